Background: an optimization exercise with open tools, aiming at small area. Do not read the settings as production practice.
The RTL was checked by simulation tests, not by an equivalence proof against the original design.
The runs stand in the order in which they began. Some may have run side by side, so a run need not build on the results above it, and the first need not be the original design.
The series may have gaps, and a smaller design here may also do less where the tests do not look.

`design/flow/design.v`:
```
module stc_cos_rom (
    input  wire [9:0] idx,
    output wire [7:0] data
);
    reg [7:0] rom [0:1023];
    initial $readmemh("stc_cos.hex", rom);
    assign data = rom[idx];
endmodule
module stc_voct_rom (
    input  wire [9:0]  idx,
    output wire [15:0] data
);
    reg [15:0] rom [0:1023];
    initial $readmemh("stc_voct.hex", rom);
    assign data = rom[idx];
endmodule
module stc_ratio_rom (
    input  wire [9:0]  idx,
    output wire [13:0] data
);
    reg [15:0] rom [0:1023];
    initial $readmemh("stc_ratio.hex", rom);
    wire [15:0] word = rom[idx];
    assign data = word[13:0];
endmodule
module stc_wave_rom (
    input  wire [3:0] tsel,
    input  wire [9:0] idx,
    output wire [7:0] data
);
    wire [7:0] pos = idx[7:0] + {1'b0, tsel, 3'b000};
    assign data = pos - 8'd128;
endmodule
module stc_osc_core (
    input  wire        clk,
    input  wire        rst,
    input  wire [1:0]  cmd,
    input  wire [63:0] ciw,
    output wire [15:0] sample_out,
    output wire        status
);
    localparam [1:0] CMD_NOP   = 2'b00;
    localparam [1:0] CMD_CTRL  = 2'b01;
    localparam [1:0] CMD_AUDIO = 2'b10;
    localparam [1:0] CMD_RESET = 2'b11;
    localparam [1:0] MODE_WT = 2'b00;
    localparam [1:0] MODE_FM = 2'b01;
    localparam [9:0]  DEPTH_MAX_RAW    = 10'd1013;
    localparam [13:0] RATIO_OFFSET_RAW = 14'd256;
    reg [1:0]  mode_q;
    reg        status_q;
    reg [9:0]  depth_q;       
    reg [6:0]  gain_a_q;      
    reg [6:0]  gain_b_q;      
    reg [31:0] dev_q;         
    reg [31:0] wa_phase_q, wa_inc_q;
    reg [31:0] wb_phase_q, wb_inc_q;
    reg [3:0]  wa_tsel_q, wb_tsel_q;
    reg [31:0] car_phase_q, car_inc_q;
    reg [31:0] mod_phase_q, mod_inc_q;
    reg [15:0] sample_q;
    assign sample_out = sample_q;
    assign status     = status_q;
    wire [9:0] pitch = ciw[9:0];
    wire [9:0] voct  = ciw[19:10];
    wire [9:0] k2    = ciw[29:20];
    wire [9:0] cv1   = ciw[39:30];
    wire [9:0] k3    = ciw[49:40];
    wire [9:0] cv2   = ciw[59:50];
    wire       sw    = ciw[60];
    wire [1:0] new_mode = sw ? MODE_FM : MODE_WT;
    wire [9:0]  base_freq = 10'd32 + {1'b0, pitch[9:1]};
    wire [15:0] voct_factor;
    stc_voct_rom u_voct (.idx(voct), .data(voct_factor));
    wire [25:0] freq_p    = base_freq * voct_factor;    
    wire [31:0] frequency = {freq_p, 6'b0};             
    wire [10:0] depth_sum = k3 + cv2;
    wire [9:0]  depth_new = (depth_sum > {1'b0, DEPTH_MAX_RAW}) ? DEPTH_MAX_RAW
                                                                : depth_sum[9:0];
    wire [10:0] wave_sum_raw = k2 + cv1;
    wire [9:0]  wave_sum     = wave_sum_raw[10] ? 10'd1023 : wave_sum_raw[9:0];
    wire [3:0]  tsel_upper   = wave_sum[9:6];
    wire [3:0]  tsel_lower   = (tsel_upper == 4'd0) ? 4'd0 : tsel_upper - 4'd1;
    wire [6:0]  gain_b_new   = {1'b0, wave_sum[5:0]};
    wire [6:0]  gain_a_new   = 7'd64 - gain_b_new;
    wire [13:0] ratio_rk;
    stc_ratio_rom u_ratio (.idx(k2), .data(ratio_rk));
    wire [13:0] ratio_new   = ratio_rk + {4'b0, cv1} + RATIO_OFFSET_RAW;
    wire [45:0] f_times_r   = frequency * ratio_new;
    wire [35:0] modfreq_new = f_times_r[45:10];
    wire [45:0] mv_times_d  = modfreq_new * depth_new;
    wire [31:0] dev_new     = {4'b0, mv_times_d[45:18]};
    wire [31:0] inc_freq    = {frequency[29:0], 2'b00};
    wire [31:0] inc_modfreq = {modfreq_new[29:0], 2'b00};
    wire [31:0] wa_phase_next = wa_phase_q + wa_inc_q;
    wire [31:0] wb_phase_next = wb_phase_q + wb_inc_q;
    wire [7:0]  wave_a, wave_b;
    stc_wave_rom u_wave_a (.tsel(wa_tsel_q), .idx(wa_phase_next[31:22]), .data(wave_a));
    stc_wave_rom u_wave_b (.tsel(wb_tsel_q), .idx(wb_phase_next[31:22]), .data(wave_b));
    wire signed [14:0] mix = $signed({1'b0, gain_a_q}) * $signed(wave_a)
                           + $signed({1'b0, gain_b_q}) * $signed(wave_b);
    wire signed [25:0] depth_mix = $signed({1'b0, depth_q}) * mix;
    wire signed [25:0] wt_y      = depth_mix >>> 8;
    wire [15:0]        wt_sample = wt_y[15:0];
    wire [31:0] mod_phase_next = mod_phase_q + mod_inc_q;
    wire [7:0]  mod_sample;
    stc_cos_rom u_cos_mod (.idx(mod_phase_next[31:22]), .data(mod_sample));
    wire signed [40:0] dev_times_m = $signed({1'b0, dev_q}) * $signed(mod_sample);
    wire [31:0]        pm_offset   = {dev_times_m[22:0], 9'b0};
    wire [31:0] car_phase_next = car_phase_q + car_inc_q;
    wire [31:0] car_read_phase = car_phase_next + pm_offset;
    wire [7:0]  car_sample;
    stc_cos_rom u_cos_car (.idx(car_read_phase[31:22]), .data(car_sample));
    wire [15:0] fm_sample = {car_sample, 8'b0};
    always @(posedge clk) begin
        if (rst || cmd == CMD_RESET) begin
            mode_q      <= MODE_WT;
            status_q    <= 1'b0;
            depth_q     <= 10'd0;
            gain_a_q    <= 7'd64;
            gain_b_q    <= 7'd0;
            dev_q       <= 32'd0;
            wa_phase_q  <= 32'd0;
            wa_inc_q    <= 32'd0;
            wa_tsel_q   <= 4'd0;
            wb_phase_q  <= 32'd0;
            wb_inc_q    <= 32'd0;
            wb_tsel_q   <= 4'd0;
            car_phase_q <= 32'd0;
            car_inc_q   <= 32'd0;
            mod_phase_q <= 32'd0;
            mod_inc_q   <= 32'd0;
            sample_q    <= 16'd0;
        end else begin
            case (cmd)
                CMD_CTRL: begin
                    mode_q   <= new_mode;
                    status_q <= (new_mode == MODE_FM);
                    depth_q  <= depth_new;
                    if (new_mode == MODE_WT) begin
                        gain_a_q  <= gain_a_new;
                        gain_b_q  <= gain_b_new;
                        wa_inc_q  <= inc_freq;
                        wa_tsel_q <= tsel_lower;
                        wb_inc_q  <= inc_freq;
                        wb_tsel_q <= tsel_upper;
                    end else begin
                        dev_q     <= dev_new;
                        car_inc_q <= inc_freq;
                        mod_inc_q <= inc_modfreq;
                    end
                end
                CMD_AUDIO: begin
                    case (mode_q)
                        MODE_WT: begin
                            wa_phase_q <= wa_phase_next;
                            wb_phase_q <= wb_phase_next;
                            sample_q   <= wt_sample;
                        end
                        MODE_FM: begin
                            mod_phase_q <= mod_phase_next;
                            car_phase_q <= car_phase_next;
                            sample_q    <= fm_sample;
                        end
                        default: sample_q <= 16'd0;
                    endcase
                end
                default: ;  
            endcase
        end
    end
endmodule
```
`design/flow/stc_cos.hex`:
```
7f
7f
7f
7f
7f
7f
7f
7f
7f
7f
7f
7f
7f
7f
7f
7e
7e
7e
7e
7e
7e
7e
7e
7e
7e
7e
7d
7d
7d
7d
7d
7d
7d
7c
7c
7c
7c
7c
7c
7b
7b
7b
7b
7b
7a
7a
7a
7a
7a
79
79
79
79
78
78
78
78
77
77
77
76
76
76
76
75
75
75
74
74
74
73
73
73
72
72
72
71
71
71
70
70
70
6f
6f
6f
6e
6e
6d
6d
6d
6c
6c
6b
6b
6a
6a
6a
69
69
68
68
67
67
66
66
66
65
65
64
64
63
63
62
62
61
61
60
60
5f
5f
5e
5e
5d
5d
5c
5b
5b
5a
5a
59
59
58
58
57
56
56
55
55
54
54
53
52
52
51
51
50
4f
4f
4e
4e
4d
4c
4c
4b
4a
4a
49
48
48
47
47
46
45
45
44
43
43
42
41
41
40
3f
3f
3e
3d
3d
3c
3b
3a
3a
39
38
38
37
36
36
35
34
33
33
32
31
31
30
2f
2e
2e
2d
2c
2c
2b
2a
29
29
28
27
26
26
25
24
23
23
22
21
20
20
1f
1e
1d
1d
1c
1b
1a
1a
19
18
17
16
16
15
14
13
13
12
11
10
10
0f
0e
0d
0c
0c
0b
0a
09
09
08
07
06
05
05
04
03
02
02
01
00
ff
fe
fe
fd
fc
fb
fb
fa
f9
f8
f7
f7
f6
f5
f4
f4
f3
f2
f1
f0
f0
ef
ee
ed
ed
ec
eb
ea
ea
e9
e8
e7
e6
e6
e5
e4
e3
e3
e2
e1
e0
e0
df
de
dd
dd
dc
db
da
da
d9
d8
d7
d7
d6
d5
d4
d4
d3
d2
d2
d1
d0
cf
cf
ce
cd
cd
cc
cb
ca
ca
c9
c8
c8
c7
c6
c6
c5
c4
c3
c3
c2
c1
c1
c0
bf
bf
be
bd
bd
bc
bb
bb
ba
b9
b9
b8
b8
b7
b6
b6
b5
b4
b4
b3
b2
b2
b1
b1
b0
af
af
ae
ae
ad
ac
ac
ab
ab
aa
aa
a9
a8
a8
a7
a7
a6
a6
a5
a5
a4
a3
a3
a2
a2
a1
a1
a0
a0
9f
9f
9e
9e
9d
9d
9c
9c
9b
9b
9a
9a
9a
99
99
98
98
97
97
96
96
96
95
95
94
94
93
93
93
92
92
91
91
91
90
90
90
8f
8f
8f
8e
8e
8e
8d
8d
8d
8c
8c
8c
8b
8b
8b
8a
8a
8a
8a
89
89
89
88
88
88
88
87
87
87
87
86
86
86
86
86
85
85
85
85
85
84
84
84
84
84
84
83
83
83
83
83
83
83
82
82
82
82
82
82
82
82
82
82
82
81
81
81
81
81
81
81
81
81
81
81
81
81
81
81
81
81
81
81
81
81
81
81
81
81
81
81
81
81
82
82
82
82
82
82
82
82
82
82
82
83
83
83
83
83
83
83
84
84
84
84
84
84
85
85
85
85
85
86
86
86
86
86
87
87
87
87
88
88
88
88
89
89
89
8a
8a
8a
8a
8b
8b
8b
8c
8c
8c
8d
8d
8d
8e
8e
8e
8f
8f
8f
90
90
90
91
91
91
92
92
93
93
93
94
94
95
95
96
96
96
97
97
98
98
99
99
9a
9a
9a
9b
9b
9c
9c
9d
9d
9e
9e
9f
9f
a0
a0
a1
a1
a2
a2
a3
a3
a4
a5
a5
a6
a6
a7
a7
a8
a8
a9
aa
aa
ab
ab
ac
ac
ad
ae
ae
af
af
b0
b1
b1
b2
b2
b3
b4
b4
b5
b6
b6
b7
b8
b8
b9
b9
ba
bb
bb
bc
bd
bd
be
bf
bf
c0
c1
c1
c2
c3
c3
c4
c5
c6
c6
c7
c8
c8
c9
ca
ca
cb
cc
cd
cd
ce
cf
cf
d0
d1
d2
d2
d3
d4
d4
d5
d6
d7
d7
d8
d9
da
da
db
dc
dd
dd
de
df
e0
e0
e1
e2
e3
e3
e4
e5
e6
e6
e7
e8
e9
ea
ea
eb
ec
ed
ed
ee
ef
f0
f0
f1
f2
f3
f4
f4
f5
f6
f7
f7
f8
f9
fa
fb
fb
fc
fd
fe
fe
ff
00
01
02
02
03
04
05
05
06
07
08
09
09
0a
0b
0c
0c
0d
0e
0f
10
10
11
12
13
13
14
15
16
16
17
18
19
1a
1a
1b
1c
1d
1d
1e
1f
20
20
21
22
23
23
24
25
26
26
27
28
29
29
2a
2b
2c
2c
2d
2e
2e
2f
30
31
31
32
33
33
34
35
36
36
37
38
38
39
3a
3a
3b
3c
3d
3d
3e
3f
3f
40
41
41
42
43
43
44
45
45
46
47
47
48
48
49
4a
4a
4b
4c
4c
4d
4e
4e
4f
4f
50
51
51
52
52
53
54
54
55
55
56
56
57
58
58
59
59
5a
5a
5b
5b
5c
5d
5d
5e
5e
5f
5f
60
60
61
61
62
62
63
63
64
64
65
65
66
66
66
67
67
68
68
69
69
6a
6a
6a
6b
6b
6c
6c
6d
6d
6d
6e
6e
6f
6f
6f
70
70
70
71
71
71
72
72
72
73
73
73
74
74
74
75
75
75
76
76
76
76
77
77
77
78
78
78
78
79
79
79
79
7a
7a
7a
7a
7a
7b
7b
7b
7b
7b
7c
7c
7c
7c
7c
7c
7d
7d
7d
7d
7d
7d
7d
7e
7e
7e
7e
7e
7e
7e
7e
7e
7e
7e
7f
7f
7f
7f
7f
7f
7f
7f
7f
7f
7f
7f
7f
7f
```
`design/flow/stc_ratio.hex`:
```
0000
0000
0000
0000
0000
0000
0000
0000
0000
0000
0000
0000
0000
0000
0000
0000
0000
0000
0000
0000
0000
0000
0000
0000
0000
0000
0000
0000
0000
0000
0000
0000
0000
0000
0000
0000
0000
0000
0000
0000
0000
0000
0000
0000
0000
0000
0000
0000
0000
0000
0000
0000
0000
0000
0000
0000
0000
0000
0000
0000
0000
0000
0000
0000
0400
0400
0400
0400
0400
0400
0400
0400
0400
0400
0400
0400
0400
0400
0400
0400
0400
0400
0400
0400
0400
0400
0400
0400
0400
0400
0400
0400
0400
0400
0400
0400
0400
0400
0400
0400
0400
0400
0400
0400
0400
0400
0400
0400
0400
0400
0400
0400
0400
0400
0400
0400
0400
0400
0400
0400
0400
0400
0400
0400
0400
0400
0400
0400
0800
0800
0800
0800
0800
0800
0800
0800
0800
0800
0800
0800
0800
0800
0800
0800
0800
0800
0800
0800
0800
0800
0800
0800
0800
0800
0800
0800
0800
0800
0800
0800
0800
0800
0800
0800
0800
0800
0800
0800
0800
0800
0800
0800
0800
0800
0800
0800
0800
0800
0800
0800
0800
0800
0800
0800
0800
0800
0800
0800
0800
0800
0800
0800
0c00
0c00
0c00
0c00
0c00
0c00
0c00
0c00
0c00
0c00
0c00
0c00
0c00
0c00
0c00
0c00
0c00
0c00
0c00
0c00
0c00
0c00
0c00
0c00
0c00
0c00
0c00
0c00
0c00
0c00
0c00
0c00
0c00
0c00
0c00
0c00
0c00
0c00
0c00
0c00
0c00
0c00
0c00
0c00
0c00
0c00
0c00
0c00
0c00
0c00
0c00
0c00
0c00
0c00
0c00
0c00
0c00
0c00
0c00
0c00
0c00
0c00
0c00
0c00
1000
1000
1000
1000
1000
1000
1000
1000
1000
1000
1000
1000
1000
1000
1000
1000
1000
1000
1000
1000
1000
1000
1000
1000
1000
1000
1000
1000
1000
1000
1000
1000
1000
1000
1000
1000
1000
1000
1000
1000
1000
1000
1000
1000
1000
1000
1000
1000
1000
1000
1000
1000
1000
1000
1000
1000
1000
1000
1000
1000
1000
1000
1000
1000
1400
1400
1400
1400
1400
1400
1400
1400
1400
1400
1400
1400
1400
1400
1400
1400
1400
1400
1400
1400
1400
1400
1400
1400
1400
1400
1400
1400
1400
1400
1400
1400
1400
1400
1400
1400
1400
1400
1400
1400
1400
1400
1400
1400
1400
1400
1400
1400
1400
1400
1400
1400
1400
1400
1400
1400
1400
1400
1400
1400
1400
1400
1400
1400
1800
1800
1800
1800
1800
1800
1800
1800
1800
1800
1800
1800
1800
1800
1800
1800
1800
1800
1800
1800
1800
1800
1800
1800
1800
1800
1800
1800
1800
1800
1800
1800
1800
1800
1800
1800
1800
1800
1800
1800
1800
1800
1800
1800
1800
1800
1800
1800
1800
1800
1800
1800
1800
1800
1800
1800
1800
1800
1800
1800
1800
1800
1800
1800
1c00
1c00
1c00
1c00
1c00
1c00
1c00
1c00
1c00
1c00
1c00
1c00
1c00
1c00
1c00
1c00
1c00
1c00
1c00
1c00
1c00
1c00
1c00
1c00
1c00
1c00
1c00
1c00
1c00
1c00
1c00
1c00
1c00
1c00
1c00
1c00
1c00
1c00
1c00
1c00
1c00
1c00
1c00
1c00
1c00
1c00
1c00
1c00
1c00
1c00
1c00
1c00
1c00
1c00
1c00
1c00
1c00
1c00
1c00
1c00
1c00
1c00
1c00
1c00
2000
2000
2000
2000
2000
2000
2000
2000
2000
2000
2000
2000
2000
2000
2000
2000
2000
2000
2000
2000
2000
2000
2000
2000
2000
2000
2000
2000
2000
2000
2000
2000
2000
2000
2000
2000
2000
2000
2000
2000
2000
2000
2000
2000
2000
2000
2000
2000
2000
2000
2000
2000
2000
2000
2000
2000
2000
2000
2000
2000
2000
2000
2000
2000
2400
2400
2400
2400
2400
2400
2400
2400
2400
2400
2400
2400
2400
2400
2400
2400
2400
2400
2400
2400
2400
2400
2400
2400
2400
2400
2400
2400
2400
2400
2400
2400
2400
2400
2400
2400
2400
2400
2400
2400
2400
2400
2400
2400
2400
2400
2400
2400
2400
2400
2400
2400
2400
2400
2400
2400
2400
2400
2400
2400
2400
2400
2400
2400
2800
2800
2800
2800
2800
2800
2800
2800
2800
2800
2800
2800
2800
2800
2800
2800
2800
2800
2800
2800
2800
2800
2800
2800
2800
2800
2800
2800
2800
2800
2800
2800
2800
2800
2800
2800
2800
2800
2800
2800
2800
2800
2800
2800
2800
2800
2800
2800
2800
2800
2800
2800
2800
2800
2800
2800
2800
2800
2800
2800
2800
2800
2800
2800
2c00
2c00
2c00
2c00
2c00
2c00
2c00
2c00
2c00
2c00
2c00
2c00
2c00
2c00
2c00
2c00
2c00
2c00
2c00
2c00
2c00
2c00
2c00
2c00
2c00
2c00
2c00
2c00
2c00
2c00
2c00
2c00
2c00
2c00
2c00
2c00
2c00
2c00
2c00
2c00
2c00
2c00
2c00
2c00
2c00
2c00
2c00
2c00
2c00
2c00
2c00
2c00
2c00
2c00
2c00
2c00
2c00
2c00
2c00
2c00
2c00
2c00
2c00
2c00
3000
3000
3000
3000
3000
3000
3000
3000
3000
3000
3000
3000
3000
3000
3000
3000
3000
3000
3000
3000
3000
3000
3000
3000
3000
3000
3000
3000
3000
3000
3000
3000
3000
3000
3000
3000
3000
3000
3000
3000
3000
3000
3000
3000
3000
3000
3000
3000
3000
3000
3000
3000
3000
3000
3000
3000
3000
3000
3000
3000
3000
3000
3000
3000
3400
3400
3400
3400
3400
3400
3400
3400
3400
3400
3400
3400
3400
3400
3400
3400
3400
3400
3400
3400
3400
3400
3400
3400
3400
3400
3400
3400
3400
3400
3400
3400
3400
3400
3400
3400
3400
3400
3400
3400
3400
3400
3400
3400
3400
3400
3400
3400
3400
3400
3400
3400
3400
3400
3400
3400
3400
3400
3400
3400
3400
3400
3400
3400
3800
3800
3800
3800
3800
3800
3800
3800
3800
3800
3800
3800
3800
3800
3800
3800
3800
3800
3800
3800
3800
3800
3800
3800
3800
3800
3800
3800
3800
3800
3800
3800
3800
3800
3800
3800
3800
3800
3800
3800
3800
3800
3800
3800
3800
3800
3800
3800
3800
3800
3800
3800
3800
3800
3800
3800
3800
3800
3800
3800
3800
3800
3800
3800
3800
3800
3800
3800
3800
3800
3800
3800
3800
3800
3800
3800
3800
3800
3800
3800
3800
3800
3800
3800
3800
3800
3800
3800
3800
3800
3800
3800
3800
3800
3800
3800
3800
3800
3800
3800
3800
3800
3800
3800
3800
3800
3800
3800
3800
3800
3800
3800
3800
3800
3800
3800
3800
3800
3800
3800
3800
3800
3800
3800
3800
3800
3800
3800
```
`design/flow/stc_voct.hex`:
```
0400
0403
0407
040a
040e
0411
0415
0419
041c
0420
0423
0427
042a
042e
0432
0435
0439
043d
0440
0444
0448
044c
044f
0453
0457
045b
045e
0462
0466
046a
046e
0471
0475
0479
047d
0481
0485
0489
048d
0491
0495
0499
049d
04a1
04a5
04a9
04ad
04b1
04b5
04b9
04bd
04c1
04c5
04c9
04ce
04d2
04d6
04da
04de
04e3
04e7
04eb
04ef
04f4
04f8
04fc
0501
0505
0509
050e
0512
0516
051b
051f
0524
0528
052d
0531
0536
053a
053f
0543
0548
054c
0551
0556
055a
055f
0564
0568
056d
0572
0576
057b
0580
0585
058a
058e
0593
0598
059d
05a2
05a7
05ac
05b1
05b5
05ba
05bf
05c4
05c9
05ce
05d3
05d9
05de
05e3
05e8
05ed
05f2
05f7
05fc
0602
0607
060c
0611
0617
061c
0621
0627
062c
0631
0637
063c
0641
0647
064c
0652
0657
065d
0662
0668
066d
0673
0679
067e
0684
068a
068f
0695
069b
06a0
06a6
06ac
06b2
06b8
06bd
06c3
06c9
06cf
06d5
06db
06e1
06e7
06ed
06f3
06f9
06ff
0705
070b
0711
0717
071d
0724
072a
0730
0736
073d
0743
0749
0750
0756
075c
0763
0769
076f
0776
077c
0783
0789
0790
0797
079d
07a4
07aa
07b1
07b8
07be
07c5
07cc
07d3
07da
07e0
07e7
07ee
07f5
07fc
0803
080a
0811
0818
081f
0826
082d
0834
083b
0842
0849
0851
0858
085f
0866
086e
0875
087c
0884
088b
0893
089a
08a1
08a9
08b0
08b8
08c0
08c7
08cf
08d6
08de
08e6
08ee
08f5
08fd
0905
090d
0915
091d
0924
092c
0934
093c
0944
094c
0955
095d
0965
096d
0975
097d
0986
098e
0996
099e
09a7
09af
09b8
09c0
09c9
09d1
09da
09e2
09eb
09f3
09fc
0a05
0a0d
0a16
0a1f
0a28
0a30
0a39
0a42
0a4b
0a54
0a5d
0a66
0a6f
0a78
0a81
0a8a
0a93
0a9d
0aa6
0aaf
0ab8
0ac2
0acb
0ad4
0ade
0ae7
0af1
0afa
0b04
0b0d
0b17
0b21
0b2a
0b34
0b3e
0b47
0b51
0b5b
0b65
0b6f
0b79
0b83
0b8d
0b97
0ba1
0bab
0bb5
0bbf
0bca
0bd4
0bde
0be8
0bf3
0bfd
0c07
0c12
0c1c
0c27
0c31
0c3c
0c47
0c51
0c5c
0c67
0c72
0c7c
0c87
0c92
0c9d
0ca8
0cb3
0cbe
0cc9
0cd4
0cdf
0ceb
0cf6
0d01
0d0c
0d18
0d23
0d2e
0d3a
0d45
0d51
0d5c
0d68
0d74
0d7f
0d8b
0d97
0da3
0daf
0dba
0dc6
0dd2
0dde
0dea
0df6
0e03
0e0f
0e1b
0e27
0e34
0e40
0e4c
0e59
0e65
0e72
0e7e
0e8b
0e97
0ea4
0eb1
0ebe
0eca
0ed7
0ee4
0ef1
0efe
0f0b
0f18
0f25
0f32
0f40
0f4d
0f5a
0f67
0f75
0f82
0f90
0f9d
0fab
0fb8
0fc6
0fd4
0fe2
0fef
0ffd
100b
1019
1027
1035
1043
1051
105f
106e
107c
108a
1099
10a7
10b6
10c4
10d3
10e1
10f0
10ff
110d
111c
112b
113a
1149
1158
1167
1176
1185
1195
11a4
11b3
11c2
11d2
11e1
11f1
1201
1210
1220
1230
123f
124f
125f
126f
127f
128f
129f
12b0
12c0
12d0
12e0
12f1
1301
1312
1322
1333
1344
1354
1365
1376
1387
1398
13a9
13ba
13cb
13dc
13ee
13ff
1410
1422
1433
1445
1456
1468
147a
148b
149d
14af
14c1
14d3
14e5
14f7
150a
151c
152e
1541
1553
1566
1578
158b
159e
15b0
15c3
15d6
15e9
15fc
160f
1622
1636
1649
165c
1670
1683
1697
16aa
16be
16d2
16e6
16fa
170e
1722
1736
174a
175e
1772
1787
179b
17b0
17c4
17d9
17ee
1802
1817
182c
1841
1856
186b
1881
1896
18ab
18c1
18d6
18ec
1901
1917
192d
1943
1959
196f
1985
199b
19b1
19c8
19de
19f5
1a0b
1a22
1a38
1a4f
1a66
1a7d
1a94
1aab
1ac2
1ad9
1af1
1b08
1b20
1b37
1b4f
1b67
1b7e
1b96
1bae
1bc6
1bde
1bf7
1c0f
1c27
1c40
1c58
1c71
1c8a
1ca2
1cbb
1cd4
1ced
1d06
1d20
1d39
1d52
1d6c
1d85
1d9f
1db9
1dd3
1ded
1e07
1e21
1e3b
1e55
1e6f
1e8a
1ea4
1ebf
1eda
1ef4
1f0f
1f2a
1f45
1f61
1f7c
1f97
1fb3
1fce
1fea
2006
2021
203d
2059
2075
2092
20ae
20ca
20e7
2103
2120
213d
215a
2177
2194
21b1
21ce
21ec
2209
2227
2244
2262
2280
229e
22bc
22da
22f8
2317
2335
2354
2373
2391
23b0
23cf
23ee
240e
242d
244c
246c
248b
24ab
24cb
24eb
250b
252b
254c
256c
258c
25ad
25ce
25ef
2610
2631
2652
2673
2695
26b6
26d8
26f9
271b
273d
275f
2782
27a4
27c6
27e9
280c
282e
2851
2874
2897
28bb
28de
2902
2925
2949
296d
2991
29b5
29d9
29fe
2a22
2a47
2a6b
2a90
2ab5
2ada
2aff
2b25
2b4a
2b70
2b96
2bbc
2be2
2c08
2c2e
2c54
2c7b
2ca1
2cc8
2cef
2d16
2d3d
2d65
2d8c
2db4
2ddb
2e03
2e2b
2e53
2e7b
2ea4
2ecc
2ef5
2f1e
2f47
2f70
2f99
2fc2
2fec
3016
303f
3069
3093
30bd
30e8
3112
313d
3168
3193
31be
31e9
3214
3240
326b
3297
32c3
32ef
331c
3348
3374
33a1
33ce
33fb
3428
3456
3483
34b1
34de
350c
353a
3569
3597
35c6
35f4
3623
3652
3681
36b1
36e0
3710
3740
3770
37a0
37d0
3801
3831
3862
3893
38c4
38f6
3927
3959
398b
39bd
39ef
3a21
3a54
3a86
3ab9
3aec
3b1f
3b53
3b86
3bba
3bee
3c22
3c56
3c8b
3cbf
3cf4
3d29
3d5e
3d93
3dc9
3dfe
3e34
3e6a
3ea1
3ed7
3f0e
3f44
3f7b
3fb2
3fea
4021
4059
4091
40c9
4101
413a
4172
41ab
41e4
421e
4257
4291
42cb
4305
433f
4379
43b4
43ef
442a
4465
44a0
44dc
4518
4554
4590
45cc
4609
4646
4683
46c0
46fe
473b
4779
47b7
47f6
4834
4873
48b2
48f1
4930
4970
49b0
49f0
4a30
4a70
4ab1
4af2
4b33
4b74
4bb6
4bf8
4c3a
4c7c
4cbe
4d01
4d44
4d87
4dca
4e0e
4e52
4e96
4eda
4f1f
4f63
4fa8
4fee
5033
5079
50bf
5105
514b
5192
51d9
5220
5267
52af
52f6
533e
5387
53cf
5418
5461
54ab
54f4
553e
5588
55d2
561d
5668
56b3
56fe
574a
5795
57e2
582e
587a
58c7
5914
5962
59af
59fd
5a4c
5a9a
5ae9
5b38
5b87
5bd6
5c26
5c76
5cc7
5d17
5d68
5db9
5e0b
5e5c
5eae
5f01
5f53
5fa6
5ff9
604c
60a0
60f4
6148
619d
61f2
6247
629c
62f2
6348
639e
63f4
644b
64a2
64fa
6552
65aa
6602
665b
66b3
670d
6766
67c0
681a
6875
68cf
692a
6986
69e1
6a3d
6a9a
6af6
6b53
6bb0
6c0e
6c6c
6cca
6d29
6d87
6de7
6e46
6ea6
6f06
6f66
6fc7
7028
708a
70ec
714e
71b0
7213
7276
72d9
733d
73a1
7406
746b
74d0
7535
759b
7601
7668
76cf
7736
779d
7805
786d
78d6
793f
79a8
7a12
7a7c
7ae7
7b51
7bbc
7c28
7c94
7d00
7d6d
7dda
7e47
7eb5
7f23
7f91
8000
```
`design/flow/run.sh`:
```
#!/bin/bash
# synth_recipe.tcl (not shown) runs the flow's synth.tcl, then flattens the netlist and writes it again
# the make line also repeats each setting of config.mk as NAME=value (left out here)
make -C /OpenROAD-flow-scripts/flow DESIGN_CONFIG=/design/flow/config.mk WORK_HOME=/design/flow/orfs CLKGATE_MAP_FILE= SYNTH_SCRIPT=/design/flow/synth_recipe.tcl finish
```
`design/flow/config.mk`:
```
export PLATFORM = sky130hd
export DESIGN_NAME = stc_osc_core
export DESIGN_NICKNAME = stc_osc_core
export VERILOG_FILES = /design/flow/design.v
export SDC_FILE = /design/flow/constraint.sdc
export NUM_CORES = 4
export LEC_CHECK = 0
export CAP_MARGIN = 20
export CORE_MARGIN = 2
export CORE_UTILIZATION = 40
export SLEW_MARGIN = 20
export SYNTH_MEMORY_MAX_BITS = 65536
```
`design/flow/constraint.sdc`:
```
create_clock -name core_clock -period 26.0 [get_ports {clk}]
set_input_delay 5.2000 -clock core_clock [delete_from_list [all_inputs] [get_ports {clk}]]
set_output_delay 5.2000 -clock core_clock [all_outputs]
set_load 0.01 [all_outputs]
```
==> flow_metrics.tcl, run 1 <==
set metrics [dict create \
    status "no timing/DRC/antenna violations" \
    cts_tree "built" \
    vias_per_cell 5.98 \
    slew_headroom_pct 23.0 \
    tns_ns 0 \
    clk_pin_slew_ns 0.06 \
    synth_fa_ha_area_share_pct 37.7 \
    avgSynthCellArea_um2 7.65 \
    min_path_cells 2 \
    overflow 0 \
    hold_path.class "reg -> reg" \
    fmax_mhz 40.1 \
    hpwl_mm 220 \
    clock_latency_ns 0.64 \
    worstHoldStart "wb_tsel_q[2]" \
    vias 70800 \
    ys_ff_latch 244 \
    dr_wl_met2_mm 125 \
    muxShareOfSynthArea_pct 1.16 \
    post_drt_wl_per_cell_um 24.4 \
    syn_area_um2 71600 \
    highest_layer "met5" \
    grt_pass1_wl_mm 439 \
    start_util_pct 40.2 \
    syn_to_final_growth_pct 10.2 \
    yosys_warnings 4 \
    skew_ns 0.0224 \
    drv_slew 0 \
    grt_usage_pct 31.2 \
    dp_cells 11800 \
    dominantRegCellSynth "dfxtp_1" \
    cap_violations 0 \
    wl_met1_mm 123 \
    antenna_found_initial 25 \
    ys_async_sr_fraction_pct 0 \
    syn_nets 11000 \
    setup_viol 0 \
    synth_cell_types 124 \
    syn_inst 9356 \
    slowest_stage "fa_1" \
    fin_cells 11800 \
    synth-compound-area-share_pct 20.5 \
    numPortBuffers 80 \
    min_to "wb_tsel_q[2]" \
    cp.required_ns 26.52 \
    yosysSeqAreaShare_pct 6.83 \
    nFillCells 18100 \
    worst_slew_pin_slew_ns 1.15 \
    ant_nets 0 \
    rows 155 \
    finalCritPeriodShare_pct 96.0 \
    post-route-min-period_ns 24.95 \
    reg2reg_from "wa_inc_q[8]" \
    clkSinkCount 244 \
    numCtsBuffers 31 \
    drive_above_1_share_pct 8.77 \
    cts_setup_buffers 0 \
    gp_congestion 1.06 \
    crit_arrival_ns 25.47 \
    pin_count 85 \
    yosys.area_share.simple_pct 20.5 \
    crit_type "in -> reg" \
    slowest_delay_ns 0.58 \
    cts_hold_buf 0 \
    r2r_end "sample_q[15]" \
    synth_xor_xnor_area_share_pct 3.69 \
    startpoint_type "input pin" \
    drc 0 \
    clk_path_buf_depth 3 \
    grt_pass1_vias 70800 \
    cts_max_level 1 \
    r2r_cells 67 \
    drtIter0Drc 7753 \
    cp-end-kind "register" \
    reg2reg_setup_slack_ns 9.44 \
    hold_viol 0 \
    nNetsFinal 11100 \
    grt_max_degree 131 \
    crit_fanout 14 \
    drt-total-wl_mm 288 \
    die_w_um 427 \
    coreArea_um2 178000 \
    synth_comb_area_leader "adder cells" \
    post_cts_resized 0 \
    drtPass1Iterations 6 \
    die_h_um 427 \
    cts_root_buf "clkbuf_16" \
    synth_edf_count 0 \
    wl_met3_mm 25.9 \
    die_area_um2 182000 \
]
[cells by family after synthesis]
logic type	after synthesis
AO/OA/AOI/OAI	2271
XOR/XNOR	286
adder cells (fa/ha/maj)	1570
buffers and inverters	1761
flip-flops	244
multiplexers	56
AND/OR/NAND/NOR	3168
[synth_stat cells, types with 41 or more instances]
library cell | n | area share [%]
o31ai_1 | 43 | 0.45
ha_1 | 588 | 10
nor2_1 | 734 | 3.8
dfxtp_1 | 244 | 6.8
o221ai_1 | 43 | 0.53
nand3_1 | 134 | 0.94
fa_1 | 982 | 27
a31oi_1 | 88 | 0.77
nor2b_1 | 153 | 1.3
xor2_1 | 78 | 0.95
o21ai_0 | 474 | 3.3
nand2b_1 | 105 | 0.92
and2_1 | 407 | 3.6
xnor2_1 | 196 | 2.4
inv_1 | 1146 | 6.0
o21bai_1 | 54 | 0.57
o311ai_0 | 47 | 0.58
a21oi_1 | 723 | 5.1
a21o_1 | 71 | 0.74
nand2_1 | 1255 | 6.6
and3_1 | 41 | 0.36
nor3_1 | 159 | 1.1
o211ai_1 | 96 | 1.0
buf_2 | 103 | 0.72
buf_1 | 63 | 0.33
a221oi_1 | 46 | 0.56
o22ai_1 | 45 | 0.39
clkbuf_1 | 406 | 2.1
a211oi_1 | 128 | 1.3
[critical path, delay by kind of cell]
| kind | cells | cell delay, ns |
|---|---|---|
| simple gates | 10 | 1.46 |
| buf+inv | 23 | 2.76 |
| compound gates | 36 | 6.67 |
| xor+xnor | 4 | 0.44 |
| fa+ha+maj | 20 | 8.89 |
[layout by cell type (no fill, tap or decap), drive strengths merged, types with 244 or more instances in the layout]
master / n
fa: 982
o21ai: 497
a21oi: 726
and2: 408
nor2: 740
inv: 1158
buf: 584
nand2: 1260
ha: 588
dfxtp: 244
[layout make-up]
class / count / area [um2] / share of cell area (%)
multi-input cells: 7351 / 60100 / 76.2
repair buffers: 659 / 5400 / 6.85
flip-flops and latches: 244 / 4880 / 6.19
inverters: 1157 / 4350 / 5.51
well taps: 2355 / 2950 / 3.74
clock buffers: 37 / 858 / 1.09
clock inverters: 20 / 323 / 0.409
diodes: 8 / 20.0 / 0.0254
[worst max path at each step]
| stage | start | endpoint | slack, ns | cells past startpoint |
|---|---|---|---|---|
| after global placement | ciw[10] | dev_q[22] | 0.1 | 89 |
| after CTS | ciw[10] | dev_q[22] | 0.57 | 89 |
| after global routing | ciw[10] | dev_q[22] | -0.04 | 93 |
| after floorplan | ciw[11] | dev_q[22] | 1.58 | 87 |
| after detailed placement | ciw[10] | dev_q[22] | -0.06 | 89 |
| final | ciw[10] | dev_q[22] | 1.05 | 93 |
[state kept, by name, indices dropped and copies added (netlist names), 10 cells and up]
register / flops
mod_inc_q: 30
mod_phase_q: 30
car_inc_q: 24
car_phase_q: 24
dev_q: 23
wa_inc_q: 22
wa_phase_q: 22
wb_phase_q: 22
sample_q: 16
depth_q: 10
[routing by layer]
| layer | track usage [%] | vias up |
|---|---|---|
| li1 | - | 31500 |
| met1 | 43.2 | 34900 |
| met2 | 47.9 | 3579 |
| met3 | 5.36 | 784 |
| met4 | 12.8 | 20 |
| met5 | 0 | - |
[through the flow]
stage	util [%]	instance area (um2)	setup slack [ns]	hold slack (ns)
3_3_place_gp	43.6	77600	0.0958	0.440
2_1_floorplan	-	71600	1.58	0.422
4_1_cts	44.3	78800	0.574	0.454
6_report	44.3	78900	1.05	0.451
5_1_grt	44.3	78900	-0.0434	0.469
3_5_place_dp	43.6	77600	-0.0594	0.447
Power of run 1 is left out: the tool's default activity adds up to more than one toggle a clock period on the data nets, which glitch-free logic cannot reach.
==> inputs of run 2 (changes only) <==
==> design/flow/design.v (replaced) <==
module stc_cos_mag (input wire [8:0] idx, output reg [6:0] mag);
    always @(*) begin
        case (idx)
            9'd0: mag = 7'd127;
            9'd1: mag = 7'd127;
            9'd2: mag = 7'd127;
            9'd3: mag = 7'd127;
            9'd4: mag = 7'd127;
            9'd5: mag = 7'd127;
            9'd6: mag = 7'd127;
            9'd7: mag = 7'd127;
            9'd8: mag = 7'd127;
            9'd9: mag = 7'd127;
            9'd10: mag = 7'd127;
            9'd11: mag = 7'd127;
            9'd12: mag = 7'd127;
            9'd13: mag = 7'd127;
            9'd14: mag = 7'd127;
            9'd15: mag = 7'd126;
            9'd16: mag = 7'd126;
            9'd17: mag = 7'd126;
            9'd18: mag = 7'd126;
            9'd19: mag = 7'd126;
            9'd20: mag = 7'd126;
            9'd21: mag = 7'd126;
            9'd22: mag = 7'd126;
            9'd23: mag = 7'd126;
            9'd24: mag = 7'd126;
            9'd25: mag = 7'd126;
            9'd26: mag = 7'd125;
            9'd27: mag = 7'd125;
            9'd28: mag = 7'd125;
            9'd29: mag = 7'd125;
            9'd30: mag = 7'd125;
            9'd31: mag = 7'd125;
            9'd32: mag = 7'd125;
            9'd33: mag = 7'd124;
            9'd34: mag = 7'd124;
            9'd35: mag = 7'd124;
            9'd36: mag = 7'd124;
            9'd37: mag = 7'd124;
            9'd38: mag = 7'd124;
            9'd39: mag = 7'd123;
            9'd40: mag = 7'd123;
            9'd41: mag = 7'd123;
            9'd42: mag = 7'd123;
            9'd43: mag = 7'd123;
            9'd44: mag = 7'd122;
            9'd45: mag = 7'd122;
            9'd46: mag = 7'd122;
            9'd47: mag = 7'd122;
            9'd48: mag = 7'd122;
            9'd49: mag = 7'd121;
            9'd50: mag = 7'd121;
            9'd51: mag = 7'd121;
            9'd52: mag = 7'd121;
            9'd53: mag = 7'd120;
            9'd54: mag = 7'd120;
            9'd55: mag = 7'd120;
            9'd56: mag = 7'd120;
            9'd57: mag = 7'd119;
            9'd58: mag = 7'd119;
            9'd59: mag = 7'd119;
            9'd60: mag = 7'd118;
            9'd61: mag = 7'd118;
            9'd62: mag = 7'd118;
            9'd63: mag = 7'd118;
            9'd64: mag = 7'd117;
            9'd65: mag = 7'd117;
            9'd66: mag = 7'd117;
            9'd67: mag = 7'd116;
            9'd68: mag = 7'd116;
            9'd69: mag = 7'd116;
            9'd70: mag = 7'd115;
            9'd71: mag = 7'd115;
            9'd72: mag = 7'd115;
            9'd73: mag = 7'd114;
            9'd74: mag = 7'd114;
            9'd75: mag = 7'd114;
            9'd76: mag = 7'd113;
            9'd77: mag = 7'd113;
            9'd78: mag = 7'd113;
            9'd79: mag = 7'd112;
            9'd80: mag = 7'd112;
            9'd81: mag = 7'd112;
            9'd82: mag = 7'd111;
            9'd83: mag = 7'd111;
            9'd84: mag = 7'd111;
            9'd85: mag = 7'd110;
            9'd86: mag = 7'd110;
            9'd87: mag = 7'd109;
            9'd88: mag = 7'd109;
            9'd89: mag = 7'd109;
            9'd90: mag = 7'd108;
            9'd91: mag = 7'd108;
            9'd92: mag = 7'd107;
            9'd93: mag = 7'd107;
            9'd94: mag = 7'd106;
            9'd95: mag = 7'd106;
            9'd96: mag = 7'd106;
            9'd97: mag = 7'd105;
            9'd98: mag = 7'd105;
            9'd99: mag = 7'd104;
            9'd100: mag = 7'd104;
            9'd101: mag = 7'd103;
            9'd102: mag = 7'd103;
            9'd103: mag = 7'd102;
            9'd104: mag = 7'd102;
            9'd105: mag = 7'd102;
            9'd106: mag = 7'd101;
            9'd107: mag = 7'd101;
            9'd108: mag = 7'd100;
            9'd109: mag = 7'd100;
            9'd110: mag = 7'd99;
            9'd111: mag = 7'd99;
            9'd112: mag = 7'd98;
            9'd113: mag = 7'd98;
            9'd114: mag = 7'd97;
            9'd115: mag = 7'd97;
            9'd116: mag = 7'd96;
            9'd117: mag = 7'd96;
            9'd118: mag = 7'd95;
            9'd119: mag = 7'd95;
            9'd120: mag = 7'd94;
            9'd121: mag = 7'd94;
            9'd122: mag = 7'd93;
            9'd123: mag = 7'd93;
            9'd124: mag = 7'd92;
            9'd125: mag = 7'd91;
            9'd126: mag = 7'd91;
            9'd127: mag = 7'd90;
            9'd128: mag = 7'd90;
            9'd129: mag = 7'd89;
            9'd130: mag = 7'd89;
            9'd131: mag = 7'd88;
            9'd132: mag = 7'd88;
            9'd133: mag = 7'd87;
            9'd134: mag = 7'd86;
            9'd135: mag = 7'd86;
            9'd136: mag = 7'd85;
            9'd137: mag = 7'd85;
            9'd138: mag = 7'd84;
            9'd139: mag = 7'd84;
            9'd140: mag = 7'd83;
            9'd141: mag = 7'd82;
            9'd142: mag = 7'd82;
            9'd143: mag = 7'd81;
            9'd144: mag = 7'd81;
            9'd145: mag = 7'd80;
            9'd146: mag = 7'd79;
            9'd147: mag = 7'd79;
            9'd148: mag = 7'd78;
            9'd149: mag = 7'd78;
            9'd150: mag = 7'd77;
            9'd151: mag = 7'd76;
            9'd152: mag = 7'd76;
            9'd153: mag = 7'd75;
            9'd154: mag = 7'd74;
            9'd155: mag = 7'd74;
            9'd156: mag = 7'd73;
            9'd157: mag = 7'd72;
            9'd158: mag = 7'd72;
            9'd159: mag = 7'd71;
            9'd160: mag = 7'd71;
            9'd161: mag = 7'd70;
            9'd162: mag = 7'd69;
            9'd163: mag = 7'd69;
            9'd164: mag = 7'd68;
            9'd165: mag = 7'd67;
            9'd166: mag = 7'd67;
            9'd167: mag = 7'd66;
            9'd168: mag = 7'd65;
            9'd169: mag = 7'd65;
            9'd170: mag = 7'd64;
            9'd171: mag = 7'd63;
            9'd172: mag = 7'd63;
            9'd173: mag = 7'd62;
            9'd174: mag = 7'd61;
            9'd175: mag = 7'd61;
            9'd176: mag = 7'd60;
            9'd177: mag = 7'd59;
            9'd178: mag = 7'd58;
            9'd179: mag = 7'd58;
            9'd180: mag = 7'd57;
            9'd181: mag = 7'd56;
            9'd182: mag = 7'd56;
            9'd183: mag = 7'd55;
            9'd184: mag = 7'd54;
            9'd185: mag = 7'd54;
            9'd186: mag = 7'd53;
            9'd187: mag = 7'd52;
            9'd188: mag = 7'd51;
            9'd189: mag = 7'd51;
            9'd190: mag = 7'd50;
            9'd191: mag = 7'd49;
            9'd192: mag = 7'd49;
            9'd193: mag = 7'd48;
            9'd194: mag = 7'd47;
            9'd195: mag = 7'd46;
            9'd196: mag = 7'd46;
            9'd197: mag = 7'd45;
            9'd198: mag = 7'd44;
            9'd199: mag = 7'd44;
            9'd200: mag = 7'd43;
            9'd201: mag = 7'd42;
            9'd202: mag = 7'd41;
            9'd203: mag = 7'd41;
            9'd204: mag = 7'd40;
            9'd205: mag = 7'd39;
            9'd206: mag = 7'd38;
            9'd207: mag = 7'd38;
            9'd208: mag = 7'd37;
            9'd209: mag = 7'd36;
            9'd210: mag = 7'd35;
            9'd211: mag = 7'd35;
            9'd212: mag = 7'd34;
            9'd213: mag = 7'd33;
            9'd214: mag = 7'd32;
            9'd215: mag = 7'd32;
            9'd216: mag = 7'd31;
            9'd217: mag = 7'd30;
            9'd218: mag = 7'd29;
            9'd219: mag = 7'd29;
            9'd220: mag = 7'd28;
            9'd221: mag = 7'd27;
            9'd222: mag = 7'd26;
            9'd223: mag = 7'd26;
            9'd224: mag = 7'd25;
            9'd225: mag = 7'd24;
            9'd226: mag = 7'd23;
            9'd227: mag = 7'd22;
            9'd228: mag = 7'd22;
            9'd229: mag = 7'd21;
            9'd230: mag = 7'd20;
            9'd231: mag = 7'd19;
            9'd232: mag = 7'd19;
            9'd233: mag = 7'd18;
            9'd234: mag = 7'd17;
            9'd235: mag = 7'd16;
            9'd236: mag = 7'd16;
            9'd237: mag = 7'd15;
            9'd238: mag = 7'd14;
            9'd239: mag = 7'd13;
            9'd240: mag = 7'd12;
            9'd241: mag = 7'd12;
            9'd242: mag = 7'd11;
            9'd243: mag = 7'd10;
            9'd244: mag = 7'd9;
            9'd245: mag = 7'd9;
            9'd246: mag = 7'd8;
            9'd247: mag = 7'd7;
            9'd248: mag = 7'd6;
            9'd249: mag = 7'd5;
            9'd250: mag = 7'd5;
            9'd251: mag = 7'd4;
            9'd252: mag = 7'd3;
            9'd253: mag = 7'd2;
            9'd254: mag = 7'd2;
            9'd255: mag = 7'd1;
            9'd256: mag = 7'd0;
            9'd257: mag = 7'd1;
            9'd258: mag = 7'd2;
            9'd259: mag = 7'd2;
            9'd260: mag = 7'd3;
            9'd261: mag = 7'd4;
            9'd262: mag = 7'd5;
            9'd263: mag = 7'd5;
            9'd264: mag = 7'd6;
            9'd265: mag = 7'd7;
            9'd266: mag = 7'd8;
            9'd267: mag = 7'd9;
            9'd268: mag = 7'd9;
            9'd269: mag = 7'd10;
            9'd270: mag = 7'd11;
            9'd271: mag = 7'd12;
            9'd272: mag = 7'd12;
            9'd273: mag = 7'd13;
            9'd274: mag = 7'd14;
            9'd275: mag = 7'd15;
            9'd276: mag = 7'd16;
            9'd277: mag = 7'd16;
            9'd278: mag = 7'd17;
            9'd279: mag = 7'd18;
            9'd280: mag = 7'd19;
            9'd281: mag = 7'd19;
            9'd282: mag = 7'd20;
            9'd283: mag = 7'd21;
            9'd284: mag = 7'd22;
            9'd285: mag = 7'd22;
            9'd286: mag = 7'd23;
            9'd287: mag = 7'd24;
            9'd288: mag = 7'd25;
            9'd289: mag = 7'd26;
            9'd290: mag = 7'd26;
            9'd291: mag = 7'd27;
            9'd292: mag = 7'd28;
            9'd293: mag = 7'd29;
            9'd294: mag = 7'd29;
            9'd295: mag = 7'd30;
            9'd296: mag = 7'd31;
            9'd297: mag = 7'd32;
            9'd298: mag = 7'd32;
            9'd299: mag = 7'd33;
            9'd300: mag = 7'd34;
            9'd301: mag = 7'd35;
            9'd302: mag = 7'd35;
            9'd303: mag = 7'd36;
            9'd304: mag = 7'd37;
            9'd305: mag = 7'd38;
            9'd306: mag = 7'd38;
            9'd307: mag = 7'd39;
            9'd308: mag = 7'd40;
            9'd309: mag = 7'd41;
            9'd310: mag = 7'd41;
            9'd311: mag = 7'd42;
            9'd312: mag = 7'd43;
            9'd313: mag = 7'd44;
            9'd314: mag = 7'd44;
            9'd315: mag = 7'd45;
            9'd316: mag = 7'd46;
            9'd317: mag = 7'd46;
            9'd318: mag = 7'd47;
            9'd319: mag = 7'd48;
            9'd320: mag = 7'd49;
            9'd321: mag = 7'd49;
            9'd322: mag = 7'd50;
            9'd323: mag = 7'd51;
            9'd324: mag = 7'd51;
            9'd325: mag = 7'd52;
            9'd326: mag = 7'd53;
            9'd327: mag = 7'd54;
            9'd328: mag = 7'd54;
            9'd329: mag = 7'd55;
            9'd330: mag = 7'd56;
            9'd331: mag = 7'd56;
            9'd332: mag = 7'd57;
            9'd333: mag = 7'd58;
            9'd334: mag = 7'd58;
            9'd335: mag = 7'd59;
            9'd336: mag = 7'd60;
            9'd337: mag = 7'd61;
            9'd338: mag = 7'd61;
            9'd339: mag = 7'd62;
            9'd340: mag = 7'd63;
            9'd341: mag = 7'd63;
            9'd342: mag = 7'd64;
            9'd343: mag = 7'd65;
            9'd344: mag = 7'd65;
            9'd345: mag = 7'd66;
            9'd346: mag = 7'd67;
            9'd347: mag = 7'd67;
            9'd348: mag = 7'd68;
            9'd349: mag = 7'd69;
            9'd350: mag = 7'd69;
            9'd351: mag = 7'd70;
            9'd352: mag = 7'd71;
            9'd353: mag = 7'd71;
            9'd354: mag = 7'd72;
            9'd355: mag = 7'd72;
            9'd356: mag = 7'd73;
            9'd357: mag = 7'd74;
            9'd358: mag = 7'd74;
            9'd359: mag = 7'd75;
            9'd360: mag = 7'd76;
            9'd361: mag = 7'd76;
            9'd362: mag = 7'd77;
            9'd363: mag = 7'd78;
            9'd364: mag = 7'd78;
            9'd365: mag = 7'd79;
            9'd366: mag = 7'd79;
            9'd367: mag = 7'd80;
            9'd368: mag = 7'd81;
            9'd369: mag = 7'd81;
            9'd370: mag = 7'd82;
            9'd371: mag = 7'd82;
            9'd372: mag = 7'd83;
            9'd373: mag = 7'd84;
            9'd374: mag = 7'd84;
            9'd375: mag = 7'd85;
            9'd376: mag = 7'd85;
            9'd377: mag = 7'd86;
            9'd378: mag = 7'd86;
            9'd379: mag = 7'd87;
            9'd380: mag = 7'd88;
            9'd381: mag = 7'd88;
            9'd382: mag = 7'd89;
            9'd383: mag = 7'd89;
            9'd384: mag = 7'd90;
            9'd385: mag = 7'd90;
            9'd386: mag = 7'd91;
            9'd387: mag = 7'd91;
            9'd388: mag = 7'd92;
            9'd389: mag = 7'd93;
            9'd390: mag = 7'd93;
            9'd391: mag = 7'd94;
            9'd392: mag = 7'd94;
            9'd393: mag = 7'd95;
            9'd394: mag = 7'd95;
            9'd395: mag = 7'd96;
            9'd396: mag = 7'd96;
            9'd397: mag = 7'd97;
            9'd398: mag = 7'd97;
            9'd399: mag = 7'd98;
            9'd400: mag = 7'd98;
            9'd401: mag = 7'd99;
            9'd402: mag = 7'd99;
            9'd403: mag = 7'd100;
            9'd404: mag = 7'd100;
            9'd405: mag = 7'd101;
            9'd406: mag = 7'd101;
            9'd407: mag = 7'd102;
            9'd408: mag = 7'd102;
            9'd409: mag = 7'd102;
            9'd410: mag = 7'd103;
            9'd411: mag = 7'd103;
            9'd412: mag = 7'd104;
            9'd413: mag = 7'd104;
            9'd414: mag = 7'd105;
            9'd415: mag = 7'd105;
            9'd416: mag = 7'd106;
            9'd417: mag = 7'd106;
            9'd418: mag = 7'd106;
            9'd419: mag = 7'd107;
            9'd420: mag = 7'd107;
            9'd421: mag = 7'd108;
            9'd422: mag = 7'd108;
            9'd423: mag = 7'd109;
            9'd424: mag = 7'd109;
            9'd425: mag = 7'd109;
            9'd426: mag = 7'd110;
            9'd427: mag = 7'd110;
            9'd428: mag = 7'd111;
            9'd429: mag = 7'd111;
            9'd430: mag = 7'd111;
            9'd431: mag = 7'd112;
            9'd432: mag = 7'd112;
            9'd433: mag = 7'd112;
            9'd434: mag = 7'd113;
            9'd435: mag = 7'd113;
            9'd436: mag = 7'd113;
            9'd437: mag = 7'd114;
            9'd438: mag = 7'd114;
            9'd439: mag = 7'd114;
            9'd440: mag = 7'd115;
            9'd441: mag = 7'd115;
            9'd442: mag = 7'd115;
            9'd443: mag = 7'd116;
            9'd444: mag = 7'd116;
            9'd445: mag = 7'd116;
            9'd446: mag = 7'd117;
            9'd447: mag = 7'd117;
            9'd448: mag = 7'd117;
            9'd449: mag = 7'd118;
            9'd450: mag = 7'd118;
            9'd451: mag = 7'd118;
            9'd452: mag = 7'd118;
            9'd453: mag = 7'd119;
            9'd454: mag = 7'd119;
            9'd455: mag = 7'd119;
            9'd456: mag = 7'd120;
            9'd457: mag = 7'd120;
            9'd458: mag = 7'd120;
            9'd459: mag = 7'd120;
            9'd460: mag = 7'd121;
            9'd461: mag = 7'd121;
            9'd462: mag = 7'd121;
            9'd463: mag = 7'd121;
            9'd464: mag = 7'd122;
            9'd465: mag = 7'd122;
            9'd466: mag = 7'd122;
            9'd467: mag = 7'd122;
            9'd468: mag = 7'd122;
            9'd469: mag = 7'd123;
            9'd470: mag = 7'd123;
            9'd471: mag = 7'd123;
            9'd472: mag = 7'd123;
            9'd473: mag = 7'd123;
            9'd474: mag = 7'd124;
            9'd475: mag = 7'd124;
            9'd476: mag = 7'd124;
            9'd477: mag = 7'd124;
            9'd478: mag = 7'd124;
            9'd479: mag = 7'd124;
            9'd480: mag = 7'd125;
            9'd481: mag = 7'd125;
            9'd482: mag = 7'd125;
            9'd483: mag = 7'd125;
            9'd484: mag = 7'd125;
            9'd485: mag = 7'd125;
            9'd486: mag = 7'd125;
            9'd487: mag = 7'd126;
            9'd488: mag = 7'd126;
            9'd489: mag = 7'd126;
            9'd490: mag = 7'd126;
            9'd491: mag = 7'd126;
            9'd492: mag = 7'd126;
            9'd493: mag = 7'd126;
            9'd494: mag = 7'd126;
            9'd495: mag = 7'd126;
            9'd496: mag = 7'd126;
            9'd497: mag = 7'd126;
            9'd498: mag = 7'd127;
            9'd499: mag = 7'd127;
            9'd500: mag = 7'd127;
            9'd501: mag = 7'd127;
            9'd502: mag = 7'd127;
            9'd503: mag = 7'd127;
            9'd504: mag = 7'd127;
            9'd505: mag = 7'd127;
            9'd506: mag = 7'd127;
            9'd507: mag = 7'd127;
            9'd508: mag = 7'd127;
            9'd509: mag = 7'd127;
            9'd510: mag = 7'd127;
            9'd511: mag = 7'd127;
            default: mag = 7'd0;
        endcase
    end
endmodule
module stc_cos_rom (input wire [9:0] idx, output wire [7:0] data);
    wire [6:0] mag;
    stc_cos_mag u_mag (.idx(idx[8:0]), .mag(mag));
    wire neg = idx[9] ^ idx[8];
    assign data = neg ? 8'd0 - {1'b0, mag} : {1'b0, mag};
endmodule
module stc_voct_rom (input wire [9:0] idx, output reg [15:0] data);
    always @(*) begin
        case (idx)
            10'd0: data = 16'd1024;
            10'd1: data = 16'd1027;
            10'd2: data = 16'd1031;
            10'd3: data = 16'd1034;
            10'd4: data = 16'd1038;
            10'd5: data = 16'd1041;
            10'd6: data = 16'd1045;
            10'd7: data = 16'd1049;
            10'd8: data = 16'd1052;
            10'd9: data = 16'd1056;
            10'd10: data = 16'd1059;
            10'd11: data = 16'd1063;
            10'd12: data = 16'd1066;
            10'd13: data = 16'd1070;
            10'd14: data = 16'd1074;
            10'd15: data = 16'd1077;
            10'd16: data = 16'd1081;
            10'd17: data = 16'd1085;
            10'd18: data = 16'd1088;
            10'd19: data = 16'd1092;
            10'd20: data = 16'd1096;
            10'd21: data = 16'd1100;
            10'd22: data = 16'd1103;
            10'd23: data = 16'd1107;
            10'd24: data = 16'd1111;
            10'd25: data = 16'd1115;
            10'd26: data = 16'd1118;
            10'd27: data = 16'd1122;
            10'd28: data = 16'd1126;
            10'd29: data = 16'd1130;
            10'd30: data = 16'd1134;
            10'd31: data = 16'd1137;
            10'd32: data = 16'd1141;
            10'd33: data = 16'd1145;
            10'd34: data = 16'd1149;
            10'd35: data = 16'd1153;
            10'd36: data = 16'd1157;
            10'd37: data = 16'd1161;
            10'd38: data = 16'd1165;
            10'd39: data = 16'd1169;
            10'd40: data = 16'd1173;
            10'd41: data = 16'd1177;
            10'd42: data = 16'd1181;
            10'd43: data = 16'd1185;
            10'd44: data = 16'd1189;
            10'd45: data = 16'd1193;
            10'd46: data = 16'd1197;
            10'd47: data = 16'd1201;
            10'd48: data = 16'd1205;
            10'd49: data = 16'd1209;
            10'd50: data = 16'd1213;
            10'd51: data = 16'd1217;
            10'd52: data = 16'd1221;
            10'd53: data = 16'd1225;
            10'd54: data = 16'd1230;
            10'd55: data = 16'd1234;
            10'd56: data = 16'd1238;
            10'd57: data = 16'd1242;
            10'd58: data = 16'd1246;
            10'd59: data = 16'd1251;
            10'd60: data = 16'd1255;
            10'd61: data = 16'd1259;
            10'd62: data = 16'd1263;
            10'd63: data = 16'd1268;
            10'd64: data = 16'd1272;
            10'd65: data = 16'd1276;
            10'd66: data = 16'd1281;
            10'd67: data = 16'd1285;
            10'd68: data = 16'd1289;
            10'd69: data = 16'd1294;
            10'd70: data = 16'd1298;
            10'd71: data = 16'd1302;
            10'd72: data = 16'd1307;
            10'd73: data = 16'd1311;
            10'd74: data = 16'd1316;
            10'd75: data = 16'd1320;
            10'd76: data = 16'd1325;
            10'd77: data = 16'd1329;
            10'd78: data = 16'd1334;
            10'd79: data = 16'd1338;
            10'd80: data = 16'd1343;
            10'd81: data = 16'd1347;
            10'd82: data = 16'd1352;
            10'd83: data = 16'd1356;
            10'd84: data = 16'd1361;
            10'd85: data = 16'd1366;
            10'd86: data = 16'd1370;
            10'd87: data = 16'd1375;
            10'd88: data = 16'd1380;
            10'd89: data = 16'd1384;
            10'd90: data = 16'd1389;
            10'd91: data = 16'd1394;
            10'd92: data = 16'd1398;
            10'd93: data = 16'd1403;
            10'd94: data = 16'd1408;
            10'd95: data = 16'd1413;
            10'd96: data = 16'd1418;
            10'd97: data = 16'd1422;
            10'd98: data = 16'd1427;
            10'd99: data = 16'd1432;
            10'd100: data = 16'd1437;
            10'd101: data = 16'd1442;
            10'd102: data = 16'd1447;
            10'd103: data = 16'd1452;
            10'd104: data = 16'd1457;
            10'd105: data = 16'd1461;
            10'd106: data = 16'd1466;
            10'd107: data = 16'd1471;
            10'd108: data = 16'd1476;
            10'd109: data = 16'd1481;
            10'd110: data = 16'd1486;
            10'd111: data = 16'd1491;
            10'd112: data = 16'd1497;
            10'd113: data = 16'd1502;
            10'd114: data = 16'd1507;
            10'd115: data = 16'd1512;
            10'd116: data = 16'd1517;
            10'd117: data = 16'd1522;
            10'd118: data = 16'd1527;
            10'd119: data = 16'd1532;
            10'd120: data = 16'd1538;
            10'd121: data = 16'd1543;
            10'd122: data = 16'd1548;
            10'd123: data = 16'd1553;
            10'd124: data = 16'd1559;
            10'd125: data = 16'd1564;
            10'd126: data = 16'd1569;
            10'd127: data = 16'd1575;
            10'd128: data = 16'd1580;
            10'd129: data = 16'd1585;
            10'd130: data = 16'd1591;
            10'd131: data = 16'd1596;
            10'd132: data = 16'd1601;
            10'd133: data = 16'd1607;
            10'd134: data = 16'd1612;
            10'd135: data = 16'd1618;
            10'd136: data = 16'd1623;
            10'd137: data = 16'd1629;
            10'd138: data = 16'd1634;
            10'd139: data = 16'd1640;
            10'd140: data = 16'd1645;
            10'd141: data = 16'd1651;
            10'd142: data = 16'd1657;
            10'd143: data = 16'd1662;
            10'd144: data = 16'd1668;
            10'd145: data = 16'd1674;
            10'd146: data = 16'd1679;
            10'd147: data = 16'd1685;
            10'd148: data = 16'd1691;
            10'd149: data = 16'd1696;
            10'd150: data = 16'd1702;
            10'd151: data = 16'd1708;
            10'd152: data = 16'd1714;
            10'd153: data = 16'd1720;
            10'd154: data = 16'd1725;
            10'd155: data = 16'd1731;
            10'd156: data = 16'd1737;
            10'd157: data = 16'd1743;
            10'd158: data = 16'd1749;
            10'd159: data = 16'd1755;
            10'd160: data = 16'd1761;
            10'd161: data = 16'd1767;
            10'd162: data = 16'd1773;
            10'd163: data = 16'd1779;
            10'd164: data = 16'd1785;
            10'd165: data = 16'd1791;
            10'd166: data = 16'd1797;
            10'd167: data = 16'd1803;
            10'd168: data = 16'd1809;
            10'd169: data = 16'd1815;
            10'd170: data = 16'd1821;
            10'd171: data = 16'd1828;
            10'd172: data = 16'd1834;
            10'd173: data = 16'd1840;
            10'd174: data = 16'd1846;
            10'd175: data = 16'd1853;
            10'd176: data = 16'd1859;
            10'd177: data = 16'd1865;
            10'd178: data = 16'd1872;
            10'd179: data = 16'd1878;
            10'd180: data = 16'd1884;
            10'd181: data = 16'd1891;
            10'd182: data = 16'd1897;
            10'd183: data = 16'd1903;
            10'd184: data = 16'd1910;
            10'd185: data = 16'd1916;
            10'd186: data = 16'd1923;
            10'd187: data = 16'd1929;
            10'd188: data = 16'd1936;
            10'd189: data = 16'd1943;
            10'd190: data = 16'd1949;
            10'd191: data = 16'd1956;
            10'd192: data = 16'd1962;
            10'd193: data = 16'd1969;
            10'd194: data = 16'd1976;
            10'd195: data = 16'd1982;
            10'd196: data = 16'd1989;
            10'd197: data = 16'd1996;
            10'd198: data = 16'd2003;
            10'd199: data = 16'd2010;
            10'd200: data = 16'd2016;
            10'd201: data = 16'd2023;
            10'd202: data = 16'd2030;
            10'd203: data = 16'd2037;
            10'd204: data = 16'd2044;
            10'd205: data = 16'd2051;
            10'd206: data = 16'd2058;
            10'd207: data = 16'd2065;
            10'd208: data = 16'd2072;
            10'd209: data = 16'd2079;
            10'd210: data = 16'd2086;
            10'd211: data = 16'd2093;
            10'd212: data = 16'd2100;
            10'd213: data = 16'd2107;
            10'd214: data = 16'd2114;
            10'd215: data = 16'd2121;
            10'd216: data = 16'd2129;
            10'd217: data = 16'd2136;
            10'd218: data = 16'd2143;
            10'd219: data = 16'd2150;
            10'd220: data = 16'd2158;
            10'd221: data = 16'd2165;
            10'd222: data = 16'd2172;
            10'd223: data = 16'd2180;
            10'd224: data = 16'd2187;
            10'd225: data = 16'd2195;
            10'd226: data = 16'd2202;
            10'd227: data = 16'd2209;
            10'd228: data = 16'd2217;
            10'd229: data = 16'd2224;
            10'd230: data = 16'd2232;
            10'd231: data = 16'd2240;
            10'd232: data = 16'd2247;
            10'd233: data = 16'd2255;
            10'd234: data = 16'd2262;
            10'd235: data = 16'd2270;
            10'd236: data = 16'd2278;
            10'd237: data = 16'd2286;
            10'd238: data = 16'd2293;
            10'd239: data = 16'd2301;
            10'd240: data = 16'd2309;
            10'd241: data = 16'd2317;
            10'd242: data = 16'd2325;
            10'd243: data = 16'd2333;
            10'd244: data = 16'd2340;
            10'd245: data = 16'd2348;
            10'd246: data = 16'd2356;
            10'd247: data = 16'd2364;
            10'd248: data = 16'd2372;
            10'd249: data = 16'd2380;
            10'd250: data = 16'd2389;
            10'd251: data = 16'd2397;
            10'd252: data = 16'd2405;
            10'd253: data = 16'd2413;
            10'd254: data = 16'd2421;
            10'd255: data = 16'd2429;
            10'd256: data = 16'd2438;
            10'd257: data = 16'd2446;
            10'd258: data = 16'd2454;
            10'd259: data = 16'd2462;
            10'd260: data = 16'd2471;
            10'd261: data = 16'd2479;
            10'd262: data = 16'd2488;
            10'd263: data = 16'd2496;
            10'd264: data = 16'd2505;
            10'd265: data = 16'd2513;
            10'd266: data = 16'd2522;
            10'd267: data = 16'd2530;
            10'd268: data = 16'd2539;
            10'd269: data = 16'd2547;
            10'd270: data = 16'd2556;
            10'd271: data = 16'd2565;
            10'd272: data = 16'd2573;
            10'd273: data = 16'd2582;
            10'd274: data = 16'd2591;
            10'd275: data = 16'd2600;
            10'd276: data = 16'd2608;
            10'd277: data = 16'd2617;
            10'd278: data = 16'd2626;
            10'd279: data = 16'd2635;
            10'd280: data = 16'd2644;
            10'd281: data = 16'd2653;
            10'd282: data = 16'd2662;
            10'd283: data = 16'd2671;
            10'd284: data = 16'd2680;
            10'd285: data = 16'd2689;
            10'd286: data = 16'd2698;
            10'd287: data = 16'd2707;
            10'd288: data = 16'd2717;
            10'd289: data = 16'd2726;
            10'd290: data = 16'd2735;
            10'd291: data = 16'd2744;
            10'd292: data = 16'd2754;
            10'd293: data = 16'd2763;
            10'd294: data = 16'd2772;
            10'd295: data = 16'd2782;
            10'd296: data = 16'd2791;
            10'd297: data = 16'd2801;
            10'd298: data = 16'd2810;
            10'd299: data = 16'd2820;
            10'd300: data = 16'd2829;
            10'd301: data = 16'd2839;
            10'd302: data = 16'd2849;
            10'd303: data = 16'd2858;
            10'd304: data = 16'd2868;
            10'd305: data = 16'd2878;
            10'd306: data = 16'd2887;
            10'd307: data = 16'd2897;
            10'd308: data = 16'd2907;
            10'd309: data = 16'd2917;
            10'd310: data = 16'd2927;
            10'd311: data = 16'd2937;
            10'd312: data = 16'd2947;
            10'd313: data = 16'd2957;
            10'd314: data = 16'd2967;
            10'd315: data = 16'd2977;
            10'd316: data = 16'd2987;
            10'd317: data = 16'd2997;
            10'd318: data = 16'd3007;
            10'd319: data = 16'd3018;
            10'd320: data = 16'd3028;
            10'd321: data = 16'd3038;
            10'd322: data = 16'd3048;
            10'd323: data = 16'd3059;
            10'd324: data = 16'd3069;
            10'd325: data = 16'd3079;
            10'd326: data = 16'd3090;
            10'd327: data = 16'd3100;
            10'd328: data = 16'd3111;
            10'd329: data = 16'd3121;
            10'd330: data = 16'd3132;
            10'd331: data = 16'd3143;
            10'd332: data = 16'd3153;
            10'd333: data = 16'd3164;
            10'd334: data = 16'd3175;
            10'd335: data = 16'd3186;
            10'd336: data = 16'd3196;
            10'd337: data = 16'd3207;
            10'd338: data = 16'd3218;
            10'd339: data = 16'd3229;
            10'd340: data = 16'd3240;
            10'd341: data = 16'd3251;
            10'd342: data = 16'd3262;
            10'd343: data = 16'd3273;
            10'd344: data = 16'd3284;
            10'd345: data = 16'd3295;
            10'd346: data = 16'd3307;
            10'd347: data = 16'd3318;
            10'd348: data = 16'd3329;
            10'd349: data = 16'd3340;
            10'd350: data = 16'd3352;
            10'd351: data = 16'd3363;
            10'd352: data = 16'd3374;
            10'd353: data = 16'd3386;
            10'd354: data = 16'd3397;
            10'd355: data = 16'd3409;
            10'd356: data = 16'd3420;
            10'd357: data = 16'd3432;
            10'd358: data = 16'd3444;
            10'd359: data = 16'd3455;
            10'd360: data = 16'd3467;
            10'd361: data = 16'd3479;
            10'd362: data = 16'd3491;
            10'd363: data = 16'd3503;
            10'd364: data = 16'd3514;
            10'd365: data = 16'd3526;
            10'd366: data = 16'd3538;
            10'd367: data = 16'd3550;
            10'd368: data = 16'd3562;
            10'd369: data = 16'd3574;
            10'd370: data = 16'd3587;
            10'd371: data = 16'd3599;
            10'd372: data = 16'd3611;
            10'd373: data = 16'd3623;
            10'd374: data = 16'd3636;
            10'd375: data = 16'd3648;
            10'd376: data = 16'd3660;
            10'd377: data = 16'd3673;
            10'd378: data = 16'd3685;
            10'd379: data = 16'd3698;
            10'd380: data = 16'd3710;
            10'd381: data = 16'd3723;
            10'd382: data = 16'd3735;
            10'd383: data = 16'd3748;
            10'd384: data = 16'd3761;
            10'd385: data = 16'd3774;
            10'd386: data = 16'd3786;
            10'd387: data = 16'd3799;
            10'd388: data = 16'd3812;
            10'd389: data = 16'd3825;
            10'd390: data = 16'd3838;
            10'd391: data = 16'd3851;
            10'd392: data = 16'd3864;
            10'd393: data = 16'd3877;
            10'd394: data = 16'd3890;
            10'd395: data = 16'd3904;
            10'd396: data = 16'd3917;
            10'd397: data = 16'd3930;
            10'd398: data = 16'd3943;
            10'd399: data = 16'd3957;
            10'd400: data = 16'd3970;
            10'd401: data = 16'd3984;
            10'd402: data = 16'd3997;
            10'd403: data = 16'd4011;
            10'd404: data = 16'd4024;
            10'd405: data = 16'd4038;
            10'd406: data = 16'd4052;
            10'd407: data = 16'd4066;
            10'd408: data = 16'd4079;
            10'd409: data = 16'd4093;
            10'd410: data = 16'd4107;
            10'd411: data = 16'd4121;
            10'd412: data = 16'd4135;
            10'd413: data = 16'd4149;
            10'd414: data = 16'd4163;
            10'd415: data = 16'd4177;
            10'd416: data = 16'd4191;
            10'd417: data = 16'd4206;
            10'd418: data = 16'd4220;
            10'd419: data = 16'd4234;
            10'd420: data = 16'd4249;
            10'd421: data = 16'd4263;
            10'd422: data = 16'd4278;
            10'd423: data = 16'd4292;
            10'd424: data = 16'd4307;
            10'd425: data = 16'd4321;
            10'd426: data = 16'd4336;
            10'd427: data = 16'd4351;
            10'd428: data = 16'd4365;
            10'd429: data = 16'd4380;
            10'd430: data = 16'd4395;
            10'd431: data = 16'd4410;
            10'd432: data = 16'd4425;
            10'd433: data = 16'd4440;
            10'd434: data = 16'd4455;
            10'd435: data = 16'd4470;
            10'd436: data = 16'd4485;
            10'd437: data = 16'd4501;
            10'd438: data = 16'd4516;
            10'd439: data = 16'd4531;
            10'd440: data = 16'd4546;
            10'd441: data = 16'd4562;
            10'd442: data = 16'd4577;
            10'd443: data = 16'd4593;
            10'd444: data = 16'd4609;
            10'd445: data = 16'd4624;
            10'd446: data = 16'd4640;
            10'd447: data = 16'd4656;
            10'd448: data = 16'd4671;
            10'd449: data = 16'd4687;
            10'd450: data = 16'd4703;
            10'd451: data = 16'd4719;
            10'd452: data = 16'd4735;
            10'd453: data = 16'd4751;
            10'd454: data = 16'd4767;
            10'd455: data = 16'd4784;
            10'd456: data = 16'd4800;
            10'd457: data = 16'd4816;
            10'd458: data = 16'd4832;
            10'd459: data = 16'd4849;
            10'd460: data = 16'd4865;
            10'd461: data = 16'd4882;
            10'd462: data = 16'd4898;
            10'd463: data = 16'd4915;
            10'd464: data = 16'd4932;
            10'd465: data = 16'd4948;
            10'd466: data = 16'd4965;
            10'd467: data = 16'd4982;
            10'd468: data = 16'd4999;
            10'd469: data = 16'd5016;
            10'd470: data = 16'd5033;
            10'd471: data = 16'd5050;
            10'd472: data = 16'd5067;
            10'd473: data = 16'd5084;
            10'd474: data = 16'd5102;
            10'd475: data = 16'd5119;
            10'd476: data = 16'd5136;
            10'd477: data = 16'd5154;
            10'd478: data = 16'd5171;
            10'd479: data = 16'd5189;
            10'd480: data = 16'd5206;
            10'd481: data = 16'd5224;
            10'd482: data = 16'd5242;
            10'd483: data = 16'd5259;
            10'd484: data = 16'd5277;
            10'd485: data = 16'd5295;
            10'd486: data = 16'd5313;
            10'd487: data = 16'd5331;
            10'd488: data = 16'd5349;
            10'd489: data = 16'd5367;
            10'd490: data = 16'd5386;
            10'd491: data = 16'd5404;
            10'd492: data = 16'd5422;
            10'd493: data = 16'd5441;
            10'd494: data = 16'd5459;
            10'd495: data = 16'd5478;
            10'd496: data = 16'd5496;
            10'd497: data = 16'd5515;
            10'd498: data = 16'd5534;
            10'd499: data = 16'd5552;
            10'd500: data = 16'd5571;
            10'd501: data = 16'd5590;
            10'd502: data = 16'd5609;
            10'd503: data = 16'd5628;
            10'd504: data = 16'd5647;
            10'd505: data = 16'd5666;
            10'd506: data = 16'd5686;
            10'd507: data = 16'd5705;
            10'd508: data = 16'd5724;
            10'd509: data = 16'd5744;
            10'd510: data = 16'd5763;
            10'd511: data = 16'd5783;
            10'd512: data = 16'd5802;
            10'd513: data = 16'd5822;
            10'd514: data = 16'd5842;
            10'd515: data = 16'd5862;
            10'd516: data = 16'd5882;
            10'd517: data = 16'd5902;
            10'd518: data = 16'd5922;
            10'd519: data = 16'd5942;
            10'd520: data = 16'd5962;
            10'd521: data = 16'd5982;
            10'd522: data = 16'd6002;
            10'd523: data = 16'd6023;
            10'd524: data = 16'd6043;
            10'd525: data = 16'd6064;
            10'd526: data = 16'd6084;
            10'd527: data = 16'd6105;
            10'd528: data = 16'd6126;
            10'd529: data = 16'd6146;
            10'd530: data = 16'd6167;
            10'd531: data = 16'd6188;
            10'd532: data = 16'd6209;
            10'd533: data = 16'd6230;
            10'd534: data = 16'd6251;
            10'd535: data = 16'd6273;
            10'd536: data = 16'd6294;
            10'd537: data = 16'd6315;
            10'd538: data = 16'd6337;
            10'd539: data = 16'd6358;
            10'd540: data = 16'd6380;
            10'd541: data = 16'd6401;
            10'd542: data = 16'd6423;
            10'd543: data = 16'd6445;
            10'd544: data = 16'd6467;
            10'd545: data = 16'd6489;
            10'd546: data = 16'd6511;
            10'd547: data = 16'd6533;
            10'd548: data = 16'd6555;
            10'd549: data = 16'd6577;
            10'd550: data = 16'd6600;
            10'd551: data = 16'd6622;
            10'd552: data = 16'd6645;
            10'd553: data = 16'd6667;
            10'd554: data = 16'd6690;
            10'd555: data = 16'd6712;
            10'd556: data = 16'd6735;
            10'd557: data = 16'd6758;
            10'd558: data = 16'd6781;
            10'd559: data = 16'd6804;
            10'd560: data = 16'd6827;
            10'd561: data = 16'd6850;
            10'd562: data = 16'd6873;
            10'd563: data = 16'd6897;
            10'd564: data = 16'd6920;
            10'd565: data = 16'd6944;
            10'd566: data = 16'd6967;
            10'd567: data = 16'd6991;
            10'd568: data = 16'd7015;
            10'd569: data = 16'd7038;
            10'd570: data = 16'd7062;
            10'd571: data = 16'd7086;
            10'd572: data = 16'd7110;
            10'd573: data = 16'd7134;
            10'd574: data = 16'd7159;
            10'd575: data = 16'd7183;
            10'd576: data = 16'd7207;
            10'd577: data = 16'd7232;
            10'd578: data = 16'd7256;
            10'd579: data = 16'd7281;
            10'd580: data = 16'd7306;
            10'd581: data = 16'd7330;
            10'd582: data = 16'd7355;
            10'd583: data = 16'd7380;
            10'd584: data = 16'd7405;
            10'd585: data = 16'd7430;
            10'd586: data = 16'd7456;
            10'd587: data = 16'd7481;
            10'd588: data = 16'd7506;
            10'd589: data = 16'd7532;
            10'd590: data = 16'd7557;
            10'd591: data = 16'd7583;
            10'd592: data = 16'd7609;
            10'd593: data = 16'd7635;
            10'd594: data = 16'd7661;
            10'd595: data = 16'd7687;
            10'd596: data = 16'd7713;
            10'd597: data = 16'd7739;
            10'd598: data = 16'd7765;
            10'd599: data = 16'd7791;
            10'd600: data = 16'd7818;
            10'd601: data = 16'd7844;
            10'd602: data = 16'd7871;
            10'd603: data = 16'd7898;
            10'd604: data = 16'd7924;
            10'd605: data = 16'd7951;
            10'd606: data = 16'd7978;
            10'd607: data = 16'd8005;
            10'd608: data = 16'd8033;
            10'd609: data = 16'd8060;
            10'd610: data = 16'd8087;
            10'd611: data = 16'd8115;
            10'd612: data = 16'd8142;
            10'd613: data = 16'd8170;
            10'd614: data = 16'd8198;
            10'd615: data = 16'd8225;
            10'd616: data = 16'd8253;
            10'd617: data = 16'd8281;
            10'd618: data = 16'd8309;
            10'd619: data = 16'd8338;
            10'd620: data = 16'd8366;
            10'd621: data = 16'd8394;
            10'd622: data = 16'd8423;
            10'd623: data = 16'd8451;
            10'd624: data = 16'd8480;
            10'd625: data = 16'd8509;
            10'd626: data = 16'd8538;
            10'd627: data = 16'd8567;
            10'd628: data = 16'd8596;
            10'd629: data = 16'd8625;
            10'd630: data = 16'd8654;
            10'd631: data = 16'd8684;
            10'd632: data = 16'd8713;
            10'd633: data = 16'd8743;
            10'd634: data = 16'd8772;
            10'd635: data = 16'd8802;
            10'd636: data = 16'd8832;
            10'd637: data = 16'd8862;
            10'd638: data = 16'd8892;
            10'd639: data = 16'd8922;
            10'd640: data = 16'd8952;
            10'd641: data = 16'd8983;
            10'd642: data = 16'd9013;
            10'd643: data = 16'd9044;
            10'd644: data = 16'd9075;
            10'd645: data = 16'd9105;
            10'd646: data = 16'd9136;
            10'd647: data = 16'd9167;
            10'd648: data = 16'd9198;
            10'd649: data = 16'd9230;
            10'd650: data = 16'd9261;
            10'd651: data = 16'd9292;
            10'd652: data = 16'd9324;
            10'd653: data = 16'd9355;
            10'd654: data = 16'd9387;
            10'd655: data = 16'd9419;
            10'd656: data = 16'd9451;
            10'd657: data = 16'd9483;
            10'd658: data = 16'd9515;
            10'd659: data = 16'd9548;
            10'd660: data = 16'd9580;
            10'd661: data = 16'd9612;
            10'd662: data = 16'd9645;
            10'd663: data = 16'd9678;
            10'd664: data = 16'd9711;
            10'd665: data = 16'd9744;
            10'd666: data = 16'd9777;
            10'd667: data = 16'd9810;
            10'd668: data = 16'd9843;
            10'd669: data = 16'd9877;
            10'd670: data = 16'd9910;
            10'd671: data = 16'd9944;
            10'd672: data = 16'd9977;
            10'd673: data = 16'd10011;
            10'd674: data = 16'd10045;
            10'd675: data = 16'd10079;
            10'd676: data = 16'd10114;
            10'd677: data = 16'd10148;
            10'd678: data = 16'd10182;
            10'd679: data = 16'd10217;
            10'd680: data = 16'd10252;
            10'd681: data = 16'd10286;
            10'd682: data = 16'd10321;
            10'd683: data = 16'd10356;
            10'd684: data = 16'd10391;
            10'd685: data = 16'd10427;
            10'd686: data = 16'd10462;
            10'd687: data = 16'd10498;
            10'd688: data = 16'd10533;
            10'd689: data = 16'd10569;
            10'd690: data = 16'd10605;
            10'd691: data = 16'd10641;
            10'd692: data = 16'd10677;
            10'd693: data = 16'd10713;
            10'd694: data = 16'd10750;
            10'd695: data = 16'd10786;
            10'd696: data = 16'd10823;
            10'd697: data = 16'd10859;
            10'd698: data = 16'd10896;
            10'd699: data = 16'd10933;
            10'd700: data = 16'd10970;
            10'd701: data = 16'd11007;
            10'd702: data = 16'd11045;
            10'd703: data = 16'd11082;
            10'd704: data = 16'd11120;
            10'd705: data = 16'd11158;
            10'd706: data = 16'd11196;
            10'd707: data = 16'd11234;
            10'd708: data = 16'd11272;
            10'd709: data = 16'd11310;
            10'd710: data = 16'd11348;
            10'd711: data = 16'd11387;
            10'd712: data = 16'd11425;
            10'd713: data = 16'd11464;
            10'd714: data = 16'd11503;
            10'd715: data = 16'd11542;
            10'd716: data = 16'd11581;
            10'd717: data = 16'd11621;
            10'd718: data = 16'd11660;
            10'd719: data = 16'd11700;
            10'd720: data = 16'd11739;
            10'd721: data = 16'd11779;
            10'd722: data = 16'd11819;
            10'd723: data = 16'd11859;
            10'd724: data = 16'd11899;
            10'd725: data = 16'd11940;
            10'd726: data = 16'd11980;
            10'd727: data = 16'd12021;
            10'd728: data = 16'd12062;
            10'd729: data = 16'd12103;
            10'd730: data = 16'd12144;
            10'd731: data = 16'd12185;
            10'd732: data = 16'd12226;
            10'd733: data = 16'd12268;
            10'd734: data = 16'd12310;
            10'd735: data = 16'd12351;
            10'd736: data = 16'd12393;
            10'd737: data = 16'd12435;
            10'd738: data = 16'd12477;
            10'd739: data = 16'd12520;
            10'd740: data = 16'd12562;
            10'd741: data = 16'd12605;
            10'd742: data = 16'd12648;
            10'd743: data = 16'd12691;
            10'd744: data = 16'd12734;
            10'd745: data = 16'd12777;
            10'd746: data = 16'd12820;
            10'd747: data = 16'd12864;
            10'd748: data = 16'd12907;
            10'd749: data = 16'd12951;
            10'd750: data = 16'd12995;
            10'd751: data = 16'd13039;
            10'd752: data = 16'd13084;
            10'd753: data = 16'd13128;
            10'd754: data = 16'd13172;
            10'd755: data = 16'd13217;
            10'd756: data = 16'd13262;
            10'd757: data = 16'd13307;
            10'd758: data = 16'd13352;
            10'd759: data = 16'd13398;
            10'd760: data = 16'd13443;
            10'd761: data = 16'd13489;
            10'd762: data = 16'd13534;
            10'd763: data = 16'd13580;
            10'd764: data = 16'd13626;
            10'd765: data = 16'd13673;
            10'd766: data = 16'd13719;
            10'd767: data = 16'd13766;
            10'd768: data = 16'd13812;
            10'd769: data = 16'd13859;
            10'd770: data = 16'd13906;
            10'd771: data = 16'd13953;
            10'd772: data = 16'd14001;
            10'd773: data = 16'd14048;
            10'd774: data = 16'd14096;
            10'd775: data = 16'd14144;
            10'd776: data = 16'd14192;
            10'd777: data = 16'd14240;
            10'd778: data = 16'd14288;
            10'd779: data = 16'd14337;
            10'd780: data = 16'd14385;
            10'd781: data = 16'd14434;
            10'd782: data = 16'd14483;
            10'd783: data = 16'd14532;
            10'd784: data = 16'd14582;
            10'd785: data = 16'd14631;
            10'd786: data = 16'd14681;
            10'd787: data = 16'd14731;
            10'd788: data = 16'd14781;
            10'd789: data = 16'd14831;
            10'd790: data = 16'd14881;
            10'd791: data = 16'd14932;
            10'd792: data = 16'd14982;
            10'd793: data = 16'd15033;
            10'd794: data = 16'd15084;
            10'd795: data = 16'd15135;
            10'd796: data = 16'd15187;
            10'd797: data = 16'd15238;
            10'd798: data = 16'd15290;
            10'd799: data = 16'd15342;
            10'd800: data = 16'd15394;
            10'd801: data = 16'd15446;
            10'd802: data = 16'd15499;
            10'd803: data = 16'd15551;
            10'd804: data = 16'd15604;
            10'd805: data = 16'd15657;
            10'd806: data = 16'd15710;
            10'd807: data = 16'd15763;
            10'd808: data = 16'd15817;
            10'd809: data = 16'd15870;
            10'd810: data = 16'd15924;
            10'd811: data = 16'd15978;
            10'd812: data = 16'd16033;
            10'd813: data = 16'd16087;
            10'd814: data = 16'd16142;
            10'd815: data = 16'd16196;
            10'd816: data = 16'd16251;
            10'd817: data = 16'd16306;
            10'd818: data = 16'd16362;
            10'd819: data = 16'd16417;
            10'd820: data = 16'd16473;
            10'd821: data = 16'd16529;
            10'd822: data = 16'd16585;
            10'd823: data = 16'd16641;
            10'd824: data = 16'd16698;
            10'd825: data = 16'd16754;
            10'd826: data = 16'd16811;
            10'd827: data = 16'd16868;
            10'd828: data = 16'd16926;
            10'd829: data = 16'd16983;
            10'd830: data = 16'd17041;
            10'd831: data = 16'd17099;
            10'd832: data = 16'd17157;
            10'd833: data = 16'd17215;
            10'd834: data = 16'd17273;
            10'd835: data = 16'd17332;
            10'd836: data = 16'd17391;
            10'd837: data = 16'd17450;
            10'd838: data = 16'd17509;
            10'd839: data = 16'd17568;
            10'd840: data = 16'd17628;
            10'd841: data = 16'd17688;
            10'd842: data = 16'd17748;
            10'd843: data = 16'd17808;
            10'd844: data = 16'd17868;
            10'd845: data = 16'd17929;
            10'd846: data = 16'd17990;
            10'd847: data = 16'd18051;
            10'd848: data = 16'd18112;
            10'd849: data = 16'd18174;
            10'd850: data = 16'd18235;
            10'd851: data = 16'd18297;
            10'd852: data = 16'd18359;
            10'd853: data = 16'd18422;
            10'd854: data = 16'd18484;
            10'd855: data = 16'd18547;
            10'd856: data = 16'd18610;
            10'd857: data = 16'd18673;
            10'd858: data = 16'd18736;
            10'd859: data = 16'd18800;
            10'd860: data = 16'd18864;
            10'd861: data = 16'd18928;
            10'd862: data = 16'd18992;
            10'd863: data = 16'd19056;
            10'd864: data = 16'd19121;
            10'd865: data = 16'd19186;
            10'd866: data = 16'd19251;
            10'd867: data = 16'd19316;
            10'd868: data = 16'd19382;
            10'd869: data = 16'd19448;
            10'd870: data = 16'd19514;
            10'd871: data = 16'd19580;
            10'd872: data = 16'd19646;
            10'd873: data = 16'd19713;
            10'd874: data = 16'd19780;
            10'd875: data = 16'd19847;
            10'd876: data = 16'd19914;
            10'd877: data = 16'd19982;
            10'd878: data = 16'd20050;
            10'd879: data = 16'd20118;
            10'd880: data = 16'd20186;
            10'd881: data = 16'd20255;
            10'd882: data = 16'd20323;
            10'd883: data = 16'd20392;
            10'd884: data = 16'd20462;
            10'd885: data = 16'd20531;
            10'd886: data = 16'd20601;
            10'd887: data = 16'd20671;
            10'd888: data = 16'd20741;
            10'd889: data = 16'd20811;
            10'd890: data = 16'd20882;
            10'd891: data = 16'd20953;
            10'd892: data = 16'd21024;
            10'd893: data = 16'd21095;
            10'd894: data = 16'd21167;
            10'd895: data = 16'd21238;
            10'd896: data = 16'd21310;
            10'd897: data = 16'd21383;
            10'd898: data = 16'd21455;
            10'd899: data = 16'd21528;
            10'd900: data = 16'd21601;
            10'd901: data = 16'd21675;
            10'd902: data = 16'd21748;
            10'd903: data = 16'd21822;
            10'd904: data = 16'd21896;
            10'd905: data = 16'd21970;
            10'd906: data = 16'd22045;
            10'd907: data = 16'd22120;
            10'd908: data = 16'd22195;
            10'd909: data = 16'd22270;
            10'd910: data = 16'd22346;
            10'd911: data = 16'd22421;
            10'd912: data = 16'd22498;
            10'd913: data = 16'd22574;
            10'd914: data = 16'd22650;
            10'd915: data = 16'd22727;
            10'd916: data = 16'd22804;
            10'd917: data = 16'd22882;
            10'd918: data = 16'd22959;
            10'd919: data = 16'd23037;
            10'd920: data = 16'd23116;
            10'd921: data = 16'd23194;
            10'd922: data = 16'd23273;
            10'd923: data = 16'd23352;
            10'd924: data = 16'd23431;
            10'd925: data = 16'd23510;
            10'd926: data = 16'd23590;
            10'd927: data = 16'd23670;
            10'd928: data = 16'd23751;
            10'd929: data = 16'd23831;
            10'd930: data = 16'd23912;
            10'd931: data = 16'd23993;
            10'd932: data = 16'd24075;
            10'd933: data = 16'd24156;
            10'd934: data = 16'd24238;
            10'd935: data = 16'd24321;
            10'd936: data = 16'd24403;
            10'd937: data = 16'd24486;
            10'd938: data = 16'd24569;
            10'd939: data = 16'd24652;
            10'd940: data = 16'd24736;
            10'd941: data = 16'd24820;
            10'd942: data = 16'd24904;
            10'd943: data = 16'd24989;
            10'd944: data = 16'd25074;
            10'd945: data = 16'd25159;
            10'd946: data = 16'd25244;
            10'd947: data = 16'd25330;
            10'd948: data = 16'd25416;
            10'd949: data = 16'd25502;
            10'd950: data = 16'd25588;
            10'd951: data = 16'd25675;
            10'd952: data = 16'd25762;
            10'd953: data = 16'd25850;
            10'd954: data = 16'd25938;
            10'd955: data = 16'd26026;
            10'd956: data = 16'd26114;
            10'd957: data = 16'd26203;
            10'd958: data = 16'd26291;
            10'd959: data = 16'd26381;
            10'd960: data = 16'd26470;
            10'd961: data = 16'd26560;
            10'd962: data = 16'd26650;
            10'd963: data = 16'd26741;
            10'd964: data = 16'd26831;
            10'd965: data = 16'd26922;
            10'd966: data = 16'd27014;
            10'd967: data = 16'd27105;
            10'd968: data = 16'd27197;
            10'd969: data = 16'd27290;
            10'd970: data = 16'd27382;
            10'd971: data = 16'd27475;
            10'd972: data = 16'd27568;
            10'd973: data = 16'd27662;
            10'd974: data = 16'd27756;
            10'd975: data = 16'd27850;
            10'd976: data = 16'd27945;
            10'd977: data = 16'd28039;
            10'd978: data = 16'd28135;
            10'd979: data = 16'd28230;
            10'd980: data = 16'd28326;
            10'd981: data = 16'd28422;
            10'd982: data = 16'd28518;
            10'd983: data = 16'd28615;
            10'd984: data = 16'd28712;
            10'd985: data = 16'd28810;
            10'd986: data = 16'd28908;
            10'd987: data = 16'd29006;
            10'd988: data = 16'd29104;
            10'd989: data = 16'd29203;
            10'd990: data = 16'd29302;
            10'd991: data = 16'd29401;
            10'd992: data = 16'd29501;
            10'd993: data = 16'd29601;
            10'd994: data = 16'd29702;
            10'd995: data = 16'd29803;
            10'd996: data = 16'd29904;
            10'd997: data = 16'd30005;
            10'd998: data = 16'd30107;
            10'd999: data = 16'd30209;
            10'd1000: data = 16'd30312;
            10'd1001: data = 16'd30415;
            10'd1002: data = 16'd30518;
            10'd1003: data = 16'd30621;
            10'd1004: data = 16'd30725;
            10'd1005: data = 16'd30829;
            10'd1006: data = 16'd30934;
            10'd1007: data = 16'd31039;
            10'd1008: data = 16'd31144;
            10'd1009: data = 16'd31250;
            10'd1010: data = 16'd31356;
            10'd1011: data = 16'd31463;
            10'd1012: data = 16'd31569;
            10'd1013: data = 16'd31676;
            10'd1014: data = 16'd31784;
            10'd1015: data = 16'd31892;
            10'd1016: data = 16'd32000;
            10'd1017: data = 16'd32109;
            10'd1018: data = 16'd32218;
            10'd1019: data = 16'd32327;
            10'd1020: data = 16'd32437;
            10'd1021: data = 16'd32547;
            10'd1022: data = 16'd32657;
            10'd1023: data = 16'd32768;
            default: data = 16'd0;
        endcase
    end
endmodule
module stc_osc_core (
    input  wire        clk,
    input  wire        rst,
    input  wire [1:0]  cmd,
    input  wire [63:0] ciw,
    output wire [15:0] sample_out,
    output wire        status
);
    localparam [1:0] CMD_CTRL  = 2'b01;
    localparam [1:0] CMD_AUDIO = 2'b10;
    localparam [1:0] CMD_RESET = 2'b11;
    reg        fm_q;          
    reg        act_q;         
    reg [23:0] inc_q;         
    reg [9:0]  depth_q;       
    reg [34:0] par_q;         
    reg [23:0] pw_q;          
    reg [23:0] pc_q;          
    reg [29:0] pm_q;          
    reg [15:0] sample_q;
    assign sample_out = sample_q;
    assign status     = fm_q;
    wire is_ctrl  = (cmd == CMD_CTRL);
    wire is_audio = (cmd == CMD_AUDIO);
    wire do_rst   = rst || (cmd == CMD_RESET);
    wire [9:0] pitch = ciw[9:0];
    wire [9:0] voct  = ciw[19:10];
    wire [9:0] k2    = ciw[29:20];
    wire [9:0] cv1   = ciw[39:30];
    wire [9:0] k3    = ciw[49:40];
    wire [9:0] cv2   = ciw[59:50];
    wire       sw    = ciw[60];
    wire [9:0]  base_freq = 10'd32 + {1'b0, pitch[9:1]};
    wire [15:0] voct_factor;
    stc_voct_rom u_voct (.idx(voct), .data(voct_factor));
    wire [10:0] depth_sum = k3 + cv2;
    wire [9:0]  depth_new = (depth_sum > 11'd1013) ? 10'd1013 : depth_sum[9:0];
    wire [10:0] wave_sum_raw = k2 + cv1;
    wire [9:0]  wave_sum     = wave_sum_raw[10] ? 10'd1023 : wave_sum_raw[9:0];
    wire [3:0]  tsel_upper   = wave_sum[9:6];
    wire        upper_nz     = (tsel_upper != 4'd0);
    wire [3:0]  tsel_lower   = tsel_upper - {3'b0, upper_nz};
    wire [3:0]  ratio_int = (k2[9:6] == 4'd15) ? 4'd14 : k2[9:6];
    wire [13:0] ratio_new = {ratio_int, 10'b0} + {4'b0, cv1} + 14'd256;
    wire [34:0] m1_a = cmd[0] ? {19'b0, voct_factor} : par_q;
    wire [9:0]  m1_b = cmd[0] ? base_freq : depth_q;
    wire [44:0] m1_p = m1_a * m1_b;
    wire [24:0] freq_p = m1_p[24:0];      
    wire [22:0] dev    = m1_p[40:18];     
    wire [23:0] pcw_next = (fm_q ? pc_q : pw_q) + inc_q;
    wire [29:0] pm_next  = pm_q + par_q[29:0];
    wire [3:0]  lower   = par_q[4:1];
    wire        nz      = par_q[0];
    wire [5:0]  gain_b  = par_q[10:5];
    wire [7:0]  pos_a   = {pcw_next[21:17] + {1'b0, lower}, pcw_next[16:14]};
    wire        wrap    = (pos_a[7:3] == 5'b11111);
    wire signed [7:0]  wave_a = {~pos_a[7], pos_a[6:0]};
    wire signed [12:0] gterm  = !nz ? 13'sd0 :
                                wrap ? -$signed({7'b0, gain_b}) * 13'sd31 : $signed({7'b0, gain_b});
    wire signed [12:0] mix8   = $signed({wave_a, 3'b0}) + gterm;
    wire [7:0] m_cos;
    stc_cos_rom u_cos_mod (.idx(pm_next[29:20]), .data(m_cos));
    wire [24:0] m2_a = cmd[0] ? freq_p : (fm_q ? {2'b0, dev} : {15'b0, depth_q});
    wire signed [14:0] m2_b = cmd[0] ? $signed({1'b0, ratio_new}) :
                              (fm_q ? {{7{m_cos[7]}}, m_cos} : {{2{mix8[12]}}, mix8});
    wire signed [39:0] m2_p = $signed({1'b0, m2_a}) * m2_b;
    wire [34:0] modfreq = m2_p[38:4];
    wire [23:0] car_read = pcw_next + {m2_p[22:0], 1'b0};
    wire [7:0]  c_cos;
    stc_cos_rom u_cos_car (.idx(car_read[23:14]), .data(c_cos));
    wire [15:0] wt_sample = m2_p[20:5];
    wire [15:0] fm_sample = {c_cos, 8'b0};
    always @(posedge clk) begin
        if (do_rst) begin
            fm_q  <= 1'b0;
            act_q <= 1'b0;
        end else if (is_ctrl) begin
            fm_q  <= sw;
            act_q <= 1'b1;
        end
    end
    always @(posedge clk) begin
        if (is_ctrl) begin
            inc_q   <= freq_p[23:0];
            depth_q <= depth_new;
            par_q   <= sw ? modfreq : {24'b0, wave_sum[5:0], tsel_lower, upper_nz};
        end
    end
    always @(posedge clk) begin
        if (do_rst) begin
            pw_q <= 24'd0;
            pc_q <= 24'd0;
            pm_q <= 30'd0;
        end else if (is_audio && act_q) begin
            if (fm_q) begin
                pc_q <= pcw_next;
                pm_q <= pm_next;
            end else begin
                pw_q <= pcw_next;
            end
        end
    end
    always @(posedge clk) begin
        if (do_rst || (is_audio && !act_q))
            sample_q <= 16'd0;
        else if (is_audio)
            sample_q <= fm_q ? fm_sample : wt_sample;
    end
endmodule
--- a/design/flow/config.mk
+++ b/design/flow/config.mk
@@ -6,4 +6,5 @@
 export NUM_CORES = 4
 export LEC_CHECK = 0
+export ABC_AREA = 1
 export CAP_MARGIN = 20
 export CORE_MARGIN = 2
removed: design/flow/stc_cos.hex
removed: design/flow/stc_ratio.hex
removed: design/flow/stc_voct.hex
==> flow_metrics.tcl, run 2 <==
set metrics [dict create \
    drive_above_1_share_pct 7.99 \
    clkSinkCount 165 \
    grt_pass1_vias 52200 \
    clk_pin_slew_ns 0.08 \
    worst-path-buf-inv 32 \
    post_drt_wl_per_cell_um 24.3 \
    hpwl_mm 174 \
    cts_tree "built" \
    yosysMostFrequentCell "nand2_1" \
    rows 126 \
    crit_arrival_ns 24.27 \
    finalCritPeriodShare_pct 91.8 \
    yosys.area_share.simple_pct 24.6 \
    critPathTopFamily "adder cells" \
    layout_commonest_cell "nand2_1" \
    gp_congestion 1.12 \
    ant_nets 0 \
    startpoint_type "input pin" \
    cts_hold_buf 0 \
    clock_latency_ns 0.50 \
    tns_ns 0 \
    cts_max_level 4 \
    drv_slew 0 \
    hold_path.class "reg -> reg" \
    drtIter0Drc 5538 \
    skew_ns 0.0211 \
    top_regs "par_q: 35 flops, pm_q: 30 flops" \
    drt-total-wl_mm 221 \
    avgSynthCellArea_um2 6.66 \
    synth_fa_ha_area_share_pct 34.2 \
    synth-compound-area-share_pct 16.9 \
    numCtsBuffers 17 \
    drtPass1Iterations 8 \
    yosys_warnings 3 \
    start_util_pct 40.4 \
    die_h_um 350 \
    ys_ff_latch 165 \
    grt_usage_pct 36.2 \
    drc 0 \
    grt_pass1_wl_mm 332 \
    antenna_found_initial 11 \
    slowest_delay_ns 0.56 \
    post-route-min-period_ns 23.87 \
    synth_edf_count 69 \
    synth_common_cells "nand2_1, inv_1, nor2_1" \
    worst_slew_pin_slew_ns 1.16 \
    die_area_um2 122000 \
    cp.required_ns 26.40 \
    synth_top_area_cell "fa_1" \
    post_cts_resized 0 \
    critPathMostFrequentCell "nand2_1" \
    fmax_mhz 41.9 \
    clk_path_buf_depth 2 \
    nNetsFinal 8467 \
    ys_async_sr_fraction_pct 0 \
    nFillCells 12500 \
    syn_to_final_growth_pct 11.9 \
    hold_viol 0 \
    synth_cell_types 72 \
    syn_area_um2 47900 \
    slowest_stage "fa_1" \
    status "no timing/DRC/antenna violations" \
    final_cell_mix "nand2_1, inv_1, nor2_1" \
    pin_count 85 \
    overflow 0 \
    synth_area_leaders "fa_1, nand2_1, inv_1" \
    synth_top_area_share_pct 24.5 \
    cts_root_buf "clkbuf_16" \
    largest_reg_flops 35 \
    crit_type "in -> reg" \
    rsz0062_at_grt "no" \
    setup_viol 0 \
    numPortBuffers 80 \
    dominantRegCellSynth "dfxtp_1" \
    syn_nets 8217 \
    synth_comb_area_leader "adder cells" \
    slew_headroom_pct 21.5 \
    yosysSeqAreaShare_pct 8.34 \
    cts_setup_buffers 0 \
    cap_violations 0 \
    die_w_um 350 \
    vias_per_cell 5.75 \
    synth_xor_xnor_area_share_pct 2.66 \
    cp-end-kind "register" \
    regMostFlops "par_q" \
    grt_max_degree 75 \
    crit_fanout 15 \
    syn_inst 7192 \
    muxShareOfSynthArea_pct 0.0209 \
    coreArea_um2 118000 \
    vias 52100 \
]
==> run 2: changes by cell type in the layout (fill, tap and decap cells not counted), moves of 132 or more <==
cell and change:
and2_1 -403, ha_1 -214, nor2b_1 -152, dfxtp_1 -149
nand2_1 +368, xnor2_1 -132, buf_4 -140, fa_1 -396
nand3_1 +193, inv_1 +184, a21oi_1 -239
==> run 2: logic make-up after synthesis <==
kind of cell    Yosys count
simple gates           2897
fa+ha+maj               957
xor+xnor                142
mux                       1
flops                   165
buf+inv                1655
compound gates         1375
==> run 2: per-layer routing <==
layer  GRT usage [%]  up-vias  share of wire (%)
li1                -    23400                  -
met1            45.3    24800                 39
met2            54.5     2947                 42
met3            9.24      870                 10
met4            25.0        8                8.7
met5               0        -              0.024
==> run 2: area by class of cell <==
cell class / count / area [um2] / share of cell area (%)
Multi-Input combinational cell: 5372 / 37600 / 70.2
Inverter: 1376 / 5160 / 9.64
Timing Repair Buffer: 510 / 4150 / 7.75
Sequential cell: 165 / 4000 / 7.46
Tap cell: 1600 / 2000 / 3.74
Clock buffer: 17 / 425 / 0.794
Clock inverter: 15 / 204 / 0.381
Antenna cell: 7 / 17.5 / 0.0327
==> run 2: tightest hold or removal path: cells and delay by family (launching register included) <==
family	cells	cell delay [ns]
DFF	1	0.30
AOI/OAI and AO/OA	1	0.05
buffers and inverters	1	0.05
==> run 2: worst paths after layout <==
kind / slack, ns / to / cells after the start / startpoint
worst max-delay path: 2.13 / sample_q[12] / 109 / ciw[10]
worst min-delay path: 0.45 / pc_q[0] / 2 / pc_q[0]
worst max register to register: 8.03 / sample_q[12] / 85 / fm_q
worst min register to register: 0.45 / pc_q[0] / 2 / pc_q[0]
==> run 2: stage by stage <==
stage                     hold WS (ns)  worst slack, ns  cell area, um2  std cells  utilization (%)
after detailed placement         0.441             2.29           52900       9023             44.7
after floorplan                  0.424             5.25           47900       7192                -
after global routing             0.494            0.961           53500       9055             45.2
after CTS                        0.453             2.75           53500       9055             45.2
final                            0.450             2.13           53600       9062             45.2
after global placement           0.437             2.35           52900       9023             44.7
Power of run 2 is left out for the same reason.
==> run 3: too many edits to list; what changed since run 2 <==
design/flow/design.v: 1665 -> 2766 lines; modules unchanged: 3
  stc_mul1: new, 545 lines, not shown
  stc_mul2: new, 554 lines, shown in part
  stc_osc_core: edited, 109 -> 111 lines
==> module stc_mul2 as of run 3, first 26 of 554 lines <==
module stc_mul2 (
    input  wire [24:0] a,
    input  wire [14:0] b,
    output wire [38:0] p
);
    wire m_one1 = b[0] ^ 1'b0;
    wire m_two2 = (b[1] & ~b[0] & ~1'b0) | (~b[1] & b[0] & 1'b0);
    wire m_one3 = b[2] ^ b[1];
    wire m_two4 = (b[3] & ~b[2] & ~b[1]) | (~b[3] & b[2] & b[1]);
    wire m_one5 = b[4] ^ b[3];
    wire m_two6 = (b[5] & ~b[4] & ~b[3]) | (~b[5] & b[4] & b[3]);
    wire m_one7 = b[6] ^ b[5];
    wire m_two8 = (b[7] & ~b[6] & ~b[5]) | (~b[7] & b[6] & b[5]);
    wire m_one9 = b[8] ^ b[7];
    wire m_two10 = (b[9] & ~b[8] & ~b[7]) | (~b[9] & b[8] & b[7]);
    wire m_one11 = b[10] ^ b[9];
    wire m_two12 = (b[11] & ~b[10] & ~b[9]) | (~b[11] & b[10] & b[9]);
    wire m_one13 = b[12] ^ b[11];
    wire m_two14 = (b[13] & ~b[12] & ~b[11]) | (~b[13] & b[12] & b[11]);
    wire m_one15 = b[14] ^ b[13];
    wire m_two16 = (b[14] & ~b[14] & ~b[13]) | (~b[14] & b[14] & b[13]);
    wire m_s17 = b[3] ^ ((((m_one1 & a[2]) | (m_two2 & a[1])) ^ b[1])) ^ ((((m_one3 & a[0])) ^ b[3]));
    wire m_c18 = (b[3] & ((((m_one1 & a[2]) | (m_two2 & a[1])) ^ b[1]))) | (((((m_one3 & a[0])) ^ b[3])) & (b[3] ^ ((((m_one1 & a[2]) | (m_two2 & a[1])) ^ b[1]))));
    wire m_s19 = ((((m_one1 & a[3]) | (m_two2 & a[2])) ^ b[1])) ^ ((((m_one3 & a[1]) | (m_two4 & a[0])) ^ b[3])) ^ m_c18;
    wire m_c20 = (((((m_one1 & a[3]) | (m_two2 & a[2])) ^ b[1])) & ((((m_one3 & a[1]) | (m_two4 & a[0])) ^ b[3]))) | (m_c18 & (((((m_one1 & a[3]) | (m_two2 & a[2])) ^ b[1])) ^ ((((m_one3 & a[1]) | (m_two4 & a[0])) ^ b[3]))));
    wire m_s21 = b[5] ^ ((((m_one1 & a[4]) | (m_two2 & a[3])) ^ b[1])) ^ ((((m_one3 & a[2]) | (m_two4 & a[1])) ^ b[3]));
==> module stc_osc_core, changes in run 3 <==
@@ -45,5 +45,6 @@
     wire [34:0] m1_a = cmd[0] ? {19'b0, voct_factor} : par_q;
     wire [9:0]  m1_b = cmd[0] ? base_freq : depth_q;
-    wire [44:0] m1_p = m1_a * m1_b;
+    wire [40:0] m1_p;
+    stc_mul1 u_mul1 (.a(m1_a), .b(m1_b), .p(m1_p));
     wire [24:0] freq_p = m1_p[24:0];      
     wire [22:0] dev    = m1_p[40:18];     
@@ -64,5 +65,6 @@
     wire signed [14:0] m2_b = cmd[0] ? $signed({1'b0, ratio_new}) :
                               (fm_q ? {{7{m_cos[7]}}, m_cos} : {{2{mix8[12]}}, mix8});
-    wire signed [39:0] m2_p = $signed({1'b0, m2_a}) * m2_b;
+    wire [38:0] m2_p;
+    stc_mul2 u_mul2 (.a(m2_a), .b(m2_b), .p(m2_p));
     wire [34:0] modfreq = m2_p[38:4];
     wire [23:0] car_read = pcw_next + {m2_p[22:0], 1'b0};
==> flow_metrics.tcl, run 3 <==
set metrics [dict create \
    grt_pass1_wl_mm 326 \
    hold_slack_ns 0.467 \
    start_util_pct 40.2 \
    synth_top_area_share_pct 16.8 \
    numCtsBuffers 17 \
    vias 50200 \
    grt_usage_pct 39.8 \
    yosys.area_share.simple_pct 23.2 \
    drt-total-wl_mm 225 \
    syn_inst 6506 \
    cts_setup_buffers 0 \
    syn_area_um2 43000 \
    hpwl_mm 176 \
    slew_headroom_pct 27.5 \
    crit_type "in -> reg" \
    rows 120 \
    overflow 0 \
    synth_xor_xnor_area_share_pct 9.36 \
    hold_path.class "reg -> reg" \
    synth_common_cells "nand2_1, inv_1, nor2_1" \
    gp_congestion 1.07 \
    yosys_warnings 3 \
    cts_tree "built" \
    slowest_stage "a21oi_1" \
    final_cell_mix "nand2_1, inv_1, buf_4" \
    grt_max_degree 66 \
    clock_latency_ns 0.49 \
    drc 0 \
    skew_ns 0.0122 \
    die_h_um 332 \
    tns_ns 0 \
    setup_viol 0 \
    critPathMostFrequentCell "fa_1" \
    synth-compound-area-share_pct 22.1 \
    syn_nets 7192 \
    hold_viol 0 \
    synth_fa_ha_area_share_pct 24.3 \
    coreArea_um2 107000 \
    ant_nets 0 \
    cts_max_level 4 \
    multi_input_area_um2 34000 \
    cp-end-kind "register" \
    crit_arrival_ns 25.55 \
    avgSynthCellArea_um2 6.61 \
    drv_slew 0 \
    seq_area_um2 4000 \
    finalCritPeriodShare_pct 96.7 \
    worst-path-buf-inv 19 \
    synth_top_area_cell "fa_1" \
    cts_root_buf "clkbuf_16" \
    ys_ff_latch 165 \
    dominantRegCellSynth "dfxtp_1" \
    die_area_um2 110000 \
    drtIter0Drc 5612 \
    final_cell_area_um2 50300 \
    die_w_um 332 \
    regMostFlops "par_q" \
    muxShareOfSynthArea_pct 0 \
    drive_above_1_share_pct 13.1 \
    numPortBuffers 80 \
    clkSinkCount 165 \
    synth_edf_count 69 \
    synth_cell_types 81 \
    cap_violations 0 \
    post_drt_wl_per_cell_um 26.8 \
    fmax_mhz 39.8 \
    worst_slew_pin_slew_ns 1.08 \
    placed_cell_area_um2 49600 \
    slowest_delay_ns 0.76 \
    cts_hold_buf 0 \
    ys_async_sr_fraction_pct 0 \
    critPathTopFamily "adder cells" \
    yosysMostFrequentCell "nand2_1" \
    antenna_found_initial 7 \
    crit_fanout 10 \
    status "no timing/DRC/antenna violations" \
    clk_path_buf_depth 2 \
    rsz0062_at_grt "no" \
    reg2reg_setup_slack_ns 6.55 \
    nFillCells 11400 \
    largest_reg_flops 35 \
    synth_area_leaders "fa_1, nand2_1, xor2_1" \
    synth_comb_area_leader "adder cells" \
    yosysSeqAreaShare_pct 9.29 \
    nNetsFinal 7638 \
    clk_pin_slew_ns 0.07 \
    post-route-min-period_ns 25.13 \
    vias_per_cell 6.00 \
    syn_to_final_growth_pct 16.9 \
    top_regs "par_q: 35 flops, pm_q: 30 flops" \
    cp.required_ns 26.42 \
    drtPass1Iterations 8 \
    layout_commonest_cell "nand2_1" \
    grt_pass1_vias 48200 \
    pin_count 85 \
    startpoint_type "input pin" \
]
==> run 3: changes by cell type after synthesis, sizes merged, moves of 42 or more <==
cell,delta
fa,-225
xor2,+314
o22ai,+308
nand2,-351
a21oi,-58
inv,-448
ha,-114
buf,+42
nand3,+47
nor2,-222
==> run 3: repair_timing <==
item	4_1_cts	5_1_grt
endpoints found under the hold margin	0	0
gates resized for setup	0	2
setup endpoints to repair	0	3
==> run 3: worst reg2reg max path: cells and delay by family (launching register included) <==
| kind | cells | cell delay, ns |
|---|---|---|
| AND/OR/NAND/NOR | 28 | 3.76 |
| adder cells (fa/ha/maj) | 22 | 8.60 |
| AO/OA/AOI/OAI | 14 | 2.60 |
| XOR/XNOR | 5 | 1.30 |
| flip-flops | 1 | 0.33 |
| buffers and inverters | 11 | 2.79 |
==> run 3: routing by layer <==
layer	up-vias	wire [um]	track usage [%]	share of wire [%]
li1	22600	-	-	-
met1	23900	85800	49.3	38
met2	3009	100000	63.5	45
met3	734	20000	6.64	8.9
met4	6	18500	27.0	8.3
met5	-	38	0	0.017
==> run 3: final timing paths <==
| kind | startpoint | endpoint | cells past startpoint |
|---|---|---|---|
| setup / recovery | ciw[10] | sample_q[14] | 91 |
| hold / removal | sample_q[6] | sample_q[6] | 2 |
| setup reg to reg | fm_q | sample_q[14] | 80 |
| hold reg to reg | sample_q[6] | sample_q[6] | 2 |
==> run 3: cell families after synthesis <==
group / Yosys count
AO/OA/AOI/OAI: 1597
XOR/XNOR: 455
adder cells (fa/ha/maj): 618
buffers and inverters: 1286
flip-flops: 165
AND/OR/NAND/NOR: 2385
==> run 3: through the flow <==
stage | setup slack (ns) | std cells | utilization [%]
2_1_floorplan | 3.13 | 6506 | -
3_3_place_gp | 0.585 | 8334 | 46.4
3_5_place_dp | 0.559 | 8334 | 46.4
4_1_cts | 1.00 | 8366 | 47.0
5_1_grt | 0.00963 | 8368 | 47.0
6_report | 0.866 | 8372 | 47.0
==> run 3: layout make-up <==
cell class | count | share of cell area, %
diodes | 4 | 0.0199
repair buffers | 789 | 12.8
clock buffers | 18 | 0.874
multi-input cells | 5055 | 67.7
clock inverters | 14 | 0.324
well taps | 1403 | 3.49
flip-flops and latches | 165 | 7.95
inverters | 924 | 6.91
Power of run 3 is left out for the same reason.
## Run 4: large edit since run 3, in outline
design/flow/design.v: 2766 -> 2988 lines; modules unchanged: 0
  stc_cos_q: new, 262 lines
  stc_cos_sm: new, 10 lines
  stc_cos_rom: edited, 6 -> 6 lines
  stc_voct_b: new, 70 lines
  stc_voct_s: new, 70 lines
  stc_voct_r: new, 1030 lines, not shown
  stc_voct_rom: edited, 1031 -> 213 lines
  stc_mul1: edited, 545 -> 573 lines, not shown
  stc_mul2: edited, 554 -> 641 lines, shown in part
  stc_osc_core: edited, 111 -> 113 lines
  removed: stc_cos_mag
==> module stc_cos_q as of run 4 <==
module stc_cos_q (input wire [7:0] idx, output reg [6:0] data);
    always @(*) begin
        case (idx)
            8'd0: data = 7'd127;
            8'd1: data = 7'd127;
            8'd2: data = 7'd127;
            8'd3: data = 7'd127;
            8'd4: data = 7'd127;
            8'd5: data = 7'd127;
            8'd6: data = 7'd127;
            8'd7: data = 7'd127;
            8'd8: data = 7'd127;
            8'd9: data = 7'd127;
            8'd10: data = 7'd127;
            8'd11: data = 7'd127;
            8'd12: data = 7'd127;
            8'd13: data = 7'd127;
            8'd14: data = 7'd127;
            8'd15: data = 7'd126;
            8'd16: data = 7'd126;
            8'd17: data = 7'd126;
            8'd18: data = 7'd126;
            8'd19: data = 7'd126;
            8'd20: data = 7'd126;
            8'd21: data = 7'd126;
            8'd22: data = 7'd126;
            8'd23: data = 7'd126;
            8'd24: data = 7'd126;
            8'd25: data = 7'd126;
            8'd26: data = 7'd125;
            8'd27: data = 7'd125;
            8'd28: data = 7'd125;
            8'd29: data = 7'd125;
            8'd30: data = 7'd125;
            8'd31: data = 7'd125;
            8'd32: data = 7'd125;
            8'd33: data = 7'd124;
            8'd34: data = 7'd124;
            8'd35: data = 7'd124;
            8'd36: data = 7'd124;
            8'd37: data = 7'd124;
            8'd38: data = 7'd124;
            8'd39: data = 7'd123;
            8'd40: data = 7'd123;
            8'd41: data = 7'd123;
            8'd42: data = 7'd123;
            8'd43: data = 7'd123;
            8'd44: data = 7'd122;
            8'd45: data = 7'd122;
            8'd46: data = 7'd122;
            8'd47: data = 7'd122;
            8'd48: data = 7'd122;
            8'd49: data = 7'd121;
            8'd50: data = 7'd121;
            8'd51: data = 7'd121;
            8'd52: data = 7'd121;
            8'd53: data = 7'd120;
            8'd54: data = 7'd120;
            8'd55: data = 7'd120;
            8'd56: data = 7'd120;
            8'd57: data = 7'd119;
            8'd58: data = 7'd119;
            8'd59: data = 7'd119;
            8'd60: data = 7'd118;
            8'd61: data = 7'd118;
            8'd62: data = 7'd118;
            8'd63: data = 7'd118;
            8'd64: data = 7'd117;
            8'd65: data = 7'd117;
            8'd66: data = 7'd117;
            8'd67: data = 7'd116;
            8'd68: data = 7'd116;
            8'd69: data = 7'd116;
            8'd70: data = 7'd115;
            8'd71: data = 7'd115;
            8'd72: data = 7'd115;
            8'd73: data = 7'd114;
            8'd74: data = 7'd114;
            8'd75: data = 7'd114;
            8'd76: data = 7'd113;
            8'd77: data = 7'd113;
            8'd78: data = 7'd113;
            8'd79: data = 7'd112;
            8'd80: data = 7'd112;
            8'd81: data = 7'd112;
            8'd82: data = 7'd111;
            8'd83: data = 7'd111;
            8'd84: data = 7'd111;
            8'd85: data = 7'd110;
            8'd86: data = 7'd110;
            8'd87: data = 7'd109;
            8'd88: data = 7'd109;
            8'd89: data = 7'd109;
            8'd90: data = 7'd108;
            8'd91: data = 7'd108;
            8'd92: data = 7'd107;
            8'd93: data = 7'd107;
            8'd94: data = 7'd106;
            8'd95: data = 7'd106;
            8'd96: data = 7'd106;
            8'd97: data = 7'd105;
            8'd98: data = 7'd105;
            8'd99: data = 7'd104;
            8'd100: data = 7'd104;
            8'd101: data = 7'd103;
            8'd102: data = 7'd103;
            8'd103: data = 7'd102;
            8'd104: data = 7'd102;
            8'd105: data = 7'd102;
            8'd106: data = 7'd101;
            8'd107: data = 7'd101;
            8'd108: data = 7'd100;
            8'd109: data = 7'd100;
            8'd110: data = 7'd99;
            8'd111: data = 7'd99;
            8'd112: data = 7'd98;
            8'd113: data = 7'd98;
            8'd114: data = 7'd97;
            8'd115: data = 7'd97;
            8'd116: data = 7'd96;
            8'd117: data = 7'd96;
            8'd118: data = 7'd95;
            8'd119: data = 7'd95;
            8'd120: data = 7'd94;
            8'd121: data = 7'd94;
            8'd122: data = 7'd93;
            8'd123: data = 7'd93;
            8'd124: data = 7'd92;
            8'd125: data = 7'd91;
            8'd126: data = 7'd91;
            8'd127: data = 7'd90;
            8'd128: data = 7'd90;
            8'd129: data = 7'd89;
            8'd130: data = 7'd89;
            8'd131: data = 7'd88;
            8'd132: data = 7'd88;
            8'd133: data = 7'd87;
            8'd134: data = 7'd86;
            8'd135: data = 7'd86;
            8'd136: data = 7'd85;
            8'd137: data = 7'd85;
            8'd138: data = 7'd84;
            8'd139: data = 7'd84;
            8'd140: data = 7'd83;
            8'd141: data = 7'd82;
            8'd142: data = 7'd82;
            8'd143: data = 7'd81;
            8'd144: data = 7'd81;
            8'd145: data = 7'd80;
            8'd146: data = 7'd79;
            8'd147: data = 7'd79;
            8'd148: data = 7'd78;
            8'd149: data = 7'd78;
            8'd150: data = 7'd77;
            8'd151: data = 7'd76;
            8'd152: data = 7'd76;
            8'd153: data = 7'd75;
            8'd154: data = 7'd74;
            8'd155: data = 7'd74;
            8'd156: data = 7'd73;
            8'd157: data = 7'd72;
            8'd158: data = 7'd72;
            8'd159: data = 7'd71;
            8'd160: data = 7'd71;
            8'd161: data = 7'd70;
            8'd162: data = 7'd69;
            8'd163: data = 7'd69;
            8'd164: data = 7'd68;
            8'd165: data = 7'd67;
            8'd166: data = 7'd67;
            8'd167: data = 7'd66;
            8'd168: data = 7'd65;
            8'd169: data = 7'd65;
            8'd170: data = 7'd64;
            8'd171: data = 7'd63;
            8'd172: data = 7'd63;
            8'd173: data = 7'd62;
            8'd174: data = 7'd61;
            8'd175: data = 7'd61;
            8'd176: data = 7'd60;
            8'd177: data = 7'd59;
            8'd178: data = 7'd58;
            8'd179: data = 7'd58;
            8'd180: data = 7'd57;
            8'd181: data = 7'd56;
            8'd182: data = 7'd56;
            8'd183: data = 7'd55;
            8'd184: data = 7'd54;
            8'd185: data = 7'd54;
            8'd186: data = 7'd53;
            8'd187: data = 7'd52;
            8'd188: data = 7'd51;
            8'd189: data = 7'd51;
            8'd190: data = 7'd50;
            8'd191: data = 7'd49;
            8'd192: data = 7'd49;
            8'd193: data = 7'd48;
            8'd194: data = 7'd47;
            8'd195: data = 7'd46;
            8'd196: data = 7'd46;
            8'd197: data = 7'd45;
            8'd198: data = 7'd44;
            8'd199: data = 7'd44;
            8'd200: data = 7'd43;
            8'd201: data = 7'd42;
            8'd202: data = 7'd41;
            8'd203: data = 7'd41;
            8'd204: data = 7'd40;
            8'd205: data = 7'd39;
            8'd206: data = 7'd38;
            8'd207: data = 7'd38;
            8'd208: data = 7'd37;
            8'd209: data = 7'd36;
            8'd210: data = 7'd35;
            8'd211: data = 7'd35;
            8'd212: data = 7'd34;
            8'd213: data = 7'd33;
            8'd214: data = 7'd32;
            8'd215: data = 7'd32;
            8'd216: data = 7'd31;
            8'd217: data = 7'd30;
            8'd218: data = 7'd29;
            8'd219: data = 7'd29;
            8'd220: data = 7'd28;
            8'd221: data = 7'd27;
            8'd222: data = 7'd26;
            8'd223: data = 7'd26;
            8'd224: data = 7'd25;
            8'd225: data = 7'd24;
            8'd226: data = 7'd23;
            8'd227: data = 7'd22;
            8'd228: data = 7'd22;
            8'd229: data = 7'd21;
            8'd230: data = 7'd20;
            8'd231: data = 7'd19;
            8'd232: data = 7'd19;
            8'd233: data = 7'd18;
            8'd234: data = 7'd17;
            8'd235: data = 7'd16;
            8'd236: data = 7'd16;
            8'd237: data = 7'd15;
            8'd238: data = 7'd14;
            8'd239: data = 7'd13;
            8'd240: data = 7'd12;
            8'd241: data = 7'd12;
            8'd242: data = 7'd11;
            8'd243: data = 7'd10;
            8'd244: data = 7'd9;
            8'd245: data = 7'd9;
            8'd246: data = 7'd8;
            8'd247: data = 7'd7;
            8'd248: data = 7'd6;
            8'd249: data = 7'd5;
            8'd250: data = 7'd5;
            8'd251: data = 7'd4;
            8'd252: data = 7'd3;
            8'd253: data = 7'd2;
            8'd254: data = 7'd2;
            8'd255: data = 7'd1;
        endcase
    end
endmodule
==> module stc_cos_sm as of run 4 <==
module stc_cos_sm (input wire [9:0] idx, output wire [6:0] mag, output wire neg);
    wire       odd  = idx[8];
    wire [7:0] j    = idx[7:0];
    wire [7:0] k    = (j ^ {8{odd}}) + {7'b0, odd};
    wire       zero = odd & (j == 8'd0);
    wire [6:0] q;
    stc_cos_q u_q (.idx(k), .data(q));
    assign mag = zero ? 7'd0 : q;
    assign neg = idx[9] ^ idx[8];
endmodule
==> module stc_cos_rom as of run 4 <==
module stc_cos_rom (input wire [9:0] idx, output wire [7:0] data);
    wire [6:0] mag;
    wire       neg;
    stc_cos_sm u_sm (.idx(idx), .mag(mag), .neg(neg));
    assign data = ({1'b0, mag} ^ {8{neg}}) + {7'b0, neg};
endmodule
==> module stc_voct_b as of run 4 <==
module stc_voct_b (input wire [5:0] idx, output reg [15:0] data);
    always @(*) begin
        case (idx)
            6'd0: data = 16'd1024;
            6'd1: data = 16'd1081;
            6'd2: data = 16'd1141;
            6'd3: data = 16'd1205;
            6'd4: data = 16'd1272;
            6'd5: data = 16'd1343;
            6'd6: data = 16'd1418;
            6'd7: data = 16'd1497;
            6'd8: data = 16'd1580;
            6'd9: data = 16'd1668;
            6'd10: data = 16'd1761;
            6'd11: data = 16'd1859;
            6'd12: data = 16'd1962;
            6'd13: data = 16'd2072;
            6'd14: data = 16'd2187;
            6'd15: data = 16'd2309;
            6'd16: data = 16'd2438;
            6'd17: data = 16'd2573;
            6'd18: data = 16'd2717;
            6'd19: data = 16'd2868;
            6'd20: data = 16'd3028;
            6'd21: data = 16'd3196;
            6'd22: data = 16'd3374;
            6'd23: data = 16'd3562;
            6'd24: data = 16'd3761;
            6'd25: data = 16'd3970;
            6'd26: data = 16'd4191;
            6'd27: data = 16'd4425;
            6'd28: data = 16'd4671;
            6'd29: data = 16'd4932;
            6'd30: data = 16'd5206;
            6'd31: data = 16'd5496;
            6'd32: data = 16'd5802;
            6'd33: data = 16'd6126;
            6'd34: data = 16'd6467;
            6'd35: data = 16'd6827;
            6'd36: data = 16'd7207;
            6'd37: data = 16'd7609;
            6'd38: data = 16'd8033;
            6'd39: data = 16'd8480;
            6'd40: data = 16'd8952;
            6'd41: data = 16'd9451;
            6'd42: data = 16'd9977;
            6'd43: data = 16'd10533;
            6'd44: data = 16'd11120;
            6'd45: data = 16'd11739;
            6'd46: data = 16'd12393;
            6'd47: data = 16'd13084;
            6'd48: data = 16'd13812;
            6'd49: data = 16'd14582;
            6'd50: data = 16'd15394;
            6'd51: data = 16'd16251;
            6'd52: data = 16'd17157;
            6'd53: data = 16'd18112;
            6'd54: data = 16'd19121;
            6'd55: data = 16'd20186;
            6'd56: data = 16'd21310;
            6'd57: data = 16'd22498;
            6'd58: data = 16'd23751;
            6'd59: data = 16'd25074;
            6'd60: data = 16'd26470;
            6'd61: data = 16'd27945;
            6'd62: data = 16'd29501;
            6'd63: data = 16'd31144;
        endcase
    end
endmodule
==> module stc_voct_s as of run 4 <==
module stc_voct_s (input wire [5:0] idx, output reg [9:0] data);
    always @(*) begin
        case (idx)
            6'd0: data = 10'd28;
            6'd1: data = 10'd30;
            6'd2: data = 10'd32;
            6'd3: data = 10'd34;
            6'd4: data = 10'd36;
            6'd5: data = 10'd38;
            6'd6: data = 10'd40;
            6'd7: data = 10'd42;
            6'd8: data = 10'd44;
            6'd9: data = 10'd46;
            6'd10: data = 10'd49;
            6'd11: data = 10'd52;
            6'd12: data = 10'd55;
            6'd13: data = 10'd58;
            6'd14: data = 10'd61;
            6'd15: data = 10'd64;
            6'd16: data = 10'd68;
            6'd17: data = 10'd72;
            6'd18: data = 10'd76;
            6'd19: data = 10'd80;
            6'd20: data = 10'd84;
            6'd21: data = 10'd89;
            6'd22: data = 10'd94;
            6'd23: data = 10'd100;
            6'd24: data = 10'd104;
            6'd25: data = 10'd110;
            6'd26: data = 10'd117;
            6'd27: data = 10'd123;
            6'd28: data = 10'd130;
            6'd29: data = 10'd137;
            6'd30: data = 10'd145;
            6'd31: data = 10'd153;
            6'd32: data = 10'd162;
            6'd33: data = 10'd170;
            6'd34: data = 10'd180;
            6'd35: data = 10'd190;
            6'd36: data = 10'd201;
            6'd37: data = 10'd212;
            6'd38: data = 10'd224;
            6'd39: data = 10'd236;
            6'd40: data = 10'd250;
            6'd41: data = 10'd263;
            6'd42: data = 10'd278;
            6'd43: data = 10'd294;
            6'd44: data = 10'd310;
            6'd45: data = 10'd327;
            6'd46: data = 10'd346;
            6'd47: data = 10'd364;
            6'd48: data = 10'd385;
            6'd49: data = 10'd406;
            6'd50: data = 10'd428;
            6'd51: data = 10'd453;
            6'd52: data = 10'd478;
            6'd53: data = 10'd504;
            6'd54: data = 10'd532;
            6'd55: data = 10'd562;
            6'd56: data = 10'd594;
            6'd57: data = 10'd626;
            6'd58: data = 10'd662;
            6'd59: data = 10'd698;
            6'd60: data = 10'd738;
            6'd61: data = 10'd778;
            6'd62: data = 10'd822;
            6'd63: data = 10'd868;
        endcase
    end
endmodule
==> module stc_voct_rom as of run 4 <==
module stc_voct_rom (
    input  wire [9:0]  idx,
    output wire [15:0] data
);
    wire [15:0] b;
    wire [9:0] sl;
    wire [3:0] r;
    wire [3:0] l = idx[3:0];
    stc_voct_b u_b (.idx(idx[9:4]), .data(b));
    stc_voct_s u_s (.idx(idx[9:4]), .data(sl));
    stc_voct_r u_r (.idx(idx), .data(r));
    wire v_s1 = b[2] ^ r[2];
    wire v_c2 = b[2] & r[2];
    wire v_s3 = b[3] ^ r[3];
    wire v_c4 = b[3] & r[3];
    wire v_s5 = ~b[4];
    wire v_s6 = ~b[5];
    wire v_s7 = ~b[6];
    wire v_s8 = b[0] ^ r[0] ^ ((sl[3] & l[0]));
    wire v_c9 = (b[0] & r[0]) | (((sl[3] & l[0])) & (b[0] ^ r[0]));
    wire v_s10 = b[1] ^ r[1] ^ ((sl[4] & l[0]));
    wire v_c11 = (b[1] & r[1]) | (((sl[4] & l[0])) & (b[1] ^ r[1]));
    wire v_s12 = ((sl[3] & l[1])) ^ ((sl[2] & l[2]));
    wire v_c13 = ((sl[3] & l[1])) & ((sl[2] & l[2]));
    wire v_s14 = ~(((sl[5] & l[0])) ^ ((sl[4] & l[1])));
    wire v_c15 = ((sl[5] & l[0])) | ((sl[4] & l[1]));
    wire v_s16 = ((sl[3] & l[2])) ^ ((sl[2] & l[3])) ^ v_s1;
    wire v_c17 = (((sl[3] & l[2])) & ((sl[2] & l[3]))) | (v_s1 & (((sl[3] & l[2])) ^ ((sl[2] & l[3]))));
    wire v_s18 = ((sl[6] & l[0])) ^ ((sl[5] & l[1])) ^ ((sl[4] & l[2]));
    wire v_c19 = (((sl[6] & l[0])) & ((sl[5] & l[1]))) | (((sl[4] & l[2])) & (((sl[6] & l[0])) ^ ((sl[5] & l[1]))));
    wire v_s20 = ((sl[3] & l[3])) ^ v_c2 ^ v_s3;
    wire v_c21 = (((sl[3] & l[3])) & v_c2) | (v_s3 & (((sl[3] & l[3])) ^ v_c2));
    wire v_s22 = v_s5 ^ ((sl[7] & l[0])) ^ ((sl[6] & l[1]));
    wire v_c23 = (v_s5 & ((sl[7] & l[0]))) | (((sl[6] & l[1])) & (v_s5 ^ ((sl[7] & l[0]))));
    wire v_s24 = ((sl[5] & l[2])) ^ ((sl[4] & l[3])) ^ v_c4;
    wire v_c25 = (((sl[5] & l[2])) & ((sl[4] & l[3]))) | (v_c4 & (((sl[5] & l[2])) ^ ((sl[4] & l[3]))));
    wire v_s26 = b[4] ^ v_s6 ^ ((sl[8] & l[0]));
    wire v_c27 = (b[4] & v_s6) | (((sl[8] & l[0])) & (b[4] ^ v_s6));
    wire v_s28 = ((sl[7] & l[1])) ^ ((sl[6] & l[2])) ^ ((sl[5] & l[3]));
    wire v_c29 = (((sl[7] & l[1])) & ((sl[6] & l[2]))) | (((sl[5] & l[3])) & (((sl[7] & l[1])) ^ ((sl[6] & l[2]))));
    wire v_s30 = b[5] ^ v_s7 ^ ((sl[9] & l[0]));
    wire v_c31 = (b[5] & v_s7) | (((sl[9] & l[0])) & (b[5] ^ v_s7));
    wire v_s32 = ((sl[8] & l[1])) ^ ((sl[7] & l[2])) ^ ((sl[6] & l[3]));
    wire v_c33 = (((sl[8] & l[1])) & ((sl[7] & l[2]))) | (((sl[6] & l[3])) & (((sl[8] & l[1])) ^ ((sl[7] & l[2]))));
    wire v_s34 = ~(b[6] ^ b[7]);
    wire v_c35 = b[6] | b[7];
    wire v_s36 = ((sl[9] & l[1])) ^ ((sl[8] & l[2])) ^ ((sl[7] & l[3]));
    wire v_c37 = (((sl[9] & l[1])) & ((sl[8] & l[2]))) | (((sl[7] & l[3])) & (((sl[9] & l[1])) ^ ((sl[8] & l[2]))));
    wire v_s38 = ~(b[8] ^ ((sl[9] & l[2])));
    wire v_c39 = b[8] | ((sl[9] & l[2]));
    wire v_s40 = ((sl[2] & l[1])) ^ ((sl[1] & l[2]));
    wire v_c41 = ((sl[2] & l[1])) & ((sl[1] & l[2]));
    wire v_s42 = ((sl[1] & l[3])) ^ v_s12 ^ v_c9;
    wire v_c43 = (((sl[1] & l[3])) & v_s12) | (v_c9 & (((sl[1] & l[3])) ^ v_s12));
    wire v_s44 = v_c13 ^ v_s14 ^ v_c11;
    wire v_c45 = (v_c13 & v_s14) | (v_c11 & (v_c13 ^ v_s14));
    wire v_s46 = v_c15 ^ v_s18 ^ v_c17;
    wire v_c47 = (v_c15 & v_s18) | (v_c17 & (v_c15 ^ v_s18));
    wire v_s48 = v_c19 ^ v_s22 ^ v_c21;
    wire v_c49 = (v_c19 & v_s22) | (v_c21 & (v_c19 ^ v_s22));
    wire v_s50 = v_c23 ^ v_c25 ^ v_s26;
    wire v_c51 = (v_c23 & v_c25) | (v_s26 & (v_c23 ^ v_c25));
    wire v_s52 = v_c27 ^ v_c29 ^ v_s30;
    wire v_c53 = (v_c27 & v_c29) | (v_s30 & (v_c27 ^ v_c29));
    wire v_s54 = v_s34 ^ v_c31 ^ v_c33;
    wire v_c55 = (v_s34 & v_c31) | (v_c33 & (v_s34 ^ v_c31));
    wire v_s56 = ((sl[8] & l[3])) ^ v_c35 ^ v_s38;
    wire v_c57 = (((sl[8] & l[3])) & v_c35) | (v_s38 & (((sl[8] & l[3])) ^ v_c35));
    wire v_s58 = ~(b[9] ^ ((sl[9] & l[3])));
    wire v_c59 = b[9] | ((sl[9] & l[3]));
    wire v_s60 = ((sl[2] & l[0])) ^ ((sl[1] & l[1]));
    wire v_c61 = ((sl[2] & l[0])) & ((sl[1] & l[1]));
    wire v_s62 = ((sl[0] & l[3])) ^ v_s40 ^ v_s8;
    wire v_c63 = (((sl[0] & l[3])) & v_s40) | (v_s8 & (((sl[0] & l[3])) ^ v_s40));
    wire v_s64 = v_c41 ^ v_s10 ^ v_s42;
    wire v_c65 = (v_c41 & v_s10) | (v_s42 & (v_c41 ^ v_s10));
    wire v_s66 = v_s16 ^ v_c43 ^ v_s44;
    wire v_c67 = (v_s16 & v_c43) | (v_s44 & (v_s16 ^ v_c43));
    wire v_s68 = v_s20 ^ v_c45 ^ v_s46;
    wire v_c69 = (v_s20 & v_c45) | (v_s46 & (v_s20 ^ v_c45));
    wire v_s70 = v_s24 ^ v_c47 ^ v_s48;
    wire v_c71 = (v_s24 & v_c47) | (v_s48 & (v_s24 ^ v_c47));
    wire v_s72 = v_s28 ^ v_c49 ^ v_s50;
    wire v_c73 = (v_s28 & v_c49) | (v_s50 & (v_s28 ^ v_c49));
    wire v_s74 = v_s32 ^ v_c51 ^ v_s52;
    wire v_c75 = (v_s32 & v_c51) | (v_s52 & (v_s32 ^ v_c51));
    wire v_s76 = v_s36 ^ v_c53 ^ v_s54;
    wire v_c77 = (v_s36 & v_c53) | (v_s54 & (v_s36 ^ v_c53));
    wire v_s78 = v_c37 ^ v_s56 ^ v_c55;
    wire v_c79 = (v_c37 & v_s56) | (v_c55 & (v_c37 ^ v_s56));
    wire v_s80 = v_c39 ^ v_s58 ^ v_c57;
    wire v_c81 = (v_c39 & v_s58) | (v_c57 & (v_c39 ^ v_s58));
    wire v_s82 = ~(b[10] ^ v_c59);
    wire v_c83 = b[10] | v_c59;
    wire v_s84 = ~b[11];
    wire v_s85 = ~b[12];
    wire v_s86 = ~b[13];
    wire v_s87 = ~b[14];
    wire v_s88 = ~b[15];
    wire v_g89 = ((sl[1] & l[0])) & ((sl[0] & l[1]));
    wire v_p90 = ((sl[1] & l[0])) ^ ((sl[0] & l[1]));
    wire v_g91 = v_s60 & ((sl[0] & l[2]));
    wire v_p92 = v_s60 ^ ((sl[0] & l[2]));
    wire v_g93 = v_c61 & v_s62;
    wire v_p94 = v_c61 ^ v_s62;
    wire v_g95 = v_c63 & v_s64;
    wire v_p96 = v_c63 ^ v_s64;
    wire v_g97 = v_c65 & v_s66;
    wire v_p98 = v_c65 ^ v_s66;
    wire v_g99 = v_c67 & v_s68;
    wire v_p100 = v_c67 ^ v_s68;
    wire v_g101 = v_c69 & v_s70;
    wire v_p102 = v_c69 ^ v_s70;
    wire v_g103 = v_c71 & v_s72;
    wire v_p104 = v_c71 ^ v_s72;
    wire v_g105 = v_c73 & v_s74;
    wire v_p106 = v_c73 ^ v_s74;
    wire v_g107 = v_c75 & v_s76;
    wire v_p108 = v_c75 ^ v_s76;
    wire v_g109 = v_c77 & v_s78;
    wire v_p110 = v_c77 ^ v_s78;
    wire v_g111 = v_c79 & v_s80;
    wire v_p112 = v_c79 ^ v_s80;
    wire v_g113 = v_c81 & v_s82;
    wire v_p114 = v_c81 ^ v_s82;
    wire v_g115 = v_c83 & v_s84;
    wire v_p116 = v_c83 ^ v_s84;
    wire v_g117 = b[11] & v_s85;
    wire v_p118 = b[11] ^ v_s85;
    wire v_g119 = b[12] & v_s86;
    wire v_p120 = b[12] ^ v_s86;
    wire v_g121 = b[13] & v_s87;
    wire v_p122 = b[13] ^ v_s87;
    wire v_g123 = b[14] & v_s88;
    wire v_p124 = b[14] ^ v_s88;
    wire v_P125 = v_p90 & ((sl[0] & l[0]));
    wire v_G126 = v_g93 | (v_p94 & v_g91);
    wire v_P127 = v_p94 & v_p92;
    wire v_G128 = v_g97 | (v_p98 & v_g95);
    wire v_P129 = v_p98 & v_p96;
    wire v_G130 = v_g101 | (v_p102 & v_g99);
    wire v_P131 = v_p102 & v_p100;
    wire v_G132 = v_g105 | (v_p106 & v_g103);
    wire v_P133 = v_p106 & v_p104;
    wire v_G134 = v_g109 | (v_p110 & v_g107);
    wire v_P135 = v_p110 & v_p108;
    wire v_G136 = v_g113 | (v_p114 & v_g111);
    wire v_P137 = v_p114 & v_p112;
    wire v_G138 = v_g117 | (v_p118 & v_g115);
    wire v_P139 = v_p118 & v_p116;
    wire v_G140 = v_g121 | (v_p122 & v_g119);
    wire v_P141 = v_p122 & v_p120;
    wire v_G142 = v_G126 | (v_P127 & v_g89);
    wire v_P143 = v_P127 & v_P125;
    wire v_G144 = v_G130 | (v_P131 & v_G128);
    wire v_P145 = v_P131 & v_P129;
    wire v_G146 = v_G134 | (v_P135 & v_G132);
    wire v_P147 = v_P135 & v_P133;
    wire v_G148 = v_G138 | (v_P139 & v_G136);
    wire v_P149 = v_P139 & v_P137;
    wire v_G150 = v_G144 | (v_P145 & v_G142);
    wire v_P151 = v_P145 & v_P143;
    wire v_G152 = v_G148 | (v_P149 & v_G146);
    wire v_P153 = v_P149 & v_P147;
    wire v_G154 = v_G152 | (v_P153 & v_G150);
    wire v_P155 = v_P153 & v_P151;
    wire v_G156 = v_G146 | (v_P147 & v_G150);
    wire v_P157 = v_P147 & v_P151;
    wire v_G158 = v_G128 | (v_P129 & v_G142);
    wire v_P159 = v_P129 & v_P143;
    wire v_G160 = v_G132 | (v_P133 & v_G150);
    wire v_P161 = v_P133 & v_P151;
    wire v_G162 = v_G136 | (v_P137 & v_G156);
    wire v_P163 = v_P137 & v_P157;
    wire v_G164 = v_G140 | (v_P141 & v_G154);
    wire v_P165 = v_P141 & v_P155;
    wire v_G166 = v_g91 | (v_p92 & v_g89);
    wire v_P167 = v_p92 & v_P125;
    wire v_G168 = v_g95 | (v_p96 & v_G142);
    wire v_P169 = v_p96 & v_P143;
    wire v_G170 = v_g99 | (v_p100 & v_G158);
    wire v_P171 = v_p100 & v_P159;
    wire v_G172 = v_g103 | (v_p104 & v_G150);
    wire v_P173 = v_p104 & v_P151;
    wire v_G174 = v_g107 | (v_p108 & v_G160);
    wire v_P175 = v_p108 & v_P161;
    wire v_G176 = v_g111 | (v_p112 & v_G156);
    wire v_P177 = v_p112 & v_P157;
    wire v_G178 = v_g115 | (v_p116 & v_G162);
    wire v_P179 = v_p116 & v_P163;
    wire v_G180 = v_g119 | (v_p120 & v_G154);
    wire v_P181 = v_p120 & v_P155;
    wire v_G182 = v_g123 | (v_p124 & v_G164);
    wire v_P183 = v_p124 & v_P165;
    wire v_s184 = v_p92 ^ v_g89;
    wire v_s185 = v_p94 ^ v_G166;
    wire v_s186 = v_p96 ^ v_G142;
    wire v_s187 = v_p98 ^ v_G168;
    wire v_s188 = v_p100 ^ v_G158;
    wire v_s189 = v_p102 ^ v_G170;
    wire v_s190 = v_p104 ^ v_G150;
    wire v_s191 = v_p106 ^ v_G172;
    wire v_s192 = v_p108 ^ v_G160;
    wire v_s193 = v_p110 ^ v_G174;
    wire v_s194 = v_p112 ^ v_G156;
    wire v_s195 = v_p114 ^ v_G176;
    wire v_s196 = v_p116 ^ v_G162;
    wire v_s197 = v_p118 ^ v_G178;
    wire v_s198 = v_p120 ^ v_G154;
    wire v_s199 = v_p122 ^ v_G180;
    wire v_s200 = v_p124 ^ v_G164;
    assign data = {v_s200, v_s199, v_s198, v_s197, v_s196, v_s195, v_s194, v_s193, v_s192, v_s191, v_s190, v_s189, v_s188, v_s187, v_s186, v_s185};
endmodule
==> module stc_mul2 as of run 4, first 35 of 641 lines <==
module stc_mul2 (
    input  wire [24:0] a,
    input  wire [14:0] b,
    input  wire        n,
    output wire [38:0] p
);
    wire m_one1 = b[0] ^ 1'b0;
    wire m_two2 = (b[1] & ~b[0] & ~1'b0) | (~b[1] & b[0] & 1'b0);
    wire m_neg3 = b[1] ^ n;
    wire m_one4 = b[2] ^ b[1];
    wire m_two5 = (b[3] & ~b[2] & ~b[1]) | (~b[3] & b[2] & b[1]);
    wire m_neg6 = b[3] ^ n;
    wire m_one7 = b[4] ^ b[3];
    wire m_two8 = (b[5] & ~b[4] & ~b[3]) | (~b[5] & b[4] & b[3]);
    wire m_neg9 = b[5] ^ n;
    wire m_one10 = b[6] ^ b[5];
    wire m_two11 = (b[7] & ~b[6] & ~b[5]) | (~b[7] & b[6] & b[5]);
    wire m_neg12 = b[7] ^ n;
    wire m_one13 = b[8] ^ b[7];
    wire m_two14 = (b[9] & ~b[8] & ~b[7]) | (~b[9] & b[8] & b[7]);
    wire m_neg15 = b[9] ^ n;
    wire m_one16 = b[10] ^ b[9];
    wire m_two17 = (b[11] & ~b[10] & ~b[9]) | (~b[11] & b[10] & b[9]);
    wire m_neg18 = b[11] ^ n;
    wire m_one19 = b[12] ^ b[11];
    wire m_two20 = (b[13] & ~b[12] & ~b[11]) | (~b[13] & b[12] & b[11]);
    wire m_neg21 = b[13] ^ n;
    wire m_one22 = b[14] ^ b[13];
    wire m_two23 = (b[14] & ~b[14] & ~b[13]) | (~b[14] & b[14] & b[13]);
    wire m_neg24 = b[14] ^ n;
    wire m_s25 = m_neg18 ^ ((((m_one1 & a[10]) | (m_two2 & a[9])) ^ m_neg3));
    wire m_c26 = m_neg18 & ((((m_one1 & a[10]) | (m_two2 & a[9])) ^ m_neg3));
    wire m_s27 = ((((m_one1 & a[11]) | (m_two2 & a[10])) ^ m_neg3)) ^ ((((m_one4 & a[9]) | (m_two5 & a[8])) ^ m_neg6));
    wire m_c28 = ((((m_one1 & a[11]) | (m_two2 & a[10])) ^ m_neg3)) & ((((m_one4 & a[9]) | (m_two5 & a[8])) ^ m_neg6));
    wire m_s29 = m_neg21 ^ ((((m_one1 & a[12]) | (m_two2 & a[11])) ^ m_neg3)) ^ ((((m_one4 & a[10]) | (m_two5 & a[9])) ^ m_neg6));
==> module stc_osc_core, changes in run 4 <==
@@ -60,11 +60,13 @@
                                 wrap ? -$signed({7'b0, gain_b}) * 13'sd31 : $signed({7'b0, gain_b});
     wire signed [12:0] mix8   = $signed({wave_a, 3'b0}) + gterm;
-    wire [7:0] m_cos;
-    stc_cos_rom u_cos_mod (.idx(pm_next[29:20]), .data(m_cos));
+    wire [6:0] m_mag;
+    wire       m_neg;
+    stc_cos_sm u_cos_mod (.idx(pm_next[29:20]), .mag(m_mag), .neg(m_neg));
     wire [24:0] m2_a = cmd[0] ? freq_p : (fm_q ? {2'b0, dev} : {15'b0, depth_q});
     wire signed [14:0] m2_b = cmd[0] ? $signed({1'b0, ratio_new}) :
-                              (fm_q ? {{7{m_cos[7]}}, m_cos} : {{2{mix8[12]}}, mix8});
+                              (fm_q ? {8'b0, m_mag} : {{2{mix8[12]}}, mix8});
+    wire        m2_n = !cmd[0] && fm_q && m_neg;    
     wire [38:0] m2_p;
-    stc_mul2 u_mul2 (.a(m2_a), .b(m2_b), .p(m2_p));
+    stc_mul2 u_mul2 (.a(m2_a), .b(m2_b), .n(m2_n), .p(m2_p));
     wire [34:0] modfreq = m2_p[38:4];
     wire [23:0] car_read = pcw_next + {m2_p[22:0], 1'b0};
--- a/design/flow/config.mk
+++ b/design/flow/config.mk
@@ -9,5 +9,5 @@
 export CAP_MARGIN = 20
 export CORE_MARGIN = 2
-export CORE_UTILIZATION = 40
+export CORE_UTILIZATION = 55
 export SLEW_MARGIN = 20
 export SYNTH_MEMORY_MAX_BITS = 65536
==> flow_metrics.tcl, run 4 <==
set metrics [dict create \
    worst-path-buf-inv 23 \
    clock_latency_ns 0.49 \
    rows 99 \
    start_util_pct 55.7 \
    grt_pass1_wl_mm 227 \
    tns_ns 0 \
    drtPass1Iterations 8 \
    top_regs "par_q: 35 flops, pm_q: 30 flops" \
    crit_arrival_ns 25.11 \
    vias 41500 \
    hold_viol 0 \
    ys_async_sr_fraction_pct 0 \
    crit_start "ciw[15]" \
    overflow 0 \
    clk_pin_slew_ns 0.07 \
    grtUsageMet1_pct 49.7 \
    post_drt_wl_per_cell_um 20.8 \
    cts_hold_buf 0 \
    grt_busiest_layer "met2" \
    yosysSeqAreaShare_pct 9.81 \
    hpwl_mm 112 \
    drc 0 \
    hold_path.class "reg -> reg" \
    post-route-min-period_ns 24.78 \
    cts_max_level 4 \
    met3_usage_pct 8.61 \
    syn_nets 6547 \
    pin_count 85 \
    synth_top_area_share_pct 18.6 \
    synth_cell_types 70 \
    largest_reg_flops 35 \
    slew_headroom_pct 19.3 \
    clk_path_buf_depth 2 \
    numCtsBuffers 17 \
    dominantRegCellSynth "dfxtp_1" \
    cts_root_buf "clkbuf_16" \
    worst_slew_pin_slew_ns 1.19 \
    cts_tree "built" \
    yosysMostFrequentCell "nand2_1" \
    avgSynthCellArea_um2 7.06 \
    cp-end-kind "register" \
    regMostFlops "par_q" \
    synth_edf_count 69 \
    syn_area_um2 40700 \
    fmax_mhz 40.4 \
    syn_to_final_growth_pct 10.8 \
    syn_inst 5761 \
    antenna_found_initial 7 \
    yosys_warnings 5 \
    nNetsFinal 6716 \
    skew_ns 0.0269 \
    synth_common_cells "nand2_1, inv_1, xor2_1" \
    reg2reg_from "fm_q" \
    drt-total-wl_mm 144 \
    grt_pass1_vias 40400 \
    setup_viol 0 \
    layout_commonest_cell "nand2_1" \
    drtIter0Drc 4042 \
    critPathMostFrequentCell "fa_1" \
    die_h_um 276 \
    critPathTopFamily "adder cells" \
    grt_max_degree 70 \
    vias_per_cell 6.00 \
    startpoint_type "input pin" \
    crit_fanout 14 \
    coreArea_um2 73100 \
    slowest_stage "fa_1" \
    ant_nets 0 \
    status "no timing/DRC/antenna violations" \
    final_cell_mix "nand2_1, inv_1, xor2_1" \
    crit_type "in -> reg" \
    grtUsageMet2_pct 59.0 \
    drive_above_1_share_pct 9.78 \
    synth_area_leaders "fa_1, ha_1, nand2_1" \
    die_area_um2 76200 \
    numPortBuffers 80 \
    nFillCells 6998 \
    gp_congestion 1.01 \
    synth_top_area_cell "fa_1" \
    worstHoldStart "pc_q[1]" \
    die_w_um 276 \
    drv_slew 0 \
    grt_usage_pct 37.6 \
    finalCritPeriodShare_pct 95.3 \
    cp.required_ns 26.33 \
    cap_violations 0 \
    clkSinkCount 165 \
    ys_ff_latch 165 \
    slowest_delay_ns 0.58 \
]
==> run 4: cell types whose count changed in the layout (fill, tap and decap cells not counted), sizes merged, moves of 65 or more <==
cell,before,now
inv,913,981
xnor2,47,112
nand3,379,269
o21ai,497,367
a21oi,423,267
ha,257,339
nand2,1305,1024
nor2,542,391
buf,713,354
==> run 4: cell families (layout without fill, tap and decap cells) <==
kind of cell | count (synthesis) | after routing | synth area share, %
AO/OA/AOI/OAI | 1297 | 1297 | 19.3
XOR/XNOR | 498 | 498 | 10.8
adder cells (fa/ha/maj) | 718 | 718 | 29.1
buffers and inverters | 1269 | 1451 | 12.0
flip-flops | 165 | 165 | 9.81
multiplexers | 3 | 3 | 0.0830
other | 0 | 5 | 0
AND/OR/NAND/NOR | 1811 | 1811 | 19.1
==> run 4: timing repair <==
action / CTS / global route
gates resized for setup: 0 / 38
setup buffers: 0 / 2
endpoints found under the setup margin: 0 / 8
==> run 4: layout make-up <==
type / count / area, um2 / share of cell area (%)
multi-input cells: 4327 / 32100 / 71.1
flip-flops and latches: 165 / 4000 / 8.86
inverters: 989 / 3720 / 8.25
repair buffers: 430 / 3510 / 7.78
well taps: 959 / 1200 / 2.66
clock buffers: 18 / 429 / 0.952
clock inverters: 14 / 160 / 0.355
diodes: 5 / 12.5 / 0.0278
==> run 4: path summary, 6_finish.rpt <==
kind,to,slack [ns],cells past startpoint
setup reg to reg,sample_q[14],7.58,87
setup / recovery,sample_q[14],1.22,102
hold reg to reg,pc_q[1],0.46,2
hold / removal,pc_q[1],0.46,2
==> run 4: metrics by stage <==
step | hold WS [ns] | area (um2) | cells | utilization [%] | setup slack (ns)
4_1_cts | 0.462 | 44900 | 6900 | 61.4 | 0.259
6_report | 0.460 | 45100 | 6907 | 61.7 | 1.22
3_5_place_dp | 0.451 | 44300 | 6868 | 60.6 | -0.195
5_1_grt | 0.479 | 45100 | 6902 | 61.7 | -0.0143
2_1_floorplan | 0.425 | 40700 | 5761 | - | 1.81
3_3_place_gp | 0.441 | 44300 | 6867 | 60.6 | -0.0834
==> run 4: routing by layer <==
layer	routed length [um]	vias up	share of wire, %
li1	-	19300	-
met1	58700	19600	41
met2	64000	2153	45
met3	14600	420	10
met4	6380	2	4.4
met5	13	-	0.0090
==> run 4: worst reg2reg max path, delay by kind of cell, from the launching register on <==
| family | cells | cell delay [ns] |
|---|---|---|
| AND/OR/NAND/NOR | 29 | 3.71 |
| flip-flops | 1 | 0.41 |
| adder cells (fa/ha/maj) | 15 | 5.42 |
| buffers and inverters | 13 | 2.24 |
| XOR/XNOR | 3 | 0.92 |
| AO/OA/AOI/OAI | 27 | 5.56 |
Power of run 4 is left out for the same reason.
==> inputs of run 5 (changes only) <==
--- a/design/flow/design.v
+++ b/design/flow/design.v
@@ -2237,4 +2237,6 @@
     input  wire [14:0] b,
     input  wire        n,
+    input  wire [22:0] c,
+    output wire [9:0] q,
     output wire [38:0] p
 );
@@ -2872,4 +2874,193 @@
     wire m_s632 = m_p457 ^ m_G592;
     wire m_s633 = m_p459 ^ m_G556;
+    wire q_s1 = c[0] ^ m_neg3;
+    wire q_c2 = c[0] & m_neg3;
+    wire q_s3 = c[1] ^ (((((m_one1 & a[1]) | (m_two2 & a[0])) ^ m_neg3)));
+    wire q_c4 = c[1] & (((((m_one1 & a[1]) | (m_two2 & a[0])) ^ m_neg3)));
+    wire q_s5 = c[2] ^ (((((m_one4 & a[0])) ^ m_neg6))) ^ m_s310;
+    wire q_c6 = (c[2] & (((((m_one4 & a[0])) ^ m_neg6)))) | (m_s310 & (c[2] ^ (((((m_one4 & a[0])) ^ m_neg6)))));
+    wire q_s7 = c[3] ^ m_c311 ^ m_s312;
+    wire q_c8 = (c[3] & m_c311) | (m_s312 & (c[3] ^ m_c311));
+    wire q_s9 = c[4] ^ m_c313 ^ m_s314;
+    wire q_c10 = (c[4] & m_c313) | (m_s314 & (c[4] ^ m_c313));
+    wire q_s11 = c[5] ^ m_c315 ^ m_s316;
+    wire q_c12 = (c[5] & m_c315) | (m_s316 & (c[5] ^ m_c315));
+    wire q_s13 = c[6] ^ m_c317 ^ m_s318;
+    wire q_c14 = (c[6] & m_c317) | (m_s318 & (c[6] ^ m_c317));
+    wire q_s15 = c[7] ^ m_c319 ^ m_s320;
+    wire q_c16 = (c[7] & m_c319) | (m_s320 & (c[7] ^ m_c319));
+    wire q_s17 = c[8] ^ m_c321 ^ m_s322;
+    wire q_c18 = (c[8] & m_c321) | (m_s322 & (c[8] ^ m_c321));
+    wire q_s19 = c[9] ^ m_c323 ^ m_s324;
+    wire q_c20 = (c[9] & m_c323) | (m_s324 & (c[9] ^ m_c323));
+    wire q_s21 = c[10] ^ m_c325 ^ m_s326;
+    wire q_c22 = (c[10] & m_c325) | (m_s326 & (c[10] ^ m_c325));
+    wire q_s23 = c[11] ^ m_c327 ^ m_s328;
+    wire q_c24 = (c[11] & m_c327) | (m_s328 & (c[11] ^ m_c327));
+    wire q_s25 = c[12] ^ m_c329 ^ m_s330;
+    wire q_c26 = (c[12] & m_c329) | (m_s330 & (c[12] ^ m_c329));
+    wire q_s27 = c[13] ^ m_c331 ^ m_s332;
+    wire q_c28 = (c[13] & m_c331) | (m_s332 & (c[13] ^ m_c331));
+    wire q_s29 = c[14] ^ m_c333 ^ m_s334;
+    wire q_c30 = (c[14] & m_c333) | (m_s334 & (c[14] ^ m_c333));
+    wire q_s31 = c[15] ^ m_c335 ^ m_s336;
+    wire q_c32 = (c[15] & m_c335) | (m_s336 & (c[15] ^ m_c335));
+    wire q_s33 = c[16] ^ m_c337 ^ m_s338;
+    wire q_c34 = (c[16] & m_c337) | (m_s338 & (c[16] ^ m_c337));
+    wire q_s35 = c[17] ^ m_c339 ^ m_s340;
+    wire q_c36 = (c[17] & m_c339) | (m_s340 & (c[17] ^ m_c339));
+    wire q_s37 = c[18] ^ m_c341 ^ m_s342;
+    wire q_c38 = (c[18] & m_c341) | (m_s342 & (c[18] ^ m_c341));
+    wire q_s39 = c[19] ^ m_c343 ^ m_s344;
+    wire q_c40 = (c[19] & m_c343) | (m_s344 & (c[19] ^ m_c343));
+    wire q_s41 = c[20] ^ m_c345 ^ m_s346;
+    wire q_c42 = (c[20] & m_c345) | (m_s346 & (c[20] ^ m_c345));
+    wire q_s43 = c[21] ^ m_c347 ^ m_s348;
+    wire q_c44 = (c[21] & m_c347) | (m_s348 & (c[21] ^ m_c347));
+    wire q_s45 = c[22] ^ m_c349 ^ m_s350;
+    wire q_c46 = (c[22] & m_c349) | (m_s350 & (c[22] ^ m_c349));
+    wire q_g47 = q_s1 & (((((m_one1 & a[0])) ^ m_neg3)));
+    wire q_p48 = q_s1 ^ (((((m_one1 & a[0])) ^ m_neg3)));
+    wire q_g49 = q_c2 & q_s3;
+    wire q_p50 = q_c2 ^ q_s3;
+    wire q_g51 = q_c4 & q_s5;
+    wire q_p52 = q_c4 ^ q_s5;
+    wire q_g53 = q_c6 & q_s7;
+    wire q_p54 = q_c6 ^ q_s7;
+    wire q_g55 = q_c8 & q_s9;
+    wire q_p56 = q_c8 ^ q_s9;
+    wire q_g57 = q_c10 & q_s11;
+    wire q_p58 = q_c10 ^ q_s11;
+    wire q_g59 = q_c12 & q_s13;
+    wire q_p60 = q_c12 ^ q_s13;
+    wire q_g61 = q_c14 & q_s15;
+    wire q_p62 = q_c14 ^ q_s15;
+    wire q_g63 = q_c16 & q_s17;
+    wire q_p64 = q_c16 ^ q_s17;
+    wire q_g65 = q_c18 & q_s19;
+    wire q_p66 = q_c18 ^ q_s19;
+    wire q_g67 = q_c20 & q_s21;
+    wire q_p68 = q_c20 ^ q_s21;
+    wire q_g69 = q_c22 & q_s23;
+    wire q_p70 = q_c22 ^ q_s23;
+    wire q_g71 = q_c24 & q_s25;
+    wire q_p72 = q_c24 ^ q_s25;
+    wire q_g73 = q_c26 & q_s27;
+    wire q_p74 = q_c26 ^ q_s27;
+    wire q_g75 = q_c28 & q_s29;
+    wire q_p76 = q_c28 ^ q_s29;
+    wire q_g77 = q_c30 & q_s31;
+    wire q_p78 = q_c30 ^ q_s31;
+    wire q_g79 = q_c32 & q_s33;
+    wire q_p80 = q_c32 ^ q_s33;
+    wire q_g81 = q_c34 & q_s35;
+    wire q_p82 = q_c34 ^ q_s35;
+    wire q_g83 = q_c36 & q_s37;
+    wire q_p84 = q_c36 ^ q_s37;
+    wire q_g85 = q_c38 & q_s39;
+    wire q_p86 = q_c38 ^ q_s39;
+    wire q_g87 = q_c40 & q_s41;
+    wire q_p88 = q_c40 ^ q_s41;
+    wire q_g89 = q_c42 & q_s43;
+    wire q_p90 = q_c42 ^ q_s43;
+    wire q_g91 = q_c44 & q_s45;
+    wire q_p92 = q_c44 ^ q_s45;
+    wire q_G93 = q_g49 | (q_p50 & q_g47);
+    wire q_P94 = q_p50 & q_p48;
+    wire q_G95 = q_g53 | (q_p54 & q_g51);
+    wire q_P96 = q_p54 & q_p52;
+    wire q_G97 = q_g57 | (q_p58 & q_g55);
+    wire q_P98 = q_p58 & q_p56;
+    wire q_G99 = q_g61 | (q_p62 & q_g59);
+    wire q_P100 = q_p62 & q_p60;
+    wire q_G101 = q_g65 | (q_p66 & q_g63);
+    wire q_P102 = q_p66 & q_p64;
+    wire q_G103 = q_g69 | (q_p70 & q_g67);
+    wire q_P104 = q_p70 & q_p68;
+    wire q_G105 = q_g73 | (q_p74 & q_g71);
+    wire q_P106 = q_p74 & q_p72;
+    wire q_G107 = q_g77 | (q_p78 & q_g75);
+    wire q_P108 = q_p78 & q_p76;
+    wire q_G109 = q_g81 | (q_p82 & q_g79);
+    wire q_P110 = q_p82 & q_p80;
+    wire q_G111 = q_g85 | (q_p86 & q_g83);
+    wire q_P112 = q_p86 & q_p84;
+    wire q_G113 = q_g89 | (q_p90 & q_g87);
+    wire q_P114 = q_p90 & q_p88;
+    wire q_G115 = q_G95 | (q_P96 & q_G93);
+    wire q_P116 = q_P96 & q_P94;
+    wire q_G117 = q_G99 | (q_P100 & q_G97);
+    wire q_P118 = q_P100 & q_P98;
+    wire q_G119 = q_G103 | (q_P104 & q_G101);
+    wire q_P120 = q_P104 & q_P102;
+    wire q_G121 = q_G107 | (q_P108 & q_G105);
+    wire q_P122 = q_P108 & q_P106;
+    wire q_G123 = q_G111 | (q_P112 & q_G109);
+    wire q_P124 = q_P112 & q_P110;
+    wire q_G125 = q_G117 | (q_P118 & q_G115);
+    wire q_P126 = q_P118 & q_P116;
+    wire q_G127 = q_G121 | (q_P122 & q_G119);
+    wire q_P128 = q_P122 & q_P120;
+    wire q_G129 = q_G127 | (q_P128 & q_G125);
+    wire q_P130 = q_P128 & q_P126;
+    wire q_G131 = q_G119 | (q_P120 & q_G125);
+    wire q_P132 = q_P120 & q_P126;
+    wire q_G133 = q_G123 | (q_P124 & q_G129);
+    wire q_P134 = q_P124 & q_P130;
+    wire q_G135 = q_G97 | (q_P98 & q_G115);
+    wire q_P136 = q_P98 & q_P116;
+    wire q_G137 = q_G101 | (q_P102 & q_G125);
+    wire q_P138 = q_P102 & q_P126;
+    wire q_G139 = q_G105 | (q_P106 & q_G131);
+    wire q_P140 = q_P106 & q_P132;
+    wire q_G141 = q_G109 | (q_P110 & q_G129);
+    wire q_P142 = q_P110 & q_P130;
+    wire q_G143 = q_G113 | (q_P114 & q_G133);
+    wire q_P144 = q_P114 & q_P134;
+    wire q_G145 = q_g51 | (q_p52 & q_G93);
+    wire q_P146 = q_p52 & q_P94;
+    wire q_G147 = q_g55 | (q_p56 & q_G115);
+    wire q_P148 = q_p56 & q_P116;
+    wire q_G149 = q_g59 | (q_p60 & q_G135);
+    wire q_P150 = q_p60 & q_P136;
+    wire q_G151 = q_g63 | (q_p64 & q_G125);
+    wire q_P152 = q_p64 & q_P126;
+    wire q_G153 = q_g67 | (q_p68 & q_G137);
+    wire q_P154 = q_p68 & q_P138;
+    wire q_G155 = q_g71 | (q_p72 & q_G131);
+    wire q_P156 = q_p72 & q_P132;
+    wire q_G157 = q_g75 | (q_p76 & q_G139);
+    wire q_P158 = q_p76 & q_P140;
+    wire q_G159 = q_g79 | (q_p80 & q_G129);
+    wire q_P160 = q_p80 & q_P130;
+    wire q_G161 = q_g83 | (q_p84 & q_G141);
+    wire q_P162 = q_p84 & q_P142;
+    wire q_G163 = q_g87 | (q_p88 & q_G133);
+    wire q_P164 = q_p88 & q_P134;
+    wire q_G165 = q_g91 | (q_p92 & q_G143);
+    wire q_P166 = q_p92 & q_P144;
+    wire q_s167 = q_p50 ^ q_g47;
+    wire q_s168 = q_p52 ^ q_G93;
+    wire q_s169 = q_p54 ^ q_G145;
+    wire q_s170 = q_p56 ^ q_G115;
+    wire q_s171 = q_p58 ^ q_G147;
+    wire q_s172 = q_p60 ^ q_G135;
+    wire q_s173 = q_p62 ^ q_G149;
+    wire q_s174 = q_p64 ^ q_G125;
+    wire q_s175 = q_p66 ^ q_G151;
+    wire q_s176 = q_p68 ^ q_G137;
+    wire q_s177 = q_p70 ^ q_G153;
+    wire q_s178 = q_p72 ^ q_G131;
+    wire q_s179 = q_p74 ^ q_G155;
+    wire q_s180 = q_p76 ^ q_G139;
+    wire q_s181 = q_p78 ^ q_G157;
+    wire q_s182 = q_p80 ^ q_G129;
+    wire q_s183 = q_p82 ^ q_G159;
+    wire q_s184 = q_p84 ^ q_G141;
+    wire q_s185 = q_p86 ^ q_G161;
+    wire q_s186 = q_p88 ^ q_G133;
+    wire q_s187 = q_p90 ^ q_G163;
+    wire q_s188 = q_p92 ^ q_G143;
+    assign q = {q_s188, q_s187, q_s186, q_s185, q_s184, q_s183, q_s182, q_s181, q_s180, q_s179};
     assign p = {m_s633, m_s632, m_s631, m_s630, m_s629, m_s628, m_s627, m_s626, m_s625, m_s624, m_s623, m_s622, m_s621, m_s620, m_s619, m_s618, m_s617, m_s616, m_s615, m_s614, m_s613, m_s612, m_s611, m_s610, m_s609, m_s608, m_s607, m_s606, m_s605, m_s604, m_s603, m_s602, m_s601, m_s600, m_s599, m_s598, m_s597, m_s596, m_p385};
 endmodule
@@ -2943,9 +3134,9 @@
     wire        m2_n = !cmd[0] && fm_q && m_neg;    
     wire [38:0] m2_p;
-    stc_mul2 u_mul2 (.a(m2_a), .b(m2_b), .n(m2_n), .p(m2_p));
+    wire [9:0]  car_idx;      
+    stc_mul2 u_mul2 (.a(m2_a), .b(m2_b), .n(m2_n), .c(pcw_next[23:1]), .q(car_idx), .p(m2_p));
     wire [34:0] modfreq = m2_p[38:4];
-    wire [23:0] car_read = pcw_next + {m2_p[22:0], 1'b0};
     wire [7:0]  c_cos;
-    stc_cos_rom u_cos_car (.idx(car_read[23:14]), .data(c_cos));
+    stc_cos_rom u_cos_car (.idx(car_idx), .data(c_cos));
     wire [15:0] wt_sample = m2_p[20:5];
     wire [15:0] fm_sample = {c_cos, 8'b0};
--- a/design/flow/config.mk
+++ b/design/flow/config.mk
@@ -10,4 +10,5 @@
 export CORE_MARGIN = 2
 export CORE_UTILIZATION = 55
+export GPL_TIMING_DRIVEN = 0
 export SLEW_MARGIN = 20
 export SYNTH_MEMORY_MAX_BITS = 65536
==> flow_metrics.tcl, run 5 <==
set metrics [dict create \
    numCtsBuffers 17 \
    dominantRegCellSynth "dfxtp_1" \
    cts_root_buf "clkbuf_16" \
    post-route-min-period_ns 25.13 \
    worst_slew_pin_slew_ns 1.26 \
    synth_common_cells "inv_1, nand2_1, nor2_1" \
    synth_edf_count 69 \
    tns_ns 0 \
    syn_inst 5649 \
    final_cell_area_um2 43600 \
    avgSynthCellArea_um2 7.15 \
    ys_async_sr_fraction_pct 0 \
    drc 0 \
    ant_nets 0 \
    drtPass1Iterations 7 \
    slowest_delay_ns 0.65 \
    post_drt_wl_per_cell_um 24.1 \
    hpwl_mm 131 \
    clk_pin_slew_ns 0.08 \
    yosysSeqAreaShare_pct 9.89 \
    cp.required_ns 26.42 \
    nNetsFinal 6577 \
    clock_latency_ns 0.50 \
    coreArea_um2 72800 \
    start_util_pct 55.5 \
    drive_above_1_share_pct 5.62 \
    crit_arrival_ns 25.55 \
    largest_reg_flops 35 \
    drt-total-wl_mm 162 \
    crit_fanout 10 \
    cap_violations 0 \
    pin_count 85 \
    fmax_mhz 39.8 \
    vias 42100 \
    rows 99 \
    ys_ff_latch 165 \
    fin_ws_ns 0.866 \
    cp-end-kind "register" \
    cts_tree "built" \
    grt_max_degree 27 \
    clk_path_buf_depth 2 \
    slew_headroom_pct 15.9 \
    crit_type "in -> reg" \
    finalCritPeriodShare_pct 96.7 \
    synth_top_area_cell "fa_1" \
    hold_slack_ns 0.457 \
    overflow 0 \
    antenna_found_initial 13 \
    hold_path.class "reg -> reg" \
    status "no timing/DRC/antenna violations" \
    die_w_um 275 \
    drtIter0Drc 5775 \
    critPathMostFrequentCell "fa_1" \
    final_cell_mix "inv_1, nand2_1, nor2_1" \
    synth_top_area_share_pct 19.9 \
    vias_per_cell 6.24 \
    grt_usage_pct 42.5 \
    startpoint_type "input pin" \
    synth_area_leaders "fa_1, ha_1, inv_1" \
    cts_max_level 4 \
    die_h_um 275 \
    placed_cell_area_um2 42400 \
    yosysMostFrequentCell "inv_1" \
    grt_pass1_wl_mm 243 \
    drv_slew 0 \
    layout_commonest_cell "inv_1" \
    preCtsSetupSlack_ns -2.65 \
    slowest_stage "clkdlybuf4s50_1" \
    die_area_um2 75600 \
    cts_hold_buf 0 \
    grt_pass1_vias 40400 \
    syn_nets 6458 \
    clkSinkCount 165 \
    synth_cell_types 77 \
    hold_viol 0 \
    yosys_warnings 5 \
    top_regs "par_q: 35 flops, pm_q: 30 flops" \
    regMostFlops "par_q" \
    setup_viol 0 \
    numPortBuffers 79 \
    gp_congestion 1.09 \
    syn_to_final_growth_pct 8.01 \
    syn_area_um2 40400 \
    skew_ns 0.0221 \
]
[run 5: cell count changes in the layout (fill, tap and decap cells not counted), sizes merged, moves of 12 or more]
cell / change
a21oi: -12
buf: -259
clkbuf: +205
fa: +23
inv: +22
nand2: -106
nand3: -45
nor2: +57
o21ai: -12
o21bai: -33
xnor2: +28
xor2: -15
[run 5: logic make-up after synthesis]
family | Yosys count | share of synthesized area, %
AOI/OAI and AO/OA | 1239 | 18.5
muxes | 4 | 0.115
buffers and inverters | 1284 | 12.3
adders and majority gates | 741 | 30.4
DFF | 165 | 9.89
and+or+nand+nor | 1705 | 17.7
xor gates and xnor gates | 511 | 11.2
[run 5: worst max-delay path: cells and delay by family]
family          cells  cell delay (ns)
simple gates       20             2.62
fa+ha+maj          21             8.54
compound gates     28             4.50
buf+inv            20             3.38
xor+xnor            6             1.31
[run 5: through the flow]
| stage | instances | utilization (%) |
|---|---|---|
| after global placement | 6687 | 58.2 |
| after global routing | 6740 | 59.9 |
| after detailed placement | 6689 | 58.3 |
| final | 6748 | 59.9 |
| after CTS | 6725 | 59.4 |
| after floorplan | 5649 | - |
[run 5: path summary, 6_finish.rpt]
check / startpoint / endpoint / slack [ns] / depth (start not counted)
worst max-delay path: ciw[16] / sample_q[14] / 0.87 / 95
worst min-delay path: pw_q[1] / pw_q[1] / 0.46 / 2
worst max register to register: fm_q / sample_q[14] / 6.38 / 104
worst min register to register: pw_q[1] / pw_q[1] / 0.46 / 2
[run 5: area by class of cell]
cell class                 instances  area [um2]
antenna                            8        20.0
buffer                           274        1270
clock buffer                      18         429
clock inverter                    14         180
fill                            6997       29200
inverter                        1008        3820
multi-input combinational       4200       31700
sequential                       165        3990
tap                              959        1200
timing repair buffer             102         975
[run 5: layer usage]
layer  vias up  wire, um  track usage, %
li1      18700         -               -
met1     19700     62300            55.2
met2      2954     66400            62.0
met3       683     22600            14.1
met4        16     11000            23.6
met5         -       123               0
[run 5: what timing repair did]
action / in CTS / in global routing
setup buffers: 6 / 15
resized for setup: 92 / 132
pin swaps: 2 / 5
endpoints found under the setup margin: 8 / 8
Power of run 5 is left out for the same reason.
==> inputs of run 6 (changes only) <==
--- a/design/flow/design.v
+++ b/design/flow/design.v
@@ -3065,4 +3065,126 @@
     assign p = {m_s633, m_s632, m_s631, m_s630, m_s629, m_s628, m_s627, m_s626, m_s625, m_s624, m_s623, m_s622, m_s621, m_s620, m_s619, m_s618, m_s617, m_s616, m_s615, m_s614, m_s613, m_s612, m_s611, m_s610, m_s609, m_s608, m_s607, m_s606, m_s605, m_s604, m_s603, m_s602, m_s601, m_s600, m_s599, m_s598, m_s597, m_s596, m_p385};
 endmodule
+module stc_add24 (
+    input  wire [23:0] x,
+    input  wire [23:0] y,
+    output wire [23:0] s
+);
+    wire a_s1 = x[0] ^ y[0];
+    wire a_c2 = x[0] & y[0];
+    wire a_s3 = x[1] ^ y[1] ^ a_c2;
+    wire a_c4 = (x[1] & y[1]) | (a_c2 & (x[1] ^ y[1]));
+    wire a_s5 = x[2] ^ y[2] ^ a_c4;
+    wire a_c6 = (x[2] & y[2]) | (a_c4 & (x[2] ^ y[2]));
+    wire a_s7 = x[3] ^ y[3] ^ a_c6;
+    wire a_c8 = (x[3] & y[3]) | (a_c6 & (x[3] ^ y[3]));
+    wire a_s9 = x[4] ^ y[4] ^ a_c8;
+    wire a_c10 = (x[4] & y[4]) | (a_c8 & (x[4] ^ y[4]));
+    wire a_s11 = x[5] ^ y[5] ^ a_c10;
+    wire a_c12 = (x[5] & y[5]) | (a_c10 & (x[5] ^ y[5]));
+    wire a_s13 = x[6] ^ y[6] ^ a_c12;
+    wire a_c14 = (x[6] & y[6]) | (a_c12 & (x[6] ^ y[6]));
+    wire a_s15 = x[7] ^ y[7] ^ a_c14;
+    wire a_c16 = (x[7] & y[7]) | (a_c14 & (x[7] ^ y[7]));
+    wire a_s17 = x[8] ^ y[8] ^ a_c16;
+    wire a_c18 = (x[8] & y[8]) | (a_c16 & (x[8] ^ y[8]));
+    wire a_s19 = x[9] ^ y[9] ^ a_c18;
+    wire a_c20 = (x[9] & y[9]) | (a_c18 & (x[9] ^ y[9]));
+    wire a_s21 = x[10] ^ y[10] ^ a_c20;
+    wire a_c22 = (x[10] & y[10]) | (a_c20 & (x[10] ^ y[10]));
+    wire a_s23 = x[11] ^ y[11] ^ a_c22;
+    wire a_c24 = (x[11] & y[11]) | (a_c22 & (x[11] ^ y[11]));
+    wire a_s25 = x[12] ^ y[12] ^ a_c24;
+    wire a_c26 = (x[12] & y[12]) | (a_c24 & (x[12] ^ y[12]));
+    wire a_s27 = x[13] ^ y[13] ^ a_c26;
+    wire a_c28 = (x[13] & y[13]) | (a_c26 & (x[13] ^ y[13]));
+    wire a_s29 = x[14] ^ y[14] ^ a_c28;
+    wire a_c30 = (x[14] & y[14]) | (a_c28 & (x[14] ^ y[14]));
+    wire a_s31 = x[15] ^ y[15] ^ a_c30;
+    wire a_c32 = (x[15] & y[15]) | (a_c30 & (x[15] ^ y[15]));
+    wire a_s33 = x[16] ^ y[16] ^ a_c32;
+    wire a_c34 = (x[16] & y[16]) | (a_c32 & (x[16] ^ y[16]));
+    wire a_s35 = x[17] ^ y[17] ^ a_c34;
+    wire a_c36 = (x[17] & y[17]) | (a_c34 & (x[17] ^ y[17]));
+    wire a_s37 = x[18] ^ y[18] ^ a_c36;
+    wire a_c38 = (x[18] & y[18]) | (a_c36 & (x[18] ^ y[18]));
+    wire a_s39 = x[19] ^ y[19] ^ a_c38;
+    wire a_c40 = (x[19] & y[19]) | (a_c38 & (x[19] ^ y[19]));
+    wire a_s41 = x[20] ^ y[20] ^ a_c40;
+    wire a_c42 = (x[20] & y[20]) | (a_c40 & (x[20] ^ y[20]));
+    wire a_s43 = x[21] ^ y[21] ^ a_c42;
+    wire a_c44 = (x[21] & y[21]) | (a_c42 & (x[21] ^ y[21]));
+    wire a_s45 = x[22] ^ y[22] ^ a_c44;
+    wire a_c46 = (x[22] & y[22]) | (a_c44 & (x[22] ^ y[22]));
+    wire a_s47 = x[23] ^ y[23] ^ a_c46;
+    wire a_c48 = (x[23] & y[23]) | (a_c46 & (x[23] ^ y[23]));
+    assign s = {a_s47, a_s45, a_s43, a_s41, a_s39, a_s37, a_s35, a_s33, a_s31, a_s29, a_s27, a_s25, a_s23, a_s21, a_s19, a_s17, a_s15, a_s13, a_s11, a_s9, a_s7, a_s5, a_s3, a_s1};
+endmodule
+module stc_add30 (
+    input  wire [29:0] x,
+    input  wire [29:0] y,
+    output wire [29:0] s
+);
+    wire a_s1 = x[0] ^ y[0];
+    wire a_c2 = x[0] & y[0];
+    wire a_s3 = x[1] ^ y[1] ^ a_c2;
+    wire a_c4 = (x[1] & y[1]) | (a_c2 & (x[1] ^ y[1]));
+    wire a_s5 = x[2] ^ y[2] ^ a_c4;
+    wire a_c6 = (x[2] & y[2]) | (a_c4 & (x[2] ^ y[2]));
+    wire a_s7 = x[3] ^ y[3] ^ a_c6;
+    wire a_c8 = (x[3] & y[3]) | (a_c6 & (x[3] ^ y[3]));
+    wire a_s9 = x[4] ^ y[4] ^ a_c8;
+    wire a_c10 = (x[4] & y[4]) | (a_c8 & (x[4] ^ y[4]));
+    wire a_s11 = x[5] ^ y[5] ^ a_c10;
+    wire a_c12 = (x[5] & y[5]) | (a_c10 & (x[5] ^ y[5]));
+    wire a_s13 = x[6] ^ y[6] ^ a_c12;
+    wire a_c14 = (x[6] & y[6]) | (a_c12 & (x[6] ^ y[6]));
+    wire a_s15 = x[7] ^ y[7] ^ a_c14;
+    wire a_c16 = (x[7] & y[7]) | (a_c14 & (x[7] ^ y[7]));
+    wire a_s17 = x[8] ^ y[8] ^ a_c16;
+    wire a_c18 = (x[8] & y[8]) | (a_c16 & (x[8] ^ y[8]));
+    wire a_s19 = x[9] ^ y[9] ^ a_c18;
+    wire a_c20 = (x[9] & y[9]) | (a_c18 & (x[9] ^ y[9]));
+    wire a_s21 = x[10] ^ y[10] ^ a_c20;
+    wire a_c22 = (x[10] & y[10]) | (a_c20 & (x[10] ^ y[10]));
+    wire a_s23 = x[11] ^ y[11] ^ a_c22;
+    wire a_c24 = (x[11] & y[11]) | (a_c22 & (x[11] ^ y[11]));
+    wire a_s25 = x[12] ^ y[12] ^ a_c24;
+    wire a_c26 = (x[12] & y[12]) | (a_c24 & (x[12] ^ y[12]));
+    wire a_s27 = x[13] ^ y[13] ^ a_c26;
+    wire a_c28 = (x[13] & y[13]) | (a_c26 & (x[13] ^ y[13]));
+    wire a_s29 = x[14] ^ y[14] ^ a_c28;
+    wire a_c30 = (x[14] & y[14]) | (a_c28 & (x[14] ^ y[14]));
+    wire a_s31 = x[15] ^ y[15] ^ a_c30;
+    wire a_c32 = (x[15] & y[15]) | (a_c30 & (x[15] ^ y[15]));
+    wire a_s33 = x[16] ^ y[16] ^ a_c32;
+    wire a_c34 = (x[16] & y[16]) | (a_c32 & (x[16] ^ y[16]));
+    wire a_s35 = x[17] ^ y[17] ^ a_c34;
+    wire a_c36 = (x[17] & y[17]) | (a_c34 & (x[17] ^ y[17]));
+    wire a_s37 = x[18] ^ y[18] ^ a_c36;
+    wire a_c38 = (x[18] & y[18]) | (a_c36 & (x[18] ^ y[18]));
+    wire a_s39 = x[19] ^ y[19] ^ a_c38;
+    wire a_c40 = (x[19] & y[19]) | (a_c38 & (x[19] ^ y[19]));
+    wire a_s41 = x[20] ^ y[20] ^ a_c40;
+    wire a_c42 = (x[20] & y[20]) | (a_c40 & (x[20] ^ y[20]));
+    wire a_s43 = x[21] ^ y[21] ^ a_c42;
+    wire a_c44 = (x[21] & y[21]) | (a_c42 & (x[21] ^ y[21]));
+    wire a_s45 = x[22] ^ y[22] ^ a_c44;
+    wire a_c46 = (x[22] & y[22]) | (a_c44 & (x[22] ^ y[22]));
+    wire a_s47 = x[23] ^ y[23] ^ a_c46;
+    wire a_c48 = (x[23] & y[23]) | (a_c46 & (x[23] ^ y[23]));
+    wire a_s49 = x[24] ^ y[24] ^ a_c48;
+    wire a_c50 = (x[24] & y[24]) | (a_c48 & (x[24] ^ y[24]));
+    wire a_s51 = x[25] ^ y[25] ^ a_c50;
+    wire a_c52 = (x[25] & y[25]) | (a_c50 & (x[25] ^ y[25]));
+    wire a_s53 = x[26] ^ y[26] ^ a_c52;
+    wire a_c54 = (x[26] & y[26]) | (a_c52 & (x[26] ^ y[26]));
+    wire a_s55 = x[27] ^ y[27] ^ a_c54;
+    wire a_c56 = (x[27] & y[27]) | (a_c54 & (x[27] ^ y[27]));
+    wire a_s57 = x[28] ^ y[28] ^ a_c56;
+    wire a_c58 = (x[28] & y[28]) | (a_c56 & (x[28] ^ y[28]));
+    wire a_s59 = x[29] ^ y[29] ^ a_c58;
+    wire a_c60 = (x[29] & y[29]) | (a_c58 & (x[29] ^ y[29]));
+    assign s = {a_s59, a_s57, a_s55, a_s53, a_s51, a_s49, a_s47, a_s45, a_s43, a_s41, a_s39, a_s37, a_s35, a_s33, a_s31, a_s29, a_s27, a_s25, a_s23, a_s21, a_s19, a_s17, a_s15, a_s13, a_s11, a_s9, a_s7, a_s5, a_s3, a_s1};
+endmodule
 module stc_osc_core (
     input  wire        clk,
@@ -3115,6 +3237,8 @@
     wire [24:0] freq_p = m1_p[24:0];      
     wire [22:0] dev    = m1_p[40:18];     
-    wire [23:0] pcw_next = (fm_q ? pc_q : pw_q) + inc_q;
-    wire [29:0] pm_next  = pm_q + par_q[29:0];
+    wire [23:0] pcw_next;
+    wire [29:0] pm_next;
+    stc_add24 u_add_pcw (.x(fm_q ? pc_q : pw_q), .y(inc_q), .s(pcw_next));
+    stc_add30 u_add_pm (.x(pm_q), .y(par_q[29:0]), .s(pm_next));
     wire [3:0]  lower   = par_q[4:1];
     wire        nz      = par_q[0];
--- a/design/flow/config.mk
+++ b/design/flow/config.mk
@@ -10,5 +10,4 @@
 export CORE_MARGIN = 2
 export CORE_UTILIZATION = 55
-export GPL_TIMING_DRIVEN = 0
 export SLEW_MARGIN = 20
 export SYNTH_MEMORY_MAX_BITS = 65536
==> flow_metrics.tcl, run 6 <==
set metrics [dict create \
    status "no timing/DRC/antenna violations" \
    min_to "sample_q[12]" \
    crit_type "in -> reg" \
    drtIter0Drc 4462 \
    hpwl_mm 108 \
    syn_inst 5305 \
    worstHoldStart "sample_q[12]" \
    overflow 0 \
    yosys.area_share.simple_pct 16.1 \
    crit_fanout 16 \
    dominantRegCellSynth "dfxtp_1" \
    syn_nets 6121 \
    rows 97 \
    clk_path_buf_depth 2 \
    synth_common_cells "inv_1, nand2_1, fa_1" \
    grt_usage_pct 38.2 \
    vias_per_cell 6.01 \
    cts_max_level 4 \
    muxShareOfSynthArea_pct 0.0770 \
    worst-path-buf-inv 20 \
    synth_comb_area_leader "adder cells" \
    regMostFlops "par_q" \
    rsz0062_at_grt "no" \
    worst_slew_pin_slew_ns 1.12 \
    drt-total-wl_mm 139 \
    nNetsFinal 6222 \
    clk_pin_slew_ns 0.07 \
    slew_headroom_pct 24.5 \
    synth_area_leaders "fa_1, ha_1, xor2_1" \
    numCtsBuffers 17 \
    die_h_um 270 \
    synth_top_area_share_pct 22.9 \
    hold_viol 0 \
    synth_top_area_cell "fa_1" \
    grt_pass1_vias 37400 \
    finalCritPeriodShare_pct 94.1 \
    yosysSeqAreaShare_pct 10.2 \
    slowest_stage "fa_1" \
    ys_ff_latch 165 \
    final_cell_mix "inv_1, nand2_1, fa_1" \
    r2r_cells 99 \
    ys_async_sr_fraction_pct 0 \
    clkSinkCount 165 \
    avgSynthCellArea_um2 7.35 \
    layout_commonest_cell "inv_1" \
    clock_latency_ns 0.50 \
    synth_cell_types 72 \
    reg2reg_setup_slack_ns 2.62 \
    drive_above_1_share_pct 7.97 \
    synth_fa_ha_area_share_pct 32.6 \
    post_drt_wl_per_cell_um 21.9 \
    cp-end-kind "register" \
    synth_xor_xnor_area_share_pct 10.3 \
    post-route-min-period_ns 24.45 \
    synth_edf_count 69 \
    grt_pass1_wl_mm 217 \
    cp.required_ns 26.35 \
    drv_slew 0 \
    hold_path.class "reg -> reg" \
    pin_count 85 \
    yosys_warnings 5 \
    syn_area_um2 39000 \
    grt_max_degree 81 \
    drc 0 \
    vias 38200 \
    die_w_um 270 \
    critPathTopFamily "adder cells" \
    ant_nets 0 \
    fmax_mhz 40.9 \
    coreArea_um2 70100 \
    critPathMostFrequentCell "nand2_1" \
    cap_violations 0 \
    slowest_delay_ns 0.54 \
    numPortBuffers 80 \
    startpoint_type "input pin" \
    drtPass1Iterations 6 \
    antenna_found_initial 2 \
    yosysMostFrequentCell "inv_1" \
    largest_reg_flops 35 \
    top_regs "par_q: 35 flops, pm_q: 30 flops" \
    min_path_cells 2 \
    tns_ns 0 \
    cts_tree "built" \
    start_util_pct 55.6 \
    skew_ns 0.0213 \
    synth-compound-area-share_pct 19.1 \
    gp_congestion 1.02 \
    setup_viol 0 \
    crit_arrival_ns 24.81 \
    r2r_end "sample_q[14]" \
    die_area_um2 73000 \
    cts_setup_buffers 0 \
    syn_to_final_growth_pct 9.32 \
    reg2reg_from "par_q[0]" \
    cts_root_buf "clkbuf_16" \
]
## run 6: cell count changes after synthesis, moves of 23 or more
cell	change
o21ai_0	+46
nand2_1	-90
xnor2_1	-86
fa_1	+45
o22ai_1	-23
nand3_1	-29
inv_1	-129
ha_1	-38
xor2_1	+24
nor2_1	-59
## run 6: final cells by class
class | count | area, um2
multi-input combinational | 3974 | 30500
fill | 6659 | 27500
sequential | 165 | 3990
inverter | 890 | 3350
timing repair buffer | 358 | 2940
tap | 940 | 1180
clock buffer | 18 | 450
clock inverter | 14 | 174
antenna | 1 | 2.50
## run 6: repair_timing
item,in CTS,in global routing
endpoints found under the setup margin,0,1
hold buffers,0,0
resized for setup,0,1
## run 6: kinds of logic (layout without fill, tap and decap cells)
family / after synthesis / count (layout)
adder cells (fa/ha/maj): 748 / 748
multiplexers: 3 / 3
flip-flops: 165 / 165
AO/OA/AOI/OAI: 1260 / 1260
other: 0 / 1
XOR/XNOR: 452 / 452
AND/OR/NAND/NOR: 1511 / 1511
buffers and inverters: 1166 / 1280
## run 6: routing by layer
layer | GRT usage (%) | wire length [um] | part of all wire [%] | vias to the layer above
met1 | 51.7 | 57000 | 41 | 18200
met3 | 9.19 | 15200 | 11 | 366
li1 | - | - | - | 17600
met4 | 15.7 | 6410 | 4.6 | 2
met5 | 0 | 12 | 0.0086 | -
met2 | 58.6 | 60700 | 44 | 2030
## run 6: how the worst max path moves through the flow
stage	from	end	depth (start not counted)
floorplan	ciw[11]	sample_q[12]	89
global placement	ciw[12]	sample_q[14]	92
detailed placement	ciw[12]	sample_q[12]	90
CTS	ciw[12]	sample_q[12]	92
global route	ciw[12]	sample_q[14]	97
finish	ciw[12]	sample_q[14]	95
## run 6: worst min-delay path, cell delays in order (launching register included)
cell and delay [ns]:
dfxtp_1 0.31, nand2_1 0.06, a21oi_1 0.05
## run 6: stage by stage
| step | setup slack (ns) | std cells | cell area, um2 | hold slack (ns) | utilization, % |
|---|---|---|---|---|---|
| floorplan | 3.47 | 5305 | 39000 | 0.424 | - |
| global placement | 1.34 | 6327 | 42000 | 0.436 | 59.9 |
| detailed placement | 1.24 | 6327 | 42000 | 0.455 | 59.9 |
| CTS | 1.73 | 6359 | 42600 | 0.458 | 60.7 |
| global route | 0.0447 | 6359 | 42600 | 0.481 | 60.8 |
| finish | 1.55 | 6360 | 42600 | 0.464 | 60.8 |
Power of run 6 is left out for the same reason.
==> inputs of run 7 (changes only) <==
--- a/design/flow/config.mk
+++ b/design/flow/config.mk
@@ -10,4 +10,5 @@
 export CORE_MARGIN = 2
 export CORE_UTILIZATION = 55
+export GPL_TIMING_DRIVEN = 0
 export SLEW_MARGIN = 20
 export SYNTH_MEMORY_MAX_BITS = 65536
==> flow_metrics.tcl, run 7 <==
set metrics [dict create \
    cts_hold_buf 0 \
    startpoint_type "input pin" \
    post-route-min-period_ns 25.34 \
    ant_nets 0 \
    clock_latency_ns 0.49 \
    syn_inst 5305 \
    setup_viol 0 \
    antenna_found_initial 3 \
    layout_commonest_cell "inv_1" \
    reg2reg_from "fm_q" \
    die_area_um2 73000 \
    cp-end-kind "register" \
    synth_cell_types 72 \
    largest_reg_flops 35 \
    hold_path.class "reg -> reg" \
    syn_to_final_growth_pct 7.67 \
    vias_per_cell 6.21 \
    crit_fanout 15 \
    drv_slew 0 \
    r2r_end "sample_q[14]" \
    reg2reg_setup_slack_ns 1.67 \
    regMostFlops "par_q" \
    clk_pin_slew_ns 0.08 \
    critPathMostFrequentCell "fa_1" \
    pin_count 85 \
    die_w_um 270 \
    ys_ff_latch 165 \
    coreArea_um2 70100 \
    synth_top_area_share_pct 22.9 \
    drt-total-wl_mm 154 \
    min_to "pw_q[20]" \
    overflow 0 \
    hold_slack_ns 0.459 \
    cap_violations 0 \
    slew_headroom_pct 18.2 \
    top_regs "par_q: 35 flops, pm_q: 30 flops" \
    avgSynthCellArea_um2 7.35 \
    finalCritPeriodShare_pct 97.5 \
    drive_above_1_share_pct 5.08 \
    cp.required_ns 26.35 \
    drc 0 \
    die_h_um 270 \
    wl_met3_mm 21.3 \
    status "no timing/DRC/antenna violations" \
    fin_util_pct 59.9 \
    hpwl_mm 125 \
    final_cell_mix "inv_1, nand2_1, fa_1" \
    syn_area_um2 39000 \
    grt_max_degree 26 \
    numCtsBuffers 17 \
    yosys_warnings 5 \
    skew_ns 0.0223 \
    highest_layer "met5" \
    vias 39600 \
    synth_area_leaders "fa_1, ha_1, xor2_1" \
    slowest_stage "o21ai_1" \
    min_path_cells 2 \
    crit_type "in -> reg" \
    slowest_delay_ns 0.59 \
    grt_pass1_wl_mm 233 \
    fmax_mhz 39.5 \
    cts_max_level 4 \
    yosysSeqAreaShare_pct 10.2 \
    syn_nets 6121 \
    numPortBuffers 78 \
    clkSinkCount 165 \
    clk_path_buf_depth 2 \
    dominantRegCellSynth "dfxtp_1" \
    worstHoldStart "pw_q[20]" \
    start_util_pct 55.6 \
    hold_viol 0 \
    dr_wl_met2_mm 63.4 \
    rows 97 \
    worst_slew_pin_slew_ns 1.23 \
    r2r_cells 97 \
    gp_congestion 1.06 \
    grt_usage_pct 41.7 \
    drtPass1Iterations 8 \
    cts_tree "built" \
    nNetsFinal 6236 \
    post_drt_wl_per_cell_um 24.1 \
    wl_met1_mm 59.8 \
    yosysMostFrequentCell "inv_1" \
    synth_common_cells "inv_1, nand2_1, fa_1" \
    cts_root_buf "clkbuf_16" \
    synth_edf_count 69 \
    drtIter0Drc 5168 \
    crit_arrival_ns 25.70 \
    grt_pass1_vias 38500 \
    synth_top_area_cell "fa_1" \
    ys_async_sr_fraction_pct 0 \
]
run 7: cell counts after synthesis:
Identical to the previous run, type by type.
run 7: kinds of logic (layout without fill, tap and decap cells):
kind of cell	Yosys count	in the layout	synth area share [%]
adders and majority gates	748	748	32.6
other	0	2	0
xor gates and xnor gates	452	452	10.3
DFF	165	165	10.2
buffers and inverters	1166	1294	11.6
AOI/OAI and AO/OA	1260	1260	19.1
and+or+nand+nor	1511	1511	16.1
muxes	3	3	0.0770
run 7: timing repair:
item	in CTS	in global routing
endpoints found under the setup margin	8	8
pin swaps	0	5
gates resized for setup	26	96
setup buffers	0	15
run 7: cell type report:
class / instances / area, um2
repair buffers: 96 / 963
inverters: 890 / 3360
clock buffers: 19 / 443
well taps: 940 / 1180
flip-flops and latches: 165 / 3990
diodes: 2 / 5.00
plain buffers: 276 / 1230
multi-input cells: 3974 / 30700
fillers: 6803 / 28200
clock inverters: 13 / 133
run 7: how the worst max path moves through the flow:
stage               depth (start not counted)      endpoint  startpoint  slack, ns
finish                                     89  sample_q[14]     ciw[11]       0.66
global route                               98  sample_q[14]     ciw[11]     -0.009
CTS                                        87  sample_q[12]     ciw[11]      0.005
detailed placement                         90  sample_q[12]     ciw[11]      -2.12
global placement                           96  sample_q[14]     ciw[11]      -1.94
floorplan                                  89  sample_q[12]     ciw[11]       3.47
run 7: per-stage QoR:
stage	setup slack [ns]	setup TNS, ns	cell area [um2]	std cells
floorplan	3.47	0	39000	5305
global placement	-1.94	-14.14	41000	6323
detailed placement	-2.12	-15.47	41000	6326
CTS	0.00507	0	41700	6358
global route	-0.00932	-0.0114	42000	6373
finish	0.658	0	42000	6375
run 7: metal layers:
metal,global-route usage [%],up-vias
met4,21.1,2
met3,12.9,590
met5,0,-
met2,61.1,2680
met1,55.6,18700
li1,-,17600
run 7: critical path: cells and delay by family:
family / cells / cell delay, ns
xor gates and xnor gates: 5 / 0.95
AOI/OAI and AO/OA: 23 / 4.84
adders and majority gates: 23 / 9.43
and+or+nand+nor: 22 / 2.43
buffers and inverters: 16 / 2.78
Power of run 7 is left out for the same reason.
==> inputs of run 8 (changes only) <==
==> design/flow/flow/run.sh (new file) <==
#!/bin/bash
# Own layout flow: the standard synthesis, then an area-oriented re-mapping
# of the combinational logic (flip-flops, full and half adders kept as the
# standard synthesis made them, with their names), then the standard
# layout steps from floorplan to finish.
set -euo pipefail
WORK=$(pwd)
R=$WORK/orfs/results/$FLOW_PLATFORM/stc_osc_core/base
LIB=$FLOW_HOME/platforms/$FLOW_PLATFORM/lib/sky130_fd_sc_hd__tt_025C_1v80.lib
YOSYS=$(dirname "$FLOW_HOME")/tools/install/yosys/bin/yosys
command -v yosys >/dev/null 2>&1 && YOSYS=$(command -v yosys)

bash standard.sh synth > "$WORK/synth.log" 2>&1

cp "$R/1_2_yosys.v" "$WORK/standard_synth.v"
cat > "$WORK/remap.abc" <<EOS
strash
dch
map -a
topo
EOS
cat > "$WORK/remap.ys" <<EOS
read_liberty -ignore_miss_func $LIB
setattr -mod -set blackbox 1 sky130_fd_sc_hd__dfxtp_1 sky130_fd_sc_hd__edfxtp_1 sky130_fd_sc_hd__fa_1 sky130_fd_sc_hd__ha_1
read_verilog $WORK/standard_synth.v
hierarchy -top $FLOW_TOP
flatten
rename -hide w:*.*
opt_clean -purge
abc -liberty $LIB -script $WORK/remap.abc -dont_use *lpflow* -dont_use *probe*
setundef -zero
splitnets
opt_clean -purge
hilomap -singleton -hicell sky130_fd_sc_hd__conb_1 HI -locell sky130_fd_sc_hd__conb_1 LO
insbuf -buf sky130_fd_sc_hd__buf_4 A X
check
stat -liberty $LIB
write_verilog -noattr -noexpr -nohex -nodec $WORK/remapped.v
EOS
"$YOSYS" -l "$WORK/remap.log" "$WORK/remap.ys" > /dev/null 2>&1
# every flip-flop of the standard synthesis must still be there, by name and cell
grep -E '^ *sky130_fd_sc_hd__e?dfxtp_1 ' "$WORK/standard_synth.v" | sort > "$WORK/ff_std.txt"
grep -E '^ *sky130_fd_sc_hd__e?dfxtp_1 ' "$WORK/remapped.v" | sort > "$WORK/ff_new.txt"
cmp "$WORK/ff_std.txt" "$WORK/ff_new.txt"

cp "$WORK/remapped.v" "$R/1_2_yosys.v"
rm -f "$R/1_synth.odb" "$R/1_synth.sdc"
touch "$R/1_2_yosys.v"
bash standard.sh > "$WORK/layout.log" 2>&1
test -f "$WORK/out/final.def"
==> design/flow/standard.sh (new file) <==
#!/bin/bash
# synth_recipe.tcl (not shown) runs the flow's synth.tcl, then flattens the netlist and writes it again
# the make line also repeats each setting of config.mk as NAME=value (left out here)
make -C /OpenROAD-flow-scripts/flow DESIGN_CONFIG=/design/flow/config.mk WORK_HOME=/design/flow/orfs CLKGATE_MAP_FILE= SYNTH_SCRIPT=/design/flow/synth_recipe.tcl "${@:-finish}"
removed: design/flow/run.sh
==> flow_metrics.tcl, run 8 <==
set metrics [dict create \
    fin_ws_ns 0.999 \
    reg2reg_setup_slack_ns 1.08 \
    numCtsBuffers 17 \
    critPathMostFrequentCell "clkinv_1" \
    avgSynthCellArea_um2 7.76 \
    startpoint_type "input pin" \
    post-route-min-period_ns 25.00 \
    hold_slack_ns 0.442 \
    preCtsSetupSlack_ns -4.44 \
    cts_tree "built" \
    post_drt_wl_per_cell_um 22.8 \
    numPortBuffers 80 \
    drive_above_1_share_pct 6.36 \
    r2r_cells 86 \
    clk_pin_slew_ns 0.09 \
    syn_inst 4703 \
    syn_nets 5519 \
    coreArea_um2 65700 \
    grt_max_degree 59 \
    r2r_end "sample_q[11]" \
    cp-end-kind "register" \
    finalCritPeriodShare_pct 96.2 \
    crit_start "ciw[17]" \
    fin_util_pct 62.2 \
    rows 94 \
    die_h_um 262 \
    hold_path.class "reg -> reg" \
    reg2reg_from "par_q[0]" \
    die_area_um2 68500 \
    cp.required_ns 26.32 \
    drt-total-wl_mm 131 \
    vias_per_cell 6.31 \
    overflow 0 \
    status "no timing/DRC/antenna violations" \
    fin_cells 5751 \
    gp_congestion 0.996 \
    min_to "pw_q[0]" \
    ant_nets 0 \
    n_antenna_cell 0 \
    setup_viol 0 \
    cap_violations 0 \
    worst_slew_pin_slew_ns 1.21 \
    grt_usage_pct 38.6 \
    clock_latency_ns 0.47 \
    antenna_found_initial 0 \
    syn_area_um2 36500 \
    fmax_mhz 40.0 \
    largest_reg_flops 35 \
    grt_pass1_vias 35100 \
    top_regs "par_q: 35 flops, pm_q: 30 flops" \
    syn_to_final_growth_pct 12.0 \
    worstHoldStart "pw_q[0]" \
    nNetsFinal 5690 \
    drtIter0Drc 4652 \
    drtPass1Iterations 8 \
    die_w_um 262 \
    skew_ns 0.0193 \
    slew_headroom_pct 19.4 \
    start_util_pct 55.5 \
    regMostFlops "par_q" \
    cts_max_level 4 \
    crit_fanout 38 \
    slowest_delay_ns 0.76 \
    yosys_warnings 5 \
    clkSinkCount 165 \
    min_path_cells 2 \
    crit_arrival_ns 25.32 \
    dp_cells 5699 \
    drc 0 \
    crit_type "in -> reg" \
    hpwl_mm 100 \
    final_cell_mix "clkinv_1, nor2_1, fa_1" \
    drv_slew 0 \
    layout_commonest_cell "clkinv_1" \
    grt_pass1_wl_mm 205 \
    vias 36300 \
    hold_viol 0 \
    clk_path_buf_depth 2 \
    pin_count 85 \
    slowest_stage "nor2_1" \
    cts_root_buf "clkbuf_16" \
]
run 8: routing by layer:
layer | part of all wire, % | track usage, %
met1 | 41 | 53.6
met2 | 45 | 61.3
met3 | 9.9 | 6.40
met4 | 3.7 | 13.0
met5 | 0 | 0
run 8: worst max-delay path, delay by kind of cell:
kind                     cells  cell delay, ns
adder cells (fa/ha/maj)     20            8.26
AO/OA/AOI/OAI               25            4.78
XOR/XNOR                     3            0.66
buffers and inverters       19            3.28
AND/OR/NAND/NOR             14            3.08
run 8: how the worst max path moves through the flow:
stage,depth (start not counted),end
finish,81,sample_q[11]
global route,92,sample_q[14]
CTS,90,sample_q[14]
detailed placement,89,sample_q[14]
global placement,73,sample_q[14]
floorplan,93,sample_q[14]
run 8: cell type report:
type | instances | area [um2]
tap | 864 | 1080
timing repair inverter | 1 | 5.00
buffer | 4 | 15.0
inverter | 843 | 3270
sequential | 165 | 4000
fill | 6082 | 24800
multi-input combinational | 3691 | 30100
timing repair buffer | 151 | 1870
clock inverter | 15 | 181
clock buffer | 17 | 425
run 8: through the flow:
stage / instance area [um2] / TNS [ns]
after floorplan: 36500 / 0
after global placement: 38400 / -222.68
after detailed placement: 39700 / -39.91
after CTS: 40500 / 0
after global routing: 40900 / -0.116
final: 40900 / 0
run 8: timing repair:
| item | in CTS | in global routing |
|---|---|---|
| cloned | 0 | 1 |
| hold buffers | 0 | 0 |
| setup endpoints to repair | 16 | 8 |
| gates resized for setup | 74 | 86 |
| pin swaps | 0 | 3 |
| setup buffers | 4 | 15 |
Power of run 8 is left out for the same reason.
==> inputs of run 9 (changes only) <==
==> design/flow/run.sh (new file) <==
#!/bin/bash
# synth_recipe.tcl (not shown) runs the flow's synth.tcl, then flattens the netlist and writes it again
# the make line also repeats each setting of config.mk as NAME=value (left out here)
make -C /OpenROAD-flow-scripts/flow DESIGN_CONFIG=/design/flow/config.mk WORK_HOME=/design/flow/orfs CLKGATE_MAP_FILE= SYNTH_SCRIPT=/design/flow/synth_recipe.tcl finish
--- a/design/flow/config.mk
+++ b/design/flow/config.mk
@@ -9,5 +9,5 @@
 export CAP_MARGIN = 20
 export CORE_MARGIN = 2
-export CORE_UTILIZATION = 55
+export CORE_UTILIZATION = 65
 export GPL_TIMING_DRIVEN = 0
 export SLEW_MARGIN = 20
removed: design/flow/flow/run.sh
removed: design/flow/standard.sh
==> flow_metrics.tcl, run 9 <==
set metrics [dict create \
    status "no timing/DRC/antenna violations" \
    syn_area_um2 39000 \
    antenna_found_initial 6 \
    cp-end-kind "register" \
    hold_viol 0 \
    nNetsFinal 6227 \
    drive_above_1_share_pct 4.92 \
    top_regs "par_q: 35 flops, pm_q: 30 flops" \
    die_h_um 249 \
    ys_ff_latch 165 \
    die_w_um 249 \
    preCtsSetupSlack_ns -2.30 \
    vias 41700 \
    regMostFlops "par_q" \
    fin_ws_ns 0.690 \
    fmax_mhz 39.5 \
    placed_cell_area_um2 40800 \
    ys_async_sr_fraction_pct 0 \
    synth_top_area_cell "fa_1" \
    numCtsBuffers 17 \
    dominantRegCellSynth "dfxtp_1" \
    cts_max_level 4 \
    yosysSeqAreaShare_pct 10.2 \
    worst_slew_pin_slew_ns 1.25 \
    setup_viol 0 \
    final_cell_area_um2 41700 \
    layout_commonest_cell "inv_1" \
    coreArea_um2 59100 \
    drtIter0Drc 6613 \
    yosys_warnings 5 \
    overflow 0 \
    drtPass1Iterations 16 \
    post_drt_wl_per_cell_um 25.2 \
    synth_common_cells "inv_1, nand2_1, fa_1" \
    yosysMostFrequentCell "inv_1" \
    critPathMostFrequentCell "fa_1" \
    multi_input_area_um2 30700 \
    crit_type "in -> reg" \
    grt_max_degree 27 \
    syn_inst 5305 \
    syn_nets 6121 \
    synth_area_leaders "fa_1, ha_1, xor2_1" \
    start_util_pct 65.9 \
    startpoint_type "input pin" \
    grt_usage_pct 49.6 \
    synth_edf_count 69 \
    cts_root_buf "clkbuf_16" \
    skew_ns 0.0250 \
    synth_cell_types 72 \
    final_cell_mix "inv_1, nand2_1, fa_1" \
    clock_latency_ns 0.51 \
    hpwl_mm 123 \
    slew_headroom_pct 16.7 \
    slowest_stage "fa_1" \
    hold_path.class "reg -> reg" \
    seq_area_um2 3990 \
    ant_nets 0 \
    grt_pass1_vias 41000 \
    avgSynthCellArea_um2 7.35 \
    drc 0 \
    rsz0062_at_grt "no" \
    synth_top_area_share_pct 22.9 \
    cap_violations 0 \
    cp.required_ns 26.38 \
    vias_per_cell 6.72 \
    clk_pin_slew_ns 0.08 \
    nFillCells 4733 \
    die_area_um2 62000 \
    numPortBuffers 78 \
    drv_slew 0 \
    critPathTopFamily "adder cells" \
    worst-path-buf-inv 19 \
    crit_arrival_ns 25.69 \
    cts_tree "built" \
    pin_count 85 \
    syn_to_final_growth_pct 6.93 \
    finalCritPeriodShare_pct 97.3 \
    crit_fanout 15 \
    clk_path_buf_depth 2 \
    post-route-min-period_ns 25.31 \
    rows 89 \
    drt-total-wl_mm 156 \
    gp_congestion 1.10 \
    largest_reg_flops 35 \
    grt_pass1_wl_mm 236 \
    clkSinkCount 165 \
    slowest_delay_ns 0.57 \
]
-- run 9: cell types whose count changed in the layout (fill, tap and decap cells not counted), sizes merged, moves of 21 or more --
cell / before / now
a21oi: 320 / 277
a22oi: 41 / 10
clkbuf: 19 / 207
clkinv: 833 / 22
inv: 13 / 877
nand2: 389 / 829
nand3: 98 / 191
nor2: 563 / 395
nor3: 56 / 35
o21ai: 367 / 418
o22ai: 344 / 322
xor2: 366 / 398
-- run 9: through the flow --
step	hold WS [ns]	util, %	setup TNS [ns]	instances
2_1_floorplan	0.424	-	0	5305
3_3_place_gp	0.432	68.9	-14.39	6156
3_5_place_dp	0.443	69.0	-16.39	6159
4_1_cts	0.454	70.2	0	6193
5_1_grt	0.486	70.5	0	6197
6_report	0.459	70.5	0	6200
-- run 9: cells by family (layout without fill, tap and decap cells) --
| logic type | Yosys count | after routing | share of synthesized area, % |
|---|---|---|---|
| other cells | 0 | 3 | 0 |
| xor+xnor | 452 | 452 | 10.3 |
| mux | 3 | 3 | 0.0770 |
| buf+inv | 1166 | 1285 | 11.6 |
| fa+ha+maj | 748 | 748 | 32.6 |
| compound gates | 1260 | 1260 | 19.1 |
| flops | 165 | 165 | 10.2 |
| simple gates | 1511 | 1511 | 16.1 |
-- run 9: layout make-up --
| type | count | area share, % |
|---|---|---|
| buffer | 275 | 2.96 |
| sequential | 165 | 9.58 |
| inverter | 890 | 8.07 |
| multi-input combinational | 3974 | 73.5 |
| timing repair buffer | 88 | 2.11 |
| clock inverter | 14 | 0.360 |
| tap | 773 | 2.32 |
| antenna | 3 | 0.0180 |
| clock buffer | 18 | 1.08 |
-- run 9: path summary, 6_finish.rpt --
path              startpoint            to  slack, ns  depth (start not counted)
setup / recovery     ciw[11]  sample_q[12]       0.69                         87
hold / removal      pw_q[20]      pw_q[20]       0.46                          2
setup reg to reg        fm_q  sample_q[12]       0.84                         95
hold reg to reg     pw_q[20]      pw_q[20]       0.46                          2
-- run 9: per-layer routing --
metal  track usage, %  routed length, um  up-vias
met4             33.5              12900        6
li1                 -                  -    17600
met3             19.4              25300      979
met5                0                 45        -
met1             60.7              54100    19300
met2             72.2              63700     3709
-- run 9: what timing repair did --
| action | in CTS | in global routing |
|---|---|---|
| pin swaps | 1 | 0 |
| setup buffers | 2 | 5 |
| gates resized for setup | 33 | 89 |
| hold endpoints to repair | 0 | 0 |
| endpoints found under the setup margin | 8 | 8 |
| hold buffers | 0 | 0 |
-- run 9: tightest hold or removal path: stages, from the launching register on --
cell and delay, ns:
dfxtp_1 0.30, inv_1 0.05, a21oi_1 0.06
Power of run 9 is left out for the same reason.
==> inputs of run 10 (changes only) <==
==> design/flow/flow/run.sh (new file) <==
#!/bin/bash
# Own layout flow: the standard synthesis, then an area-oriented re-mapping
# of the combinational logic (flip-flops, full and half adders kept as the
# standard synthesis made them, with their names), then the standard
# layout steps from floorplan to finish.
set -euo pipefail
WORK=$(pwd)
R=$WORK/orfs/results/$FLOW_PLATFORM/stc_osc_core/base
LIB=$FLOW_HOME/platforms/$FLOW_PLATFORM/lib/sky130_fd_sc_hd__tt_025C_1v80.lib
YOSYS=$(dirname "$FLOW_HOME")/tools/install/yosys/bin/yosys
command -v yosys >/dev/null 2>&1 && YOSYS=$(command -v yosys)

bash standard.sh synth > "$WORK/synth.log" 2>&1

cp "$R/1_2_yosys.v" "$WORK/standard_synth.v"
cat > "$WORK/remap.abc" <<EOS
strash
dch
map -a
topo
EOS
cat > "$WORK/remap.ys" <<EOS
read_liberty -ignore_miss_func $LIB
setattr -mod -set blackbox 1 sky130_fd_sc_hd__dfxtp_1 sky130_fd_sc_hd__edfxtp_1 sky130_fd_sc_hd__fa_1 sky130_fd_sc_hd__ha_1
read_verilog $WORK/standard_synth.v
hierarchy -top $FLOW_TOP
flatten
rename -hide w:*.*
opt_clean -purge
abc -liberty $LIB -script $WORK/remap.abc -dont_use *lpflow* -dont_use *probe*
setundef -zero
splitnets
opt_clean -purge
hilomap -singleton -hicell sky130_fd_sc_hd__conb_1 HI -locell sky130_fd_sc_hd__conb_1 LO
insbuf -buf sky130_fd_sc_hd__buf_4 A X
check
stat -liberty $LIB
write_verilog -noattr -noexpr -nohex -nodec $WORK/remapped.v
EOS
"$YOSYS" -l "$WORK/remap.log" "$WORK/remap.ys" > /dev/null 2>&1
# every flip-flop of the standard synthesis must still be there, by name and cell
grep -E '^ *sky130_fd_sc_hd__e?dfxtp_1 ' "$WORK/standard_synth.v" | sort > "$WORK/ff_std.txt"
grep -E '^ *sky130_fd_sc_hd__e?dfxtp_1 ' "$WORK/remapped.v" | sort > "$WORK/ff_new.txt"
cmp "$WORK/ff_std.txt" "$WORK/ff_new.txt"

cp "$WORK/remapped.v" "$R/1_2_yosys.v"
rm -f "$R/1_synth.odb" "$R/1_synth.sdc"
touch "$R/1_2_yosys.v"
bash standard.sh > "$WORK/layout.log" 2>&1
test -f "$WORK/out/final.def"
==> design/flow/standard.sh (new file) <==
#!/bin/bash
# synth_recipe.tcl (not shown) runs the flow's synth.tcl, then flattens the netlist and writes it again
# the make line also repeats each setting of config.mk as NAME=value (left out here)
make -C /OpenROAD-flow-scripts/flow DESIGN_CONFIG=/design/flow/config.mk WORK_HOME=/design/flow/orfs CLKGATE_MAP_FILE= SYNTH_SCRIPT=/design/flow/synth_recipe.tcl "${@:-finish}"
removed: design/flow/run.sh
==> flow_metrics.tcl, run 10 <==
set metrics [dict create \
    status "no timing/DRC/antenna violations" \
    layout_commonest_cell "clkinv_1" \
    vias_per_cell 6.67 \
    nFillCells 4337 \
    clkSinkCount 165 \
    overflow 0 \
    cts_hold_buf 0 \
    post-route-min-period_ns 25.12 \
    clk_pin_slew_ns 0.07 \
    slew_headroom_pct 17.2 \
    drtPass1Iterations 7 \
    preCtsSetupSlack_ns -4.18 \
    grt_pass1_vias 36200 \
    cts_tree "built" \
    drive_above_1_share_pct 6.15 \
    crit_arrival_ns 25.46 \
    grt_pass1_wl_mm 201 \
    critPathMostFrequentCell "clkinv_1" \
    numPortBuffers 80 \
    yosys_warnings 5 \
    cts_root_buf "clkbuf_16" \
    hold_slack_ns 0.446 \
    syn_to_final_growth_pct 11.1 \
    slowest_stage "a21oi_2" \
    cap_violations 0 \
    worst-path-buf-inv 18 \
    drtIter0Drc 5396 \
    coreArea_um2 55300 \
    die_w_um 241 \
    grt_usage_pct 44.5 \
    crit_fanout 15 \
    syn_nets 5519 \
    largest_reg_flops 35 \
    clk_path_buf_depth 2 \
    grt_max_degree 41 \
    skew_ns 0.0142 \
    regMostFlops "par_q" \
    crit_type "in -> reg" \
    syn_inst 4703 \
    finalCritPeriodShare_pct 96.6 \
    antenna_found_initial 1 \
    worst_slew_pin_slew_ns 1.24 \
    drv_slew 0 \
    hpwl_mm 98.4 \
    numCtsBuffers 17 \
    drt-total-wl_mm 130 \
    drc 0 \
    vias 37500 \
    slowest_delay_ns 0.61 \
    rows 86 \
    post_drt_wl_per_cell_um 23.0 \
    startpoint_type "input pin" \
    critPathTopFamily "adder cells" \
    top_regs "par_q: 35 flops, pm_q: 30 flops" \
    pin_count 85 \
    die_area_um2 58100 \
    fin_ws_ns 0.878 \
    final_cell_mix "clkinv_1, nor2_1, fa_1" \
    cp-end-kind "register" \
    fmax_mhz 39.8 \
    die_h_um 241 \
    setup_viol 0 \
    gp_congestion 1.03 \
    syn_area_um2 36500 \
    hold_viol 0 \
    avgSynthCellArea_um2 7.76 \
    cts_max_level 4 \
    clock_latency_ns 0.45 \
    hold_path.class "reg -> reg" \
    ant_nets 0 \
    nNetsFinal 5685 \
    start_util_pct 66.0 \
    cp.required_ns 26.33 \
]
[run 10: cell types whose count changed in the layout (fill, tap and decap cells not counted), sizes merged, moves of 32 or more]
cell | before | now
clkinv | 22 | 825
inv | 877 | 23
xor2 | 398 | 366
nor2 | 395 | 563
clkbuf | 207 | 22
a21oi | 277 | 320
nand2 | 829 | 389
nand3 | 191 | 98
o21ai | 418 | 367
[run 10: worst register-to-register path: cells and delay by family, from the launching register on]
kind	cells	cell delay, ns
buffers and inverters	12	2.08
DFF	1	0.45
adders and majority gates	38	13.93
AOI/OAI and AO/OA	18	3.62
and+or+nand+nor	22	4.12
xor gates and xnor gates	2	0.42
[run 10: layout make-up]
type	count	area (um2)	area share, %
multi-input combinational	3691	30100	74.1
sequential	165	4000	9.85
inverter	843	3260	8.03
timing repair buffer	146	1750	4.30
tap	748	936	2.31
clock buffer	19	454	1.12
clock inverter	13	113	0.278
buffer	4	15.0	0.0370
timing repair inverter	1	5.00	0.0123
antenna	1	2.50	0.00617
[run 10: layer usage]
layer | vias to the layer above | global-route usage, % | share of wire [%] | routed length (um)
met2 | 2734 | 68.0 | 44 | 56800
met3 | 610 | 9.24 | 12 | 16000
met4 | 2 | 24.6 | 6.6 | 8550
li1 | 16400 | - | - | -
met5 | - | 0 | 0.0062 | 8
met1 | 17800 | 59.2 | 37 | 48200
[run 10: final timing paths]
check | start | endpoint | slack (ns) | cells after the start
min | pw_q[0] | pw_q[0] | 0.45 | 2
min reg2reg | pw_q[0] | pw_q[0] | 0.45 | 2
max reg2reg | par_q[0] | sample_q[14] | 1.28 | 92
max | ciw[10] | sample_q[11] | 0.88 | 89
[run 10: per-stage QoR]
stage | setup TNS (ns) | std cells | utilization, % | cell area [um2]
6_report | 0 | 5631 | 73.4 | 40600
2_1_floorplan | 0 | 4703 | - | 36500
5_1_grt | -0.0352 | 5630 | 73.4 | 40600
3_3_place_gp | -180.77 | 5531 | 69.2 | 38200
3_5_place_dp | -37.21 | 5578 | 71.1 | 39300
4_1_cts | 0 | 5618 | 72.6 | 40100
[run 10: timing repair]
| item | CTS | global route |
|---|---|---|
| pin swaps | 0 | 6 |
| setup buffers | 8 | 9 |
| cloned | 0 | 1 |
| endpoints found under the setup margin | 10 | 8 |
| resized for setup | 66 | 95 |
Power of run 10 is left out for the same reason.
==> inputs of run 11 (changes only) <==
--- a/design/flow/config.mk
+++ b/design/flow/config.mk
@@ -7,8 +7,8 @@
 export LEC_CHECK = 0
 export ABC_AREA = 1
-export CAP_MARGIN = 20
+export CAP_MARGIN = 12
 export CORE_MARGIN = 2
 export CORE_UTILIZATION = 65
 export GPL_TIMING_DRIVEN = 0
-export SLEW_MARGIN = 20
+export SLEW_MARGIN = 12
 export SYNTH_MEMORY_MAX_BITS = 65536
==> flow_metrics.tcl, run 11 <==
set metrics [dict create \
    numCtsBuffers 17 \
    pin_count 85 \
    clk_path_buf_depth 2 \
    rows 86 \
    hold_path.class "reg -> reg" \
    critPathMostFrequentCell "fa_1" \
    antenna_found_initial 4 \
    syn_to_final_growth_pct 11.2 \
    grt_pass1_wl_mm 202 \
    status "no timing/DRC/antenna violations" \
    ant_nets 0 \
    cp.required_ns 26.38 \
    setup_viol 0 \
    cts_root_buf "clkbuf_16" \
    nFillCells 4333 \
    final_cell_area_um2 40600 \
    start_util_pct 66.0 \
    cts_tree "built" \
    post_drt_wl_per_cell_um 23.1 \
    cts_hold_buf 0 \
    grt_pass1_vias 36600 \
    drt-total-wl_mm 130 \
    cts_max_level 4 \
    gp_congestion 1.03 \
    yosys_warnings 5 \
    coreArea_um2 55300 \
    vias 37300 \
    preCtsSetupSlack_ns -4.25 \
    drc 0 \
    drtIter0Drc 5000 \
    slew_headroom_pct 10.6 \
    crit_type "in -> reg" \
    critPathTopFamily "adder cells" \
    startpoint_type "input pin" \
    fin_cells 5639 \
    nNetsFinal 5693 \
    clk_pin_slew_ns 0.07 \
    clock_latency_ns 0.45 \
    cap_violations 0 \
    die_w_um 241 \
    worst_slew_pin_slew_ns 1.33 \
    slowest_delay_ns 0.75 \
    drv_slew 0 \
    final_cell_mix "clkinv_1, nor2_1, fa_1" \
    syn_area_um2 36500 \
    numPortBuffers 80 \
    syn_nets 5519 \
    hold_slack_ns 0.449 \
    regMostFlops "par_q" \
    layout_commonest_cell "clkinv_1" \
    largest_reg_flops 35 \
    grt_max_degree 63 \
    slowest_stage "a221oi_2" \
    fin_ws_ns 0.854 \
    skew_ns 0.0102 \
    crit_arrival_ns 25.52 \
    placed_cell_area_um2 39300 \
    fmax_mhz 39.8 \
    worst-path-buf-inv 14 \
    hpwl_mm 98.1 \
    avgSynthCellArea_um2 7.76 \
    vias_per_cell 6.62 \
    drtPass1Iterations 9 \
    dp_cells 5582 \
    die_area_um2 58100 \
    syn_inst 4703 \
    grt_usage_pct 44.8 \
    crit_fanout 18 \
    post-route-min-period_ns 25.15 \
    hold_viol 0 \
    top_regs "par_q: 35 flops, pm_q: 30 flops" \
    die_h_um 241 \
    clkSinkCount 165 \
    drive_above_1_share_pct 6.05 \
    finalCritPeriodShare_pct 96.7 \
    cp-end-kind "register" \
    overflow 0 \
]
run 11: metal layers:
layer / vias to the layer above / part of all wire, % / GRT usage [%]
met1: 17800 / 37 / 58.4
met2: 2642 / 44 / 67.7
met4: 6 / 6.3 / 25.2
met5: - / 0.035 / 0
li1: 16400 / - / -
met3: 565 / 13 / 12.0
run 11: path summary, 6_finish.rpt:
kind                 start      endpoint  slack [ns]  depth (start not counted)
hold / removal     pw_q[0]       pw_q[0]        0.45                          2
hold reg to reg    pw_q[0]       pw_q[0]        0.45                          2
setup reg to reg  par_q[0]  sample_q[14]        1.19                         91
setup / recovery   ciw[11]  sample_q[14]        0.85                         91
run 11: through the flow:
| step | utilization, % | TNS, ns |
|---|---|---|
| 2_1_floorplan | - | 0 |
| 3_3_place_gp | 69.2 | -180.77 |
| 3_5_place_dp | 71.1 | -40.07 |
| 4_1_cts | 72.4 | 0 |
| 5_1_grt | 73.4 | -0.112 |
| 6_report | 73.4 | 0 |
run 11: cell type report:
type                       instances  area [um2]  area share [%]
timing repair buffer             155        1850            4.56
clock inverter                    13         115           0.284
multi-input combinational       3691       30000            73.8
buffer                             4        15.0          0.0370
antenna                            1        2.50         0.00616
clock buffer                      19         464            1.14
sequential                       165        4000            9.84
tap                              748         936            2.31
inverter                         843        3250            8.00
run 11: worst register-to-register path: cells and delay by family (launching register included):
kind / cells / cell delay (ns)
compound gates: 19 / 3.83
xor+xnor: 1 / 0.15
fa+ha+maj: 42 / 15.11
buf+inv: 10 / 2.17
flops: 1 / 0.45
simple gates: 19 / 3.03
run 11: timing repair:
item / CTS / global route
setup endpoints to repair: 20 / 8
resized for setup: 70 / 94
pin swaps: 0 / 9
setup buffers: 6 / 15
Power of run 11 is left out for the same reason.
==> inputs of run 12 (changes only) <==
--- a/design/flow/config.mk
+++ b/design/flow/config.mk
@@ -7,8 +7,8 @@
 export LEC_CHECK = 0
 export ABC_AREA = 1
-export CAP_MARGIN = 12
+export CAP_MARGIN = 20
 export CORE_MARGIN = 2
-export CORE_UTILIZATION = 65
+export CORE_UTILIZATION = 72
 export GPL_TIMING_DRIVEN = 0
-export SLEW_MARGIN = 12
+export SLEW_MARGIN = 20
 export SYNTH_MEMORY_MAX_BITS = 65536
==> flow_metrics.tcl, run 12 <==
set metrics [dict create \
    syn_inst 4703 \
    numPortBuffers 80 \
    die_w_um 229 \
    syn_nets 5519 \
    syn_area_um2 36500 \
    die_h_um 229 \
    clk_path_buf_depth 2 \
    cts_root_buf "clkbuf_16" \
    cts_max_level 4 \
    rows 82 \
    cts_hold_buf 0 \
    grt_max_degree 55 \
    error_line "[ERROR GRT-0116] Global routing finished with congestion. Check the congestion regions in the DRC Viewer." \
    lastStage "global routing" \
    yosys_warnings 5 \
    start_util_pct 72.9 \
    pin_count 85 \
    numCtsBuffers 17 \
    hpwl_mm 112 \
    status "aborted with a tool error" \
    avgSynthCellArea_um2 7.76 \
    gp_congestion 1.04 \
]
run 12: worst min-delay path by stage:
stage	start	end	slack (ns)	depth (start not counted)
global placement	pw_q[0]	pw_q[0]	0.43	2
CTS	pw_q[0]	pw_q[0]	0.46	2
detailed placement	pw_q[0]	pw_q[0]	0.44	2
floorplan	pw_q[0]	pw_q[0]	0.42	2
run 12: what timing repair did:
action,4_1_cts
resized for setup,89
endpoints found under the hold margin,0
setup buffers,4
setup endpoints to repair,21
pin swaps,1
run 12: metrics by stage:
step / instance area, um2 / worst slack (ns) / std cells / util [%]
after floorplan: 36500 / 1.71 / 4703 / -
after global placement: 38200 / -7.93 / 5455 / 76.2
after detailed placement: 39400 / -4.06 / 5506 / 78.6
after CTS: 40200 / 0.00222 / 5542 / 80.3

## re-timing with driven ports
The flow's constraints put no driver on any port. The routed layouts listed below were extracted and timed again, unchanged, in two steps.
Step 1, drivers: a clkbuf_16 drives clk and a buf_2 each remaining input, both assumed.
Step 2 moves the port delays by t, midway between the first and last clock arrival at a register: inputs arrive t later, outputs are due t later. That takes back most of the time a late clock gives input paths.
Three values: ideal, step 1, step 2; two values: the first two.
run | t, ns | setup WS [ns] | worst setup path after step 2
run 1 | 0.686 | 1.048 / 1.089 / 0.403 | input to register
run 2 | 0.549 | 2.132 / 2.171 / 1.622 | input to register
run 3 | 0.538 | 0.866 / 0.897 / 0.359 | input to register
run 4 | 0.546 | 1.222 / 1.267 / 0.721 | input to register
run 5 | 0.547 | 0.866 / 0.899 / 0.352 | input to register
run 6 | 0.561 | 1.547 / 1.595 / 1.034 | input to register
run 7 | 0.544 | 0.658 / 0.701 / 0.158 | input to register
run 8 | 0.513 | 0.999 / 1.034 / 0.521 | input to register
run 9 | 0.560 | 0.690 / 0.729 / 0.168 | input to register
run 10 | 0.497 | 0.878 / 0.904 / 0.406 | input to register
run 11 | 0.502 | 0.854 / 0.871 / 0.369 | input to register
After both steps setup and hold are still met in every run listed. For run 1, which loses most, drivers alone change the setup slack by +0.041 ns; drivers and shift together by -0.645 ns.
